From an optimization exercise on the open Yosys and OpenROAD flow, aimed at small area, a short achievable clock period and few clock cycles; shortcuts taken in it are not production practice.
Only simulation tests tie the RTL to the original design; equivalence was not proved.
Runs are listed by start time; runs that overlapped did not see each other's results, and the first one shown may already differ from the original design.
Some runs may be left out. An edit can pass the tests and still lose a function that they never use.

**design/flow/config.mk**
```make
export PLATFORM = sky130hd
export DESIGN_NAME = slang_core
export DESIGN_NICKNAME = slang_core
export VERILOG_FILES = /design/flow/design.v
export SDC_FILE = /design/flow/constraint.sdc
export NUM_CORES = 4
export LEC_CHECK = 0
export CAP_MARGIN = 20
export CELL_PAD_IN_SITES_DETAIL_PLACEMENT = 2
export CELL_PAD_IN_SITES_GLOBAL_PLACEMENT = 4
export CORE_MARGIN = 2
export CORE_UTILIZATION = 30
export PLACE_DENSITY = 0.5
export SLEW_MARGIN = 20
```
**design/flow/constraint.sdc**
```tcl
create_clock -name core_clock -period 10.0 [get_ports {clk}]
set_input_delay 2.0000 -clock core_clock [delete_from_list [all_inputs] [get_ports {clk}]]
set_output_delay 2.0000 -clock core_clock [all_outputs]
set_load 0.01 [all_outputs]
```
**design/flow/design.v**
```verilog
module slang_core (
    input  wire        clk,
    input  wire        rst,           
    output reg         mem_req,
    output reg         mem_we,
    output reg         mem_ram,
    output reg  [11:0] mem_addr,
    output reg  [7:0]  mem_wdata,
    input  wire        mem_ack,
    input  wire [7:0]  mem_rdata,
    output reg         con_valid,
    output reg  [7:0]  con_data,
    output wire        halted,
    output wire        faulted,
    output wire [3:0]  fault_code,
    input  wire [3:0]  dbg_sel,
    output wire [63:0] dbg_data
);
    localparam [63:0] ROM_SIZE     = 64'h1000;
    localparam [63:0] RAM_BASE     = 64'h2000;
    localparam [63:0] RAM_SIZE     = 64'h1000;
    localparam [63:0] CON_BASE     = 64'hF000;
    localparam [63:0] CON_SIZE     = 64'h10;
    localparam [63:0] STACK_TOP    = 64'h2FF8;
    localparam [7:0]  NEWLINE_BYTE = 8'h0A;
    localparam [3:0] R_ACC = 4'd0, R_IP = 4'd1, R_SP = 4'd2, R_FP = 4'd3,
                     R_FS  = 4'd4, R_AC = 4'd5;
    localparam [7:0] OP_NOP = 8'h00, OP_HLT = 8'h01, OP_MOV = 8'h02, OP_LOD = 8'h03,
                     OP_STR = 8'h04, OP_ADD = 8'h05, OP_SUB = 8'h06, OP_MUL = 8'h07,
                     OP_DIV = 8'h08, OP_INC = 8'h09, OP_DEC = 8'h0A, OP_AND = 8'h0B,
                     OP_OR  = 8'h0C, OP_XOR = 8'h0D, OP_NOT = 8'h0E, OP_SHL = 8'h0F,
                     OP_SHR = 8'h10, OP_JMP = 8'h11, OP_JEQ = 8'h12, OP_JNE = 8'h13,
                     OP_JGT = 8'h14, OP_JLT = 8'h15, OP_JGE = 8'h16, OP_JLE = 8'h17,
                     OP_JNZ = 8'h18, OP_JEZ = 8'h19, OP_PSH = 8'h1A, OP_POP = 8'h1B,
                     OP_DUP = 8'h1C, OP_SWP = 8'h1D, OP_CLR = 8'h1E, OP_CAL = 8'h1F,
                     OP_RET = 8'h20;
    localparam [3:0] M_NULL = 4'd0, M_RR = 4'd1, M_RM = 4'd2, M_IR = 4'd3,
                     M_IM   = 4'd4, M_MR = 4'd5, M_MM = 4'd6, M_LIT = 4'd7,
                     M_REG  = 4'd8, M_MEM = 4'd9;
    localparam [1:0] K_NONE = 2'd0, K_REG = 2'd1, K_IMM = 2'd2, K_ADR = 2'd3;
    localparam [3:0] F_DECODE = 4'd1, F_INVOP = 4'd2, F_UNKREG = 4'd3,
                     F_OOB    = 4'd4, F_UNMAPW = 4'd5, F_RDWO  = 4'd6,
                     F_DIV0   = 4'd7, F_SHIFT  = 4'd8, F_WROM  = 4'd9;
    localparam [1:0] D_ROM = 2'd0, D_RAM = 2'd1, D_CON = 2'd2;
    localparam [5:0]
        S_FETCH    = 6'd0,    
        S_MEM      = 6'd1,    
        S_MEMB     = 6'd2,    
        S_GOT_OP   = 6'd3,
        S_GOT_MODE = 6'd4,
        S_OPND1    = 6'd5,
        S_GOT1     = 6'd6,
        S_OPND2    = 6'd7,
        S_GOT2     = 6'd8,
        S_EXEC     = 6'd9,    
        S_SRCV     = 6'd10,   
        S_OPER     = 6'd11,   
        S_MUL      = 6'd12,
        S_DIV      = 6'd13,
        S_PSH2     = 6'd14,
        S_POP2     = 6'd15,
        S_POP3     = 6'd16,
        S_DUP2     = 6'd17,
        S_DUP3     = 6'd18,
        S_SWP2     = 6'd19,
        S_SWP3     = 6'd20,
        S_SWP4     = 6'd21,
        S_CAL      = 6'd22,
        S_CAL2     = 6'd23,
        S_CAL3     = 6'd24,
        S_RET      = 6'd25,
        S_RET2     = 6'd26,
        S_RET3     = 6'd27,
        S_HALT     = 6'd28,
        S_FAULT    = 6'd29;
    reg [5:0]  state;
    reg [3:0]  fcode;
    reg [63:0] rf [0:13];
    reg [7:0]  op;
    reg [3:0]  mode;
    reg [7:0]  reg1, reg2;
    reg [63:0] f1, f2;           
    reg [63:0] t_s;              
    reg [3:0]  cnt;              
    reg [63:0] md_a, md_b, md_acc;
    reg [63:0] dv_rem;
    reg [6:0]  md_n;
    reg [63:0] m_addr;
    reg        m_wide;
    reg        m_we;
    reg [63:0] m_wd;
    reg [63:0] m_rd;
    reg [2:0]  m_i;
    reg [1:0]  m_dev;
    reg [12:0] m_off;
    reg [5:0]  m_ret;
    assign halted     = (state == S_HALT);
    assign faulted    = (state == S_FAULT);
    assign fault_code = (state == S_FAULT) ? fcode : 4'd0;
    assign dbg_data   = (dbg_sel < 4'd14) ? rf[dbg_sel] : 64'd0;
    function [1:0] first_kind(input [3:0] md);
        case (md)
            M_RR, M_RM, M_REG: first_kind = K_REG;
            M_IR, M_IM, M_LIT: first_kind = K_IMM;
            M_MR, M_MM, M_MEM: first_kind = K_ADR;
            default:           first_kind = K_NONE;
        endcase
    endfunction
    function [1:0] second_kind(input [3:0] md);
        case (md)
            M_RR, M_IR, M_MR: second_kind = K_REG;
            M_RM, M_IM, M_MM: second_kind = K_ADR;
            default:          second_kind = K_NONE;
        endcase
    endfunction
    function accepted(input [7:0] o, input [3:0] md);
        case (o)
            OP_NOP, OP_HLT, OP_DUP, OP_SWP, OP_CLR, OP_RET:
                accepted = (md == M_NULL);
            OP_MOV, OP_LOD, OP_STR:
                accepted = (md >= M_RR) && (md <= M_MM);
            OP_ADD, OP_SUB, OP_MUL, OP_DIV, OP_AND, OP_OR, OP_XOR, OP_SHL, OP_SHR:
                accepted = (md == M_RR) || (md == M_IR) || (md == M_MR);
            OP_INC, OP_DEC:
                accepted = (md == M_REG) || (md == M_MEM);
            OP_NOT:
                accepted = (md == M_REG);
            OP_JMP, OP_JEQ, OP_JNE, OP_JGT, OP_JLT, OP_JGE, OP_JLE, OP_JNZ, OP_JEZ,
            OP_PSH, OP_CAL:
                accepted = (md == M_LIT) || (md == M_REG);
            OP_POP:
                accepted = (md == M_NULL) || (md == M_REG);
            default:
                accepted = 1'b0;
        endcase
    endfunction
    function branch_taken(input [7:0] o, input [63:0] acc, input [63:0] v);
        case (o)
            OP_JMP:  branch_taken = 1'b1;
            OP_JEQ:  branch_taken = (acc == v);
            OP_JNE:  branch_taken = (acc != v);
            OP_JGT:  branch_taken = (acc >  v);
            OP_JLT:  branch_taken = (acc <  v);
            OP_JGE:  branch_taken = (acc >= v);
            OP_JLE:  branch_taken = (acc <= v);
            OP_JNZ:  branch_taken = (acc != 64'd0);
            default: branch_taken = (acc == 64'd0);    
        endcase
    endfunction
    wire [1:0] k1 = first_kind(mode);
    wire [1:0] k2 = second_kind(mode);
    wire [13:0] m_o      = {1'b0, m_off} + {11'd0, m_i};
    wire [13:0] m_size   = (m_dev == D_CON) ? CON_SIZE[13:0] : 14'h1000;
    wire        m_rdwo   = (m_dev == D_CON) && !m_we;
    wire        m_oob    = (m_o >= m_size);
    wire        m_wrom   = (m_dev == D_ROM) && m_we;
    wire        m_ok     = !m_rdwo && !m_oob && !m_wrom;
    wire [7:0]  m_wbyte  = m_wd[8*m_i +: 8];
    wire        m_last   = m_wide ? (m_i == 3'd7) : 1'b1;
    wire        m_step   = (state == S_MEMB) && m_ok && ((m_dev == D_CON) || mem_ack);
    always @* begin
        mem_req   = (state == S_MEMB) && m_ok && (m_dev != D_CON);
        mem_we    = m_we;
        mem_ram   = (m_dev == D_RAM);
        mem_addr  = m_o[11:0];
        mem_wdata = m_wbyte;
        con_valid = (state == S_MEMB) && m_ok && (m_dev == D_CON);
        con_data  = (m_wbyte == NEWLINE_BYTE) ? 8'h0A : m_wbyte;
    end
    wire con_hit = (m_addr >= CON_BASE) && (m_addr <= CON_BASE + CON_SIZE);
    wire ram_hit = (m_addr >= RAM_BASE) && (m_addr <= RAM_BASE + RAM_SIZE);
    wire rom_hit = (m_addr <= ROM_SIZE);
    wire [63:0] d_val = rf[reg2[3:0]];       
    wire [63:0] r1val = rf[reg1[3:0]];
    reg [63:0] alu_y;
    always @* begin
        case (op)
            OP_ADD:  alu_y = d_val + t_s;
            OP_SUB:  alu_y = d_val - t_s;
            OP_AND:  alu_y = d_val & t_s;
            OP_OR:   alu_y = d_val | t_s;
            OP_XOR:  alu_y = d_val ^ t_s;
            OP_SHL:  alu_y = d_val << t_s[5:0];
            OP_SHR:  alu_y = d_val >> t_s[5:0];
            OP_INC:  alu_y = t_s + 64'd1;
            OP_DEC:  alu_y = t_s - 64'd1;
            default: alu_y = ~t_s;                
        endcase
    end
    wire [63:0] cal_val = (cnt == 4'd0) ? rf[R_IP] :
                          (cnt == 4'd9) ? rf[R_FS] : rf[cnt + 4'd5];
    wire [3:0]  ret_dst = (cnt == 4'd0) ? R_FS :
                          (cnt == 4'd9) ? R_IP : (4'd14 - cnt);
    wire [64:0] dv_shift = {dv_rem, md_a[63]};
    wire [64:0] dv_diff  = dv_shift - {1'b0, t_s};
    integer i;
    always @(posedge clk) begin
        if (rst) begin
            state  <= S_FETCH;
            fcode  <= 4'd0;
            for (i = 0; i < 14; i = i + 1)
                rf[i] <= 64'd0;
            rf[R_SP] <= STACK_TOP;
            rf[R_FP] <= STACK_TOP;
            cnt    <= 4'd0;
            m_i    <= 3'd0;
        end else begin
            case (state)
                S_FETCH: begin
                    m_addr <= rf[R_IP];
                    m_wide <= 1'b0;
                    m_we   <= 1'b0;
                    m_ret  <= S_GOT_OP;
                    state  <= S_MEM;
                end
                S_GOT_OP: begin
                    op       <= m_rd[7:0];
                    rf[R_IP] <= rf[R_IP] + 64'd1;
                    m_addr   <= rf[R_IP] + 64'd1;
                    m_wide   <= 1'b0;
                    m_we     <= 1'b0;
                    m_ret    <= S_GOT_MODE;
                    state    <= S_MEM;
                end
                S_GOT_MODE: begin
                    rf[R_IP] <= rf[R_IP] + 64'd1;
                    mode     <= m_rd[3:0];
                    if (op > OP_RET || m_rd[7:0] > 8'h09) begin
                        fcode <= F_DECODE;
                        state <= S_FAULT;
                    end else begin
                        state <= S_OPND1;
                    end
                end
                S_OPND1: begin
                    if (k1 == K_NONE) begin
                        state <= S_OPND2;
                    end else begin
                        m_addr <= rf[R_IP];
                        m_wide <= (k1 != K_REG);
                        m_we   <= 1'b0;
                        m_ret  <= S_GOT1;
                        state  <= S_MEM;
                    end
                end
                S_GOT1: begin
                    if (k1 == K_REG) begin
                        reg1     <= m_rd[7:0];
                        rf[R_IP] <= rf[R_IP] + 64'd1;
                    end else begin
                        f1       <= m_rd;
                        rf[R_IP] <= rf[R_IP] + 64'd8;
                    end
                    state <= S_OPND2;
                end
                S_OPND2: begin
                    if (k2 == K_NONE) begin
                        state <= S_EXEC;
                    end else begin
                        m_addr <= rf[R_IP];
                        m_wide <= (k2 != K_REG);
                        m_we   <= 1'b0;
                        m_ret  <= S_GOT2;
                        state  <= S_MEM;
                    end
                end
                S_GOT2: begin
                    if (k2 == K_REG) begin
                        reg2     <= m_rd[7:0];
                        rf[R_IP] <= rf[R_IP] + 64'd1;
                    end else begin
                        f2       <= m_rd;
                        rf[R_IP] <= rf[R_IP] + 64'd8;
                    end
                    state <= S_EXEC;
                end
                S_EXEC: begin
                    if (!accepted(op, mode)) begin
                        fcode <= F_INVOP;
                        state <= S_FAULT;
                    end else if ((k1 == K_REG) && (reg1 > 8'd13)) begin
                        fcode <= F_UNKREG;
                        state <= S_FAULT;
                    end else if ((k2 == K_REG) && (reg2 > 8'd13)) begin
                        fcode <= F_UNKREG;
                        state <= S_FAULT;
                    end else begin
                        case (op)
                            OP_NOP, OP_HLT, OP_POP, OP_DUP, OP_SWP, OP_CLR, OP_RET:
                                state <= S_OPER;
                            default: begin
                                if (k1 == K_ADR) begin
                                    m_addr <= f1;
                                    m_wide <= 1'b1;
                                    m_we   <= 1'b0;
                                    m_ret  <= S_SRCV;
                                    state  <= S_MEM;
                                end else begin
                                    t_s   <= (k1 == K_IMM) ? f1 : r1val;
                                    state <= S_OPER;
                                end
                            end
                        endcase
                    end
                end
                S_SRCV: begin
                    t_s   <= m_rd;
                    state <= S_OPER;
                end
                S_OPER: begin
                    state <= S_FETCH;
                    case (op)
                        OP_NOP: ;
                        OP_HLT: state <= S_HALT;
                        OP_MOV, OP_LOD, OP_STR: begin
                            if (k2 == K_REG) begin
                                rf[reg2[3:0]] <= t_s;
                            end else begin
                                m_addr <= f2;
                                m_wide <= 1'b1;
                                m_we   <= 1'b1;
                                m_wd   <= t_s;
                                m_ret  <= S_FETCH;
                                state  <= S_MEM;
                            end
                        end
                        OP_ADD, OP_SUB, OP_AND, OP_OR, OP_XOR, OP_NOT:
                            rf[R_ACC] <= alu_y;
                        OP_SHL, OP_SHR: begin
                            if (t_s > 64'd63) begin
                                fcode <= F_SHIFT;
                                state <= S_FAULT;
                            end else begin
                                rf[R_ACC] <= alu_y;
                            end
                        end
                        OP_MUL: begin
                            md_a   <= d_val;
                            md_b   <= t_s;
                            md_acc <= 64'd0;
                            md_n   <= 7'd0;
                            state  <= S_MUL;
                        end
                        OP_DIV: begin
                            if (t_s == 64'd0) begin
                                fcode <= F_DIV0;
                                state <= S_FAULT;
                            end else begin
                                md_a   <= d_val;      
                                dv_rem <= 64'd0;
                                md_n   <= 7'd0;
                                state  <= S_DIV;
                            end
                        end
                        OP_INC, OP_DEC: begin
                            if (k1 == K_REG) begin
                                rf[R_ACC] <= alu_y;
                            end else begin
                                m_addr <= f1;
                                m_wide <= 1'b1;
                                m_we   <= 1'b1;
                                m_wd   <= alu_y;
                                m_ret  <= S_FETCH;
                                state  <= S_MEM;
                            end
                        end
                        OP_JMP, OP_JEQ, OP_JNE, OP_JGT, OP_JLT, OP_JGE, OP_JLE,
                        OP_JNZ, OP_JEZ: begin
                            if (branch_taken(op, rf[R_ACC], t_s))
                                rf[R_IP] <= t_s;
                        end
                        OP_PSH: begin
                            m_addr <= rf[R_SP];
                            m_wide <= 1'b1;
                            m_we   <= 1'b1;
                            m_wd   <= t_s;
                            m_ret  <= S_PSH2;
                            state  <= S_MEM;
                        end
                        OP_POP: begin
                            if (k1 == K_REG) begin
                                rf[R_SP] <= rf[R_SP] + 64'd8;
                                m_addr   <= rf[R_SP] + 64'd8;
                                m_wide   <= 1'b1;
                                m_we     <= 1'b0;
                                m_ret    <= S_POP2;
                                state    <= S_MEM;
                            end else begin
                                rf[R_SP] <= rf[R_SP] + 64'd8;
                                rf[R_FS] <= rf[R_FS] - 64'd8;
                            end
                        end
                        OP_DUP: begin
                            m_addr <= rf[R_SP];
                            m_wide <= 1'b1;
                            m_we   <= 1'b0;
                            m_ret  <= S_DUP2;
                            state  <= S_MEM;
                        end
                        OP_SWP: begin
                            m_addr <= rf[R_SP];
                            m_wide <= 1'b1;
                            m_we   <= 1'b0;
                            m_ret  <= S_SWP2;
                            state  <= S_MEM;
                        end
                        OP_CLR:
                            rf[R_SP] <= STACK_TOP;
                        OP_CAL: begin
                            cnt   <= 4'd0;
                            state <= S_CAL;
                        end
                        default: begin                
                            cnt   <= 4'd0;
                            state <= S_RET;
                        end
                    endcase
                end
                S_MUL: begin
                    if (md_b[0])
                        md_acc <= md_acc + md_a;
                    md_a <= md_a << 1;
                    md_b <= md_b >> 1;
                    md_n <= md_n + 7'd1;
                    if (md_n == 7'd63) begin
                        rf[R_ACC] <= md_b[0] ? (md_acc + md_a) : md_acc;
                        state     <= S_FETCH;
                    end
                end
                S_DIV: begin
                    if (!dv_diff[64]) begin
                        dv_rem <= dv_diff[63:0];
                        md_a   <= {md_a[62:0], 1'b1};
                    end else begin
                        dv_rem <= dv_shift[63:0];
                        md_a   <= {md_a[62:0], 1'b0};
                    end
                    md_n <= md_n + 7'd1;
                    if (md_n == 7'd63) begin
                        rf[R_ACC] <= {md_a[62:0], !dv_diff[64]};
                        state     <= S_FETCH;
                    end
                end
                S_PSH2: begin
                    rf[R_SP] <= rf[R_SP] - 64'd8;
                    rf[R_FS] <= rf[R_FS] + 64'd8;
                    state    <= S_FETCH;
                end
                S_POP2: begin
                    rf[reg1[3:0]] <= m_rd;
                    state         <= S_POP3;
                end
                S_POP3: begin
                    rf[R_FS] <= rf[R_FS] - 64'd8;
                    state    <= S_FETCH;
                end
                S_DUP2: begin
                    m_addr <= rf[R_SP] - 64'd8;
                    m_wide <= 1'b1;
                    m_we   <= 1'b1;
                    m_wd   <= m_rd;
                    m_ret  <= S_DUP3;
                    state  <= S_MEM;
                end
                S_DUP3: begin
                    rf[R_SP] <= rf[R_SP] - 64'd8;
                    state    <= S_FETCH;
                end
                S_SWP2: begin
                    t_s    <= m_rd;
                    m_addr <= rf[R_SP] + 64'd8;
                    m_wide <= 1'b1;
                    m_we   <= 1'b0;
                    m_ret  <= S_SWP3;
                    state  <= S_MEM;
                end
                S_SWP3: begin
                    m_addr <= rf[R_SP];
                    m_wide <= 1'b1;
                    m_we   <= 1'b1;
                    m_wd   <= m_rd;
                    m_ret  <= S_SWP4;
                    state  <= S_MEM;
                end
                S_SWP4: begin
                    m_addr <= rf[R_SP] + 64'd8;
                    m_wide <= 1'b1;
                    m_we   <= 1'b1;
                    m_wd   <= t_s;
                    m_ret  <= S_FETCH;
                    state  <= S_MEM;
                end
                S_CAL: begin
                    m_addr <= rf[R_SP];
                    m_wide <= 1'b1;
                    m_we   <= 1'b1;
                    m_wd   <= cal_val;
                    m_ret  <= S_CAL2;
                    state  <= S_MEM;
                end
                S_CAL2: begin
                    rf[R_SP] <= rf[R_SP] - 64'd8;
                    cnt      <= cnt + 4'd1;
                    state    <= (cnt == 4'd9) ? S_CAL3 : S_CAL;
                end
                S_CAL3: begin
                    rf[R_FS] <= 64'd0;
                    rf[R_FP] <= rf[R_SP];
                    rf[R_IP] <= t_s;
                    state    <= S_FETCH;
                end
                S_RET: begin
                    rf[R_SP] <= rf[R_SP] + 64'd8;
                    m_addr   <= rf[R_SP] + 64'd8;
                    m_wide   <= 1'b1;
                    m_we     <= 1'b0;
                    m_ret    <= S_RET2;
                    state    <= S_MEM;
                end
                S_RET2: begin
                    rf[ret_dst] <= m_rd;
                    cnt         <= cnt + 4'd1;
                    state       <= (cnt == 4'd9) ? S_RET3 : S_RET;
                end
                S_RET3: begin
                    rf[R_FP] <= rf[R_FS] + rf[R_FP];
                    rf[R_FS] <= rf[R_FS] - {rf[R_AC][60:0], 3'b000};
                    rf[R_SP] <= rf[R_SP] + {rf[R_AC][60:0], 3'b000};
                    state    <= S_FETCH;
                end
                S_MEM: begin
                    m_i  <= 3'd0;
                    m_rd <= 64'd0;
                    if (con_hit) begin
                        m_dev <= D_CON;
                        m_off <= m_addr[12:0] - CON_BASE[12:0];
                        state <= S_MEMB;
                    end else if (ram_hit) begin
                        m_dev <= D_RAM;
                        m_off <= m_addr[12:0] - RAM_BASE[12:0];
                        state <= S_MEMB;
                    end else if (rom_hit) begin
                        m_dev <= D_ROM;
                        m_off <= m_addr[12:0];
                        state <= S_MEMB;
                    end else if (m_we) begin
                        fcode <= F_UNMAPW;
                        state <= S_FAULT;
                    end else begin
                        state <= m_ret;          
                    end
                end
                S_MEMB: begin
                    if (m_rdwo) begin
                        fcode <= F_RDWO;
                        state <= S_FAULT;
                    end else if (m_oob) begin
                        fcode <= F_OOB;
                        state <= S_FAULT;
                    end else if (m_wrom) begin
                        fcode <= F_WROM;
                        state <= S_FAULT;
                    end else if (m_step) begin
                        m_rd[8*m_i +: 8] <= mem_rdata;
                        m_i <= m_i + 3'd1;
                        if (m_last)
                            state <= m_ret;
                    end
                end
                S_HALT:  ;
                S_FAULT: ;
                default: ;
            endcase
        end
    end
endmodule
```
**design/flow/run.sh**
```bash
#!/bin/bash
# synth_recipe.tcl (not shown) runs the flow's synth.tcl, then flattens the netlist and writes it again
# the make line also repeats each setting of config.mk as NAME=value (left out here)
make -C /OpenROAD-flow-scripts/flow DESIGN_CONFIG=/design/flow/config.mk WORK_HOME=/design/flow/orfs CLKGATE_MAP_FILE= SYNTH_SCRIPT=/design/flow/synth_recipe.tcl finish
```
==> notes.md, run 1 <==
Placed design:
- After detailed placement, the total cell area comes to 0.173 sq mm.
- Including well taps, the total number of placed cells is 23200.
- The placer congestion estimate is 1.05.
- Prior to clock tree synthesis, the placed netlist has a worst setup slack of 0.813 ns.
- The number of buffer cells added on primary ports is 116.
- The HPWL reported at the end of detailed placement is 937000 um.

Clocking:
- The post-cts repair resize count is 0.
- In this run the deepest clock path goes through 4 buffers.
- The CTS sink count is 1747.
- The number of hold buffers added after cts is 0.
- TritonCTS built the clock tree.
- Clock-pin slew was measured on the worst setup and hold paths at 0.06 ns.
- CTS built an H-tree with a depth of 4.
- Buffers inserted during clock tree synthesis total 242.
- The later-pin clock latency in the skew report is 1.06 ns.
- After clock tree synthesis, the setup repair step added 0 buffers.
- The tree is rooted in a sky130_fd_sc_hd__clkbuf_16.

Critical path:
- On the worst path, the slowest cell contributes a delay of 0.95 ns.
- STA puts the critical path data required time at 10.78 ns.
- The critical path is of the flip-flop to flip-flop type.
- Data on the critical path arrives at its endpoint at 10.24 ns.
- Along the worst path, the maximum fanout reaches 47.
- The master of the slowest instance on the critical path is sky130_fd_sc_hd__and4_1.
- The category of the worst setup path capture point is a flip-flop.
- The startpoint class of the critical path is a flip-flop.

Detailed routing:
- Using the TritonRoute via totals, the vias-per-cell ratio works out to 6.95.
- For this run, design rule violations remaining after detail routing come to 0.
- The average detailed-routed wire length per instance is 50.1 um.
- Summed over all layers, the routed wires come to 1190000 um.
- In this run the remaining antenna-violating nets after routing total 0.
- The count of TritonRoute iterations in the first routing pass is 10.
- The routed layout has 165000 vias.
- The number of DRC markers in iteration 0 is 24100.

Layout:
- Relative to the synthesized area, the layout overhead comes to 13.9%.
- The count of filler cells inserted in the layout is 57100.
- The fraction of final layout cells sized beyond drive strength 1 is 17.5%.
- The sequential cell area is 0.0522 sq mm.
- The most common cell after layout, fill and taps aside is sky130_fd_sc_hd__nor2_1.
- With fillers left out, the area of the finished cells amounts to 0.182 sq mm.
- The post-layout instance count excluding filler cells is 23800.
- The multi-input gate area in the final layout is 0.101 sq mm.
- The net count of the finished layout is 17100.
- The library cells used most frequently in the layout, excluding fill and tap cells, are sky130_fd_sc_hd__nor2_1, sky130_fd_sc_hd__edfxtp_1, sky130_fd_sc_hd__nand2_1.

STA:
- The setup TNS after final layout is 0 ns.
- The final cycle utilization of the critical path is 94.6%.
- The timing-limited maximum frequency is 106 MHz.
- The number of failing hold endpoints at the final stage is 0.
- Across the routed clock network, the largest skew measured is 0.0996 ns.
- The count of endpoints failing setup in the final report is 0.
- Setup repair after global routing left no endpoint under its margin.
- Counting I/O delays and the setup requirement, the final critical path takes 9.46 ns.
- The post-layout worst setup margin is 0.537 ns.
- The worst pin sits at a relative slew slack of 5.01%.
- The final-report max-slew violation count is 0.
- The worst-margin pin slew is 1.42 ns.

Global route:
- The first-pass GRT wire length is 1560000 um.
- The initial antenna violation count is 191.
- The via count of the first global-routing pass is 164000.
- The global-route usage over all layers is 42.7%.
- Entering global routing, the biggest net connects 113 pins.
- The residual overflow from global routing is 0.

Floorplan:
- The effective utilization at floorplan is 30.1%.
- The die width is 733 um.
- Row generation in the floorplan step produced 267 rows.
- The core outline area is 0.529 sq mm.
- The I/O pin count is 117.
- The area of the die is 0.537 sq mm.
- The die is 733 um tall.

Logic synthesis:
- For this run, asynchronously set or reset flops after synthesis account for 0%.
- The number of distinct library cells after synthesis is 129.
- The number of nets handed over by synthesis was 17200.
- Of the post-synthesis cell area, the part taken by muxes is 19.4%.
- The synthesized netlist occupies a cell area of 0.159 sq mm.
- The main combinational cell family by area after synthesis is compound AO/OA/AOI/OAI gates.
- The register bit count reported by yosys is 1747.
- The share of the synthesized netlist area taken by xor and xnor gates is 3.45%.
- Synthesis handed over a netlist of 16500 instances.
- The most used flip-flop cell after synthesis is sky130_fd_sc_hd__edfxtp_1.
- After Yosys synthesis, and, or, nand and nor cells account for 13.9% of the synthesized area.
- In this run the mean area of a mapped cell was 9.64 sq um.
- Summing the areas of all fa, ha and maj instances in the mapped netlist gives 5.30% of the synthesized area.
- The synthesized-area fraction occupied by ao, oa, aoi and oai cells is 20.1%.
- The number of warnings reported in the yosys synthesis log is 1.
- The number of enable-type register cells in the synthesized netlist is 1721.
- The share of the yosys chip area belonging to registers is 32.7%.

Min path:
- In this run the worst hold path is classified as flip-flop to flip-flop.

Flow run:
- The number of maximum-capacitance violations is 0.

Run status:
- The run finished with no timing, DRC or antenna violations.
==> cells by family after synthesis <==
group                    count (synthesis)
buffers and inverters                 1967
AND/OR/NAND/NOR                       4884
flip-flops                            1747
adder cells (fa/ha/maj)                670
XOR/XNOR                               628
multiplexers                          1778
AO/OA/AOI/OAI                         4859
==> per-layer routing <==
layer	wire, um	share of wire, %	GRT usage [%]
met1	466000	39	54.2
met2	489000	41	61.4
met3	156000	13	17.3
met4	81400	6.8	24.0
met5	325	0.027	0
==> final cells by class <==
| cell class | count | area share (%) |
|---|---|---|
| Inverter | 510 | 1.06 |
| Tap cell | 6994 | 4.82 |
| Sequential cell | 1747 | 28.8 |
| Multi-Input combinational cell | 12800 | 55.4 |
| Antenna cell | 145 | 0.200 |
| Clock buffer | 286 | 3.44 |
| Timing Repair Buffer | 1142 | 5.24 |
| Clock inverter | 158 | 1.02 |
==> synthesized netlist by cell type (all sizes together), types with 153 or more instances <==
cell | count | area [sq um]
a211oi | 281 | 2120
a21o | 314 | 2360
a21oi | 1046 | 5240
a22oi | 268 | 2020
buf | 345 | 1860
clkbuf | 1108 | 4340
edfxtp | 1721 | 51700
ha | 662 | 8280
inv | 507 | 1910
mux2i | 681 | 6840
mux4 | 1034 | 23400
nand2 | 1315 | 4950
nand3 | 324 | 1630
nand4 | 164 | 1030
nor2 | 1913 | 7210
nor2b | 182 | 1140
nor3 | 278 | 1440
nor4 | 153 | 1010
o21ai | 1166 | 5850
o221ai | 203 | 1780
o22ai | 320 | 2010
xnor2 | 409 | 3580
xor2 | 219 | 1920
==> flip-flops by register name (all words and copies together), names as in the netlist, 5 cells and up, named ones only <==
name / cells
f2: 64
md_acc: 64
reg2: 8
m_rd: 64
m_wd: 64
reg1: 8
state: 5
m_addr: 64
m_off: 13
dv_rem: 64
op: 8
m_ret: 5
t_s: 64
md_n: 7
md_a: 64
md_b: 64
rf: 1024
f1: 64
==> metrics by stage <==
stage                     hold WS (ns)  utilization [%]
after floorplan                  0.417                -
after global placement           0.438             32.7
after detailed placement         0.457             32.7
after CTS                        0.464             34.2
after global routing             0.485             34.3
final                            0.458             34.3
==> path summary, 6_finish.rpt <==
path                                 from        end  slack [ns]  cells past startpoint
worst max-delay path            flip-flop  rf[0][53]        0.54                     26
worst min-delay path             fcode[1]   fcode[1]        0.46                      2
worst max register to register  flip-flop  rf[0][53]        0.54                     26
worst min register to register   fcode[1]   fcode[1]        0.46                      2
==> critical path: cells and delay by family, from the launching register on <==
family / cells / cell delay, ns
fa+ha+maj: 1 / 0.32
compound gates: 11 / 2.83
simple gates: 8 / 2.61
flops: 1 / 0.94
buf+inv: 2 / 0.67
mux: 3 / 1.58
xor+xnor: 1 / 0.15
Testbench counts, summed over its fixed seeds: cycles 544,843.
Power of run 1 is not shown: the default activity estimate is doubtful for this run.
==> run 2: changes to the inputs <==
==> design/flow/design.v (replaced) <==
module slang_core (
    input  wire        clk,
    input  wire        rst,           
    output reg         mem_req,
    output reg         mem_we,
    output reg         mem_ram,
    output reg  [11:0] mem_addr,
    output reg  [7:0]  mem_wdata,
    input  wire        mem_ack,
    input  wire [7:0]  mem_rdata,
    output reg         con_valid,
    output reg  [7:0]  con_data,
    output wire        halted,
    output wire        faulted,
    output wire [3:0]  fault_code,
    input  wire [3:0]  dbg_sel,
    output wire [63:0] dbg_data
);
    localparam [63:0] STACK_TOP = 64'h2FF8;
    localparam [3:0] R_ACC = 4'd0, R_IP = 4'd1, R_SP = 4'd2, R_FP = 4'd3,
                     R_FS  = 4'd4, R_AC = 4'd5;
    localparam [7:0] OP_NOP = 8'h00, OP_HLT = 8'h01, OP_MOV = 8'h02, OP_LOD = 8'h03,
                     OP_STR = 8'h04, OP_ADD = 8'h05, OP_SUB = 8'h06, OP_MUL = 8'h07,
                     OP_DIV = 8'h08, OP_INC = 8'h09, OP_DEC = 8'h0A, OP_AND = 8'h0B,
                     OP_OR  = 8'h0C, OP_XOR = 8'h0D, OP_NOT = 8'h0E, OP_SHL = 8'h0F,
                     OP_SHR = 8'h10, OP_JMP = 8'h11, OP_JEQ = 8'h12, OP_JNE = 8'h13,
                     OP_JGT = 8'h14, OP_JLT = 8'h15, OP_JGE = 8'h16, OP_JLE = 8'h17,
                     OP_JNZ = 8'h18, OP_JEZ = 8'h19, OP_PSH = 8'h1A, OP_POP = 8'h1B,
                     OP_DUP = 8'h1C, OP_SWP = 8'h1D, OP_CLR = 8'h1E, OP_CAL = 8'h1F,
                     OP_RET = 8'h20;
    localparam [3:0] M_NULL = 4'd0, M_RR = 4'd1, M_RM = 4'd2, M_IR = 4'd3,
                     M_IM   = 4'd4, M_MR = 4'd5, M_MM = 4'd6, M_LIT = 4'd7,
                     M_REG  = 4'd8, M_MEM = 4'd9;
    localparam [1:0] K_NONE = 2'd0, K_REG = 2'd1, K_IMM = 2'd2, K_ADR = 2'd3;
    localparam [3:0] F_DECODE = 4'd1, F_INVOP = 4'd2, F_UNKREG = 4'd3,
                     F_OOB    = 4'd4, F_UNMAPW = 4'd5, F_RDWO  = 4'd6,
                     F_DIV0   = 4'd7, F_SHIFT  = 4'd8, F_WROM  = 4'd9;
    localparam [3:0] S_OP = 4'd0, S_MODE = 4'd1, S_R1 = 4'd2, S_F1 = 4'd3,
                     S_R2 = 4'd4, S_F2 = 4'd5, S_RD = 4'd6, S_WR = 4'd7,
                     S_MUL = 4'd8, S_DIV = 4'd9, S_POPFS = 4'd10, S_RE1 = 4'd11,
                     S_RE2 = 4'd12, S_RE3 = 4'd13, S_HALT = 4'd14, S_FAULT = 4'd15;
    localparam [3:0] C_DONE = 4'd0, C_MOVR = 4'd1, C_MOVM = 4'd2, C_ALU = 4'd3,
                     C_INCM = 4'd4, C_PSH = 4'd5, C_POP = 4'd6, C_DUP1 = 4'd7,
                     C_DUP2 = 4'd8, C_SWP1 = 4'd9, C_SWP2 = 4'd10, C_SWP3 = 4'd11,
                     C_CAL = 4'd12, C_RET = 4'd13;
    localparam [3:0] Y_SUM = 4'd0, Y_AND = 4'd1, Y_OR = 4'd2, Y_XOR = 4'd3,
                     Y_SHL = 4'd4, Y_SHR = 4'd5, Y_NOTA = 4'd6, Y_PASSB = 4'd7,
                     Y_PASSA = 4'd8, Y_CSEL = 4'd9;
    reg [3:0]  st, cont, fcode;
    reg [63:0] acc, ip, sp, fp, fs;
    reg [63:0] gr5, gr6, gr7, gr8, gr9, gr10, gr11, gr12, gr13;
    reg [7:0]  opb;
    reg [3:0]  mode, r1, r2;
    reg        r1bad, r1ip;
    reg [63:0] F, T;
    reg [16:0] ar, a2;           
    reg [2:0]  ai;               
    reg [3:0]  cnt;
    reg [6:0]  dn;
    reg        dlead, first;
    function [1:0] first_kind(input [3:0] md);
        case (md)
            M_RR, M_RM, M_REG: first_kind = K_REG;
            M_IR, M_IM, M_LIT: first_kind = K_IMM;
            M_MR, M_MM, M_MEM: first_kind = K_ADR;
            default:           first_kind = K_NONE;
        endcase
    endfunction
    function [1:0] second_kind(input [3:0] md);
        case (md)
            M_RR, M_IR, M_MR: second_kind = K_REG;
            M_RM, M_IM, M_MM: second_kind = K_ADR;
            default:          second_kind = K_NONE;
        endcase
    endfunction
    function accepted(input [7:0] o, input [3:0] md);
        case (o)
            OP_NOP, OP_HLT, OP_DUP, OP_SWP, OP_CLR, OP_RET:
                accepted = (md == M_NULL);
            OP_MOV, OP_LOD, OP_STR:
                accepted = (md >= M_RR) && (md <= M_MM);
            OP_ADD, OP_SUB, OP_MUL, OP_DIV, OP_AND, OP_OR, OP_XOR, OP_SHL, OP_SHR:
                accepted = (md == M_RR) || (md == M_IR) || (md == M_MR);
            OP_INC, OP_DEC:
                accepted = (md == M_REG) || (md == M_MEM);
            OP_NOT:
                accepted = (md == M_REG);
            OP_JMP, OP_JEQ, OP_JNE, OP_JGT, OP_JLT, OP_JGE, OP_JLE, OP_JNZ, OP_JEZ,
            OP_PSH, OP_CAL:
                accepted = (md == M_LIT) || (md == M_REG);
            OP_POP:
                accepted = (md == M_NULL) || (md == M_REG);
            default:
                accepted = 1'b0;
        endcase
    endfunction
    function [16:0] desc(input [63:0] a);
        desc = {~|a[63:16], a[15:0]};
    endfunction
    wire fetch_st = (st == S_OP) || (st == S_MODE) || (st == S_R1) ||
                    (st == S_F1) || (st == S_R2) || (st == S_F2);
    wire is_wr    = (st == S_WR);
    wire is_rd    = fetch_st || (st == S_RD);
    wire acc_st   = is_rd || is_wr;
    wire len8     = (st == S_F1) || (st == S_F2) || (st == S_RD) || is_wr;
    wire [16:0] base = fetch_st ? desc(ip) : ar;
    wire        b_hz = base[16];
    wire [15:0] b_lo = base[15:0];
    wire d_con  = b_hz && (b_lo >= 16'hF000) && (b_lo <= 16'hF010);
    wire d_ram  = b_hz && (b_lo >= 16'h2000) && (b_lo <= 16'h3000);
    wire d_rom  = b_hz && (b_lo <= 16'h1000);
    wire d_mem  = d_ram || d_rom;
    wire mapped = d_mem || d_con;
    wire [12:0] o12   = {1'b0, b_lo[11:0]} + {10'd0, ai};
    wire [5:0]  ocon  = {1'b0, b_lo[4:0]} + {3'd0, ai};
    wire        oob   = d_con ? (ocon >= 6'd16) : (b_lo[12] || o12[12]);
    wire f_rdwo = d_con && !is_wr;
    wire f_oob  = mapped && oob;
    wire f_wrom = d_rom && is_wr;
    wire f_unm  = !mapped && is_wr;
    wire bfault = acc_st && (f_rdwo || f_oob || f_wrom || f_unm);
    wire [3:0] bfcode = f_rdwo ? F_RDWO : f_oob ? F_OOB : f_wrom ? F_WROM : F_UNMAPW;
    wire bok    = mapped && !f_rdwo && !oob && !f_wrom;
    wire step   = acc_st && !bfault && ((d_con || mem_ack) || !mapped);
    wire last   = !len8 || (ai == 3'd7) || !mapped;
    wire [7:0]  bv      = (d_mem && is_rd) ? mem_rdata : 8'd0;
    wire [63:0] F_sh    = {bv, F[63:8]};
    wire [63:0] rd_full = (acc_st && !mapped) ? 64'd0 : F_sh;
    always @* begin
        mem_req   = acc_st && bok && d_mem;
        mem_we    = is_wr;
        mem_ram   = d_ram;
        mem_addr  = o12[11:0];
        mem_wdata = F[7:0];
        con_valid = is_wr && bok && d_con;
        con_data  = F[7:0];
    end
    assign halted     = (st == S_HALT);
    assign faulted    = (st == S_FAULT);
    assign fault_code = faulted ? fcode : 4'd0;
    wire [3:0] cal_idx = (cnt == 4'd8) ? R_FS : (cnt + 4'd6);
    reg  [3:0] pidx_run;
    always @* begin
        case (st)
            S_R1, S_R2:          pidx_run = bv[3:0];
            S_WR:                pidx_run = (cont == C_CAL) ? cal_idx : R_FS;
            S_RD:                pidx_run = (cont == C_ALU) ? r2 : R_FS;
            S_RE2:               pidx_run = R_SP;
            S_MODE, S_RE1, S_RE3, S_POPFS: pidx_run = R_FS;
            default:             pidx_run = R_ACC;    
        endcase
    end
    wire [3:0] pidx = (halted || faulted) ? dbg_sel : pidx_run;
    reg [63:0] port;
    always @* begin
        case (pidx)
            4'd0:  port = acc;
            4'd1:  port = ip;
            4'd2:  port = sp;
            4'd3:  port = fp;
            4'd4:  port = fs;
            4'd5:  port = gr5;
            4'd6:  port = gr6;
            4'd7:  port = gr7;
            4'd8:  port = gr8;
            4'd9:  port = gr9;
            4'd10: port = gr10;
            4'd11: port = gr11;
            4'd12: port = gr12;
            4'd13: port = gr13;
            default: port = 64'd0;
        endcase
    end
    assign dbg_data = port;
    wire [63:0] ipn = ip + (len8 ? 64'd8 : 64'd1);
    wire        p_isip  = (st == S_R1 || st == S_R2) && (bv[3:0] == R_IP);
    wire [63:0] port_fx = p_isip ? ipn : port;
    wire        f_isip  = r1ip && (st == S_R2 || st == S_F2);
    wire [63:0] F_fx    = f_isip ? ipn : F;
    wire [63:0] s_val = (st == S_RD || st == S_F1) ? rd_full : F_fx;
    reg         sp_dn;
    wire [60:0] sp_x  = sp[63:3] ^ {61{sp_dn}};
    wire [60:0] sp_i  = sp_x + 61'd1;
    wire [63:0] sp_pm = {sp_i ^ {61{sp_dn}}, sp[2:0]};
    wire [3:0] mode_x = (st == S_MODE) ? M_NULL : mode;
    wire [1:0] k1x    = first_kind(mode_x);
    wire [1:0] k2x    = second_kind(mode_x);
    wire [1:0] k2     = second_kind(mode);
    wire       dec_bad = (opb > OP_RET) || (bv > 8'h09);
    wire x_ev = step && (((st == S_MODE) && (bv == 8'd0) && !dec_bad) ||
                         ((st == S_R1) && (k2 == K_NONE)) ||
                         ((st == S_F1) && last && (k2 == K_NONE)) ||
                         (st == S_R2) ||
                         ((st == S_F2) && last));
    wire r1bad_x = (st == S_R1) ? (bv > 8'd13) : r1bad;
    wire r2bad_x = bv > 8'd13;
    wire x_acc   = accepted(opb, mode_x);
    wire x_regok = !((k1x == K_REG) && r1bad_x) && !((k2x == K_REG) && r2bad_x);
    wire x_go    = x_ev && x_acc && x_regok;
    wire [16:0] a2x = !mapped ? 17'h10000 : {a2[16] && (bv == 8'd0), a2[15:0]};
    wire rd_last = (st == S_RD) && step && last;
    wire wr_last = (st == S_WR) && step && last;
    wire is_dy   = (opb == OP_ADD) || (opb == OP_SUB) || (opb == OP_AND) ||
                   (opb == OP_OR)  || (opb == OP_XOR) || (opb == OP_MUL) ||
                   (opb == OP_DIV) || (opb == OP_SHL) || (opb == OP_SHR);
    wire is_mov  = (opb == OP_MOV) || (opb == OP_LOD) || (opb == OP_STR);
    wire is_jmp  = (opb >= OP_JMP) && (opb <= OP_JEZ);
    wire alu_now = (x_go && is_dy && (mode_x != M_MR)) ||
                   (rd_last && (cont == C_ALU));
    reg        a_zero, a_ones, a_div;
    reg        b_t, b_acc, b_k;
    reg [63:0] b_const;
    reg        sub, cin;
    reg [3:0]  yop;
    reg        csel;
    wire [63:0] Tm    = first ? 64'd0 : T;
    wire [63:0] a_in  = a_zero ? 64'd0 : a_ones ? {64{1'b1}} :
                        a_div ? {Tm[62:0], acc[63]} : port_fx;
    wire [63:0] b_in  = b_k ? b_const : b_t ? T : b_acc ? acc : s_val;
    wire [64:0] sum   = {1'b0, a_in} + {1'b0, sub ? ~b_in : b_in} + {64'd0, sub | cin};
    reg [63:0] alu_y;
    always @* begin
        case (yop)
            Y_AND:   alu_y = a_in & b_in;
            Y_OR:    alu_y = a_in | b_in;
            Y_XOR:   alu_y = a_in ^ b_in;
            Y_SHL:   alu_y = a_in << b_in[5:0];
            Y_SHR:   alu_y = a_in >> b_in[5:0];
            Y_NOTA:  alu_y = ~a_in;
            Y_PASSB: alu_y = b_in;
            Y_PASSA: alu_y = a_in;
            Y_CSEL:  alu_y = csel ? sum[63:0] : a_in;
            default: alu_y = sum[63:0];
        endcase
    end
    wire [63:0] jv   = (st == S_F1) ? rd_full : port_fx;
    wire        j_eq = (acc == jv);
    wire        j_lt = (st == S_F1) ? !sum[64] : (sum[64] && !j_eq);
    wire        a_z  = (acc == 64'd0);
    reg         taken;
    always @* begin
        case (opb)
            OP_JMP:  taken = 1'b1;
            OP_JEQ:  taken = j_eq;
            OP_JNE:  taken = !j_eq;
            OP_JGT:  taken = !j_lt && !j_eq;
            OP_JLT:  taken = j_lt;
            OP_JGE:  taken = !j_lt;
            OP_JLE:  taken = j_lt || j_eq;
            OP_JNZ:  taken = !a_z;
            default: taken = a_z;
        endcase
    end
    wire [3:0] ret_dst = (cnt == 4'd0) ? R_FS : (cnt == 4'd9) ? R_IP : (4'd14 - cnt);
    wire       div_q   = Tm[63] | sum[64];
    wire       mul_end = (F[63:1] == 63'd0);
    wire       mul_skp = (F[7:0] == 8'd0);
    wire       div_skp = dlead && (acc[63:56] == 8'd0) && (dn[6:3] != 4'd7);
    reg [3:0]  st_n, cont_n, fc_n;
    reg        fault_n;
    reg        gw_en, gw_rd;
    reg [3:0]  gw_idx;
    reg        ip_n, ip_j, ip_t;                        
    reg        sp_pmld, sp_top, sp_sum;
    reg        fs_sum;
    reg        fp_sp, fp_sum;
    reg        acc_y, acc_dq, acc_d8;
    reg        F_sh_ld, F_sh1, F_port, F_ipn, F_y, F_T, F_fp, F_ac;
    reg        T_port, T_rd, T_y, T_sh1, T_sh8;
    reg        ar_f1, ar_a2x, ar_a2, ar_sp, ar_spm;
    reg        a2_ld;
    reg        cnt_clr, cnt_inc;
    reg        first_set, first_clr;
    reg        div_init;
    always @* begin
        st_n = st; cont_n = cont; fc_n = fcode; fault_n = 1'b0;
        gw_en = 1'b0; gw_rd = 1'b0; gw_idx = R_ACC;
        ip_n = 1'b0; ip_j = 1'b0; ip_t = 1'b0;
        sp_pmld = 1'b0; sp_top = 1'b0; sp_sum = 1'b0; sp_dn = 1'b0;
        fs_sum = 1'b0; fp_sp = 1'b0; fp_sum = 1'b0;
        acc_y = 1'b0; acc_dq = 1'b0; acc_d8 = 1'b0;
        F_sh_ld = 1'b0; F_sh1 = 1'b0; F_port = 1'b0; F_ipn = 1'b0; F_y = 1'b0;
        F_T = 1'b0; F_fp = 1'b0; F_ac = 1'b0;
        T_port = 1'b0; T_rd = 1'b0; T_y = 1'b0; T_sh1 = 1'b0; T_sh8 = 1'b0;
        ar_f1 = 1'b0; ar_a2x = 1'b0; ar_a2 = 1'b0; ar_sp = 1'b0; ar_spm = 1'b0;
        a2_ld = 1'b0; cnt_clr = 1'b0; cnt_inc = 1'b0;
        first_set = 1'b0; first_clr = 1'b0; div_init = 1'b0;
        a_zero = 1'b0; a_ones = 1'b0; a_div = 1'b0;
        b_t = 1'b0; b_acc = 1'b0; b_k = 1'b0; b_const = 64'd0;
        sub = 1'b0; cin = 1'b0; yop = Y_SUM; csel = 1'b0;
        case (opb)
            OP_SUB: begin sub = 1'b1; end
            OP_AND: yop = Y_AND;
            OP_OR:  yop = Y_OR;
            OP_XOR: yop = Y_XOR;
            OP_SHL: yop = Y_SHL;
            OP_SHR: yop = Y_SHR;
            OP_DIV: yop = Y_PASSA;
            OP_INC: begin b_k = 1'b1; cin = 1'b1; end
            OP_DEC: begin b_k = 1'b1; b_const = {64{1'b1}}; end
            OP_NOT: yop = Y_NOTA;
            default: ;
        endcase
        if (acc_st && bfault) begin
            fault_n = 1'b1; fc_n = bfcode;
        end else if (acc_st && step) begin
            if (len8 && st != S_F2) F_sh_ld = 1'b1;
            if (fetch_st && (st != S_F1 && st != S_F2 || last)) ip_n = 1'b1;
            case (st)
                S_OP:   st_n = S_MODE;
                S_MODE: begin
                    if (dec_bad) begin
                        fault_n = 1'b1; fc_n = F_DECODE;
                    end else begin
                        case (first_kind(bv[3:0]))
                            K_REG:   st_n = S_R1;
                            K_NONE:  ;
                            default: st_n = S_F1;
                        endcase
                    end
                end
                S_R1: begin
                    F_port = 1'b1;
                    case (k2)
                        K_REG:   st_n = S_R2;
                        K_NONE:  ;
                        default: st_n = S_F2;
                    endcase
                end
                S_F1: if (last) begin
                    ar_f1 = 1'b1;
                    case (k2)
                        K_REG:   st_n = S_R2;
                        K_NONE:  ;
                        default: st_n = S_F2;
                    endcase
                end
                S_RD: if (last) begin
                    case (cont)
                        C_MOVR: begin
                            gw_en = 1'b1; gw_rd = 1'b1; gw_idx = r2; st_n = S_OP;
                        end
                        C_MOVM: begin
                            ar_a2 = 1'b1; st_n = S_WR; cont_n = C_DONE;
                        end
                        C_ALU: st_n = S_OP;             
                        C_INCM: begin
                            b_k = 1'b0; a_zero = (opb == OP_INC); a_ones = (opb == OP_DEC);
                            cin = (opb == OP_INC); yop = Y_SUM;
                            F_y = 1'b1; st_n = S_WR; cont_n = C_DONE;
                        end
                        C_POP: begin
                            gw_en = 1'b1; gw_rd = 1'b1; gw_idx = r1;
                            if (r1 == R_FS) st_n = S_POPFS;
                            else begin
                                b_k = 1'b1; b_const = -64'd8; sub = 1'b0; cin = 1'b0; yop = Y_SUM;
                                fs_sum = 1'b1; st_n = S_OP;
                            end
                        end
                        C_DUP1: begin
                            sp_dn = 1'b1; ar_spm = 1'b1; st_n = S_WR; cont_n = C_DUP2;
                        end
                        C_SWP1: begin
                            T_rd = 1'b1; ar_spm = 1'b1; cont_n = C_SWP2;
                        end
                        C_SWP2: begin
                            ar_sp = 1'b1; st_n = S_WR; cont_n = C_SWP3;
                        end
                        default: begin        
                            gw_en = 1'b1; gw_rd = 1'b1; gw_idx = ret_dst;
                            if (cnt == 4'd9) begin
                                F_fp = 1'b1; st_n = S_RE1;
                            end else begin
                                sp_pmld = 1'b1; ar_spm = 1'b1; cnt_inc = 1'b1;
                            end
                        end
                    endcase
                end
                S_WR: if (last) begin
                    case (cont)
                        C_PSH: begin
                            sp_dn = 1'b1; sp_pmld = 1'b1;
                            b_k = 1'b1; b_const = 64'd8; sub = 1'b0; cin = 1'b0; yop = Y_SUM;
                            fs_sum = 1'b1; st_n = S_OP;
                        end
                        C_DUP2: begin
                            sp_dn = 1'b1; sp_pmld = 1'b1; st_n = S_OP;
                        end
                        C_SWP3: begin
                            F_T = 1'b1; ar_spm = 1'b1; cont_n = C_DONE;
                        end
                        C_CAL: begin
                            sp_dn = 1'b1; sp_pmld = 1'b1;
                            if (cnt == 4'd9) begin
                                a_zero = 1'b1; b_k = 1'b1; b_const = 64'd0; sub = 1'b0; cin = 1'b0;
                                yop = Y_SUM; fs_sum = 1'b1;
                                fp_sp = 1'b1; ip_t = 1'b1; st_n = S_OP;
                            end else begin
                                cnt_inc = 1'b1; F_port = 1'b1; ar_spm = 1'b1;
                            end
                        end
                        default: st_n = S_OP;
                    endcase
                end
                default: ;
            endcase
            if (x_ev) begin
                st_n = S_OP;
                if (!x_acc) begin
                    fault_n = 1'b1; fc_n = F_INVOP;
                end else if (!x_regok) begin
                    fault_n = 1'b1; fc_n = F_UNKREG;
                end else begin
                    case (opb)
                        OP_NOP: ;
                        OP_HLT: st_n = S_HALT;
                        OP_MOV, OP_LOD, OP_STR: begin
                            case (mode_x)
                                M_RR, M_IR: begin
                                    yop = Y_PASSB;
                                    gw_en = 1'b1; gw_idx = bv[3:0];
                                end
                                M_MR: begin st_n = S_RD; cont_n = C_MOVR; end
                                M_MM: begin a2_ld = 1'b1; st_n = S_RD; cont_n = C_MOVM; end
                                default: begin
                                    F_ipn = f_isip;
                                    ar_a2x = 1'b1; st_n = S_WR; cont_n = C_DONE;
                                end
                            endcase
                        end
                        OP_ADD, OP_SUB, OP_AND, OP_OR, OP_XOR, OP_MUL, OP_DIV,
                        OP_SHL, OP_SHR: begin
                            if (mode_x == M_MR) begin
                                st_n = S_RD; cont_n = C_ALU;
                            end
                        end
                        OP_INC, OP_DEC: begin
                            if (mode_x == M_MEM) begin
                                st_n = S_RD; cont_n = C_INCM;
                            end else begin
                                acc_y = 1'b1;
                            end
                        end
                        OP_NOT: acc_y = 1'b1;
                        OP_JMP, OP_JEQ, OP_JNE, OP_JGT, OP_JLT, OP_JGE, OP_JLE,
                        OP_JNZ, OP_JEZ: begin
                            sub = 1'b1; b_k = 1'b0;
                            b_acc = (st == S_R1);
                            if (taken) begin ip_n = 1'b0; ip_j = 1'b1; end
                        end
                        OP_PSH: begin
                            ar_sp = 1'b1; st_n = S_WR; cont_n = C_PSH;
                        end
                        OP_POP: begin
                            sp_pmld = 1'b1;
                            if (mode_x == M_REG) begin
                                ar_spm = 1'b1; st_n = S_RD; cont_n = C_POP;
                            end else begin
                                b_k = 1'b1; b_const = -64'd8; sub = 1'b0; cin = 1'b0;
                                yop = Y_SUM; fs_sum = 1'b1;
                            end
                        end
                        OP_DUP: begin ar_sp = 1'b1; st_n = S_RD; cont_n = C_DUP1; end
                        OP_SWP: begin ar_sp = 1'b1; st_n = S_RD; cont_n = C_SWP1; end
                        OP_CLR: sp_top = 1'b1;
                        OP_CAL: begin
                            if (st == S_F1) T_rd = 1'b1; else T_port = 1'b1;
                            F_ipn = 1'b1; ar_sp = 1'b1; cnt_clr = 1'b1;
                            st_n = S_WR; cont_n = C_CAL;
                        end
                        default: begin           
                            sp_pmld = 1'b1; ar_spm = 1'b1; cnt_clr = 1'b1;
                            st_n = S_RD; cont_n = C_RET;
                        end
                    endcase
                end
            end
            if (alu_now) begin
                case (opb)
                    OP_SHL, OP_SHR:
                        if (s_val[63:6] != 58'd0) begin
                            fault_n = 1'b1; fc_n = F_SHIFT;
                        end else acc_y = 1'b1;
                    OP_MUL: begin
                        F_ipn = f_isip; T_port = 1'b1; first_set = 1'b1;
                        st_n = S_MUL;
                    end
                    OP_DIV:
                        if (s_val == 64'd0) begin
                            fault_n = 1'b1; fc_n = F_DIV0;
                        end else begin
                            F_ipn = f_isip; acc_y = 1'b1; first_set = 1'b1; div_init = 1'b1;
                            st_n = S_DIV;
                        end
                    default: acc_y = 1'b1;
                endcase
            end
        end else begin
            case (st)
                S_MUL: begin
                    a_zero = first; b_k = 1'b0; b_t = 1'b1; sub = 1'b0; cin = 1'b0;
                    yop = Y_CSEL; csel = F[0];
                    acc_y = 1'b1; first_clr = 1'b1;
                    if (mul_end) st_n = S_OP;
                    else if (mul_skp) begin F_sh_ld = 1'b1; T_sh8 = 1'b1; end
                    else begin F_sh1 = 1'b1; T_sh1 = 1'b1; end
                end
                S_DIV: begin
                    if (div_skp) begin
                        acc_d8 = 1'b1;
                    end else begin
                        a_div = 1'b1; b_k = 1'b0; sub = 1'b1; cin = 1'b0;
                        yop = Y_CSEL; csel = div_q;
                        T_y = 1'b1; acc_dq = 1'b1; first_clr = 1'b1;
                        if (dn == 7'd63) st_n = S_OP;
                    end
                end
                S_POPFS: begin
                    b_k = 1'b1; b_const = -64'd8; sub = 1'b0; cin = 1'b0; yop = Y_SUM;
                    fs_sum = 1'b1; st_n = S_OP;
                end
                S_RE1: begin      
                    b_k = 1'b0; sub = 1'b0; cin = 1'b0; yop = Y_SUM;
                    fp_sum = 1'b1; F_ac = 1'b1; st_n = S_RE2;
                end
                S_RE2: begin      
                    b_k = 1'b0; sub = 1'b0; cin = 1'b0; yop = Y_SUM;
                    sp_sum = 1'b1; st_n = S_RE3;
                end
                S_RE3: begin      
                    b_k = 1'b0; sub = 1'b1; cin = 1'b0; yop = Y_SUM;
                    fs_sum = 1'b1; st_n = S_OP;
                end
                default: ;
            endcase
        end
        if (fault_n) st_n = S_FAULT;
    end
    wire [63:0] gw_val = gw_rd ? rd_full : alu_y;
    always @(posedge clk) begin
        if (rst) begin
            st    <= S_OP;
            fcode <= 4'd0;
            ai    <= 3'd0;
            cnt   <= 4'd0;
            r1ip  <= 1'b0;
            first <= 1'b0;
        end else begin
            st    <= st_n;
            cont  <= cont_n;
            fcode <= fc_n;
            if (acc_st && step) ai <= last ? 3'd0 : ai + 3'd1;
            begin
                if (acc_st && step && st == S_OP) opb <= bv;
                if (acc_st && step && st == S_MODE) begin
                    mode <= bv[3:0]; r1ip <= 1'b0; a2[16] <= 1'b1;
                end
                if (acc_st && step && st == S_R1) begin
                    r1 <= bv[3:0]; r1bad <= (bv > 8'd13); r1ip <= (bv[3:0] == R_IP);
                end
                if (acc_st && step && st == S_R2) r2 <= bv[3:0];
                if (acc_st && step && st == S_F2) begin
                    if (ai == 3'd0) a2[7:0]  <= bv;
                    if (ai == 3'd1) a2[15:8] <= bv;
                    if (ai[2:1] != 2'd0) a2[16] <= a2[16] && (bv == 8'd0);
                    if (last && !mapped) a2 <= 17'h10000;
                end
                if (a2_ld) a2 <= a2x;
                if (cnt_clr) cnt <= 4'd0;
                if (cnt_inc) cnt <= cnt + 4'd1;
                if (first_set) first <= 1'b1;
                if (first_clr) first <= 1'b0;
                if (div_init) begin dn <= 7'd0; dlead <= 1'b1; end
                if (st == S_DIV) begin
                    if (div_skp) dn <= dn + 7'd8;
                    else begin dn <= dn + 7'd1; dlead <= 1'b0; end
                end
                if (ar_f1)  ar <= desc(rd_full);
                if (ar_a2x) ar <= a2x;
                if (ar_a2)  ar <= a2;
                if (ar_sp)  ar <= desc(sp);
                if (ar_spm) ar <= desc(sp_pm);
            end
        end
    end
    always @(posedge clk) begin
        if (!rst) begin
            if (F_sh_ld || F_sh1 || F_port || F_ipn || F_y || F_T || F_fp || F_ac)
                F <= F_ipn  ? ipn :
                     F_port ? port_fx :
                     F_y    ? alu_y :
                     F_T    ? T :
                     F_fp   ? fp :
                     F_ac   ? {gr5[60:0], 3'b000} :
                     F_sh1  ? {1'b0, F[63:1]} :
                              rd_full;
            if (T_port || T_rd || T_y || T_sh1 || T_sh8)
                T <= T_port ? port_fx :
                     T_rd   ? rd_full :
                     T_y    ? alu_y :
                     T_sh1  ? {T[62:0], 1'b0} :
                              {T[55:0], 8'd0};
        end
    end
    always @(posedge clk) begin
        if (rst) begin
            acc <= 64'd0;
            ip  <= 64'd0;
            sp  <= STACK_TOP;
            fp  <= STACK_TOP;
            fs  <= 64'd0;
            gr5 <= 64'd0; gr6 <= 64'd0; gr7 <= 64'd0; gr8 <= 64'd0; gr9 <= 64'd0;
            gr10 <= 64'd0; gr11 <= 64'd0; gr12 <= 64'd0; gr13 <= 64'd0;
        end else begin
            if (gw_en && gw_idx == R_ACC)
                acc <= gw_val;
            else if (acc_y || acc_dq || acc_d8)
                acc <= acc_dq ? {acc[62:0], div_q} : acc_d8 ? {acc[55:0], 8'd0} : alu_y;
            if (gw_en && gw_idx == R_IP)
                ip <= gw_val;
            else if (ip_n || ip_j || ip_t)
                ip <= ip_j ? jv : ip_t ? T : ipn;
            if (gw_en && gw_idx == R_SP)
                sp <= gw_val;
            else if (sp_pmld || sp_top || sp_sum)
                sp <= sp_top ? STACK_TOP : sp_sum ? sum[63:0] : sp_pm;
            if (gw_en && gw_idx == R_FP)
                fp <= gw_val;
            else if (fp_sp || fp_sum)
                fp <= fp_sum ? sum[63:0] : sp_pm;
            if (gw_en && gw_idx == R_FS)
                fs <= gw_val;
            else if (fs_sum)
                fs <= sum[63:0];
            if (gw_en && gw_idx == 4'd5)  gr5  <= gw_val;
            if (gw_en && gw_idx == 4'd6)  gr6  <= gw_val;
            if (gw_en && gw_idx == 4'd7)  gr7  <= gw_val;
            if (gw_en && gw_idx == 4'd8)  gr8  <= gw_val;
            if (gw_en && gw_idx == 4'd9)  gr9  <= gw_val;
            if (gw_en && gw_idx == 4'd10) gr10 <= gw_val;
            if (gw_en && gw_idx == 4'd11) gr11 <= gw_val;
            if (gw_en && gw_idx == 4'd12) gr12 <= gw_val;
            if (gw_en && gw_idx == 4'd13) gr13 <= gw_val;
        end
    end
endmodule
==> notes.md, run 2 <==
Run status:
- The flow did not finish.
- The stage at which the flow ended is global routing.
- The first error in the log reads "[ERROR GRT-0232] Routing congestion too high. Check the congestion heatmap in the GUI".

Logic synthesis:
- The cell count after synthesis came out at 13500.
- Counting every net in the synthesized netlist gives 13700.
- Yosys mapped the design onto 121 distinct sky130hd cell types.
- By area the synthesized netlist is led by sky130_fd_sc_hd__dfxtp_1, sky130_fd_sc_hd__nor2_1, sky130_fd_sc_hd__edfxtp_1, sky130_fd_sc_hd__a21oi_1, sky130_fd_sc_hd__o21ai_0.
- For this run, the leading register cell type out of synthesis is sky130_fd_sc_hd__dfxtp_1.
- The most repeated cell in the gate-level netlist after synthesis is sky130_fd_sc_hd__nor2_1.
- The average instance area after synthesis is 7.16 sq um.
- Synthesis inferred 1116 register bits.
- After synthesis, the largest area contributor takes up 19.1% of total cell area.
- The number of warnings reported in the yosys synthesis log is 1.
- After synthesis, the share of flip-flops with an asynchronous set or reset is 0%.
- For this run, the register share of the synthesized area comes to 25.2%.
- Yosys mapped a number of flops with a built-in enable equal to 195.
- The biggest area contributor in the post-synthesis netlist is sky130_fd_sc_hd__dfxtp_1.
- In the synthesized netlist, the cells that appear most often are sky130_fd_sc_hd__nor2_1, sky130_fd_sc_hd__nand2_1, sky130_fd_sc_hd__a21oi_1.
- The synthesized cell area is 0.0965 sq mm.

Clocking:
- The maximum buffer depth of the clock tree is 4.
- In this run, post-CTS hold repair placed 0 buffers.
- The total CTS buffers is 153.
- The H-tree was split into 4 levels.
- The clock tree root driver cell is sky130_fd_sc_hd__clkbuf_16.
- The clock drives 1116 sinks.

Global route:
- Entering global routing, the biggest net connects 133 pins.
- Global routing finished with a remaining overflow of 2.
- Across every metal layer, demand over resource in global routing totals 67.6%.

Floorplan:
- Measured along the x axis, the die boundary spans 571 um.
- Measured along the y axis, the die boundary spans 571 um.
- The effective utilization at floorplan is 30.1%.
- 117 I/O pins were placed.
- Row generation in the floorplan step produced 208 rows.

Placed design:
- The number of buffer cells added on primary ports is 116.
- The congestion estimate from routability-driven global placement came to 1.31.
- The HPWL reported at the end of detailed placement is 807000 um.
==> run 2: cell count changes after synthesis, moves of 173 or more <==
cell / change
sky130_fd_sc_hd__edfxtp_1: -1526
sky130_fd_sc_hd__mux4_2: -983
sky130_fd_sc_hd__dfxtp_1: +895
sky130_fd_sc_hd__ha_1: -440
sky130_fd_sc_hd__mux2i_1: -421
sky130_fd_sc_hd__a211oi_1: +316
sky130_fd_sc_hd__inv_1: -244
sky130_fd_sc_hd__nor2_1: -239
sky130_fd_sc_hd__xnor2_1: -218
sky130_fd_sc_hd__a21o_1: -189
sky130_fd_sc_hd__o211ai_1: +173
==> run 2: how the worst max path moves through the flow <==
| stage | start | to | slack (ns) | cells after the start |
|---|---|---|---|---|
| floorplan | st[2] | gr13[18] | -0.02 | 46 |
| global placement | dbg_sel[3] | gr13[63] | -2.26 | 42 |
| detailed placement | dbg_sel[3] | fs[12] | -2.24 | 40 |
| CTS | ip[54] | fs[12] | -0.02 | 48 |
==> run 2: routing by layer <==
metal / GRT usage (%) / overflow
met5: 26.7 / 0
met4: 62.5 / 2
met3: 50.9 / 0
met2: 82.9 / 0
met1: 70.7 / 0
==> run 2: timing repair <==
action | in CTS
endpoints found under the hold margin | 0
pin swaps | 70
cloned | 4
setup buffers | 53
endpoints found under the setup margin | 1024
gates resized for setup | 233
==> run 2: metrics by stage <==
step           std cells  setup TNS [ns]  instance area [sq um]  setup slack [ns]  hold slack, ns
2_1_floorplan      13500          -0.170                  96700           -0.0247           0.427
3_3_place_gp       19700        -1712.38                 126000             -2.26           0.438
3_5_place_dp       19700        -1902.62                 126000             -2.24           0.454
4_1_cts            20100         -0.0259                 133000           -0.0244           0.462
==> run 2: logic make-up after synthesis <==
| family | Yosys count | synth area share, % |
|---|---|---|
| AO/OA/AOI/OAI | 5160 | 36.3 |
| buffers and inverters | 1659 | 6.84 |
| multiplexers | 363 | 4.26 |
| adder cells (fa/ha/maj) | 225 | 2.94 |
| XOR/XNOR | 323 | 2.93 |
| flip-flops | 1116 | 25.2 |
| AND/OR/NAND/NOR | 4644 | 21.6 |
Testbench counts for the RTL of run 2, summed over its fixed seeds: cycles 279,664.
==> run 3: changes to the inputs <==
==> design/flow/design.v (replaced) <==
module slang_core (
    input  wire        clk,
    input  wire        rst,           
    output reg         mem_req,
    output reg         mem_we,
    output reg         mem_ram,
    output reg  [11:0] mem_addr,
    output reg  [7:0]  mem_wdata,
    input  wire        mem_ack,
    input  wire [7:0]  mem_rdata,
    output reg         con_valid,
    output reg  [7:0]  con_data,
    output wire        halted,
    output wire        faulted,
    output wire [3:0]  fault_code,
    input  wire [3:0]  dbg_sel,
    output wire [63:0] dbg_data
);
    localparam [63:0] STACK_TOP = 64'h2FF8;
    localparam [3:0] R_ACC = 4'd0, R_IP = 4'd1, R_SP = 4'd2, R_FP = 4'd3,
                     R_FS  = 4'd4, R_AC = 4'd5;
    localparam [7:0] OP_NOP = 8'h00, OP_HLT = 8'h01, OP_MOV = 8'h02, OP_LOD = 8'h03,
                     OP_STR = 8'h04, OP_ADD = 8'h05, OP_SUB = 8'h06, OP_MUL = 8'h07,
                     OP_DIV = 8'h08, OP_INC = 8'h09, OP_DEC = 8'h0A, OP_AND = 8'h0B,
                     OP_OR  = 8'h0C, OP_XOR = 8'h0D, OP_NOT = 8'h0E, OP_SHL = 8'h0F,
                     OP_SHR = 8'h10, OP_JMP = 8'h11, OP_JEQ = 8'h12, OP_JNE = 8'h13,
                     OP_JGT = 8'h14, OP_JLT = 8'h15, OP_JGE = 8'h16, OP_JLE = 8'h17,
                     OP_JNZ = 8'h18, OP_JEZ = 8'h19, OP_PSH = 8'h1A, OP_POP = 8'h1B,
                     OP_DUP = 8'h1C, OP_SWP = 8'h1D, OP_CLR = 8'h1E, OP_CAL = 8'h1F,
                     OP_RET = 8'h20;
    localparam [3:0] M_NULL = 4'd0, M_RR = 4'd1, M_RM = 4'd2, M_IR = 4'd3,
                     M_IM   = 4'd4, M_MR = 4'd5, M_MM = 4'd6, M_LIT = 4'd7,
                     M_REG  = 4'd8, M_MEM = 4'd9;
    localparam [1:0] K_NONE = 2'd0, K_REG = 2'd1, K_IMM = 2'd2, K_ADR = 2'd3;
    localparam [3:0] F_DECODE = 4'd1, F_INVOP = 4'd2, F_UNKREG = 4'd3,
                     F_OOB    = 4'd4, F_UNMAPW = 4'd5, F_RDWO  = 4'd6,
                     F_DIV0   = 4'd7, F_SHIFT  = 4'd8, F_WROM  = 4'd9;
    localparam [4:0] S_OP = 5'd0, S_MODE = 5'd1, S_R1 = 5'd2, S_F1 = 5'd3,
                     S_R2 = 5'd4, S_F2 = 5'd5, S_RD = 5'd6, S_WR = 5'd7,
                     S_MUL = 5'd8, S_DIV = 5'd9, S_FSADJ = 5'd10, S_RE1 = 5'd11,
                     S_RE2 = 5'd12, S_RE3 = 5'd13, S_HALT = 5'd14, S_FAULT = 5'd15,
                     S_SHL = 5'd16, S_SHR = 5'd17, S_SHRW = 5'd18, S_EX = 5'd19,
                     S_INCW = 5'd20, S_FSW = 5'd21;
    localparam [3:0] C_DONE = 4'd0, C_MOVR = 4'd1, C_MOVM = 4'd2, C_ALU = 4'd3,
                     C_INCM = 4'd4, C_PSH = 4'd5, C_POP = 4'd6, C_DUP1 = 4'd7,
                     C_DUP2 = 4'd8, C_SWP1 = 4'd9, C_SWP2 = 4'd10, C_SWP3 = 4'd11,
                     C_CAL = 4'd12, C_RET = 4'd13;
    localparam [2:0] Y_SUM = 3'd0, Y_AND = 3'd1, Y_OR = 3'd2, Y_XOR = 3'd3,
                     Y_NOTA = 3'd4, Y_PASSB = 3'd5, Y_PASSA = 3'd6, Y_CSEL = 3'd7;
    reg [4:0]  st;
    reg [3:0]  cont, fcode;
    reg        exq;              
    reg [63:0] acc, ip, sp, fp, fs;
    reg [63:0] gr5, gr6, gr7, gr8, gr9, gr10, gr11, gr12, gr13;
    reg [7:0]  opb;
    reg [3:0]  mode, r1, r2;
    reg        r1bad;
    reg [63:0] F, T;
    reg [63:0] PR;               
    reg [16:0] ar, a2;           
    reg [2:0]  ai;               
    reg [3:0]  cnt;
    reg [6:0]  dn;
    reg        dlead, first;
    reg        jlt, jeq;
    reg        r1_done;
    function [1:0] first_kind(input [3:0] md);
        case (md)
            M_RR, M_RM, M_REG: first_kind = K_REG;
            M_IR, M_IM, M_LIT: first_kind = K_IMM;
            M_MR, M_MM, M_MEM: first_kind = K_ADR;
            default:           first_kind = K_NONE;
        endcase
    endfunction
    function [1:0] second_kind(input [3:0] md);
        case (md)
            M_RR, M_IR, M_MR: second_kind = K_REG;
            M_RM, M_IM, M_MM: second_kind = K_ADR;
            default:          second_kind = K_NONE;
        endcase
    endfunction
    function accepted(input [7:0] o, input [3:0] md);
        case (o)
            OP_NOP, OP_HLT, OP_DUP, OP_SWP, OP_CLR, OP_RET:
                accepted = (md == M_NULL);
            OP_MOV, OP_LOD, OP_STR:
                accepted = (md == M_RR) || (md == M_RM) || (md == M_IR) ||
                           (md == M_IM) || (md == M_MR) || (md == M_MM);
            OP_ADD, OP_SUB, OP_MUL, OP_DIV, OP_AND, OP_OR, OP_XOR, OP_SHL, OP_SHR:
                accepted = (md == M_RR) || (md == M_IR) || (md == M_MR);
            OP_INC, OP_DEC:
                accepted = (md == M_REG) || (md == M_MEM);
            OP_NOT:
                accepted = (md == M_REG);
            OP_JMP, OP_JEQ, OP_JNE, OP_JGT, OP_JLT, OP_JGE, OP_JLE, OP_JNZ, OP_JEZ,
            OP_PSH, OP_CAL:
                accepted = (md == M_LIT) || (md == M_REG);
            OP_POP:
                accepted = (md == M_NULL) || (md == M_REG);
            default:
                accepted = 1'b0;
        endcase
    endfunction
    function [64:0] add64(input [63:0] a, input [63:0] b, input ci);
        reg [63:0] p, G, P;
        integer l, i, j;
        begin
            p = a ^ b;
            G = a & b;
            P = p;
            G[0] = G[0] | (p[0] & ci);
            for (l = 0; l < 6; l = l + 1)
                for (i = 0; i < 64; i = i + 1)
                    if (((i >> l) & 1) == 1) begin
                        j = ((i >> l) << l) - 1;
                        G[i] = G[i] | (P[i] & G[j]);
                        P[i] = P[i] & P[j];
                    end
            add64[0] = p[0] ^ ci;
            for (i = 1; i < 64; i = i + 1)
                add64[i] = p[i] ^ G[i-1];
            add64[64] = G[63];
        end
    endfunction
    function [63:0] pre64(input [63:0] x);
        integer l, i, j;
        begin
            pre64 = x;
            for (l = 0; l < 6; l = l + 1)
                for (i = 0; i < 64; i = i + 1)
                    if (((i >> l) & 1) == 1) begin
                        j = ((i >> l) << l) - 1;
                        pre64[i] = pre64[i] & pre64[j];
                    end
        end
    endfunction
    function [63:0] inc64(input [63:0] x);
        reg [63:0] c;
        begin
            c = pre64(x);
            inc64 = x ^ {c[62:0], 1'b1};
        end
    endfunction
    function [63:0] dec64(input [63:0] x);
        reg [63:0] c;
        begin
            c = pre64(~x);
            dec64 = x ^ {c[62:0], 1'b1};
        end
    endfunction
    function lt8(input [7:0] a, input [7:0] b);
        integer k;
        begin
            lt8 = 1'b0;
            for (k = 0; k < 8; k = k + 1)
                if (a[k] != b[k]) lt8 = b[k];
        end
    endfunction
    function [16:0] desc(input [63:0] a);
        desc = {~|a[63:16], a[15:0]};
    endfunction
    function [16:0] desc_pm8(input [63:0] x, input dn8);
        reg [63:0] y;
        reg        c;
        reg        hz;
        begin
            if (!dn8) begin
                y = inc64({51'd0, x[15:3]});
                c = &x[15:3];
                hz = c ? (&x[63:16]) : (~|x[63:16]);
            end else begin
                y = dec64({51'd0, x[15:3]});
                c = ~|x[15:3];
                hz = c ? (x[63:16] == 48'd1) : (~|x[63:16]);
            end
            desc_pm8 = {hz, y[12:0], x[2:0]};
        end
    endfunction
    wire fetch_st = (st == S_OP) || (st == S_MODE) || (st == S_R1) ||
                    (st == S_F1) || (st == S_R2) || (st == S_F2);
    wire is_wr    = (st == S_WR);
    wire is_rd    = fetch_st || (st == S_RD);
    wire acc_st   = is_rd || is_wr;
    wire len8     = (st == S_F1) || (st == S_F2) || (st == S_RD) || is_wr;
    wire [16:0] base = fetch_st ? desc(ip) : ar;
    wire        b_hz = base[16];
    wire [15:0] b_lo = base[15:0];
    wire lo_z11 = ~|b_lo[11:0];
    wire d_con  = b_hz && (b_lo[15:12] == 4'hF) && (b_lo[11:5] == 7'd0) &&
                  (!b_lo[4] || (b_lo[3:0] == 4'd0));
    wire d_ram  = b_hz && ((b_lo[15:12] == 4'h2) || ((b_lo[15:12] == 4'h3) && lo_z11));
    wire d_rom  = b_hz && ((b_lo[15:12] == 4'h0) || ((b_lo[15:12] == 4'h1) && lo_z11));
    wire d_mem  = d_ram || d_rom;
    wire mapped = d_mem || d_con;
    wire [3:0]  o3    = {1'b0, b_lo[2:0]} + {1'b0, ai};
    wire [63:0] o9    = inc64({55'd0, b_lo[11:3]});
    wire [12:0] o12   = {o3[3] & (&b_lo[11:3]), o3[3] ? o9[8:0] : b_lo[11:3], o3[2:0]};
    wire [2:0]  nlo   = ~b_lo[2:0];
    wire        c3    = (ai[2] & ~nlo[2]) |
                        ((ai[2] ~^ nlo[2]) & ((ai[1] & ~nlo[1]) |
                                              ((ai[1] ~^ nlo[1]) & ai[0] & ~nlo[0])));
    wire        ocon  = b_lo[4] || (c3 && b_lo[3]);
    wire        oob   = d_con ? ocon : (b_lo[12] || (c3 && (&b_lo[11:3])));
    wire f_rdwo = d_con && !is_wr;
    wire f_oob  = mapped && oob;
    wire f_wrom = d_rom && is_wr;
    wire f_unm  = !mapped && is_wr;
    wire bfault = acc_st && (f_rdwo || f_oob || f_wrom || f_unm);
    wire [3:0] bfcode = f_rdwo ? F_RDWO : f_oob ? F_OOB : f_wrom ? F_WROM : F_UNMAPW;
    wire bok    = mapped && !f_rdwo && !oob && !f_wrom;
    wire step   = acc_st && !bfault && ((d_con || mem_ack) || !mapped);
    wire last   = !len8 || (ai == 3'd7) || !mapped;
    wire [7:0]  bv      = (d_mem && is_rd) ? mem_rdata : 8'd0;
    wire [63:0] F_sh    = {bv, F[63:8]};
    wire [63:0] rd_full = (acc_st && !mapped) ? 64'd0 : F_sh;
    always @* begin
        mem_req   = acc_st && bok && d_mem;
        mem_we    = is_wr;
        mem_ram   = d_ram;
        mem_addr  = o12[11:0];
        mem_wdata = F[7:0];
        con_valid = is_wr && bok && d_con;
        con_data  = F[7:0];
    end
    assign halted     = (st == S_HALT);
    assign faulted    = (st == S_FAULT);
    assign fault_code = faulted ? fcode : 4'd0;
    wire [3:0] ex_idx  = (mode == M_REG) ? r1 : r2;
    wire [3:0] cal_idx = (cnt == 4'd8) ? R_FS : (cnt + 4'd6);
    reg  [3:0] pidx_run;
    always @* begin
        case (st)
            S_R1:    pidx_run = (opb == OP_POP) ? R_FS : bv[3:0];
            S_R2:    pidx_run = bv[3:0];
            S_WR:    pidx_run = (cont == C_CAL) ? cal_idx : R_FS;
            S_RD:    pidx_run = (cont == C_ALU) ? r2 : R_FS;
            S_RE1:   pidx_run = R_SP;
            default: pidx_run = R_FS;
        endcase
    end
    wire [3:0] pidx = (halted || faulted) ? dbg_sel : pidx_run;
    reg [63:0] port;
    always @* begin
        case (pidx)
            4'd0:  port = acc;
            4'd1:  port = ip;
            4'd2:  port = sp;
            4'd3:  port = fp;
            4'd4:  port = fs;
            4'd5:  port = gr5;
            4'd6:  port = gr6;
            4'd7:  port = gr7;
            4'd8:  port = gr8;
            4'd9:  port = gr9;
            4'd10: port = gr10;
            4'd11: port = gr11;
            4'd12: port = gr12;
            4'd13: port = gr13;
            default: port = 64'd0;
        endcase
    end
    assign dbg_data = port;
    wire        ip_c3 = len8 || (&ip[2:0]);
    wire [63:0] ip_hi = pre64({3'b111, ip[63:3]});
    wire [63:0] ipn   = {ip[63:3] ^ ({ip_hi[59:0], 1'b1} & {61{ip_c3}}),
                         len8 ? ip[2:0] : ip[2:0] + 3'd1};
    wire        pr_isip = (st == S_R1 || st == S_R2) && (pidx_run == R_IP);
    wire        f_isip  = (st == S_R2 || st == S_F2) && (r1 == R_IP);
    wire [63:0] pr_fx   = f_isip ? ipn : PR;
    always @(posedge clk)
        PR <= pr_isip ? ipn : port;
    wire [63:0] s_val = F;
    wire [3:0] mode_x = (st == S_MODE) ? M_NULL : mode;
    wire [1:0] k1x    = first_kind(mode_x);
    wire [1:0] k2x    = second_kind(mode_x);
    wire [1:0] k1     = first_kind(mode);
    wire [1:0] k2     = second_kind(mode);
    wire       opb_bad = (|opb[7:6]) || (opb[5] && (|opb[4:0]));
    wire       bv_gt9  = (|bv[7:4]) || (bv[3] && (bv[2] || bv[1]));
    wire       bv_gt13 = (|bv[7:4]) || (bv[3] && bv[2] && bv[1]);
    wire       dec_bad = opb_bad || bv_gt9;
    wire x_ev = step && (((st == S_MODE) && (bv == 8'd0) && !dec_bad) ||
                         ((st == S_R1) && (k2 == K_NONE)) ||
                         ((st == S_F1) && last && (k2 == K_NONE)) ||
                         (st == S_R2) ||
                         ((st == S_F2) && last));
    wire r1bad_x = (st == S_R1) ? bv_gt13 : r1bad;
    wire r2bad_x = bv_gt13;
    wire x_acc   = accepted(opb, mode_x);
    wire x_regok = !((k1x == K_REG) && r1bad_x) && !((k2x == K_REG) && r2bad_x);
    wire [16:0] a2x = !mapped ? 17'h10000 : {a2[16] && (bv == 8'd0), a2[15:0]};
    wire rd_last = (st == S_RD) && step && last;
    wire is_dy   = (opb == OP_ADD) || (opb == OP_SUB) || (opb == OP_AND) ||
                   (opb == OP_OR)  || (opb == OP_XOR) || (opb == OP_MUL) ||
                   (opb == OP_DIV) || (opb == OP_SHL) || (opb == OP_SHR);
    wire is_dy1  = (opb == OP_ADD) || (opb == OP_SUB) || (opb == OP_AND) ||
                   (opb == OP_OR)  || (opb == OP_XOR);
    wire is_mov  = (opb == OP_MOV) || (opb == OP_LOD) || (opb == OP_STR);
    wire ex_now  = (st == S_EX) || ((st == S_OP) && exq);
    wire alu_now = ex_now && is_dy;
    reg        a_zero, a_ones, a_div, a_sp, a_acc;
    reg        b_t, b_acc, b_k;
    reg [63:0] b_const;
    reg        sub, cin;
    reg [2:0]  yop;
    reg        sp_dn;
    wire [63:0] Tm    = first ? 64'd0 : T;
    wire [63:0] a_in  = a_zero ? 64'd0 : a_ones ? {64{1'b1}} :
                        a_div ? {Tm[62:0], acc[63]} : a_sp ? sp : a_acc ? acc : PR;
    wire [63:0] b_in  = b_k ? b_const : b_t ? T : b_acc ? acc : s_val;
    wire [64:0] sum   = add64(a_in, sub ? ~b_in : b_in, sub | cin);
    reg [63:0] alu_y;
    always @* begin
        case (yop)
            Y_AND:   alu_y = a_in & b_in;
            Y_OR:    alu_y = a_in | b_in;
            Y_XOR:   alu_y = a_in ^ b_in;
            Y_NOTA:  alu_y = ~a_in;
            Y_PASSB: alu_y = b_in;
            Y_PASSA: alu_y = a_in;
            Y_CSEL:  alu_y = F[0] ? sum[63:0] : a_in;
            default: alu_y = sum[63:0];
        endcase
    end
    wire [63:0] jv    = (st == S_F1) ? rd_full : PR;
    wire [7:0]  acc_b = acc[8*ai +: 8];
    wire        b_lt  = (bv != acc_b) ? lt8(acc_b, bv) : (jlt && ai != 3'd0);
    wire        b_eq  = (bv == acc_b) && (jeq || ai == 3'd0);
    wire        a_z   = (acc == 64'd0);
    wire        j_eq  = (st == S_F1) ? (mapped ? b_eq : a_z) : (sum[63:0] == 64'd0);
    wire        j_lt  = (st == S_F1) ? (mapped && b_lt) : (sum[64] && !j_eq);
    reg         taken;
    always @* begin
        case (opb)
            OP_JMP:  taken = 1'b1;
            OP_JEQ:  taken = j_eq;
            OP_JNE:  taken = !j_eq;
            OP_JGT:  taken = !j_lt && !j_eq;
            OP_JLT:  taken = j_lt;
            OP_JGE:  taken = !j_lt;
            OP_JLE:  taken = j_lt || j_eq;
            OP_JNZ:  taken = !a_z;
            default: taken = a_z;
        endcase
    end
    wire [3:0] ret_dst = (cnt == 4'd0) ? R_FS : (cnt == 4'd9) ? R_IP : (4'd14 - cnt);
    wire       div_q   = Tm[63] | sum[64];
    wire       mul_end = (F[63:1] == 63'd0);
    wire       mul_skp = (F[7:0] == 8'd0);
    wire       div_skp = dlead && (acc[63:56] == 8'd0) && (dn[6:3] != 4'd7);
    wire [6:0] sh_nx   = (dn[5:3] != 3'd0) ? dn - 7'd8 : dn - 7'd1;
    wire       sh_fin  = (sh_nx[5:0] == 6'd0);
    reg [4:0]  st_n;
    reg [3:0]  cont_n, fc_n;
    reg        fault_n;
    reg        exq_set;
    reg        gw_en, gw_rd;
    reg [3:0]  gw_idx;
    reg        ip_n, ip_j, ip_t;                        
    reg        sp_top, sp_sum;
    reg        fs_sum, fs_clr;
    reg        fp_sum;
    reg        acc_y, acc_dq, acc_d8;
    reg        F_sh_ld, F_sh1, F_port, F_pr, F_ipn, F_y, F_T, F_fp, F_ac;
    reg        T_pr, T_rd, T_div, T_sh1, T_sh8;
    reg        ar_f1, ar_a2x, ar_a2, ar_sp, ar_pm;
    reg        a2_ld;
    reg        cnt_clr, cnt_inc;
    reg        first_set, first_clr;
    reg        div_init, sh_init;
    always @* begin
        a_zero = 1'b0; a_ones = 1'b0; a_div = 1'b0; a_sp = 1'b0; a_acc = 1'b0;
        b_t = 1'b0; b_acc = 1'b0; b_k = 1'b0; b_const = 64'd0;
        sub = 1'b0; cin = 1'b0; yop = Y_SUM; sp_dn = 1'b0;
        case (st)
            S_MODE, S_R1: begin                  
                a_sp = 1'b1; b_k = 1'b1; b_const = 64'd8;
            end
            S_RD: begin
                if (cont == C_POP) begin         
                    b_k = 1'b1; b_const = -64'd8;
                end else begin                   
                    a_sp = 1'b1; b_k = 1'b1; b_const = 64'd8;
                end
                sp_dn = (cont == C_DUP1);
            end
            S_WR: begin                          
                a_sp = 1'b1; b_k = 1'b1; b_const = -64'd8;
                sp_dn = (cont != C_SWP3);
            end
            S_MUL: begin                         
                a_zero = first; a_acc = 1'b1; b_t = 1'b1; yop = Y_CSEL;
            end
            S_DIV: begin
                a_div = 1'b1; sub = 1'b1;
            end
            S_INCW: begin                        
                a_zero = (opb == OP_INC); a_ones = (opb == OP_DEC); cin = (opb == OP_INC);
            end
            S_FSADJ: begin                       
                b_k = 1'b1; b_const = (opb == OP_PSH) ? 64'd8 : -64'd8;
            end
            S_RE3:  sub = 1'b1;
            S_SHRW: yop = Y_PASSB;
            default: begin                       
                case (opb)
                    OP_SUB: sub = 1'b1;
                    OP_AND: yop = Y_AND;
                    OP_OR:  yop = Y_OR;
                    OP_XOR: yop = Y_XOR;
                    OP_SHL, OP_DIV: yop = Y_PASSA;
                    OP_INC: begin b_k = 1'b1; cin = 1'b1; end
                    OP_DEC: begin b_k = 1'b1; b_const = {64{1'b1}}; end
                    OP_NOT: yop = Y_NOTA;
                    OP_MOV, OP_LOD, OP_STR: yop = Y_PASSB;
                    OP_JMP, OP_JEQ, OP_JNE, OP_JGT, OP_JLT, OP_JGE, OP_JLE,
                    OP_JNZ, OP_JEZ: begin sub = 1'b1; b_acc = 1'b1; end
                    default: ;
                endcase
            end
        endcase
    end
    always @* begin
        st_n = st; cont_n = cont; fc_n = fcode; fault_n = 1'b0; exq_set = 1'b0;
        gw_en = 1'b0; gw_rd = 1'b0; gw_idx = R_ACC;
        ip_n = 1'b0; ip_j = 1'b0; ip_t = 1'b0;
        sp_top = 1'b0; sp_sum = 1'b0; 
        fs_sum = 1'b0; fs_clr = 1'b0; fp_sum = 1'b0;
        acc_y = 1'b0; acc_dq = 1'b0; acc_d8 = 1'b0;
        F_sh_ld = 1'b0; F_sh1 = 1'b0; F_port = 1'b0; F_pr = 1'b0; F_ipn = 1'b0; F_y = 1'b0;
        F_T = 1'b0; F_fp = 1'b0; F_ac = 1'b0;
        T_pr = 1'b0; T_rd = 1'b0; T_div = 1'b0; T_sh1 = 1'b0; T_sh8 = 1'b0;
        ar_f1 = 1'b0; ar_a2x = 1'b0; ar_a2 = 1'b0; ar_sp = 1'b0; ar_pm = 1'b0;
        a2_ld = 1'b0; cnt_clr = 1'b0; cnt_inc = 1'b0;
        first_set = 1'b0; first_clr = 1'b0; div_init = 1'b0; sh_init = 1'b0;
        if (ex_now) begin
            if (st == S_EX) st_n = S_OP;
            case (opb)
                OP_MOV, OP_LOD, OP_STR: begin
                    gw_en = 1'b1; gw_idx = r2;
                end
                OP_INC, OP_DEC, OP_NOT: acc_y = 1'b1;
                OP_JMP, OP_JEQ, OP_JNE, OP_JGT, OP_JLT, OP_JGE, OP_JLE,
                OP_JNZ, OP_JEZ: begin
                    if (taken) ip_j = 1'b1;
                end
                OP_PSH: begin
                    F_pr = 1'b1; ar_sp = 1'b1; st_n = S_WR; cont_n = C_PSH;
                end
                OP_CAL: begin
                    T_pr = 1'b1; ar_sp = 1'b1; cnt_clr = 1'b1;
                    st_n = S_WR; cont_n = C_CAL;
                end
                default: ;               
            endcase
        end
        if ((st == S_R2 || st == S_F2) && r1_done && k1 == K_REG) F_pr = 1'b1;
        if (acc_st && bfault) begin
            fault_n = 1'b1; fc_n = bfcode;
        end else if (acc_st && step) begin
            if (len8 && st != S_F2) F_sh_ld = 1'b1;
            if (fetch_st && (st != S_F1 && st != S_F2 || last)) ip_n = 1'b1;
            case (st)
                S_OP:   st_n = S_MODE;
                S_MODE: begin
                    if (dec_bad) begin
                        fault_n = 1'b1; fc_n = F_DECODE;
                    end else begin
                        case (first_kind(bv[3:0]))
                            K_REG:   st_n = S_R1;
                            K_NONE:  ;
                            default: st_n = S_F1;
                        endcase
                    end
                end
                S_R1: begin
                    case (k2)
                        K_REG:   st_n = S_R2;
                        K_NONE:  ;
                        default: st_n = S_F2;
                    endcase
                end
                S_F1: if (last) begin
                    ar_f1 = 1'b1;
                    case (k2)
                        K_REG:   st_n = S_R2;
                        K_NONE:  ;
                        default: st_n = S_F2;
                    endcase
                end
                S_RD: if (last) begin
                    case (cont)
                        C_MOVR: begin
                            gw_en = 1'b1; gw_rd = 1'b1; gw_idx = r2; st_n = S_OP;
                        end
                        C_MOVM: begin
                            ar_a2 = 1'b1; st_n = S_WR; cont_n = C_DONE;
                        end
                        C_ALU: begin
                            if (is_dy1) begin st_n = S_OP; exq_set = 1'b1; end
                            else st_n = S_EX;
                        end
                        C_INCM: st_n = S_INCW;
                        C_POP: begin
                            gw_en = 1'b1; gw_rd = 1'b1; gw_idx = r1;
                            if (r1 == R_FS) st_n = S_FSW;
                            else begin
                                fs_sum = 1'b1; st_n = S_OP;
                            end
                        end
                        C_DUP1: begin
                            ar_pm = 1'b1; st_n = S_WR; cont_n = C_DUP2;
                        end
                        C_SWP1: begin
                            T_rd = 1'b1; ar_pm = 1'b1; cont_n = C_SWP2;
                        end
                        C_SWP2: begin
                            ar_sp = 1'b1; st_n = S_WR; cont_n = C_SWP3;
                        end
                        default: begin        
                            gw_en = 1'b1; gw_rd = 1'b1; gw_idx = ret_dst;
                            if (cnt == 4'd9) begin
                                F_fp = 1'b1; st_n = S_RE1;
                            end else begin
                                sp_sum = 1'b1; ar_pm = 1'b1; cnt_inc = 1'b1;
                            end
                        end
                    endcase
                end
                S_WR: if (last) begin
                    case (cont)
                        C_PSH: begin
                            sp_sum = 1'b1; st_n = S_FSADJ;
                        end
                        C_DUP2: begin
                            sp_sum = 1'b1; st_n = S_OP;
                        end
                        C_SWP3: begin
                            F_T = 1'b1; ar_pm = 1'b1; cont_n = C_DONE;
                        end
                        C_CAL: begin
                            sp_sum = 1'b1;
                            if (cnt == 4'd9) begin
                                fs_clr = 1'b1; fp_sum = 1'b1; ip_t = 1'b1; st_n = S_OP;
                            end else begin
                                cnt_inc = 1'b1; F_port = 1'b1; ar_pm = 1'b1;
                            end
                        end
                        default: st_n = S_OP;
                    endcase
                end
                default: ;
            endcase
            if (x_ev) begin
                st_n = S_OP;
                if (!x_acc) begin
                    fault_n = 1'b1; fc_n = F_INVOP;
                end else if (!x_regok) begin
                    fault_n = 1'b1; fc_n = F_UNKREG;
                end else begin
                    case (opb)
                        OP_NOP: ;
                        OP_HLT: st_n = S_HALT;
                        OP_MOV, OP_LOD, OP_STR: begin
                            case (mode_x)
                                M_RR, M_IR: begin
                                    if (bv[3:0] == R_IP) st_n = S_EX;
                                    else exq_set = 1'b1;
                                end
                                M_MR: begin st_n = S_RD; cont_n = C_MOVR; end
                                M_MM: begin a2_ld = 1'b1; st_n = S_RD; cont_n = C_MOVM; end
                                default: begin
                                    ar_a2x = 1'b1; st_n = S_WR; cont_n = C_DONE;
                                end
                            endcase
                        end
                        OP_ADD, OP_SUB, OP_AND, OP_OR, OP_XOR, OP_MUL, OP_DIV,
                        OP_SHL, OP_SHR: begin
                            if (mode_x == M_MR) begin
                                st_n = S_RD; cont_n = C_ALU;
                            end else if (is_dy1) begin
                                exq_set = 1'b1;
                            end else begin
                                st_n = S_EX;
                            end
                        end
                        OP_INC, OP_DEC: begin
                            if (mode_x == M_MEM) begin
                                st_n = S_RD; cont_n = C_INCM;
                            end else begin
                                exq_set = 1'b1;
                            end
                        end
                        OP_NOT: exq_set = 1'b1;
                        OP_JMP, OP_JEQ, OP_JNE, OP_JGT, OP_JLT, OP_JGE, OP_JLE,
                        OP_JNZ, OP_JEZ: begin
                            if (mode_x == M_LIT) begin
                                if (taken) begin ip_n = 1'b0; ip_j = 1'b1; end
                            end else begin
                                st_n = S_EX;
                            end
                        end
                        OP_PSH: begin
                            if (mode_x == M_LIT) begin
                                ar_sp = 1'b1; st_n = S_WR; cont_n = C_PSH;
                            end else begin
                                st_n = S_EX;
                            end
                        end
                        OP_POP: begin
                            sp_sum = 1'b1;
                            if (mode_x == M_REG) begin
                                ar_pm = 1'b1; st_n = S_RD; cont_n = C_POP;
                            end else begin
                                st_n = S_FSADJ;
                            end
                        end
                        OP_DUP: begin ar_sp = 1'b1; st_n = S_RD; cont_n = C_DUP1; end
                        OP_SWP: begin ar_sp = 1'b1; st_n = S_RD; cont_n = C_SWP1; end
                        OP_CLR: sp_top = 1'b1;
                        OP_CAL: begin
                            F_ipn = 1'b1;
                            if (mode_x == M_LIT) begin
                                T_rd = 1'b1; ar_sp = 1'b1; cnt_clr = 1'b1;
                                st_n = S_WR; cont_n = C_CAL;
                            end else begin
                                st_n = S_EX;
                            end
                        end
                        default: begin           
                            sp_sum = 1'b1; ar_pm = 1'b1; cnt_clr = 1'b1;
                            st_n = S_RD; cont_n = C_RET;
                        end
                    endcase
                end
            end
        end else begin
            case (st)
                S_INCW: begin
                    F_y = 1'b1; st_n = S_WR; cont_n = C_DONE;
                end
                S_FSW: st_n = S_FSADJ;        
                S_MUL: begin
                    acc_y = 1'b1; first_clr = 1'b1;
                    if (mul_end) st_n = S_OP;
                    else if (mul_skp) begin F_sh_ld = 1'b1; T_sh8 = 1'b1; end
                    else begin F_sh1 = 1'b1; T_sh1 = 1'b1; end
                end
                S_DIV: begin
                    if (div_skp) begin
                        acc_d8 = 1'b1;
                    end else begin
                        T_div = 1'b1; acc_dq = 1'b1; first_clr = 1'b1;
                        if (dn == 7'd63) st_n = S_OP;
                    end
                end
                S_SHL: begin
                    if (dn[5:3] != 3'd0) acc_d8 = 1'b1; else acc_dq = 1'b1;
                    if (sh_fin) st_n = S_OP;
                end
                S_SHR: begin
                    if (dn[5:3] != 3'd0) F_sh_ld = 1'b1; else F_sh1 = 1'b1;
                    if (sh_fin) st_n = S_SHRW;
                end
                S_SHRW: begin
                    acc_y = 1'b1; st_n = S_OP;
                end
                S_FSADJ: begin
                    fs_sum = 1'b1; st_n = S_OP;
                end
                S_RE1: begin      
                    fp_sum = 1'b1; F_ac = 1'b1; st_n = S_RE2;
                end
                S_RE2: begin      
                    sp_sum = 1'b1; st_n = S_RE3;
                end
                S_RE3: begin      
                    fs_sum = 1'b1; st_n = S_OP;
                end
                default: ;
            endcase
        end
        if (alu_now) begin
            case (opb)
                OP_SHL, OP_SHR:
                    if (s_val[63:6] != 58'd0) begin
                        fault_n = 1'b1; fc_n = F_SHIFT;
                    end else if (opb == OP_SHL) begin
                        acc_y = 1'b1; sh_init = 1'b1;
                        st_n = (s_val[5:0] != 6'd0) ? S_SHL : S_OP;
                    end else begin
                        F_pr = 1'b1; sh_init = 1'b1;
                        st_n = (s_val[5:0] != 6'd0) ? S_SHR : S_SHRW;
                    end
                OP_MUL: begin
                    T_pr = 1'b1; first_set = 1'b1;
                    st_n = S_MUL;
                end
                OP_DIV:
                    if (s_val == 64'd0) begin
                        fault_n = 1'b1; fc_n = F_DIV0;
                    end else begin
                        acc_y = 1'b1; first_set = 1'b1; div_init = 1'b1;
                        st_n = S_DIV;
                    end
                default: acc_y = 1'b1;
            endcase
        end
        if (fault_n) st_n = S_FAULT;
    end
    wire [63:0] gw_val = gw_rd ? rd_full : alu_y;
    always @(posedge clk) begin
        if (rst) begin
            st    <= S_OP;
            fcode <= 4'd0;
            exq   <= 1'b0;
            ai    <= 3'd0;
            cnt   <= 4'd0;
            first <= 1'b0;
        end else begin
            st    <= st_n;
            cont  <= cont_n;
            fcode <= fc_n;
            exq   <= exq_set;
            r1_done <= (st == S_R1) && step;
            if (acc_st && step) ai <= last ? 3'd0 : ai + 3'd1;
            if (acc_st && step && st == S_OP) opb <= bv;
            if (acc_st && step && st == S_MODE) begin
                mode <= bv[3:0]; a2[16] <= 1'b1;
            end
            if (acc_st && step && st == S_R1) begin
                r1 <= bv[3:0]; r1bad <= bv_gt13;
            end
            if (acc_st && step && st == S_R2) r2 <= bv[3:0];
            if (acc_st && step && st == S_F1) begin jlt <= b_lt; jeq <= b_eq; end
            if (acc_st && step && st == S_F2) begin
                if (ai == 3'd0) a2[7:0]  <= bv;
                if (ai == 3'd1) a2[15:8] <= bv;
                if (ai[2:1] != 2'd0) a2[16] <= a2[16] && (bv == 8'd0);
                if (last && !mapped) a2 <= 17'h10000;
            end
            if (a2_ld) a2 <= a2x;
            if (cnt_clr) cnt <= 4'd0;
            if (cnt_inc) cnt <= cnt + 4'd1;
            if (first_set) first <= 1'b1;
            if (first_clr) first <= 1'b0;
            if (div_init) begin dn <= 7'd0; dlead <= 1'b1; end
            if (sh_init) dn <= {1'b0, s_val[5:0]};
            if (st == S_SHL || st == S_SHR) dn <= sh_nx;
            if (st == S_DIV) begin
                if (div_skp) dn <= dn + 7'd8;
                else begin dn <= dn + 7'd1; dlead <= 1'b0; end
            end
            if (ar_f1)  ar <= desc(rd_full);
            if (ar_a2x) ar <= a2x;
            if (ar_a2)  ar <= a2;
            if (ar_sp)  ar <= desc(sp);
            if (ar_pm)  ar <= desc_pm8(sp, sp_dn);
        end
    end
    always @(posedge clk) begin
        if (!rst) begin
            if (F_sh_ld || F_sh1 || F_port || F_pr || F_ipn || F_y || F_T || F_fp || F_ac)
                F <= F_ipn  ? ipn :
                     F_pr   ? pr_fx :
                     F_port ? port :
                     F_y    ? alu_y :
                     F_T    ? T :
                     F_fp   ? fp :
                     F_ac   ? {gr5[60:0], 3'b000} :
                     F_sh1  ? {1'b0, F[63:1]} :
                              rd_full;
            if (T_pr || T_rd || T_div || T_sh1 || T_sh8)
                T <= T_pr   ? PR :
                     T_rd   ? rd_full :
                     T_div  ? (div_q ? sum[63:0] : a_in) :
                     T_sh1  ? {T[62:0], 1'b0} :
                              {T[55:0], 8'd0};
        end
    end
    always @(posedge clk) begin
        if (rst) begin
            acc <= 64'd0;
            ip  <= 64'd0;
            sp  <= STACK_TOP;
            fp  <= STACK_TOP;
            fs  <= 64'd0;
            gr5 <= 64'd0; gr6 <= 64'd0; gr7 <= 64'd0; gr8 <= 64'd0; gr9 <= 64'd0;
            gr10 <= 64'd0; gr11 <= 64'd0; gr12 <= 64'd0; gr13 <= 64'd0;
        end else begin
            if (gw_en && gw_idx == R_ACC)
                acc <= gw_val;
            else if (acc_y || acc_dq || acc_d8)
                acc <= acc_dq ? {acc[62:0], div_q && (st == S_DIV)} :
                       acc_d8 ? {acc[55:0], 8'd0} : alu_y;
            if (gw_en && gw_idx == R_IP)
                ip <= gw_val;
            else if (ip_n || ip_j || ip_t)
                ip <= ip_j ? jv : ip_t ? T : ipn;
            if (gw_en && gw_idx == R_SP)
                sp <= gw_val;
            else if (sp_top || sp_sum)
                sp <= sp_top ? STACK_TOP : sum[63:0];
            if (gw_en && gw_idx == R_FP)
                fp <= gw_val;
            else if (fp_sum)
                fp <= sum[63:0];
            if (gw_en && gw_idx == R_FS)
                fs <= gw_val;
            else if (fs_clr)
                fs <= 64'd0;
            else if (fs_sum)
                fs <= sum[63:0];
            if (gw_en && gw_idx == 4'd5)  gr5  <= gw_val;
            if (gw_en && gw_idx == 4'd6)  gr6  <= gw_val;
            if (gw_en && gw_idx == 4'd7)  gr7  <= gw_val;
            if (gw_en && gw_idx == 4'd8)  gr8  <= gw_val;
            if (gw_en && gw_idx == 4'd9)  gr9  <= gw_val;
            if (gw_en && gw_idx == 4'd10) gr10 <= gw_val;
            if (gw_en && gw_idx == 4'd11) gr11 <= gw_val;
            if (gw_en && gw_idx == 4'd12) gr12 <= gw_val;
            if (gw_en && gw_idx == 4'd13) gr13 <= gw_val;
        end
    end
endmodule
--- a/design/flow/config.mk
+++ b/design/flow/config.mk
@@ -10,5 +10,5 @@
 export CELL_PAD_IN_SITES_GLOBAL_PLACEMENT = 4
 export CORE_MARGIN = 2
-export CORE_UTILIZATION = 30
-export PLACE_DENSITY = 0.5
+export CORE_UTILIZATION = 25
+export PLACE_DENSITY = 0.45
 export SLEW_MARGIN = 20
==> notes.md, run 3 <==
STA:
- The worst-case headroom to the max-slew limit is 10.0%.
- The worst-margin pin slew is 1.35 ns.
- The final cycle utilization of the critical path is 100%.
- Setup violations remaining at the end of the flow were counted as 1.
- Timing would allow up to 100 MHz.
- The final-report max-slew violation count is 0.
- The number of failing hold endpoints at the final stage is 0.
- On the final layout, the worst hold slack is 0.455 ns.
- The shortest period the worst path allows is 10.00 ns.
- Setup slack on the critical path of the routed design comes to -0.00392 ns.
- The final clock skew is 0.0431 ns.

Detailed routing:
- After detailed routing, the number of vias per cell comes to 6.54.
- The count of TritonRoute iterations in the first routing pass is 6.
- The routed wire length is 711000 um.
- The detailed router put a total of 321000 um of wire on met1.
- The average detailed-routed wire length per instance is 45.8 um.
- In this run the remaining antenna-violating nets after routing total 0.
- The total vias in the final route is 101000.
- Signal routing reaches up to met5.
- Wire segments on met2 add up to 272000 um in the final route.
- The met3 wirelength from detailed routing is 87600 um.
- The residual DRC count is 0.
- The number of DRC markers in iteration 0 is 15000.

Floorplan:
- The area of the die is 0.327 sq mm.
- The core outline area is 0.321 sq mm.
- The I/O pin count is 117.
- The number of rows in the core area is 208.
- The initial utilization of the core area, before any placement, comes to 25.1%.
- The die width is 572 um.
- Measured along the y axis, the die boundary spans 572 um.

Logic synthesis:
- In the post-synthesis netlist, the cell with the most instances is sky130_fd_sc_hd__nand2_1.
- Counting distinct cell types in the post-synthesis netlist gives 107.
- The top flip-flop cell by instance count after synthesis is sky130_fd_sc_hd__dfxtp_1.
- Yosys attributes the largest share of cell area to sky130_fd_sc_hd__dfxtp_1, sky130_fd_sc_hd__nand2_1, sky130_fd_sc_hd__edfxtp_1, sky130_fd_sc_hd__a21oi_1, sky130_fd_sc_hd__nor2_1.
- The cell type with the highest aggregate area in the netlist is sky130_fd_sc_hd__dfxtp_1.
- Sorting the synthesized cells by how often they occur yields sky130_fd_sc_hd__nand2_1, sky130_fd_sc_hd__nor2_1, sky130_fd_sc_hd__a21oi_1.
- The total nets after synthesis is 11300.
- For this run, the number of Yosys warnings is 1.
- The share of the yosys chip area belonging to registers is 31.9%.
- The cell area that synthesis handed to floorplanning was 0.0805 sq mm.
- The post-synthesis async set-or-reset flop share is 0%.
- The synthesized design contains 198 enable-type register cells.
- The number of cells produced by synthesis is 11000.
- The top-area cell type share of the netlist area is 24.6%.
- The register bit count reported by yosys is 1186.
- The average instance area after synthesis is 7.31 sq um.

Clocking:
- Clock-pin slew was measured on the worst setup and hold paths at 0.06 ns.
- The H-tree was split into 4 levels.
- Buffers inserted during clock tree synthesis total 167.
- TritonCTS built the clock tree.
- The tree is rooted in a sky130_fd_sc_hd__clkbuf_16.
- The number of hold buffers added after cts is 0.
- The CTS sink count is 1186.
- Counting along the longest clock path gives a buffer depth of 4.
- The later-pin clock latency in the skew report is 0.92 ns.

Global route:
- The first global-routing pass estimated 933000 um of wire.
- Entering global routing, the biggest net connects 160 pins.
- The via count of the first global-routing pass is 96400.
- The total overflow left after global routing is 0.
- The initial antenna violation count came to 109.
- Global routing consumed, over all layers together, 41.9% of the routing resources.

Run status:
- The violated checks flagged are negative setup slack.
- The flow ran to the end, but the layout failed its checks.

Placed design:
- The count of buffers added on input and output ports is 116.
- Summed over all nets, the half-perimeter wirelength after detailed placement is 537000 um.
- The placer congestion estimate is 1.01.

Min path:
- The worst hold path belongs to the class flip-flop to flip-flop.

Layout:
- For this run, the share of the core covered by cells in the final layout is 30.2%.
- The area added between synthesis and finish is 20.4%.
- The layout has 36900 filler cells.
- The most common cell after layout, fill and taps aside is sky130_fd_sc_hd__nand2_1.
- The fraction of final layout cells sized beyond drive strength 1 is 12.6%.
- In the layout the commonest cells are sky130_fd_sc_hd__nand2_1, sky130_fd_sc_hd__nor2_1, sky130_fd_sc_hd__dfxtp_1, sky130_fd_sc_hd__a21oi_1, sky130_fd_sc_hd__buf_4.
- The layout net count is 11300.

Critical path:
- The setup check on the worst reg-to-reg path leaves a slack of 0.42 ns.
- In this design, the critical path's most frequently occurring cell is sky130_fd_sc_hd__buf_4.
- The data required time of the worst path is 8.00 ns.
- The biggest fanout along the worst timing path is 25.
- The data arrival time of the critical path is 8.00 ns.
- Walking the worst path, the cells encountered are nor4_1, nand4_1, nor4_2, buf_4, mux2i_2, buf_4, nor3_1, buf_4, a31oi_1, nand2b_1, nor3_4, buf_12, a22oi_1, nand2_1, a221oi_1, nand4_1, clkdlybuf4s50_1.
- STA classifies the critical path endpoint as a primary output.
- The kind of cell adding the most delay to the critical path is simple AND/OR/NAND/NOR gates.
- The buffering stage count on the worst path with inverters included is 5.
- The master of the slowest instance on the critical path is sky130_fd_sc_hd__nor4_1.
- The largest single stage delay on the critical path is 0.98 ns.
- The worst setup path is launched from a flip-flop.
- The critical path in this run is classified as flip-flop to primary output.

Flow run:
- The number of maximum-capacitance violations is 0.
==> run 3: per-layer routing <==
metal	up-vias	GRT usage [%]
met5	-	0
met4	40	15.0
met3	1149	14.8
met2	6128	56.0
met1	53800	60.4
li1	40400	-
==> run 3: path summary, 6_finish.rpt <==
check,start,cells after the start,end
hold / removal,gr9[17],2,gr9[17]
setup reg to reg,st[1],37,ip[61]
setup / recovery,ip[35],17,dbg_data[57]
hold reg to reg,gr9[17],2,gr9[17]
==> run 3: metrics by stage <==
step | TNS (ns) | cells | cell area, sq um | setup WS [ns]
final | -0.00392 | 15500 | 97000 | -0.00392
after CTS | 0 | 15500 | 96400 | 0.0724
after floorplan | 0 | 11000 | 80500 | 0.864
after global routing | -0.0583 | 15500 | 96900 | -0.0218
after global placement | -24.61 | 15200 | 90700 | -0.471
after detailed placement | -39.22 | 15200 | 90800 | -0.714
==> run 3: what timing repair did <==
item,CTS,global route
hold endpoints to repair,0,0
endpoints found under the setup margin,64,78
setup buffers,1,5
gates resized for setup,5,55
pin swaps,1,8
cloned,0,2
==> run 3: kinds of logic after synthesis <==
| kind of cell | synth area share [%] |
|---|---|
| fa+ha+maj | 3.78 |
| compound gates | 31.2 |
| xor+xnor | 2.08 |
| mux | 2.46 |
| flops | 31.9 |
| buf+inv | 6.48 |
| simple gates | 22.1 |
==> run 3: final cells by class <==
class / count / area, sq um / share of cell area, %
diodes: 38 / 95.1 / 0.0981
clock buffers: 240 / 4850 / 5.00
clock inverters: 63 / 706 / 0.728
inverters: 234 / 878 / 0.906
multi-input cells: 8508 / 50800 / 52.4
flip-flops and latches: 1186 / 25700 / 26.5
well taps: 4305 / 5390 / 5.55
repair buffers: 952 / 8500 / 8.76
==> run 3: worst min-delay path: stages (launching register included) <==
cell                      delay [ns]
sky130_fd_sc_hd__dfxtp_1        0.30
sky130_fd_sc_hd__nand2_1        0.05
sky130_fd_sc_hd__a21oi_1        0.05
Testbench counts for the RTL of run 3, summed over its fixed seeds: cycles 289,532.
Power of run 3 is not shown: the default activity estimate is doubtful for this run.
==> run 4: changes to the inputs <==
--- a/design/flow/config.mk
+++ b/design/flow/config.mk
@@ -12,3 +12,5 @@
 export CORE_UTILIZATION = 25
 export PLACE_DENSITY = 0.45
+export SETUP_SLACK_MARGIN = 2.5
 export SLEW_MARGIN = 20
+export TNS_END_PERCENT = 0
==> notes.md, run 4 <==
Critical path:
- The number of cells on the worst reg-to-reg path is 38.
- The kind of cell adding the most delay to the critical path is simple AND/OR/NAND/NOR gates.
- The critical path is of the flip-flop to primary output type.
- Together, buffers and inverters on the worst path number 7.
- In this design, the critical path's most frequently occurring cell is sky130_fd_sc_hd__buf_4.
- For the worst setup path, the data arrival time is 7.49 ns.
- The delay of the slowest critical-path stage is 1.02 ns.
- The critical path goes through nor4_1, nand4_1, nor4_2, buf_4, mux2i_2, nor3_2, buf_4, nand2_2, clkinv_1, o2bb2a_4, o21a_1, buf_4, nor3_4, buf_12, buf_4, a22oi_1, nand2_1, a221oi_1, nand4_1, clkdlybuf4s50_1.
- Counting buffers and inverters, the worst setup path is 20 cells deep.
- The data required time of the worst path is 8.00 ns.
- The worst setup path is launched from a flip-flop.
- The slowest stage of the critical path belongs to the cell sky130_fd_sc_hd__nor4_1.
- The worst setup path is captured at a primary output.
- The biggest fanout along the worst timing path is 17.

Floorplan:
- The I/O pin count is 117.
- The number of rows in the core area is 208.
- The area of the die is 0.327 sq mm.
- The core outline area is 0.321 sq mm.
- The floorplan step set the die height to 572 um.
- The die width is 572 um.
- The effective utilization at floorplan is 25.1%.

Logic synthesis:
- The most repeated cell in the gate-level netlist after synthesis is sky130_fd_sc_hd__nand2_1.
- In the synthesized netlist the async set-or-reset flop fraction comes to 0%.
- The number of enable-type register cells in the synthesized netlist is 198.
- The share of the yosys chip area belonging to registers is 31.9%.
- The top-area cell type share of the netlist area is 24.6%.
- For this run, the leading register cell type out of synthesis is sky130_fd_sc_hd__dfxtp_1.
- The number of distinct library cells after synthesis is 107.
- After synthesis, the mean cell area works out to 7.31 sq um.
- The cell area that synthesis handed to floorplanning was 0.0805 sq mm.
- The register bit count reported by yosys is 1186.
- The number of warnings reported in the yosys synthesis log is 1.
- The cell type with the highest aggregate area in the netlist is sky130_fd_sc_hd__dfxtp_1.
- The number of cells produced by synthesis is 11000.
- The total nets after synthesis is 11300.
- Sorting the synthesized cells by area gives the leading types as sky130_fd_sc_hd__dfxtp_1, sky130_fd_sc_hd__nand2_1, sky130_fd_sc_hd__edfxtp_1, sky130_fd_sc_hd__a21oi_1, sky130_fd_sc_hd__nor2_1.
- In the synthesized netlist, the cells that appear most often are sky130_fd_sc_hd__nand2_1, sky130_fd_sc_hd__nor2_1, sky130_fd_sc_hd__a21oi_1.

STA:
- The number of failing hold endpoints at the final stage is 0.
- In this run the tightest slew margin relative to its limit is 8.85%.
- Derived from the worst setup path, the maximum achievable clock frequency is 105 MHz.
- The setup TNS after final layout is 0 ns.
- The final-report max-slew violation count is 0.
- The worst-margin pin slew is 1.37 ns.
- Setup violations remaining at the end of the flow were counted as 0.
- Between clock sinks in the finished design, the worst skew comes to 0.0536 ns.
- After layout, the worst setup slack is 0.513 ns.
- The shortest period the worst path allows is 9.49 ns.
- Setup repair after global routing could not meet its margin everywhere.
- Dividing the final minimum period by the clock period gives 94.9%.

Global route:
- In the global route stage, overall resource usage came out at 41.9%.
- The maximum number of pins on one net before global-route repair is 182.
- The via count of the first global-routing pass came to 97100.
- The residual overflow from global routing is 0.
- The initial antenna violation count is 110.
- The first-pass GRT wire length is 934000 um.

Placed design:
- The total placed instance area is 0.0911 sq mm.
- The number of buffer cells added on primary ports is 116.
- Routability-driven placement finished with a final weighted congestion of 1.01.
- The wire-length estimate of the detail-placed layout is 537000 um.
- Before CTS, the worst setup slack after placement is -0.579 ns.

Layout:
- The area added between synthesis and finish is 21.7%.
- The finished cells cover 0.0981 sq mm.
- The layout net count is 11400.
- Fill cells in the final layout number 36800.
- The library cell used most frequently in the layout, excluding fill and tap cells, is sky130_fd_sc_hd__nand2_1.
- Leaving out fill and tap cells, the most frequent cells in the layout are sky130_fd_sc_hd__nand2_1, sky130_fd_sc_hd__nor2_1, sky130_fd_sc_hd__dfxtp_1.
- The post-route netlist has 13.7% of its cells at a drive strength greater than 1.

Clocking:
- The clock tree synthesis step divided the H-tree into 4 levels.
- The total CTS buffers is 166.
- The number of hold buffers added after cts is 0.
- In this run the deepest clock path goes through 4 buffers.
- The CTS sink count is 1186.
- The later-pin clock latency in the skew report is 0.89 ns.
- After clock tree synthesis, the clock-pin slew on the worst setup and hold paths is 0.06 ns.
- The cell sitting at the root of the clock tree is a sky130_fd_sc_hd__clkbuf_16.
- The TritonCTS clock tree is done.

Min path:
- The number of stages on the worst hold path is 2.
- The tightest min-delay check is of the flip-flop to flip-flop type.

Detailed routing:
- Dividing the detail-routed wire length by the instance count gives 45.8 um.
- The via density per instance is 6.54.
- The remaining number of nets flagged by the antenna check after routing is 0.
- For this run, the detailed router's first-pass iteration total came to 6.
- The residual DRC count is 0.
- The total vias in the final route is 102000.
- After the first detailed-routing iteration, the DRC count stood at 15200.
- The routed design has 714000 um of wire.

Flow run:
- The number of maximum-capacitance violations is 0.

Run status:
- The run finished with no timing, DRC or antenna violations.
==> run 4: cell counts after synthesis <==
Identical to the previous run, type by type.
==> run 4: path summary, 6_finish.rpt <==
kind | from | to | slack [ns]
worst max register to register | opb[7] | ip[31] | 0.69
worst min register to register | fs[57] | fs[57] | 0.46
worst max-delay path | ip[60] | dbg_data[32] | 0.51
worst min-delay path | fs[57] | fs[57] | 0.46
==> run 4: area by class of cell <==
| type | instances | area [sq um] | share of cell area, % |
|---|---|---|---|
| repair buffers | 1030 | 9300 | 9.48 |
| multi-input cells | 8511 | 51300 | 52.3 |
| clock inverters | 43 | 422 | 0.430 |
| flip-flops and latches | 1186 | 25700 | 26.2 |
| well taps | 4305 | 5390 | 5.49 |
| diodes | 37 | 92.6 | 0.0944 |
| inverters | 234 | 878 | 0.896 |
| clock buffers | 252 | 4980 | 5.07 |
==> run 4: metal layers <==
| metal | vias to the layer above | track usage (%) | part of all wire, % |
|---|---|---|---|
| met3 | 1086 | 13.8 | 12 |
| met4 | 30 | 14.4 | 4.0 |
| met5 | - | 0.118 | 0.033 |
| met1 | 54200 | 60.5 | 45 |
| li1 | 40600 | - | - |
| met2 | 6173 | 56.9 | 39 |
==> run 4: through the flow <==
stage,std cells,hold slack (ns),utilization (%)
after floorplan,11000,0.432,-
after global placement,15200,0.439,28.4
after detailed placement,15200,0.448,28.4
after CTS,15500,0.456,30.2
after global routing,15600,0.473,30.5
final,15600,0.456,30.6
==> run 4: cells by family (layout without fill, tap and decap cells) <==
| kind of cell | Yosys count | after routing | share of synthesized area [%] |
|---|---|---|---|
| and+or+nand+nor | 4124 | 4125 | 22.1 |
| buffers and inverters | 1321 | 1559 | 6.48 |
| xor gates and xnor gates | 191 | 191 | 2.08 |
| other | 0 | 37 | 0 |
| muxes | 178 | 178 | 2.46 |
| AOI/OAI and AO/OA | 3776 | 3778 | 31.2 |
| adders and majority gates | 239 | 239 | 3.78 |
| DFF | 1186 | 1186 | 31.9 |
==> run 4: worst min-delay path, cell delays in order (launching register included) <==
cell                      delay [ns]
sky130_fd_sc_hd__dfxtp_1        0.31
sky130_fd_sc_hd__nand2_1        0.05
sky130_fd_sc_hd__a21oi_1        0.05
==> run 4: what timing repair did <==
action,4_1_cts,5_1_grt
cloned,4,6
setup buffers,17,46
setup endpoints to repair,1074,803
pin swaps,11,22
gates resized for setup,68,94
Power of run 4 is not shown: the default activity estimate is doubtful for this run.
==> run 5: changes to the inputs <==
--- a/design/flow/design.v
+++ b/design/flow/design.v
@@ -41,5 +41,5 @@
                      S_RE2 = 5'd12, S_RE3 = 5'd13, S_HALT = 5'd14, S_FAULT = 5'd15,
                      S_SHL = 5'd16, S_SHR = 5'd17, S_SHRW = 5'd18, S_EX = 5'd19,
-                     S_INCW = 5'd20, S_FSW = 5'd21;
+                     S_INCW = 5'd20, S_FSW = 5'd21, S_JX = 5'd22;
     localparam [3:0] C_DONE = 4'd0, C_MOVR = 4'd1, C_MOVM = 4'd2, C_ALU = 4'd3,
                      C_INCM = 4'd4, C_PSH = 4'd5, C_POP = 4'd6, C_DUP1 = 4'd7,
@@ -227,16 +227,7 @@
     assign fault_code = faulted ? fcode : 4'd0;
     wire [3:0] ex_idx  = (mode == M_REG) ? r1 : r2;
-    wire [3:0] cal_idx = (cnt == 4'd8) ? R_FS : (cnt + 4'd6);
-    reg  [3:0] pidx_run;
-    always @* begin
-        case (st)
-            S_R1:    pidx_run = (opb == OP_POP) ? R_FS : bv[3:0];
-            S_R2:    pidx_run = bv[3:0];
-            S_WR:    pidx_run = (cont == C_CAL) ? cal_idx : R_FS;
-            S_RD:    pidx_run = (cont == C_ALU) ? r2 : R_FS;
-            S_RE1:   pidx_run = R_SP;
-            default: pidx_run = R_FS;
-        endcase
-    end
+    reg  [3:0] pidx_r;
+    reg        use_bv;
+    wire [3:0] pidx_run = use_bv ? bv[3:0] : pidx_r;
     wire [3:0] pidx = (halted || faulted) ? dbg_sel : pidx_run;
     reg [63:0] port;
@@ -328,6 +319,8 @@
     wire        b_eq  = (bv == acc_b) && (jeq || ai == 3'd0);
     wire        a_z   = (acc == 64'd0);
-    wire        j_eq  = (st == S_F1) ? (mapped ? b_eq : a_z) : (sum[63:0] == 64'd0);
-    wire        j_lt  = (st == S_F1) ? (mapped && b_lt) : (sum[64] && !j_eq);
+    wire        v_eq  = &(a_in ~^ b_in);
+    wire        v_gt  = sum[64] && !v_eq;
+    wire        j_eq  = (st == S_F1) ? (mapped ? b_eq : a_z) : jeq;
+    wire        j_lt  = (st == S_F1) ? (mapped && b_lt) : jlt;
     reg         taken;
     always @* begin
@@ -368,56 +361,58 @@
     reg        cnt_clr, cnt_inc;
     reg        first_set, first_clr;
-    reg        div_init, sh_init;
-    always @* begin
-        a_zero = 1'b0; a_ones = 1'b0; a_div = 1'b0; a_sp = 1'b0; a_acc = 1'b0;
-        b_t = 1'b0; b_acc = 1'b0; b_k = 1'b0; b_const = 64'd0;
-        sub = 1'b0; cin = 1'b0; yop = Y_SUM; sp_dn = 1'b0;
-        case (st)
-            S_MODE, S_R1: begin                  
-                a_sp = 1'b1; b_k = 1'b1; b_const = 64'd8;
-            end
-            S_RD: begin
-                if (cont == C_POP) begin         
-                    b_k = 1'b1; b_const = -64'd8;
-                end else begin                   
-                    a_sp = 1'b1; b_k = 1'b1; b_const = 64'd8;
+    reg        div_init, sh_init, jflag;
+    function [14:0] alu_cfg(input [4:0] s_, input [3:0] c_, input [7:0] o_, input f_);
+        reg az, ao, ad, asp, aac, bt, bac, bk, sb, ci;
+        reg [1:0] kc;
+        reg [2:0] yo;
+        begin
+            az = 1'b0; ao = 1'b0; ad = 1'b0; asp = 1'b0; aac = 1'b0;
+            bt = 1'b0; bac = 1'b0; bk = 1'b0; kc = 2'd0; sb = 1'b0; ci = 1'b0; yo = Y_SUM;
+            case (s_)
+                S_MODE, S_R1: begin asp = 1'b1; bk = 1'b1; kc = 2'd1; end       
+                S_RD: begin
+                    if (c_ == C_POP) begin bk = 1'b1; kc = 2'd2; end            
+                    else begin asp = 1'b1; bk = 1'b1; kc = 2'd1; end            
+                end
+                S_WR:    begin asp = 1'b1; bk = 1'b1; kc = 2'd2; end            
+                S_MUL:   begin az = f_; aac = 1'b1; bt = 1'b1; yo = Y_CSEL; end
+                S_DIV:   begin ad = 1'b1; sb = 1'b1; end
+                S_INCW:  begin az = (o_ == OP_INC); ao = (o_ == OP_DEC); ci = (o_ == OP_INC); end
+                S_FSADJ: begin bk = 1'b1; kc = (o_ == OP_PSH) ? 2'd1 : 2'd2; end
+                S_RE3:   sb = 1'b1;
+                S_SHRW:  yo = Y_PASSB;
+                default: begin                       
+                    case (o_)
+                        OP_SUB: sb = 1'b1;
+                        OP_AND: yo = Y_AND;
+                        OP_OR:  yo = Y_OR;
+                        OP_XOR: yo = Y_XOR;
+                        OP_SHL, OP_DIV: yo = Y_PASSA;
+                        OP_INC: begin bk = 1'b1; ci = 1'b1; end
+                        OP_DEC: begin bk = 1'b1; kc = 2'd3; end
+                        OP_NOT: yo = Y_NOTA;
+                        OP_MOV, OP_LOD, OP_STR: yo = Y_PASSB;
+                        OP_JMP, OP_JEQ, OP_JNE, OP_JGT, OP_JLT, OP_JGE, OP_JLE,
+                        OP_JNZ, OP_JEZ: begin sb = 1'b1; bac = 1'b1; end
+                        default: ;
+                    endcase
                 end
-                sp_dn = (cont == C_DUP1);
-            end
-            S_WR: begin                          
-                a_sp = 1'b1; b_k = 1'b1; b_const = -64'd8;
-                sp_dn = (cont != C_SWP3);
-            end
-            S_MUL: begin                         
-                a_zero = first; a_acc = 1'b1; b_t = 1'b1; yop = Y_CSEL;
-            end
-            S_DIV: begin
-                a_div = 1'b1; sub = 1'b1;
-            end
-            S_INCW: begin                        
-                a_zero = (opb == OP_INC); a_ones = (opb == OP_DEC); cin = (opb == OP_INC);
-            end
-            S_FSADJ: begin                       
-                b_k = 1'b1; b_const = (opb == OP_PSH) ? 64'd8 : -64'd8;
-            end
-            S_RE3:  sub = 1'b1;
-            S_SHRW: yop = Y_PASSB;
-            default: begin                       
-                case (opb)
-                    OP_SUB: sub = 1'b1;
-                    OP_AND: yop = Y_AND;
-                    OP_OR:  yop = Y_OR;
-                    OP_XOR: yop = Y_XOR;
-                    OP_SHL, OP_DIV: yop = Y_PASSA;
-                    OP_INC: begin b_k = 1'b1; cin = 1'b1; end
-                    OP_DEC: begin b_k = 1'b1; b_const = {64{1'b1}}; end
-                    OP_NOT: yop = Y_NOTA;
-                    OP_MOV, OP_LOD, OP_STR: yop = Y_PASSB;
-                    OP_JMP, OP_JEQ, OP_JNE, OP_JGT, OP_JLT, OP_JGE, OP_JLE,
-                    OP_JNZ, OP_JEZ: begin sub = 1'b1; b_acc = 1'b1; end
-                    default: ;
-                endcase
-            end
+            endcase
+            alu_cfg = {az, ao, ad, asp, aac, bt, bac, bk, kc, sb, ci, yo};
+        end
+    endfunction
+    reg [14:0] cfg;
+    always @* begin
+        {a_zero, a_ones, a_div, a_sp, a_acc, b_t, b_acc, b_k} = cfg[14:7];
+        case (cfg[6:5])
+            2'd0: b_const = 64'd0;
+            2'd1: b_const = 64'd8;
+            2'd2: b_const = -64'd8;
+            default: b_const = {64{1'b1}};
         endcase
+        sub = cfg[4];
+        cin = cfg[3];
+        yop = cfg[2:0];
+        sp_dn = ((st == S_RD) && (cont == C_DUP1)) || ((st == S_WR) && (cont != C_SWP3));
     end
     always @* begin
@@ -433,5 +428,5 @@
         ar_f1 = 1'b0; ar_a2x = 1'b0; ar_a2 = 1'b0; ar_sp = 1'b0; ar_pm = 1'b0;
         a2_ld = 1'b0; cnt_clr = 1'b0; cnt_inc = 1'b0;
-        first_set = 1'b0; first_clr = 1'b0; div_init = 1'b0; sh_init = 1'b0;
+        first_set = 1'b0; first_clr = 1'b0; div_init = 1'b0; sh_init = 1'b0; jflag = 1'b0;
         if (ex_now) begin
             if (st == S_EX) st_n = S_OP;
@@ -443,5 +438,5 @@
                 OP_JMP, OP_JEQ, OP_JNE, OP_JGT, OP_JLT, OP_JGE, OP_JLE,
                 OP_JNZ, OP_JEZ: begin
-                    if (taken) ip_j = 1'b1;
+                    jflag = 1'b1; st_n = S_JX;
                 end
                 OP_PSH: begin
@@ -641,4 +636,8 @@
                 end
                 S_FSW: st_n = S_FSADJ;        
+                S_JX: begin
+                    if (taken) ip_j = 1'b1;
+                    st_n = S_OP;
+                end
                 S_MUL: begin
                     acc_y = 1'b1; first_clr = 1'b1;
@@ -710,4 +709,30 @@
     end
     wire [63:0] gw_val = gw_rd ? rd_full : alu_y;
+    wire [7:0] opb_n = (acc_st && step && st == S_OP) ? bv : opb;
+    wire [3:0] r1_n  = (acc_st && step && st == S_R1) ? bv[3:0] : r1;
+    wire [3:0] r2_n  = (acc_st && step && st == S_R2) ? bv[3:0] : r2;
+    wire [3:0] cnt_n = cnt_clr ? 4'd0 : cnt_inc ? cnt + 4'd1 : cnt;
+    wire       first_n = first_set ? 1'b1 : first_clr ? 1'b0 : first;
+    reg  [3:0] pidx_n;
+    always @* begin
+        case (st_n)
+            S_WR:       pidx_n = (cont_n == C_CAL) ? ((cnt_n == 4'd8) ? R_FS : cnt_n + 4'd6) : R_FS;
+            S_RD:       pidx_n = (cont_n == C_ALU) ? r2_n : R_FS;
+            S_RE1:      pidx_n = R_SP;
+            S_EX, S_JX: pidx_n = (mode == M_REG) ? r1_n : r2_n;
+            default:    pidx_n = R_FS;
+        endcase
+    end
+    always @(posedge clk) begin
+        if (rst) begin
+            pidx_r <= R_FS;
+            use_bv <= 1'b0;
+            cfg    <= 15'd0;
+        end else begin
+            pidx_r <= pidx_n;
+            use_bv <= (st_n == S_R2) || ((st_n == S_R1) && (opb_n != OP_POP));
+            cfg    <= alu_cfg(st_n, cont_n, opb_n, first_n);
+        end
+    end
     always @(posedge clk) begin
         if (rst) begin
@@ -734,4 +759,5 @@
             if (acc_st && step && st == S_R2) r2 <= bv[3:0];
             if (acc_st && step && st == S_F1) begin jlt <= b_lt; jeq <= b_eq; end
+            if (jflag) begin jlt <= v_gt; jeq <= v_eq; end
             if (acc_st && step && st == S_F2) begin
                 if (ai == 3'd0) a2[7:0]  <= bv;
--- a/design/flow/config.mk
+++ b/design/flow/config.mk
@@ -12,5 +12,5 @@
 export CORE_UTILIZATION = 25
 export PLACE_DENSITY = 0.45
-export SETUP_SLACK_MARGIN = 2.5
+export SETUP_SLACK_MARGIN = 3.5
 export SLEW_MARGIN = 20
 export TNS_END_PERCENT = 0
==> notes.md, run 5 <==
Run status:
- The flow ran to the end and the layout has no timing, DRC or antenna violations.

Logic synthesis:
- The netlist uses 121 different library cells.
- Sequential elements use 31.6% of the synthesized area.
- The top-area cell type share of the netlist area is 24.4%.
- The synthesized cell area is 0.0821 sq mm.
- The top flip-flop cell by instance count after synthesis is sky130_fd_sc_hd__dfxtp_1.
- The number of cells produced by synthesis is 11300.
- By area the synthesized netlist is led by sky130_fd_sc_hd__dfxtp_1, sky130_fd_sc_hd__nand2_1, sky130_fd_sc_hd__a21oi_1, sky130_fd_sc_hd__edfxtp_1, sky130_fd_sc_hd__nor2_1.
- After synthesis, the share of flip-flops with an asynchronous set or reset is 0%.
- The number of nets in the synthesized netlist is 11500.
- The most repeated cell in the gate-level netlist after synthesis is sky130_fd_sc_hd__nand2_1.
- The cell type with the highest aggregate area in the netlist is sky130_fd_sc_hd__dfxtp_1.
- After synthesis, the most frequently instantiated cells are sky130_fd_sc_hd__nand2_1, sky130_fd_sc_hd__nor2_1, sky130_fd_sc_hd__a21oi_1.
- After synthesis the netlist holds a flip-flop and latch count of 1197.
- The number of warnings reported in the yosys synthesis log is 1.
- Counting flops with a built-in enable in the synthesized netlist gives 198.
- A synthesized cell averages 7.27 sq um.

Layout:
- The layout net count is 11600.
- The finished layout holds 15800 standard cells, fillers aside.
- Leaving out fill and tap cells, the most frequent cells in the layout are sky130_fd_sc_hd__nand2_1, sky130_fd_sc_hd__nor2_1, sky130_fd_sc_hd__a21oi_1.
- The area added between synthesis and finish is 21.2%.
- Leaving out fill and tap cells, the most frequent cell in the layout is sky130_fd_sc_hd__nand2_1.
- Cells with a size suffix above 1 make up 13.8% of the layout.
- The cell area after layout is 0.0995 sq mm.

Global route:
- Global routing finished with a remaining overflow of 0.
- The first global-routing pass estimated 948000 um of wire.
- The via count of the first global-routing pass is 97200.
- Global routing used 41.7% of the available tracks.
- The initial antenna violation count is 90.
- The maximum number of pins on one net before global-route repair is 177.

Critical path:
- The data required time of the worst path is 10.71 ns.
- The worst setup path is launched from a flip-flop.
- Of all nets on the critical path, the largest fanout is 14.
- For the worst setup path, the data arrival time is 8.37 ns.
- The worst setup path is of the flip-flop to flip-flop kind.
- The number of cells on the worst reg-to-reg path is 20.
- The worst setup path is captured at a flip-flop.
- The launch point of the worst reg-to-reg path is acc[3].
- The master of the slowest instance on the critical path is sky130_fd_sc_hd__dfxtp_1.
- For this run, the slowest stage of the critical path takes 0.99 ns.
- Across all register-to-register paths, the minimum setup slack is 2.34 ns.
- The signal on the critical path passes through mux2i_1, o21ai_0, a221oi_2, nor2_1, ha_1, o21ai_0, o21ai_0, a21o_1, buf_4, o2111ai_1, o21a_1, nand2_1, a221oi_1, xnor2_2, a2bb2oi_2, o21ai_1, buf_4, o21ai_0, a31oi_1, a211oi_1.
- The worst register-to-register path ends at ip[57].
- In this design, the critical path's most frequently occurring cell is sky130_fd_sc_hd__o21ai_0.

STA:
- The routed design could run at a clock period as short as 7.66 ns.
- The timing-limited maximum frequency is 130 MHz.
- The worst-margin pin slew is 1.27 ns.
- On the final layout, the worst hold slack is 0.457 ns.
- The final-report max-slew violation count is 0.
- The final cycle utilization of the critical path is 76.6%.
- Setup violations remaining at the end of the flow were counted as 0.
- Setup repair after global routing could not meet its margin everywhere.
- Summed over all failing endpoints, the final setup total negative slack is 0 ns.
- The number of failing hold endpoints at the final stage is 0.
- The final clock skew is 0.0753 ns.
- Headroom to the max-slew limit came out at 14.7%.

Detailed routing:
- The number of DRC markers in iteration 0 is 15400.
- The residual DRC count is 0.
- The average detailed-routed wire length per instance is 45.6 um.
- The routed design has 721000 um of wire.
- The total vias in the final route is 102000.
- The count of TritonRoute iterations in the first routing pass is 8.
- In this run the remaining antenna-violating nets after routing total 0.
- Dividing the detail-routed via count by the number of cells gives 6.47.

Floorplan:
- The die width is 577 um.
- The number of rows in the core area is 210.
- The I/O pin count is 117.
- The effective utilization at floorplan is 25.1%.
- The core outline area is 0.327 sq mm.
- The area of the die is 0.333 sq mm.
- The die is 577 um tall.

Placed design:
- The total placed instance area is 0.0906 sq mm.
- Port buffering added 116 buffers.
- The HPWL reported at the end of detailed placement is 540000 um.
- The placer congestion estimate is 0.993.
- The total instance count after detailed placement is 15300.

Clocking:
- The maximum buffer depth of the clock tree is 4.
- For the worst-skew pair, the clock arrives at the later sink with an insertion delay of 0.91 ns.
- TritonCTS created 166 clock buffers.
- For this design, the CTS-stage hold fixing added 0 buffers.
- The CTS sink count is 1197.
- The clock tree root driver cell is sky130_fd_sc_hd__clkbuf_16.
- Clock-pin slew was measured on the worst setup and hold paths at 0.06 ns.
- The clock tree synthesis step divided the H-tree into 4 levels.
- The TritonCTS clock tree is done.

Flow run:
- Across the run, the number of max-cap violations was 0.

Min path:
- The worst hold path was traced through 2 stages.
- The type of the most critical hold path is flip-flop to flip-flop.
- For hold timing, the worst endpoint is gr6[63].
- The startpoint of the lowest-slack hold path is gr6[63].
-- run 5: cell count changes in the layout (fill, tap and decap cells not counted), sizes merged, moves of 66 or more --
cell           delta
a21oi           +201
a22oi            -74
a31oi           -118
buf              -74
clkdlybuf4s50    -66
nand2           -361
nor2            +426
-- run 5: logic make-up (layout without fill, tap and decap cells) --
kind of cell	after synthesis	after routing	share of synthesized area, %
AO/OA/AOI/OAI	3855	3855	30.9
XOR/XNOR	194	194	2.07
adder cells (fa/ha/maj)	237	237	3.68
buffers and inverters	1389	1528	6.75
flip-flops	1197	1197	31.6
multiplexers	250	250	3.35
other	0	23	0
AND/OR/NAND/NOR	4169	4178	21.7
-- run 5: worst max path at each step --
stage	from	endpoint	slack, ns	cells after the start
final	acc[3]	ip[57]	2.34	20
after global routing	ip[34]	dbg_data[5]	2.29	20
after CTS	ip[60]	dbg_data[58]	2.56	18
after detailed placement	cfg[10]	F[62]	1.06	21
after global placement	ip[21]	dbg_data[58]	0.47	16
after floorplan	mem_rdata[5]	T[0]	2.36	13
-- run 5: routing by layer --
metal,GRT usage [%],part of all wire [%],vias up
li1,-,-,41000
met2,55.0,38,6199
met5,0,0.016,-
met3,13.0,12,1014
met1,61.5,46,54100
met4,15.8,4.5,16
-- run 5: worst max-delay path, delay by kind of cell (launching register included) --
kind / cells / cell delay [ns]
simple gates: 2 / 0.69
fa+ha+maj: 1 / 0.36
mux: 1 / 0.16
flops: 1 / 0.99
buf+inv: 2 / 0.43
compound gates: 13 / 4.39
xor+xnor: 1 / 0.43
-- run 5: metrics by stage --
| step | setup WS (ns) | util (%) |
|---|---|---|
| final | 2.34 | 30.4 |
| after floorplan | 2.36 | - |
| after CTS | 2.56 | 30.3 |
| after global routing | 2.29 | 30.4 |
| after global placement | 0.473 | 27.7 |
| after detailed placement | 1.06 | 27.7 |
-- run 5: cell type report --
| cell class | instances | area [sq um] |
|---|---|---|
| Fill cell | 37600 | 228000 |
| Inverter | 277 | 1050 |
| Sequential cell | 1197 | 26000 |
| Timing Repair Buffer | 948 | 8630 |
| Antenna cell | 23 | 57.6 |
| Multi-Input combinational cell | 8714 | 52900 |
| Tap cell | 4346 | 5440 |
| Clock inverter | 48 | 462 |
| Clock buffer | 255 | 4940 |
-- run 5: repair_timing --
action / CTS / global route
pin swaps: 96 / 30
endpoints found under the hold margin: 0 / 0
cloned: 15 / 1
setup buffers: 188 / 13
gates resized for setup: 383 / 41
endpoints found under the setup margin: 1220 / 1248
Testbench counts for the RTL of run 5, summed over its fixed seeds: cycles 289,918.
Power of run 5 is not shown: the default activity estimate is doubtful for this run.
==> run 6: changes to the inputs <==
--- a/design/flow/config.mk
+++ b/design/flow/config.mk
@@ -12,5 +12,5 @@
 export CORE_UTILIZATION = 25
 export PLACE_DENSITY = 0.45
-export SETUP_SLACK_MARGIN = 3.5
+export SETUP_SLACK_MARGIN = 2.5
 export SLEW_MARGIN = 20
 export TNS_END_PERCENT = 0
==> notes.md, run 6 <==
Floorplan:
- The core outline area is 0.327 sq mm.
- The number of rows in the core area is 210.
- From left edge to right edge, the die measures 577 um.
- The I/O pin count is 117.
- The area of the die is 0.333 sq mm.
- The effective utilization at floorplan is 25.1%.
- The floorplan die height is 577 um.

Global route:
- The residual overflow from global routing is 0.
- The global-route usage over all layers is 41.3%.
- The initial antenna violation count is 92.
- The maximum number of pins on one net before global-route repair is 177.
- The first global-routing pass estimated 939000 um of wire.
- The via count of the first global-routing pass was 96100.

Logic synthesis:
- Sorting the synthesized cells by area gives the leading types as sky130_fd_sc_hd__dfxtp_1, sky130_fd_sc_hd__nand2_1, sky130_fd_sc_hd__a21oi_1, sky130_fd_sc_hd__edfxtp_1, sky130_fd_sc_hd__nor2_1.
- The most common cell in the synthesized netlist is sky130_fd_sc_hd__nand2_1.
- In the synthesized netlist the async set-or-reset flop fraction comes to 0%.
- The main combinational cell family by area after synthesis is compound AO/OA/AOI/OAI gates.
- The synthesized cell area is 0.0821 sq mm.
- The synthesized netlist devotes 21.7% of its cell area to simple gates.
- Sorting the synthesized cells by how often they occur yields sky130_fd_sc_hd__nand2_1, sky130_fd_sc_hd__nor2_1, sky130_fd_sc_hd__a21oi_1.
- The total nets after synthesis is 11500.
- The top-area cell type share of the netlist area is 24.4%.
- The average instance area after synthesis is 7.27 sq um.
- The share of the synthesized netlist area taken by xor and xnor gates is 2.07%.
- The number of different library cells used by synthesis comes to 121.
- Of the total synthesized cell area, the portion taken by full adders, half adders and majority gates is 3.68%.
- For this run, the number of Yosys warnings is 1.
- The top flip-flop cell by instance count after synthesis is sky130_fd_sc_hd__dfxtp_1.
- The register bit count reported by yosys is 1197.
- The number of cells produced by synthesis is 11300.
- Of the post-synthesis cell area, the part taken by muxes is 3.35%.
- Counting flops with a built-in enable in the synthesized netlist gives 198.
- The share of the yosys chip area belonging to registers is 31.6%.
- Summing the areas of all compound-gate instances in the mapped netlist gives 30.9% of the synthesized area.
- The biggest area contributor in the post-synthesis netlist is sky130_fd_sc_hd__dfxtp_1.

Critical path:
- The first element of the critical path is st[1].
- The delay of the slowest critical-path stage is 0.83 ns.
- Among cell families on the critical path, the largest total delay comes from simple AND/OR/NAND/NOR gates.
- The category of the worst setup path capture point is a flip-flop.
- The startpoint class of the critical path is a flip-flop.
- STA puts the critical path data required time at 10.63 ns.
- At the worst endpoint, the arrival time is 8.81 ns.
- In this run the worst path has a maximum fanout of 38.
- The master of the slowest instance on the critical path is sky130_fd_sc_hd__o31ai_1.
- In this run the critical register-to-register path is launched from st[1].
- The dominant cell type by count on the critical path is sky130_fd_sc_hd__buf_4.
- The critical setup path kind is flip-flop to flip-flop.
- The buffering stage count on the worst path with inverters included is 5.
- The critical path goes through buf_4, nor2b_1, buf_4, nand2_1, buf_4, nand2_1, inv_1, ha_1, nor3b_1, a32o_1, a22oi_1, o31ai_1, a211oi_2, nand2_1, nor2_4, nor2_1, nand2_2, buf_4, o22ai_1, a21oi_1, o21a_1.
- The number of cells on the worst reg-to-reg path is 21.
- Counting buffers and inverters, the worst setup path is 21 cells deep.

STA:
- Setup repair after global routing could not meet its margin everywhere.
- The shortest period the worst path allows is 8.18 ns.
- In the final timing run, aggregate negative setup slack is 0 ns.
- For the final database, setup skew stands at 0.0860 ns.
- The timing-limited maximum frequency is 122 MHz.
- The final-report max-slew violation count is 0.
- The number of failing hold endpoints at the final stage came to 0.
- Setup violations remaining at the end of the flow were counted as 0.
- The worst-margin pin slew is 1.31 ns.
- The worst-case headroom to the max-slew limit is 11.8%.
- The final cycle utilization of the critical path is 81.8%.

Detailed routing:
- The count of nets left with antenna violations once routing finished came out at 0.
- The residual DRC count is 0.
- The total vias in the final route is 102000.
- The average detailed-routed wire length per instance is 45.7 um.
- The via density per instance is 6.48.
- The first detailed-routing pass ran for 8 iterations.
- The routed wire length is 718000 um.
- The number of DRC markers in iteration 0 is 15100.

Layout:
- The library cells used most frequently in the layout, excluding fill and tap cells, are sky130_fd_sc_hd__nand2_1, sky130_fd_sc_hd__nor2_1, sky130_fd_sc_hd__a21oi_1.
- The most common cell after layout, fill and taps aside is sky130_fd_sc_hd__nand2_1.
- Cells with a size suffix above 1 make up 12.4% of the layout.
- The final cell utilization of the core is 30.0%.
- After filler insertion, the fill cell instance count of the layout stands at 37700.
- The area added between synthesis and finish is 19.4%.
- The final layout contains 11500 nets.

Min path:
- The startpoint identified for the worst hold timing path is gr6[30].
- Counting instances, the worst hold path has a depth of 2.
- The type of the most critical hold path is flip-flop to flip-flop.

Flow run:
- The number of maximum-capacitance violations is 0.

Run status:
- The run finished with no timing, DRC or antenna violations.

Placed design:
- Summed over all nets, the half-perimeter wirelength after detailed placement is 540000 um.
- The number of buffer cells added on primary ports is 116.
- Routability-driven placement finished with a final weighted congestion of 0.993.

Clocking:
- The CTS sink count is 1197.
- The clock tree root driver cell is sky130_fd_sc_hd__clkbuf_16.
- The total CTS buffers is 166.
- The TritonCTS clock tree is done.
- The H-tree level count is 4.
- The clock transition at the registers of the reported paths is 0.06 ns.
- For the worst-skew pair, the clock arrives at the later sink with an insertion delay of 0.91 ns.
- The clock passes through at most 4 buffers.
- The number of hold buffers added after cts is 0.
## run 6: cell types whose count changed in the layout (fill, tap and decap cells not counted), sizes merged, moves of 9 or more
cell           change
buf              -110
clkdlybuf4s15     -11
clkdlybuf4s50     +47
diode              +9
dlygate4sd2       -45
dlymetal6s2s      +16
## run 6: cells by family after synthesis
family          count (synthesis)
buf+inv                      1389
compound gates               3855
flops                        1197
fa+ha+maj                     237
xor+xnor                      194
simple gates                 4169
mux                           250
## run 6: layout make-up
type / count / area, sq um / area share (%)
multi-input combinational: 8714 / 52500 / 53.6
sequential: 1197 / 26000 / 26.5
timing repair buffer: 845 / 7560 / 7.71
tap: 4346 / 5440 / 5.54
clock buffer: 255 / 4940 / 5.04
inverter: 277 / 1050 / 1.07
clock inverter: 48 / 462 / 0.471
antenna: 32 / 80.1 / 0.0817
## run 6: worst reg2reg max path: cells and delay by family (launching register included)
family | cells | cell delay [ns]
AO/OA/AOI/OAI | 7 | 2.46
adder cells (fa/ha/maj) | 1 | 0.31
buffers and inverters | 5 | 1.40
flip-flops | 1 | 0.35
AND/OR/NAND/NOR | 8 | 3.48
## run 6: final timing paths
check / endpoint / slack, ns
min reg2reg: gr6[30] / 0.46
min: gr6[30] / 0.46
max: F[47] / 1.82
max reg2reg: F[47] / 1.82
## run 6: routing by layer
| layer | vias to the layer above | global-route usage (%) | share of wire (%) |
|---|---|---|---|
| met1 | 53800 | 61.5 | 46 |
| met3 | 927 | 12.8 | 12 |
| met2 | 6243 | 54.3 | 38 |
| met5 | - | 0 | 0.017 |
| met4 | 18 | 14.9 | 4.3 |
| li1 | 40800 | - | - |
## run 6: stage by stage
| step | hold WS, ns | setup slack (ns) | instances | cell area (sq um) |
|---|---|---|---|---|
| after global routing | 0.475 | 1.94 | 15700 | 98000 |
| final | 0.458 | 1.82 | 15700 | 98100 |
| after floorplan | 0.436 | 2.36 | 11300 | 82100 |
| after CTS | 0.457 | 1.88 | 15600 | 96600 |
| after detailed placement | 0.449 | 1.06 | 15300 | 90600 |
| after global placement | 0.443 | 0.473 | 15300 | 90600 |
## run 6: repair_timing
item | in CTS | in global routing
cloned | 8 | 7
setup buffers | 24 | 74
pin swaps | 23 | 49
gates resized for setup | 52 | 134
setup endpoints to repair | 455 | 586
Power of run 6 is not shown: the default activity estimate is doubtful for this run.
==> run 7: changes to the inputs <==
--- a/design/flow/design.v
+++ b/design/flow/design.v
@@ -157,4 +157,14 @@
         end
     endfunction
+    function [2:0] region(input [16:0] d);
+        reg lz;
+        begin
+            lz = ~|d[11:0];
+            region[2] = d[16] && (d[15:12] == 4'hF) && (d[11:5] == 7'd0) &&
+                        (!d[4] || (d[3:0] == 4'd0));
+            region[1] = d[16] && ((d[15:12] == 4'h2) || ((d[15:12] == 4'h3) && lz));
+            region[0] = d[16] && ((d[15:12] == 4'h0) || ((d[15:12] == 4'h1) && lz));
+        end
+    endfunction
     function [16:0] desc(input [63:0] a);
         desc = {~|a[63:16], a[15:0]};
@@ -183,12 +193,10 @@
     wire acc_st   = is_rd || is_wr;
     wire len8     = (st == S_F1) || (st == S_F2) || (st == S_RD) || is_wr;
+    reg  [2:0]  freg, areg;      
     wire [16:0] base = fetch_st ? desc(ip) : ar;
-    wire        b_hz = base[16];
     wire [15:0] b_lo = base[15:0];
-    wire lo_z11 = ~|b_lo[11:0];
-    wire d_con  = b_hz && (b_lo[15:12] == 4'hF) && (b_lo[11:5] == 7'd0) &&
-                  (!b_lo[4] || (b_lo[3:0] == 4'd0));
-    wire d_ram  = b_hz && ((b_lo[15:12] == 4'h2) || ((b_lo[15:12] == 4'h3) && lo_z11));
-    wire d_rom  = b_hz && ((b_lo[15:12] == 4'h0) || ((b_lo[15:12] == 4'h1) && lo_z11));
+    wire d_con  = fetch_st ? freg[2] : areg[2];
+    wire d_ram  = fetch_st ? freg[1] : areg[1];
+    wire d_rom  = fetch_st ? freg[0] : areg[0];
     wire d_mem  = d_ram || d_rom;
     wire mapped = d_mem || d_con;
@@ -708,5 +716,14 @@
         if (fault_n) st_n = S_FAULT;
     end
-    wire [63:0] gw_val = gw_rd ? rd_full : alu_y;
+    wire [63:0] gw_val = gw_rd ? rd_full : F;
+    wire [63:0] ip_d = (gw_en && gw_idx == R_IP) ? gw_val :
+                       ip_j ? jv : ip_t ? T : ip_n ? ipn : ip;
+    wire [16:0] ar_d = ar_pm ? desc_pm8(sp, sp_dn) : ar_sp ? desc(sp) : ar_a2 ? a2 :
+                       ar_a2x ? a2x : ar_f1 ? desc(rd_full) : ar;
+    always @(posedge clk) begin
+        if (rst) freg <= 3'b001;             
+        else     freg <= region(desc(ip_d));
+        areg <= region(ar_d);
+    end
     wire [7:0] opb_n = (acc_st && step && st == S_OP) ? bv : opb;
     wire [3:0] r1_n  = (acc_st && step && st == S_R1) ? bv[3:0] : r1;
@@ -778,9 +795,5 @@
                 else begin dn <= dn + 7'd1; dlead <= 1'b0; end
             end
-            if (ar_f1)  ar <= desc(rd_full);
-            if (ar_a2x) ar <= a2x;
-            if (ar_a2)  ar <= a2;
-            if (ar_sp)  ar <= desc(sp);
-            if (ar_pm)  ar <= desc_pm8(sp, sp_dn);
+            ar <= ar_d;
         end
     end
@@ -820,8 +833,5 @@
                 acc <= acc_dq ? {acc[62:0], div_q && (st == S_DIV)} :
                        acc_d8 ? {acc[55:0], 8'd0} : alu_y;
-            if (gw_en && gw_idx == R_IP)
-                ip <= gw_val;
-            else if (ip_n || ip_j || ip_t)
-                ip <= ip_j ? jv : ip_t ? T : ipn;
+            ip <= ip_d;
             if (gw_en && gw_idx == R_SP)
                 sp <= gw_val;
--- a/design/flow/config.mk
+++ b/design/flow/config.mk
@@ -12,5 +12,5 @@
 export CORE_UTILIZATION = 25
 export PLACE_DENSITY = 0.45
-export SETUP_SLACK_MARGIN = 2.5
+export SETUP_SLACK_MARGIN = 3.5
 export SLEW_MARGIN = 20
 export TNS_END_PERCENT = 0
==> notes.md, run 7 <==
Run status:
- The flow ran to the end and the layout has no timing, DRC or antenna violations.

Critical path:
- Data on the critical path arrives at its endpoint at 7.65 ns.
- The capture point of the worst reg-to-reg path is freg[0].
- The critical setup path kind is flip-flop to flip-flop.
- STA puts the critical path data required time at 10.73 ns.
- The category of the worst setup path capture point is a flip-flop.
- In this design, the critical path's most frequently occurring cell is sky130_fd_sc_hd__buf_4.
- The internal reg-to-reg setup slack is 3.08 ns.
- The startpoint class of the critical path is a flip-flop.
- For this design, the slowest cell found on the critical path is sky130_fd_sc_hd__dfxtp_1.
- In this run the worst path has a maximum fanout of 14.
- In this design, the largest share of critical-path delay is due to compound AO/OA/AOI/OAI gates.
- The buffering stage count on the worst path with inverters included is 3.
- Measured in cells, the most critical reg-to-reg path has a length of 20.
- The capturing instance or port of the critical path is freg[0].
- The worst register-to-register path begins at ai[1].
- The critical path goes through buf_4, mux4_2, mux2i_1, o22ai_1, nor2_1, and4b_1, a22o_1, o221a_1, mux2i_1, a21oi_4, buf_4, nor2_1, xnor2_1, o21ai_1, nand4_1, a2111o_1, nor4b_2, nand4_1, buf_4, o31ai_1.
- The total number of cells along the worst setup path is 20.
- The largest single stage delay on the critical path is 0.82 ns.
- The first element of the critical path is ai[1].

STA:
- The routed design could run at a clock period as short as 6.92 ns.
- The final cycle utilization of the critical path is 69.2%.
- Setup violations remaining at the end of the flow were counted as 0.
- The final-report max-slew violation count came to 0.
- Setup repair after global routing could not meet its margin everywhere.
- Based on the critical path, the design can be clocked at up to 145 MHz.
- The number of failing hold endpoints at the final stage was 0.
- The final clock skew is 0.0917 ns.
- The worst-margin pin slew is 1.37 ns.
- The setup TNS after final layout is 0 ns.
- Headroom to the max-slew limit came out at 7.80%.

Detailed routing:
- Dividing the detail-routed wire length by the instance count gives 47.9 um.
- Detailed routing inserted a total of 103000 vias.
- The routed wire length is 744000 um.
- Using the TritonRoute via totals, the vias-per-cell ratio works out to 6.62.
- The remaining number of nets flagged by the antenna check after routing is 0.
- The count of TritonRoute iterations in the first routing pass is 7.
- The number of DRC markers in iteration 0 is 16000.
- The residual DRC count is 0.

Clocking:
- The longest clock path from root to sink contains 4 buffers.
- For this design, the CTS-stage hold fixing added 0 buffers.
- The later-pin clock latency in the skew report is 0.90 ns.
- After clock tree synthesis, the clock-pin slew on the worst setup and hold paths is 0.06 ns.
- The total CTS buffers is 169.
- TritonCTS built the clock tree.
- The clock net in this run drives a total of 1203 sinks.
- The H-tree was split into 4 levels.
- The clock tree root driver cell is sky130_fd_sc_hd__clkbuf_16.

Global route:
- Global routing finished with a remaining overflow of 0.
- The maximum number of pins on one net before global-route repair is 136.
- The via count of the first global-routing pass came to 97300.
- The initial antenna violation count is 125.
- The first-pass GRT wire length is 965000 um.
- Across every metal layer, demand over resource in global routing totals 43.1%.

Logic synthesis:
- The number of cells produced by synthesis is 10800.
- Yosys attributes the largest share of cell area to sky130_fd_sc_hd__dfxtp_1, sky130_fd_sc_hd__nor2_1, sky130_fd_sc_hd__a211oi_1, sky130_fd_sc_hd__edfxtp_1, sky130_fd_sc_hd__nand2_1.
- The number of enable-type register cells in the synthesized netlist is 198.
- The total nets after synthesis is 11100.
- The share of the yosys chip area belonging to registers is 32.2%.
- The synthesized cell area is 0.0809 sq mm.
- The cell type with the highest aggregate area in the netlist is sky130_fd_sc_hd__dfxtp_1.
- The top flip-flop cell by instance count after synthesis is sky130_fd_sc_hd__dfxtp_1.
- The number of distinct library cells after synthesis is 104.
- By count the netlist is led by sky130_fd_sc_hd__nor2_1, sky130_fd_sc_hd__nand2_1, sky130_fd_sc_hd__dfxtp_1.
- The share of synthesized area in the top cell type comes to 24.9%.
- The most repeated cell in the gate-level netlist after synthesis is sky130_fd_sc_hd__nor2_1.
- The average instance in the mapped netlist occupies 7.47 sq um.
- Of all flip-flops after synthesis, the portion carrying an async set or reset was 0%.
- After synthesis the netlist holds a flip-flop and latch count of 1203.
- For this run, the number of Yosys warnings is 1.

Min path:
- The type of the most critical hold path is flip-flop to flip-flop.
- The worst hold path was traced through 2 stages.

Layout:
- Relative to the synthesized area, the layout overhead comes to 24.7%.
- The library cells used most frequently in the layout, excluding fill and tap cells, are sky130_fd_sc_hd__nor2_1, sky130_fd_sc_hd__nand2_1, sky130_fd_sc_hd__dfxtp_1.
- In the final layout, the share of cells above drive strength 1 is 16.4%.
- The most common cell after layout, fill and taps aside is sky130_fd_sc_hd__nor2_1.
- The layout net count is 11300.

Floorplan:
- Once the floorplan was initialized, standard cells occupied 25.2% of the core.
- The floorplan die height is 573 um.
- The region available for standard cell placement spans 0.322 sq mm.
- The die covers 0.328 sq mm.
- From left edge to right edge, the die measures 573 um.
- 117 I/O pins were placed.
- The number of rows in the core area is 208.

Placed design:
- During placement, the flow inserted port buffers numbering 116.
- The congestion estimate from routability-driven global placement came to 1.05.
- Detailed placement ended at an HPWL of 552000 um.

Flow run:
- Max-cap violations in this run came to 0.
run 7: cell types whose count changed after synthesis, sizes merged, moves of 91 or more:
cell | previous run | this run
nor2 | 1519 | 1801
a21oi | 1208 | 760
nor3 | 244 | 153
nand2 | 1677 | 1104
a211oi | 370 | 829
buf | 275 | 156
run 7: area by class of cell:
class	instances	area [sq um]
antenna	51	128
clock buffer	253	5010
clock inverter	53	606
fill	36800	221000
inverter	247	931
multi-input combinational	8321	52400
sequential	1203	26100
tap	4305	5390
timing repair buffer	1115	10300
run 7: what timing repair did:
action / in CTS / in global routing
hold endpoints to repair: 0 / 0
setup endpoints to repair: 1065 / 316
gates resized for setup: 406 / 168
cloned: 22 / 6
setup buffers: 223 / 45
pin swaps: 111 / 81
run 7: per-layer routing:
metal / vias to the layer above / track usage (%) / wire length [um]
li1: 40300 / - / -
met1: 54400 / 61.4 / 329000
met2: 6823 / 57.2 / 282000
met3: 1307 / 17.0 / 99900
met4: 68 / 15.4 / 31800
met5: - / 0 / 942
run 7: through the flow:
stage	instance area, sq um	worst slack, ns	instances	utilization [%]	hold slack (ns)
after detailed placement	90200	0.973	14900	28.0	0.496
after floorplan	81000	3.40	10800	-	0.447
after CTS	99700	3.27	15400	31.0	0.503
after global routing	101000	3.15	15500	31.3	0.515
after global placement	90200	0.953	14900	28.0	0.486
final	101000	3.08	15500	31.4	0.501
run 7: worst min-delay path by stage:
| stage | endpoint | start | slack [ns] |
|---|---|---|---|
| floorplan | fcode[1] | fcode[1] | 0.45 |
| global placement | gr6[60] | gr6[60] | 0.49 |
| detailed placement | gr12[48] | gr12[48] | 0.50 |
| CTS | gr12[48] | gr12[48] | 0.50 |
| global route | gr7[35] | gr7[35] | 0.51 |
| finish | gr6[27] | gr6[27] | 0.50 |
run 7: logic make-up (layout without fill, tap and decap cells):
group | after synthesis | after routing | share of synthesized area, %
compound gates | 3854 | 3856 | 32.1
xor+xnor | 251 | 251 | 2.72
flops | 1203 | 1203 | 32.2
simple gates | 3732 | 3733 | 19.7
other cells | 0 | 51 | 0
mux | 244 | 244 | 3.30
buf+inv | 1316 | 1668 | 6.25
fa+ha+maj | 237 | 237 | 3.73
run 7: worst min-delay path: stages, from the launching register on:
cell and delay [ns]:
sky130_fd_sc_hd__dfxtp_1 0.31, sky130_fd_sc_hd__nor2_1 0.09, sky130_fd_sc_hd__a211oi_1 0.05
Testbench counts for the RTL of run 7, summed over its fixed seeds: cycles 289,918.
Power of run 7 is not shown: the default activity estimate is doubtful for this run.
==> run 8: changes to the inputs <==
--- a/design/flow/config.mk
+++ b/design/flow/config.mk
@@ -12,5 +12,5 @@
 export CORE_UTILIZATION = 25
 export PLACE_DENSITY = 0.45
-export SETUP_SLACK_MARGIN = 3.5
+export SETUP_SLACK_MARGIN = 4.5
 export SLEW_MARGIN = 20
 export TNS_END_PERCENT = 0
==> notes.md, run 8 <==
Run status:
- The run finished with no timing, DRC or antenna violations.

Logic synthesis:
- After synthesis, the most frequently instantiated cells are sky130_fd_sc_hd__nor2_1, sky130_fd_sc_hd__nand2_1, sky130_fd_sc_hd__dfxtp_1.
- sky130_fd_sc_hd__dfxtp_1 takes more of the synthesized area than any other cell.
- After synthesis, flip-flops and latches occupy 32.2% of the total area.
- The most repeated cell in the gate-level netlist after synthesis is sky130_fd_sc_hd__nor2_1.
- The number of distinct library cells after synthesis is 104.
- After synthesis the cells add up to 0.0809 sq mm.
- The most used flip-flop cell after synthesis is sky130_fd_sc_hd__dfxtp_1.
- The share of synthesized area in the top cell type comes to 24.9%.
- Counting every net in the synthesized netlist gives 11100.
- After synthesis, the mean cell area works out to 7.47 sq um.
- The number of enable-type register cells in the synthesized netlist is 198.
- In the synthesized netlist the async set-or-reset flop fraction comes to 0%.
- By area the synthesized netlist is led by sky130_fd_sc_hd__dfxtp_1, sky130_fd_sc_hd__nor2_1, sky130_fd_sc_hd__a211oi_1, sky130_fd_sc_hd__edfxtp_1, sky130_fd_sc_hd__nand2_1.
- After technology mapping, the gate count stands at 10800.
- For this run, the number of Yosys warnings is 1.
- The register bit count reported by yosys is 1203.

Detailed routing:
- The count of TritonRoute iterations in the first routing pass is 6.
- The residual DRC count is 0.
- Using the TritonRoute via totals, the vias-per-cell ratio works out to 6.66.
- The routed design has 752000 um of wire.
- After the first detailed-routing iteration, the DRC count stood at 16200.
- The remaining number of nets flagged by the antenna check after routing is 0.
- The average detailed-routed wire length per instance is 48.5 um.
- The total vias in the final route is 103000.

Layout:
- The layout net count is 11200.
- Cells with a size suffix above 1 make up 15.6% of the layout.
- The area growth from synthesis to layout is 24.3%.
- The most common cell after layout, fill and taps aside is sky130_fd_sc_hd__nor2_1.
- The post-layout instance count excluding filler cells is 15500.
- In the layout the commonest cells are sky130_fd_sc_hd__nor2_1, sky130_fd_sc_hd__nand2_1, sky130_fd_sc_hd__dfxtp_1.

Clocking:
- TritonCTS built the clock tree.
- The later-pin clock latency in the skew report is 0.91 ns.
- Counting along the longest clock path gives a buffer depth of 4.
- The clock tree root driver cell is sky130_fd_sc_hd__clkbuf_16.
- The total CTS buffers is 170.
- The H-tree level count is 4.
- The CTS sink count is 1203.
- The clock transition at the registers of the reported paths is 0.07 ns.

Critical path:
- Walking the worst path, the cells encountered are buf_4, nor4_2, nand4_1, nor4_4, buf_12, a32oi_1, a211oi_2, nand4_2, or3_1, a21oi_4, nand2_4, o21ai_0, nand2_1, a2111o_1, nor4b_2, nand4_1, buf_4, nor3_1.
- The number of buffers and inverters on the critical path is 3.
- The launch point of the worst reg-to-reg path is acc[48].
- Measured in cells, the most critical reg-to-reg path has a length of 18.
- The critical setup path kind is flip-flop to flip-flop.
- The startpoint class of the critical path is a flip-flop.
- The category of the worst setup path capture point is a flip-flop.
- The kind of cell adding the most delay to the critical path is simple AND/OR/NAND/NOR gates.
- The largest single stage delay on the critical path is 0.76 ns.
- The critical path runs through a total of 18 cells.
- Tracing the worst setup path back leads to its startpoint at acc[48].
- The data required time of the worst path is 10.75 ns.
- In this run the worst path has a maximum fanout of 10.
- The master of the slowest instance on the critical path is sky130_fd_sc_hd__or3_1.
- In this run the critical register-to-register path is captured at freg[1].
- For the worst setup path, the data arrival time is 7.79 ns.
- The worst register-to-register path has a setup slack of 2.96 ns.

Placed design:
- At the end of routability-driven placement, the weighted congestion stood at 1.02.
- The total instance count after detailed placement is 14800.
- The HPWL reported at the end of detailed placement is 550000 um.
- The count of buffers added on input and output ports is 116.

Global route:
- The first global-routing pass estimated 975000 um of wire.
- Global routing used 43.7% of the available tracks.
- Summed over all layers, the global routing overflow is 0.
- The via count of the first global-routing pass is 97000.
- The maximum number of pins on one net before global-route repair is 182.
- The initial antenna violation count is 128.

STA:
- The timing-limited maximum frequency is 142 MHz.
- The worst-case headroom to the max-slew limit is 6.36%.
- Setup repair after global routing could not meet its margin everywhere.
- The setup TNS after final layout is 0 ns.
- The worst-margin pin slew is 1.39 ns.
- The count of endpoints failing setup in the final report is 0.
- The number of failing hold endpoints at the final stage came to 0.
- The final-report max-slew violation count is 0.
- The final clock skew is 0.0625 ns.
- The final cycle utilization of the critical path is 70.4%.
- The shortest period the worst path allows is 7.04 ns.

Floorplan:
- The floorplan has 208 rows.
- The core region is 0.322 sq mm.
- The die covers 0.328 sq mm.
- In this run the count of I/O pins placed on the die edge is 117.
- The floorplan step set the die width to 573 um.
- The effective utilization at floorplan is 25.2%.
- The floorplan die height is 573 um.

Min path:
- The startpoint of the lowest-slack hold path is gr10[21].
- The type of the most critical hold path is flip-flop to flip-flop.
- The end of the worst hold path is gr10[21].
- The worst hold path was traced through 2 stages.

Flow run:
- The number of maximum-capacitance violations is 0.
run 8: changes by cell type in the layout (fill, tap and decap cells not counted), moves of 8 or more:
cell	before	now
sky130_fd_sc_hd__a221oi_1	219	227
sky130_fd_sc_hd__a221oi_2	48	40
sky130_fd_sc_hd__a22oi_1	368	377
sky130_fd_sc_hd__a22oi_2	33	24
sky130_fd_sc_hd__buf_4	858	794
sky130_fd_sc_hd__clkbuf_2	17	0
sky130_fd_sc_hd__dlygate4sd2_1	26	43
sky130_fd_sc_hd__o21ai_0	586	594
run 8: cells by family after synthesis:
group | synth area share (%)
multiplexers | 3.30
flip-flops | 32.2
buffers and inverters | 6.25
XOR/XNOR | 2.72
adder cells (fa/ha/maj) | 3.73
AO/OA/AOI/OAI | 32.1
AND/OR/NAND/NOR | 19.7
run 8: per-layer routing:
layer	part of all wire (%)	routed length [um]	GRT usage, %	vias up
met5	0.035	263	0	-
met4	4.9	36500	17.9	36
met3	13	98000	16.8	1342
met2	37	281000	57.1	7001
met1	45	336000	62.4	54600
li1	-	-	-	40200
run 8: tightest hold or removal path, stage by stage (launching register included):
cell,delay (ns)
sky130_fd_sc_hd__dfxtp_1,0.31
sky130_fd_sc_hd__nor2_1,0.09
sky130_fd_sc_hd__a211oi_1,0.05
run 8: what timing repair did:
item                       4_1_cts  5_1_grt
setup buffers                  257       13
setup endpoints to repair     1361     1287
gates cloned                    29        0
gates resized for setup        363       90
pin swaps                      109       19
hold buffers                     0        0
run 8: metrics by stage:
step,area [sq um],hold WS [ns],util (%),setup WS [ns]
2_1_floorplan,81500,0.447,-,4.35
3_3_place_gp,89900,0.486,27.9,1.31
3_5_place_dp,89900,0.488,28.0,1.23
4_1_cts,99800,0.503,31.0,3.26
5_1_grt,100000,0.523,31.2,3.06
6_report,101000,0.501,31.3,2.96
run 8: area by class of cell:
type / count / area (sq um)
Antenna cell: 55 / 138
Clock buffer: 244 / 4920
Clock inverter: 65 / 757
Fill cell: 36900 / 221000
Inverter: 247 / 947
Multi-Input combinational cell: 8322 / 52400
Sequential cell: 1203 / 26100
Tap cell: 4305 / 5390
Timing Repair Buffer: 1047 / 9940
run 8: worst max-delay path by stage:
stage / to / slack (ns)
after floorplan: T[0] / 4.35
after global placement: dbg_data[57] / 1.31
after detailed placement: dbg_data[57] / 1.23
after CTS: dbg_data[56] / 3.26
after global routing: dbg_data[56] / 3.06
final: freg[1] / 2.96
Power of run 8 is not shown: the default activity estimate is doubtful for this run.
==> run 9: changes to the inputs <==
--- a/design/flow/design.v
+++ b/design/flow/design.v
@@ -63,4 +63,5 @@
     reg [6:0]  dn;
     reg        dlead, first;
+    reg        rneg;             
     reg        jlt, jeq;
     reg        r1_done;
@@ -308,5 +309,6 @@
                         a_div ? {Tm[62:0], acc[63]} : a_sp ? sp : a_acc ? acc : PR;
     wire [63:0] b_in  = b_k ? b_const : b_t ? T : b_acc ? acc : s_val;
-    wire [64:0] sum   = add64(a_in, sub ? ~b_in : b_in, sub | cin);
+    wire        sub_x = sub ^ rneg;
+    wire [64:0] sum   = add64(a_in, sub_x ? ~b_in : b_in, sub_x | cin);
     reg [63:0] alu_y;
     always @* begin
@@ -346,5 +348,5 @@
     end
     wire [3:0] ret_dst = (cnt == 4'd0) ? R_FS : (cnt == 4'd9) ? R_IP : (4'd14 - cnt);
-    wire       div_q   = Tm[63] | sum[64];
+    wire       div_q   = !(Tm[63] ^ sub_x ^ sum[64]);
     wire       mul_end = (F[63:1] == 63'd0);
     wire       mul_skp = (F[7:0] == 8'd0);
@@ -760,4 +762,5 @@
             cnt   <= 4'd0;
             first <= 1'b0;
+            rneg  <= 1'b0;
         end else begin
             st    <= st_n;
@@ -789,4 +792,5 @@
             if (first_clr) first <= 1'b0;
             if (div_init) begin dn <= 7'd0; dlead <= 1'b1; end
+            if (st == S_DIV && !div_skp) rneg <= (dn == 7'd63) ? 1'b0 : !div_q;
             if (sh_init) dn <= {1'b0, s_val[5:0]};
             if (st == S_SHL || st == S_SHR) dn <= sh_nx;
@@ -813,5 +817,5 @@
                 T <= T_pr   ? PR :
                      T_rd   ? rd_full :
-                     T_div  ? (div_q ? sum[63:0] : a_in) :
+                     T_div  ? sum[63:0] :
                      T_sh1  ? {T[62:0], 1'b0} :
                               {T[55:0], 8'd0};
--- a/design/flow/config.mk
+++ b/design/flow/config.mk
@@ -12,5 +12,5 @@
 export CORE_UTILIZATION = 25
 export PLACE_DENSITY = 0.45
-export SETUP_SLACK_MARGIN = 4.5
+export SETUP_SLACK_MARGIN = 3.5
 export SLEW_MARGIN = 20
 export TNS_END_PERCENT = 0
==> notes.md, run 9 <==
Critical path:
- The critical path goes through nor4_1, nand4_1, nor3_4, nand4_1, nor3_1, nor3b_4, nor2_1, o2111ai_1, inv_1, a2111oi_0, o31ai_1, a31o_2, a211o_1.
- In this design, the stage delay of the slowest critical-path cell is 0.71 ns.
- The startpoint class of the critical path is a flip-flop.
- STA puts the critical path data arrival time at 7.75 ns.
- The setup path with the least slack is of type flip-flop to flip-flop.
- The biggest fanout along the worst timing path is 9.
- The dominant cell type by count on the critical path is sky130_fd_sc_hd__nand4_1.
- STA classifies the critical path endpoint as a flip-flop.
- The master of the slowest instance on the critical path is sky130_fd_sc_hd__edfxtp_1.
- For the worst setup path, the data required time is 10.77 ns.

Layout:
- The most common cell after layout, fill and taps aside is sky130_fd_sc_hd__nor2_1.
- After filler insertion, the fill cell instance count of the layout stands at 37200.
- The library cells used most frequently in the layout, excluding fill and tap cells, are sky130_fd_sc_hd__nor2_1, sky130_fd_sc_hd__nand2_1, sky130_fd_sc_hd__a21oi_1.
- The cell area after layout is 0.103 sq mm.
- The post-route netlist has 16.3% of its cells at a drive strength greater than 1.
- Relative to the synthesized area, the layout overhead comes to 25.7%.
- The multi-input gate area in the final layout is 0.0535 sq mm.
- The post-layout instance count excluding filler cells is 15900.
- Summing all flip-flop and latch instances after layout gives 0.0261 sq mm.
- In the final design database the tool counted 11600 nets.

STA:
- The final cycle utilization of the critical path is 69.7%.
- For the pin with the worst max-slew slack, the measured transition is 1.31 ns.
- For this run, the top clock speed supported by timing is 143 MHz.
- The final-report max-slew violation count is 0.
- The setup TNS after final layout is 0 ns.
- The clock arrives with 0.0777 ns of skew.
- The number of failing hold endpoints at the final stage is 0.
- The worst pin sits at a relative slew slack of 12.5%.
- The worst path needs 6.97 ns of the cycle, external delays included.
- In the post-route analysis, the smallest setup slack over all paths is 3.03 ns.
- The count of endpoints failing setup in the final report is 0.
- Setup repair after global routing could not meet its margin everywhere.

Logic synthesis:
- The synthesized cell area is 0.0819 sq mm.
- The number of cells produced by synthesis is 11200.
- For this run, asynchronously set or reset flops after synthesis account for 0%.
- When the netlist entered floorplanning its net count stood at 11400.
- The number of enable-type register cells in the synthesized netlist is 198.
- The share of the yosys chip area belonging to registers is 31.8%.
- The most repeated cell in the gate-level netlist after synthesis is sky130_fd_sc_hd__nor2_1.
- The synthesized design spends more area on one cell type than any other, namely sky130_fd_sc_hd__dfxtp_1.
- A synthesized cell averages 7.35 sq um.
- The number of distinct library cells after synthesis is 109.
- By count the netlist is led by sky130_fd_sc_hd__nor2_1, sky130_fd_sc_hd__nand2_1, sky130_fd_sc_hd__a21oi_1.
- For this run, the number of Yosys warnings is 1.
- By area the synthesized netlist is led by sky130_fd_sc_hd__dfxtp_1, sky130_fd_sc_hd__nor2_1, sky130_fd_sc_hd__edfxtp_1, sky130_fd_sc_hd__nand2_1, sky130_fd_sc_hd__a21oi_1.
- The register bit count reported by yosys is 1204.
- The top-area cell type share of the netlist area is 24.6%.
- In the synthesized netlist the dominant register cell turns out to be sky130_fd_sc_hd__dfxtp_1.

Global route:
- The global-route usage over all layers is 45.7%.
- The first-pass GRT wire length is 1020000 um.
- The maximum number of pins on one net before global-route repair is 161.
- The residual overflow from global routing is 0.
- The initial antenna violation count came to 123.
- The via count of the first global-routing pass is 102000.

Detailed routing:
- The total vias in the final route is 107000.
- The routed wire length is 795000 um.
- The via density per instance is 6.72.
- After detailed routing, the number of remaining DRC violations is 0.
- After the first detailed-routing iteration, the DRC count stood at 15900.
- The average detailed-routed wire length per instance is 50.0 um.
- The first detailed-routing pass took 6 iterations.
- The remaining number of nets flagged by the antenna check after routing is 0.

Placed design:
- The placer congestion estimate is 1.01.
- Before CTS, the worst setup slack after placement is 0.925 ns.
- The HPWL reported at the end of detailed placement is 537000 um.
- Summing all placed instances gives a cell area of 0.0901 sq mm.
- The count of buffers added on input and output ports is 116.
- The total instance count after detailed placement is 15100.

Floorplan:
- After floorplanning, the core was divided into 210 placement rows.
- The floorplan step set the die height to 576 um.
- The area of the die is 0.332 sq mm.
- The I/O pin count is 117.
- The die width is 576 um.
- The initial utilization of the core area, before any placement, comes to 25.1%.
- The core outline area is 0.327 sq mm.

Min path:
- The type of the most critical hold path is flip-flop to flip-flop.

Clocking:
- The clock tree synthesis step divided the H-tree into 4 levels.
- The later-pin clock latency in the skew report is 0.97 ns.
- CTS saw 1204 sinks.
- TritonCTS built the clock tree.
- Clock tree synthesis selected as its root buffer the cell sky130_fd_sc_hd__clkbuf_16.
- The clock passes through at most 4 buffers.
- Clock-pin slew was measured on the worst setup and hold paths at 0.06 ns.
- Clock tree synthesis inserted a total of 173 buffers.

Run status:
- The flow ran to the end and the layout has no timing, DRC or antenna violations.

Flow run:
- Across the run, the number of max-cap violations was 0.
run 9: layout make-up:
class,count,area share (%)
clock inverter,64,0.668
inverter,249,0.920
tap,4346,5.28
sequential,1204,25.4
clock buffer,248,4.86
multi-input combinational,8643,51.9
timing repair buffer,1097,10.8
antenna,66,0.160
run 9: path summary, 6_finish.rpt:
kind	startpoint	endpoint	slack (ns)	depth (start not counted)
max reg2reg	F[45]	pidx_r[2]	3.03	13
max	F[45]	pidx_r[2]	3.03	13
min	gr7[17]	gr7[17]	0.46	2
min reg2reg	gr7[17]	gr7[17]	0.46	2
run 9: timing repair:
| action | CTS | global route |
|---|---|---|
| pin swaps | 115 | 105 |
| hold endpoints to repair | 0 | 0 |
| endpoints found under the setup margin | 871 | 564 |
| gates cloned | 27 | 10 |
| gates resized for setup | 459 | 315 |
| hold buffers | 0 | 0 |
| setup buffers | 285 | 107 |
run 9: kinds of logic after synthesis:
family	Yosys count	share of synthesized area (%)
compound gates	3811	30.9
xor+xnor	221	2.36
fa+ha+maj	237	3.69
buf+inv	1305	6.17
flops	1204	31.8
mux	285	3.73
simple gates	4088	21.3
run 9: worst max-delay path: cells and delay by family (launching register included):
kind / cells / cell delay [ns]
buf+inv: 1 / 0.40
flops: 1 / 0.71
simple gates: 7 / 3.74
compound gates: 5 / 1.93
run 9: through the flow:
step                hold WS [ns]  utilization (%)
finish                     0.456             31.5
global route               0.466             31.5
CTS                        0.455             30.8
detailed placement         0.447             27.6
global placement           0.437             27.5
floorplan                  0.432                -
run 9: metal layers:
layer	part of all wire, %	vias to the layer above	track usage, %
met5	0.021	-	0
met4	8.1	24	31.6
met3	11	2045	12.7
met2	40	7332	64.7
met1	41	56400	59.5
li1	-	41200	-
Testbench counts for the RTL of run 9, summed over its fixed seeds: cycles 289,918.
Power of run 9 is not shown: the default activity estimate is doubtful for this run.
==> run 10: changes to the inputs <==
==> design/flow/config.mk (replaced) <==
export PLATFORM = sky130hd
export DESIGN_NAME = slang_core
export DESIGN_NICKNAME = slang_core
export VERILOG_FILES = /design/flow/design.v
export SDC_FILE = /design/flow/constraint.sdc
export NUM_CORES = 4
export LEC_CHECK = 0
export CAP_MARGIN = 20
export CELL_PAD_IN_SITES_DETAIL_PLACEMENT = 1
export CELL_PAD_IN_SITES_GLOBAL_PLACEMENT = 2
export CORE_MARGIN = 2
export CORE_UTILIZATION = 35
export PLACE_DENSITY = 0.55
export SETUP_SLACK_MARGIN = 3.5
export SLEW_MARGIN = 20
export TNS_END_PERCENT = 0
==> notes.md, run 10 <==
Clocking:
- The clock drives 1204 sinks.
- The clock tree root driver cell is sky130_fd_sc_hd__clkbuf_16.
- The clock transition at the registers of the reported paths is 0.06 ns.
- The TritonCTS clock tree is done.
- The H-tree level count is 4.
- The clock reaches the later pin of the worst-skew pair after 0.89 ns.
- In this run, CTS created clock tree buffers numbering 154.
- The number of hold buffers added after cts is 0.
- The longest clock path from root to sink contains 3 buffers.

Detailed routing:
- The total vias in the final route is 107000.
- The count of nets left with antenna violations once routing finished came out at 0.
- Dividing the detail-routed wire length by the instance count gives 46.2 um.
- Before antenna repair, the detailed router went through 9 iterations.
- The number of DRC markers in iteration 0 is 19100.
- The via density per instance is 7.42.
- The routed wire length is 666000 um.
- After detailed routing, the number of remaining DRC violations is 0.

Logic synthesis:
- The top-area cell type share of the netlist area is 24.6%.
- After synthesis the netlist holds a flip-flop and latch count of 1204.
- By count the netlist is led by sky130_fd_sc_hd__nor2_1, sky130_fd_sc_hd__nand2_1, sky130_fd_sc_hd__a21oi_1.
- For this run, the number of Yosys warnings is 1.
- The total nets after synthesis is 11400.
- Summing the sequential cell areas from Yosys gives 31.8% of the chip area.
- The number of cells produced by synthesis is 11200.
- Ranked by total cell area, the synthesized netlist is headed by sky130_fd_sc_hd__dfxtp_1, sky130_fd_sc_hd__nor2_1, sky130_fd_sc_hd__edfxtp_1, sky130_fd_sc_hd__nand2_1, sky130_fd_sc_hd__a21oi_1.
- The synthesized cell area is 0.0819 sq mm.
- The top flip-flop cell by instance count after synthesis is sky130_fd_sc_hd__dfxtp_1.
- Yosys mapped a number of flops with a built-in enable equal to 198.
- The average instance area after synthesis is 7.35 sq um.
- The number of distinct library cells after synthesis is 109.
- The most repeated cell in the gate-level netlist after synthesis is sky130_fd_sc_hd__nor2_1.
- The biggest area contributor in the post-synthesis netlist is sky130_fd_sc_hd__dfxtp_1.
- After synthesis, the share of flip-flops with an asynchronous set or reset is 0%.

Floorplan:
- The floorplan has 177 rows.
- The die width is 488 um.
- The effective utilization at floorplan is 35.2%.
- 117 I/O pins were placed.
- The core outline area is 0.233 sq mm.
- The area of the die is 0.238 sq mm.
- The die is 488 um tall.

Critical path:
- The setup path with the least slack is of type flip-flop to flip-flop.
- In this run the worst path has a maximum fanout of 33.
- The setup check on the worst reg-to-reg path leaves a slack of 2.52 ns.
- Data on the critical path is required at its endpoint by 10.54 ns.
- The data arrival time of the critical path is 8.02 ns.
- The worst setup path is launched from a flip-flop.
- The launch point of the worst reg-to-reg path is F[57].
- The first element of the critical path is F[57].
- STA classifies the critical path endpoint as a flip-flop.
- The number of cells on the worst reg-to-reg path is 16.
- The worst register-to-register path ends at F[21].
- The critical path ends at F[21].

Global route:
- The via count of the first global-routing pass is 98700.
- The first global-routing pass estimated 879000 um of wire.
- The initial antenna violation count is 89.
- Global routing used 53.7% of the available tracks.
- For this run the aggregate overflow at the end of global routing stands at 0.
- Entering global routing, the biggest net connects 189 pins.

STA:
- The setup TNS after final layout is 0 ns.
- The worst-margin pin slew is 1.56 ns.
- The final clock skew is 0.0748 ns.
- The final-report max-slew violation count is 29.
- The shortest period the worst path allows is 7.48 ns.
- The number of failing hold endpoints at the final stage was 0.
- The timing-limited maximum frequency is 134 MHz.
- Setup repair after global routing could not meet its margin everywhere.
- Of the available clock period, the critical path in the final layout requires 74.8%.
- Measured against its own limit, the worst slew margin works out to -3.99%.
- The count of endpoints failing setup in the final report is 0.

Placed design:
- The placer congestion estimate is 1.08.
- The number of buffer cells added on primary ports is 116.
- Once detailed placement completed, the half-perimeter wirelength came to 453000 um.

Layout:
- Leaving out fill and tap cells, the most frequent cells in the layout are sky130_fd_sc_hd__nor2_1, sky130_fd_sc_hd__nand2_1, sky130_fd_sc_hd__a21oi_1.
- The layout net count is 11300.
- From synthesis to final layout, the design area changed by 17.8%.
- The most common cell after layout, fill and taps aside is sky130_fd_sc_hd__nor2_1.
- Cells with a size suffix above 1 make up 12.3% of the layout.

Min path:
- The type of the most critical hold path is flip-flop to flip-flop.
- The worst hold path was traced through 2 stages.

Flow run:
- The number of maximum-capacitance violations is 1.

Run status:
- The layout checks failed on max-capacitance violations, max-slew violations.
- The run finished, with violations left.
## run 10: changes by cell type in the layout (fill, tap and decap cells not counted), moves of 26 or more
cell,previous run,this run
sky130_fd_sc_hd__buf_16,37,11
sky130_fd_sc_hd__buf_4,736,583
sky130_fd_sc_hd__diode_2,66,97
sky130_fd_sc_hd__clkbuf_2,28,1
sky130_fd_sc_hd__a221oi_1,179,231
sky130_fd_sc_hd__a22oi_2,38,11
sky130_fd_sc_hd__dlygate4sd2_1,9,54
sky130_fd_sc_hd__buf_6,72,21
sky130_fd_sc_hd__buf_12,109,65
sky130_fd_sc_hd__clkbuf_16,188,162
sky130_fd_sc_hd__a221oi_2,66,17
sky130_fd_sc_hd__a22oi_1,392,419
## run 10: logic make-up after synthesis
family / synth area share (%)
adders and majority gates: 3.69
AOI/OAI and AO/OA: 30.9
DFF: 31.8
muxes: 3.73
buffers and inverters: 6.17
and+or+nand+nor: 21.3
xor gates and xnor gates: 2.36
## run 10: repair_timing
action                     CTS  global route
pin swaps                   76            12
setup endpoints to repair  880           438
hold endpoints to repair     0             0
resized for setup          296            51
setup buffers              186            12
cloned                       8             0
## run 10: through the flow
stage | area, sq um | instances | setup slack [ns] | hold WS [ns] | utilization (%)
2_1_floorplan | 81900 | 11200 | 3.25 | 0.432 | -
3_3_place_gp | 87800 | 13800 | 1.08 | 0.438 | 37.7
3_5_place_dp | 87900 | 13800 | 0.924 | 0.444 | 37.8
4_1_cts | 95800 | 14300 | 3.20 | 0.452 | 41.2
5_1_grt | 96300 | 14300 | 2.87 | 0.465 | 41.4
6_report | 96500 | 14400 | 2.52 | 0.452 | 41.4
## run 10: worst min-delay path by stage
stage	slack [ns]	from	end
floorplan	0.43	gr5[61]	gr5[61]
global placement	0.44	gr7[60]	gr7[60]
detailed placement	0.44	gr6[53]	gr6[53]
CTS	0.45	gr6[53]	gr6[53]
global route	0.47	gr6[22]	gr6[22]
finish	0.45	gr12[43]	gr12[43]
## run 10: layout make-up
cell class              instances  area, sq um
fillers                     27900       136000
multi-input cells            8643        52400
flip-flops and latches       1204        26100
repair buffers                809         7550
clock buffers                 217         4470
well taps                    3132         3920
inverters                     249          942
clock inverters                65          777
diodes                         97          243
## run 10: worst max-delay path, stage by stage, from the launching register on
cell and delay (ns):
sky130_fd_sc_hd__edfxtp_1 0.40, sky130_fd_sc_hd__nor4_2 0.80, sky130_fd_sc_hd__nand4_1 0.60, sky130_fd_sc_hd__nor3_4 0.77, sky130_fd_sc_hd__nand4_1 0.60, sky130_fd_sc_hd__o21ai_1 0.50
sky130_fd_sc_hd__buf_2 0.27, sky130_fd_sc_hd__a21o_2 0.11, sky130_fd_sc_hd__buf_4 0.63, sky130_fd_sc_hd__nand2_4 0.57, sky130_fd_sc_hd__buf_4 0.46, sky130_fd_sc_hd__nand2_1 0.13
sky130_fd_sc_hd__o211ai_1 0.09, sky130_fd_sc_hd__o211ai_1 0.14, sky130_fd_sc_hd__a21oi_1 0.16, sky130_fd_sc_hd__a2111oi_0 0.64, sky130_fd_sc_hd__o21ai_0 0.20
## run 10: metal layers
metal | up-vias | GRT usage (%) | part of all wire (%)
met2 | 10100 | 71.6 | 38
met4 | 40 | 42.5 | 9.5
met3 | 3128 | 24.6 | 15
met1 | 53200 | 65.7 | 37
li1 | 40600 | - | -
met5 | - | 0 | 0.064
Power of run 10 is not shown: the default activity estimate is doubtful for this run.
==> run 11: changes to the inputs <==
--- a/design/flow/design.v
+++ b/design/flow/design.v
@@ -63,5 +63,4 @@
     reg [6:0]  dn;
     reg        dlead, first;
-    reg        rneg;             
     reg        jlt, jeq;
     reg        r1_done;
@@ -309,6 +308,5 @@
                         a_div ? {Tm[62:0], acc[63]} : a_sp ? sp : a_acc ? acc : PR;
     wire [63:0] b_in  = b_k ? b_const : b_t ? T : b_acc ? acc : s_val;
-    wire        sub_x = sub ^ rneg;
-    wire [64:0] sum   = add64(a_in, sub_x ? ~b_in : b_in, sub_x | cin);
+    wire [64:0] sum   = add64(a_in, sub ? ~b_in : b_in, sub | cin);
     reg [63:0] alu_y;
     always @* begin
@@ -348,5 +346,5 @@
     end
     wire [3:0] ret_dst = (cnt == 4'd0) ? R_FS : (cnt == 4'd9) ? R_IP : (4'd14 - cnt);
-    wire       div_q   = !(Tm[63] ^ sub_x ^ sum[64]);
+    wire       div_q   = Tm[63] | sum[64];
     wire       mul_end = (F[63:1] == 63'd0);
     wire       mul_skp = (F[7:0] == 8'd0);
@@ -723,8 +721,14 @@
     wire [16:0] ar_d = ar_pm ? desc_pm8(sp, sp_dn) : ar_sp ? desc(sp) : ar_a2 ? a2 :
                        ar_a2x ? a2x : ar_f1 ? desc(rd_full) : ar;
+    wire [2:0] freg_d = (gw_en && gw_idx == R_IP) ? region(desc(gw_val)) :
+                        ip_j ? region(desc(jv)) : ip_t ? region(desc(T)) :
+                        ip_n ? region(desc(ipn)) : freg;
+    wire [2:0] areg_d = ar_pm ? region(desc_pm8(sp, sp_dn)) : ar_sp ? region(desc(sp)) :
+                        ar_a2 ? region(a2) : ar_a2x ? region(a2x) :
+                        ar_f1 ? region(desc(rd_full)) : areg;
     always @(posedge clk) begin
         if (rst) freg <= 3'b001;             
-        else     freg <= region(desc(ip_d));
-        areg <= region(ar_d);
+        else     freg <= freg_d;
+        areg <= areg_d;
     end
     wire [7:0] opb_n = (acc_st && step && st == S_OP) ? bv : opb;
@@ -762,5 +766,4 @@
             cnt   <= 4'd0;
             first <= 1'b0;
-            rneg  <= 1'b0;
         end else begin
             st    <= st_n;
@@ -792,5 +795,4 @@
             if (first_clr) first <= 1'b0;
             if (div_init) begin dn <= 7'd0; dlead <= 1'b1; end
-            if (st == S_DIV && !div_skp) rneg <= (dn == 7'd63) ? 1'b0 : !div_q;
             if (sh_init) dn <= {1'b0, s_val[5:0]};
             if (st == S_SHL || st == S_SHR) dn <= sh_nx;
@@ -817,5 +819,5 @@
                 T <= T_pr   ? PR :
                      T_rd   ? rd_full :
-                     T_div  ? sum[63:0] :
+                     T_div  ? (div_q ? sum[63:0] : a_in) :
                      T_sh1  ? {T[62:0], 1'b0} :
                               {T[55:0], 8'd0};
==> design/flow/config.mk (replaced) <==
export PLATFORM = sky130hd
export DESIGN_NAME = slang_core
export DESIGN_NICKNAME = slang_core
export VERILOG_FILES = /design/flow/design.v
export SDC_FILE = /design/flow/constraint.sdc
export NUM_CORES = 4
export LEC_CHECK = 0
export CAP_MARGIN = 20
export CELL_PAD_IN_SITES_DETAIL_PLACEMENT = 2
export CELL_PAD_IN_SITES_GLOBAL_PLACEMENT = 4
export CORE_MARGIN = 2
export CORE_UTILIZATION = 25
export PLACE_DENSITY = 0.45
export SETUP_SLACK_MARGIN = 3.2
export SLEW_MARGIN = 20
export TNS_END_PERCENT = 0
==> notes.md, run 11 <==
Min path:
- The number of stages on the worst hold path is 2.
- The startpoint of the lowest-slack hold path is gr13[39].
- The min-delay analysis places its worst path in the category flip-flop to flip-flop.
- The end of the worst hold path is gr13[39].

Clocking:
- Counting along the longest clock path gives a buffer depth of 4.
- The H-tree level count is 4.
- The later-pin clock latency in the skew report is 0.93 ns.
- The number of hold buffers added after cts is 0.
- The clock tree root driver cell is sky130_fd_sc_hd__clkbuf_16.
- After clock tree synthesis, the clock-pin slew on the worst setup and hold paths is 0.06 ns.
- The TritonCTS clock tree is done.
- Clock tree synthesis found a total of 1199 sinks.
- Counting the buffers created by CTS gives 171.

STA:
- The worst-case headroom to the max-slew limit is 10.3%.
- The clock arrives with 0.0861 ns of skew.
- The final cycle utilization of the critical path is 74.1%.
- Setup violations remaining at the end of the flow were counted as 0.
- The final-report max-slew violation count is 0.
- The number of failing hold endpoints at the final stage is 0.
- The worst-margin pin slew is 1.34 ns.
- Setup repair after global routing could not meet its margin everywhere.
- Static timing analysis puts the maximum clock frequency at 135 MHz.
- The shortest period the worst path allows is 7.41 ns.
- The setup TNS after final layout is 0 ns.

Placed design:
- Once placement completed, the tool counted placed cells totaling 15200.
- The placer congestion estimate is 1.02.
- The HPWL after detailed placement is 563000 um.
- The number of buffer cells added on primary ports is 116.
- Summing all placed instances gives a cell area of 0.0916 sq mm.

Logic synthesis:
- The register bit count reported by yosys is 1199.
- The post-synthesis async set-or-reset flop share is 0%.
- In the post-synthesis netlist, the biggest area contributors are sky130_fd_sc_hd__dfxtp_1, sky130_fd_sc_hd__nor2_1, sky130_fd_sc_hd__edfxtp_1, sky130_fd_sc_hd__a21oi_1, sky130_fd_sc_hd__nand2_1.
- The synthesized cell area is 0.0828 sq mm.
- The total nets after synthesis is 11400.
- A synthesized cell averages 7.43 sq um.
- The number of distinct library cells after synthesis is 120.
- For this run, the number of Yosys warnings is 1.
- The number of cells produced by synthesis is 11100.
- Summed over its instances, the top area cell type makes up 24.2% of the synthesized netlist area.
- The share of the yosys chip area belonging to registers is 31.4%.
- The top flip-flop cell by instance count after synthesis is sky130_fd_sc_hd__dfxtp_1.
- The commonest cells after synthesis are sky130_fd_sc_hd__nor2_1, sky130_fd_sc_hd__nand2_1, sky130_fd_sc_hd__a21oi_1.
- The cell type with the highest aggregate area in the netlist is sky130_fd_sc_hd__dfxtp_1.
- The most repeated cell in the gate-level netlist after synthesis is sky130_fd_sc_hd__nor2_1.
- The number of enable-type register cells in the synthesized netlist is 197.

Detailed routing:
- In the routed layout, each cell is associated on average with a via count of 6.89.
- Dividing the detail-routed wire length by the instance count gives 51.8 um.
- The final route contains 110000 vias.
- The number of DRC markers in iteration 0 is 17700.
- The routed wire length is 826000 um.
- In this run the remaining antenna-violating nets after routing total 0.
- For this run, design rule violations remaining after detail routing come to 0.
- Before antenna repair, the detailed router went through 9 iterations.

Layout:
- The library cell used most frequently in the layout, excluding fill and tap cells, is sky130_fd_sc_hd__nor2_1.
- The count of filler cells inserted in the layout is 37700.
- Leaving out fill and tap cells, the most frequent cells in the layout are sky130_fd_sc_hd__nor2_1, sky130_fd_sc_hd__nand2_1, sky130_fd_sc_hd__a21oi_1.
- The layout net count is 11600.
- The area growth from synthesis to layout is 24.4%.
- The finished layout holds 15900 standard cells, fillers aside.
- The post-route netlist has 14.6% of its cells at a drive strength greater than 1.
- The cell area after layout is 0.103 sq mm.

Floorplan:
- The effective utilization at floorplan is 25.1%.
- The core outline area is 0.330 sq mm.
- The die covers 0.336 sq mm.
- The I/O pin count is 117.
- The die is 579 um wide.
- The number of rows in the core area is 211.
- The floorplan die height is 579 um.

Global route:
- For this run, global-route usage on met3 was measured as 22.2%.
- The first-pass GRT wire length is 1050000 um.
- The via count of the first global-routing pass is 101000.
- Entering global routing, the biggest net connects 176 pins.
- The total overflow left after global routing is 0.
- The initial antenna violation count came to 154.
- The global-route usage over all layers is 46.8%.
- The busiest layer in global routing is met1.
- Global routing used 61.0% of the available met2 tracks.
- For this run, global-route usage on met1 was measured as 62.2%.

Critical path:
- The startpoint identified for the worst register-to-register timing path is st[1].
- The biggest fanout along the worst timing path is 22.
- Across all register-to-register paths, the minimum setup slack is 2.59 ns.
- For the worst setup path, the data required time is 10.77 ns.
- The data arrival time of the critical path is 8.18 ns.
- STA classifies the critical path startpoint as a flip-flop.
- The critical setup path kind is flip-flop to flip-flop.
- The capture point of the worst reg-to-reg path is freg[2].
- The category of the worst setup path capture point is a flip-flop.
- Measured in cells, the most critical reg-to-reg path has a length of 20.

Flow run:
- Max-cap violations in this run came to 0.

Run status:
- The run finished with no timing, DRC or antenna violations.
run 11: cell count changes in the layout (fill, tap and decap cells not counted), sizes merged, moves of 26 or more:
cell         previous run  this run
a211oi                479       412
a22o                   77       112
a22oi                 430       378
a31oi                 119        90
and3                   44        79
buf                   692       962
clkbuf                218       284
dlygate4sd2            54        28
mux2                   67        35
mux2i                 210       303
nand2                1555      1365
nand3                 137       170
nor4                   95       126
o21ai                 523       629
run 11: how the worst max path moves through the flow:
stage               slack (ns)           end         start
detailed placement        1.22  dbg_data[23]  mem_rdata[2]
global placement          1.29  dbg_data[63]  mem_rdata[2]
global route              2.65  dbg_data[30]         st[1]
finish                    2.59       freg[2]         st[1]
floorplan                 1.90          T[0]  mem_rdata[4]
CTS                       2.80  dbg_data[61]  mem_rdata[3]
run 11: metal layers:
metal / share of wire (%) / routed length, um
met5: 0.15 / 1210
met4: 6.4 / 52600
met3: 14 / 118000
met2: 38 / 310000
met1: 42 / 344000
run 11: cells by family (layout without fill, tap and decap cells):
| group | after synthesis | after routing | share of synthesized area [%] |
|---|---|---|---|
| compound gates | 3842 | 3842 | 30.9 |
| xor+xnor | 204 | 204 | 2.16 |
| fa+ha+maj | 237 | 237 | 3.65 |
| buf+inv | 1315 | 1643 | 6.26 |
| flops | 1199 | 1199 | 31.4 |
| mux | 354 | 354 | 4.60 |
| other cells | 0 | 104 | 0 |
| simple gates | 3987 | 3993 | 21.1 |
run 11: repair_timing:
action	4_1_cts	5_1_grt
setup buffers	227	91
endpoints found under the setup margin	715	886
gates resized for setup	172	118
pin swaps	51	23
gates cloned	29	13
run 11: worst max-delay path: stages, from the launching register on:
cell,delay [ns]
sky130_fd_sc_hd__dfxtp_1,0.33
sky130_fd_sc_hd__a211oi_4,0.35
sky130_fd_sc_hd__clkbuf_16,0.24
sky130_fd_sc_hd__buf_12,0.12
sky130_fd_sc_hd__mux2_2,0.25
sky130_fd_sc_hd__ha_1,0.27
sky130_fd_sc_hd__nor3b_1,0.31
sky130_fd_sc_hd__nand2_1,0.18
sky130_fd_sc_hd__nor2_1,0.15
sky130_fd_sc_hd__ha_1,0.39
sky130_fd_sc_hd__o22ai_2,0.23
sky130_fd_sc_hd__o32a_1,0.59
sky130_fd_sc_hd__nand2_4,0.39
sky130_fd_sc_hd__buf_4,0.46
sky130_fd_sc_hd__o31a_1,0.76
sky130_fd_sc_hd__nand4_1,0.30
sky130_fd_sc_hd__nor3_2,1.04
sky130_fd_sc_hd__nand3_1,0.24
sky130_fd_sc_hd__a21boi_1,0.21
sky130_fd_sc_hd__o21ai_1,0.11
sky130_fd_sc_hd__a311oi_1,0.29
run 11: metrics by stage:
| stage | worst slack, ns | util (%) | hold WS (ns) |
|---|---|---|---|
| 2_1_floorplan | 1.90 | - | 0.432 |
| 3_3_place_gp | 1.29 | 27.7 | 0.438 |
| 3_5_place_dp | 1.22 | 27.8 | 0.446 |
| 4_1_cts | 2.80 | 30.6 | 0.453 |
| 5_1_grt | 2.65 | 31.1 | 0.477 |
| 6_report | 2.59 | 31.2 | 0.454 |
run 11: final cells by class:
type / count / area [sq um] / share of cell area (%)
clock inverter: 41 / 490 / 0.476
antenna: 104 / 260 / 0.253
inverter: 245 / 922 / 0.896
timing repair buffer: 1088 / 11100 / 10.8
tap: 4366 / 5460 / 5.31
clock buffer: 269 / 5160 / 5.01
sequential: 1199 / 26000 / 25.3
multi-input combinational: 8630 / 53500 / 52.0
Testbench counts for the RTL of run 11, summed over its fixed seeds: cycles 289,918.
Power of run 11 is not shown: the default activity estimate is doubtful for this run.

==> separate check: timing with driven ports <==
The flow's constraints put no driver on any port. The routed layouts listed below were extracted and timed again, unchanged, in two steps.
Step 1, drivers: a clkbuf_16 drives clk and a buf_2 each remaining input, both assumed.
Step 2 moves the port delays by t, midway between the first and last clock arrival at a register: inputs arrive t later, outputs are due t later. That takes back most of the time a late clock gives input paths.
Three values: ideal ports, drivers, drivers and shift; two values: the first two.
run | t (ns) | setup slack, ns | worst hold slack (ns) | slew at the worst register clock pin (ns)
run 1 | 1.163 | 0.537 / 0.537 / 0.537 | 0.458 / 0.458 / 0.458 | 0.07 / 0.07
run 3 | 0.993 | -0.004 / -0.097 / 0.420 | 0.455 / 0.455 / 0.455 | 0.07 / 0.07
run 4 | 0.977 | 0.513 / 0.395 / 0.572 | 0.456 / 0.456 / 0.456 | 0.08 / 0.08
run 5 | 0.974 | 2.337 / 2.264 / 1.817 | 0.457 / 0.457 / 0.457 | 0.07 / 0.07
run 6 | 0.968 | 1.821 / 1.801 / 1.527 | 0.458 / 0.458 / 0.458 | 0.07 / 0.07
run 7 | 0.964 | 3.082 / 3.082 / 2.295 | 0.501 / 0.501 / 0.501 | 0.07 / 0.07
run 8 | 0.979 | 2.962 / 2.909 / 2.156 | 0.501 / 0.501 / 0.501 | 0.07 / 0.07
run 9 | 1.051 | 3.026 / 3.026 / 2.229 | 0.456 / 0.456 / 0.456 | 0.07 / 0.07
run 10 | 0.966 | 2.520 / 2.520 / 1.981 | 0.452 / 0.452 / 0.452 | 0.07 / 0.07
run 11 | 0.994 | 2.594 / 2.583 / 1.768 | 0.454 / 0.454 / 0.454 | 0.07 / 0.07
The setup slack of run 11, which loses most, moves by -0.011 ns with the drivers and by -0.826 ns with both steps.
